This is an optimization exercise on Yosys and OpenROAD, whose aim is small area, not a production implementation.
RTL that was checked went through simulation tests only; none was proved equivalent to the original.
Order is by start time. A run may have started before the one above it ended, and the first run may already hold edits.
The series may have gaps, and a smaller design here may also do less where the tests do not look.
The RTL of run 3 was laid out without a check of its function.
Power and IR drop assume default switching activity.

[design/flow/config.mk]
export PLATFORM = sky130hd
export DESIGN_NAME = hc11mon_dl
export DESIGN_NICKNAME = hc11mon_dl
export VERILOG_FILES = /design/flow/design.v
export SDC_FILE = /design/flow/constraint.sdc
export NUM_CORES = 4
export LEC_CHECK = 0
export CAP_MARGIN = 20
export CORE_MARGIN = 2
export CORE_UTILIZATION = 40
export PLACE_DENSITY = 0.6
export SLEW_MARGIN = 20
[design/flow/constraint.sdc]
create_clock -name core_clock -period 10.0 [get_ports {clk}]
set_input_delay 2.0000 -clock core_clock [delete_from_list [all_inputs] [get_ports {clk}]]
set_output_delay 2.0000 -clock core_clock [all_outputs]
set_load 0.01 [all_outputs]
[design/flow/design.v]
module hc11_decoder (
    input  wire        clk,
    input  wire        rst,
    input  wire        start,
    input  wire [15:0] addr,
    output reg         done,
    output reg         rd_req,
    output reg  [15:0] rd_addr,
    input  wire        rd_ack,
    input  wire [7:0]  rd_data,
    output reg  [2:0]  len,
    output reg  [47:0] raw,
    output reg         valid,
    output reg  [2:0]  fam,
    output reg  [3:0]  sfx,
    output reg  [2:0]  opform,
    output reg  [15:0] operand
);
    localparam FAM_NULL = 3'd0, FAM_LD = 3'd1, FAM_ST = 3'd2, FAM_SUB = 3'd3, FAM_AD = 3'd4;
    localparam SFX_NONE = 4'd0, SFX_DD = 4'd1, SFX_DB = 4'd2, SFX_CA = 4'd3, SFX_CB = 4'd4,
               SFX_DA = 4'd5, SFX_B = 4'd6, SFX_A = 4'd7, SFX_AA = 4'd8, SFX_AB = 4'd9,
               SFX_D = 4'd10, SFX_S = 4'd11, SFX_X = 4'd12, SFX_Y = 4'd13;
    localparam OF_NONE = 3'd0, OF_IMM8 = 3'd1, OF_IMM16 = 3'd2, OF_DIR = 3'd3,
               OF_IDX_X = 3'd4, OF_IDX_Y = 3'd5, OF_EXT = 3'd6;
    localparam S_IDLE = 3'd0, S_PFX_RD = 3'd1, S_PFX_EV = 3'd2, S_ZERO_RD = 3'd3,
               S_OP1_RD = 3'd4, S_OP2_RD = 3'd5, S_RAW_RD = 3'd6, S_DONE = 3'd7;
    reg [2:0]  state;
    reg [15:0] da;        
    reg [1:0]  k;         
    reg [7:0]  pb;        
    reg [7:0]  b;         
    reg [1:0]  mode;      
    reg        is16;
    reg        extra;     
    reg [7:0]  op_hi;
    reg [2:0]  ri;        
    wire [15:0] p = da + {14'd0, k};             
    wire [15:0] q = p + 16'd1 + {15'd0, extra};   
    wire [7:0] m      = b & 8'h85;
    wire [7:0] v      = b & 8'hCF;
    wire       is_ld  = (m == 8'h84);
    wire       is_st  = (m == 8'h85) && (b != 8'hCD);
    wire       is_sub = (m == 8'h80) || ((m == 8'h81) && (v == 8'h83));
    wire       is_ad  = (m == 8'h81) && (v != 8'h83);
    wire       is_esc = (m == 8'h00) || (b == 8'hCD);
    reg [3:0] sfx_n;
    reg       is16_n;
    always @(*) begin
        sfx_n  = SFX_NONE;
        is16_n = 1'b0;
        case (v)
            8'hC3: begin sfx_n = SFX_DD; is16_n = 1'b1; end
            8'hCB: sfx_n = SFX_DB;
            8'h89: sfx_n = SFX_CA;
            8'hC9: sfx_n = SFX_CB;
            8'h8B: sfx_n = SFX_DA;
            8'hC0: sfx_n = SFX_B;
            8'h80: sfx_n = SFX_A;
            8'h86, 8'h87: sfx_n = SFX_AA;
            8'hC6, 8'hC7: sfx_n = SFX_AB;
            8'h83, 8'hCC, 8'hCD: begin sfx_n = SFX_D; is16_n = 1'b1; end
            8'h8E, 8'h8F: begin sfx_n = SFX_S; is16_n = 1'b1; end
            8'hCE, 8'hCF: begin
                if (pb == 8'h00 || pb == 8'hCD) sfx_n = SFX_X;
                else if (pb == 8'h18)           sfx_n = SFX_Y;
                else                            sfx_n = SFX_NONE;
            end
            default: ;
        endcase
    end
    always @(posedge clk) begin
        if (rst) begin
            state  <= S_IDLE;
            done   <= 1'b0;
            rd_req <= 1'b0;
        end else begin
            done <= 1'b0;
            case (state)
                S_IDLE: begin
                    if (start) begin
                        da      <= addr;
                        k       <= 2'd0;
                        pb      <= 8'h00;
                        is16    <= 1'b0;
                        extra   <= 1'b0;
                        fam     <= FAM_NULL;
                        sfx     <= SFX_NONE;
                        opform  <= OF_NONE;
                        operand <= 16'h0000;
                        valid   <= 1'b0;
                        raw     <= 48'd0;
                        rd_req  <= 1'b1;
                        rd_addr <= addr;
                        state   <= S_PFX_RD;
                    end
                end
                S_PFX_RD: begin
                    if (rd_ack) begin
                        rd_req <= 1'b0;
                        b      <= rd_data;
                        state  <= S_PFX_EV;
                    end
                end
                S_PFX_EV: begin
                    if (is_ld || is_st || is_sub || is_ad) begin
                        valid <= 1'b1;
                        fam   <= is_ld ? FAM_LD : is_st ? FAM_ST : is_sub ? FAM_SUB : FAM_AD;
                        sfx   <= sfx_n;
                        is16  <= is16_n;
                        mode  <= b[5:4];
                        rd_req <= 1'b1;
                        rd_addr <= p + 16'd1;
                        if (b[5:4] == 2'b00 && is16_n)
                            state <= S_ZERO_RD;
                        else
                            state <= S_OP1_RD;
                    end else if (is_esc && k != 2'd3) begin
                        pb      <= b;
                        k       <= k + 2'd1;
                        rd_req  <= 1'b1;
                        rd_addr <= p + 16'd1;
                        state   <= S_PFX_RD;
                    end else begin
                        len     <= {1'b0, k} + 3'd1;
                        ri      <= 3'd0;
                        rd_req  <= 1'b1;
                        rd_addr <= da;
                        state   <= S_RAW_RD;
                    end
                end
                S_ZERO_RD: begin
                    if (rd_ack) begin
                        rd_req <= 1'b0;
                        if (rd_data == 8'h00) begin
                            extra <= 1'b1;
                            is16  <= 1'b0;
                        end
                        state <= S_OP1_RD;
                    end
                end
                S_OP1_RD: begin
                    if (!rd_req) begin
                        rd_req  <= 1'b1;
                        rd_addr <= q;
                    end else if (rd_ack) begin
                        rd_req <= 1'b0;
                        op_hi  <= rd_data;
                        if (mode == 2'b11 || (mode == 2'b00 && is16)) begin
                            state <= S_OP2_RD;
                        end else begin
                            operand <= {8'h00, rd_data};
                            case (mode)
                                2'b00: opform <= OF_IMM8;
                                2'b01: opform <= OF_DIR;
                                2'b10: begin
                                    if (pb == 8'h00 || pb == 8'h1A)      opform <= OF_IDX_X;
                                    else if (pb == 8'h18 || pb == 8'hCD) opform <= OF_IDX_Y;
                                    else                                 opform <= OF_DIR;
                                end
                                default: opform <= OF_EXT;
                            endcase
                            len     <= {1'b0, k} + 3'd2 + {2'd0, extra};
                            ri      <= 3'd0;
                            state   <= S_RAW_RD;
                        end
                    end
                end
                S_OP2_RD: begin
                    if (!rd_req) begin
                        rd_req  <= 1'b1;
                        rd_addr <= q + 16'd1;
                    end else if (rd_ack) begin
                        rd_req  <= 1'b0;
                        operand <= {op_hi, rd_data};
                        opform  <= (mode == 2'b11) ? OF_EXT : OF_IMM16;
                        len     <= {1'b0, k} + 3'd3;
                        ri      <= 3'd0;
                        state   <= S_RAW_RD;
                    end
                end
                S_RAW_RD: begin
                    if (!rd_req) begin
                        rd_req  <= 1'b1;
                        rd_addr <= da + {13'd0, ri};
                    end else if (rd_ack) begin
                        rd_req <= 1'b0;
                        raw[ri*8 +: 8] <= rd_data;
                        if (ri == len - 3'd1) begin
                            state <= S_DONE;
                        end else begin
                            ri <= ri + 3'd1;
                        end
                    end
                end
                S_DONE: begin
                    done  <= 1'b1;
                    state <= S_IDLE;
                end
                default: state <= S_IDLE;
            endcase
        end
    end
endmodule
module hc11mon_dl #(
    parameter [15:0] MIN      = 16'h0400,
    parameter [15:0] MAX      = 16'h7DFF,
    parameter [15:0] LF_START = 16'h1000,
    parameter [15:0] LF_MAX   = 16'h7DC0
) (
    input  wire        clk,
    input  wire        rst,
    input  wire        cmd_valid,
    output wire        cmd_ready,
    input  wire [1:0]  cmd_op,
    input  wire [15:0] cmd_start,
    input  wire [15:0] cmd_end,
    input  wire        in_valid,
    output wire        in_ready,
    input  wire [7:0]  in_data,
    input  wire        in_eos,
    output wire        mem_req,
    output wire        mem_we,
    output wire [15:0] mem_addr,
    output wire [7:0]  mem_wdata,
    input  wire        mem_ack,
    input  wire [7:0]  mem_rdata,
    output reg         ev_valid,
    input  wire        ev_ready,
    output reg  [2:0]  ev_type,
    output reg  [15:0] ev_addr,
    output reg  [15:0] ev_data,
    output reg  [15:0] ev_line,
    output reg  [2:0]  ev_kind,
    output reg         ev_flag,
    output reg  [2:0]  ev_len,
    output reg  [47:0] ev_raw,
    output reg  [2:0]  ev_fam,
    output reg  [3:0]  ev_sfx,
    output reg  [2:0]  ev_opform
);
    localparam OP_DECODE = 2'd0, OP_DISASM = 2'd1, OP_LOAD = 2'd2;
    localparam EV_ORG = 3'd1, EV_INSTR = 3'd2, EV_END = 3'd3, EV_PROGRESS = 3'd4,
               EV_SUMMARY = 3'd5, EV_REPORT = 3'd6;
    localparam ERR_BOUNDS = 3'd2, ERR_FORMAT = 3'd3, ERR_CHECKSUM = 3'd4,
               ERR_STREAMEND = 3'd5, ERR_RANGE = 3'd6;
    localparam M_IDLE     = 4'd0,
               M_EVWAIT   = 4'd1,
               M_DIS_LOOP = 4'd2,
               M_DIS_WAIT = 4'd3,
               M_L_FILL   = 4'd4,
               M_L_SCAN   = 4'd5,
               M_L_SHIFT  = 4'd6,
               M_L_HDR    = 4'd7,
               M_L_C1     = 4'd8,
               M_L_C2     = 4'd9,
               M_L_PAIR   = 4'd10,
               M_L_WR     = 4'd11;
    reg [3:0]  state;
    reg [3:0]  ret_state;    
    reg        single;       
    reg [16:0] cur;          
    reg [15:0] dend;
    reg [63:0] win;          
    reg [2:0]  fcnt;
    reg [15:0] line;
    reg [15:0] written;
    reg        first_v;
    reg [15:0] first;
    reg [7:0]  acc;
    reg [15:0] wc;
    reg [7:0]  cnt;
    reg [7:0]  c1, c2;
    reg [7:0]  wdat;
    reg        dec_start;
    wire       dec_done;
    wire       dec_rd_req;
    wire [15:0] dec_rd_addr;
    wire [2:0]  dec_len;
    wire [47:0] dec_raw;
    wire        dec_valid;
    wire [2:0]  dec_fam;
    wire [3:0]  dec_sfx;
    wire [2:0]  dec_opform;
    wire [15:0] dec_operand;
    hc11_decoder u_dec (
        .clk(clk), .rst(rst),
        .start(dec_start), .addr(cur[15:0]), .done(dec_done),
        .rd_req(dec_rd_req), .rd_addr(dec_rd_addr),
        .rd_ack(mem_ack), .rd_data(mem_rdata),
        .len(dec_len), .raw(dec_raw), .valid(dec_valid), .fam(dec_fam),
        .sfx(dec_sfx), .opform(dec_opform), .operand(dec_operand)
    );
    wire loading_wr = (state == M_L_WR);
    assign mem_req   = loading_wr | dec_rd_req;
    assign mem_we    = loading_wr;
    assign mem_addr  = loading_wr ? wc : dec_rd_addr;
    assign mem_wdata = wdat;
    assign cmd_ready = (state == M_IDLE);
    assign in_ready  = (state == M_L_FILL) || (state == M_L_SHIFT) ||
                       (state == M_L_C1) || (state == M_L_C2);
    wire   in_take   = in_valid & in_ready;
    function [4:0] hexval;           
        input [7:0] c;
        begin
            if (c >= 8'h30 && c <= 8'h39)      hexval = {1'b0, c[3:0]};
            else if (c >= 8'h41 && c <= 8'h46) hexval = {1'b0, c[3:0] + 4'd9};
            else                               hexval = 5'h10;
        end
    endfunction
    wire [4:0] h2 = hexval(win[23:16]);
    wire [4:0] h3 = hexval(win[31:24]);
    wire [4:0] h4 = hexval(win[39:32]);
    wire [4:0] h5 = hexval(win[47:40]);
    wire [4:0] h6 = hexval(win[55:48]);
    wire [4:0] h7 = hexval(win[63:56]);
    wire       hdr_bad = h2[4] | h3[4] | h4[4] | h5[4] | h6[4] | h7[4];
    wire [7:0] hdr_n  = {h2[3:0], h3[3:0]};
    wire [7:0] hdr_ah = {h4[3:0], h5[3:0]};
    wire [7:0] hdr_al = {h6[3:0], h7[3:0]};
    wire [15:0] hdr_la = {hdr_ah, hdr_al};
    wire [4:0] hc1 = hexval(c1);
    wire [4:0] hc2 = hexval(c2);
    wire       pair_bad = hc1[4] | hc2[4];
    wire [7:0] pair = {hc1[3:0], hc2[3:0]};
    wire [7:0] acc_n = acc + pair;
    wire [7:0] fsum = ~acc;
    task emit_report;
        input [2:0]  kind;
        input [15:0] a;
        input [15:0] d;
        input [15:0] l;
        begin
            ev_valid  <= 1'b1;
            ev_type   <= EV_REPORT;
            ev_kind   <= kind;
            ev_addr   <= a;
            ev_data   <= d;
            ev_line   <= l;
            ret_state <= M_IDLE;
            state     <= M_EVWAIT;
        end
    endtask
    always @(posedge clk) begin
        if (rst) begin
            state     <= M_IDLE;
            ev_valid  <= 1'b0;
            dec_start <= 1'b0;
        end else begin
            dec_start <= 1'b0;
            case (state)
                M_IDLE: begin
                    if (cmd_valid) begin
                        case (cmd_op)
                            OP_DECODE: begin
                                single    <= 1'b1;
                                cur       <= {1'b0, cmd_start};
                                dec_start <= 1'b1;
                                state     <= M_DIS_WAIT;
                            end
                            OP_DISASM: begin
                                single <= 1'b0;
                                cur    <= {1'b0, cmd_start};
                                dend   <= cmd_end;
                                if (cmd_start > cmd_end)
                                    emit_report(ERR_RANGE, cmd_start, cmd_end, 16'd0);
                                else if (cmd_start < MIN || cmd_start > MAX)
                                    emit_report(ERR_BOUNDS, cmd_start, 16'd0, 16'd0);
                                else if (cmd_end < MIN || cmd_end > MAX)
                                    emit_report(ERR_BOUNDS, cmd_end, 16'd0, 16'd0);
                                else begin
                                    ev_valid  <= 1'b1;
                                    ev_type   <= EV_ORG;
                                    ev_addr   <= cmd_start;
                                    ret_state <= M_DIS_LOOP;
                                    state     <= M_EVWAIT;
                                end
                            end
                            OP_LOAD: begin
                                line    <= 16'd1;
                                written <= 16'd0;
                                first_v <= 1'b0;
                                first   <= 16'd0;
                                fcnt    <= 3'd0;
                                state   <= M_L_FILL;
                            end
                            default: ;   
                        endcase
                    end
                end
                M_EVWAIT: begin
                    if (ev_ready) begin
                        ev_valid <= 1'b0;
                        state    <= ret_state;
                    end
                end
                M_DIS_LOOP: begin
                    if (cur <= {1'b0, dend}) begin
                        dec_start <= 1'b1;
                        state     <= M_DIS_WAIT;
                    end else begin
                        ev_valid  <= 1'b1;
                        ev_type   <= EV_END;
                        ev_addr   <= dend;
                        ret_state <= M_IDLE;
                        state     <= M_EVWAIT;
                    end
                end
                M_DIS_WAIT: begin
                    if (dec_done) begin
                        ev_valid  <= 1'b1;
                        ev_type   <= EV_INSTR;
                        ev_addr   <= cur[15:0];
                        ev_len    <= dec_len;
                        ev_raw    <= dec_raw;
                        ev_flag   <= dec_valid;
                        ev_fam    <= dec_fam;
                        ev_sfx    <= dec_sfx;
                        ev_opform <= dec_opform;
                        ev_data   <= dec_operand;
                        cur       <= cur + {14'd0, dec_len};
                        ret_state <= single ? M_IDLE : M_DIS_LOOP;
                        state     <= M_EVWAIT;
                    end
                end
                M_L_FILL: begin
                    if (in_take) begin
                        if (in_eos)
                            emit_report(ERR_STREAMEND, 16'd0, 16'd0, line);
                        else begin
                            win  <= {in_data, win[63:8]};
                            fcnt <= fcnt + 3'd1;
                            if (fcnt == 3'd7)
                                state <= M_L_SCAN;
                        end
                    end
                end
                M_L_SHIFT: begin
                    if (in_take) begin
                        if (in_eos)
                            emit_report(ERR_STREAMEND, 16'd0, 16'd0, line);
                        else begin
                            win   <= {in_data, win[63:8]};
                            state <= M_L_SCAN;
                        end
                    end
                end
                M_L_SCAN: begin
                    if (win[7:0] == "S" && win[15:8] == "9") begin
                        ev_valid  <= 1'b1;
                        ev_type   <= EV_SUMMARY;
                        ev_flag   <= first_v;
                        ev_addr   <= first;
                        ev_data   <= written;
                        ret_state <= M_IDLE;
                        state     <= M_EVWAIT;
                    end else if (win[7:0] == "S" && win[15:8] == "1") begin
                        state <= M_L_HDR;
                    end else begin
                        state <= M_L_SHIFT;
                    end
                end
                M_L_HDR: begin
                    if (hdr_bad)
                        emit_report(ERR_FORMAT, 16'd0, 16'd0, line);
                    else if (hdr_la < LF_START || hdr_la > LF_MAX)
                        emit_report(ERR_BOUNDS, hdr_la, 16'd0, line);
                    else begin
                        if (!first_v) begin
                            first_v <= 1'b1;
                            first   <= hdr_la;
                        end
                        acc   <= hdr_ah + hdr_al + hdr_n;
                        wc    <= hdr_la;
                        cnt   <= (hdr_n >= 8'd3) ? hdr_n - 8'd3 : 8'd0;
                        state <= M_L_C1;
                    end
                end
                M_L_C1: begin
                    if (in_take) begin
                        if (in_eos)
                            emit_report(ERR_STREAMEND, 16'd0, 16'd0, line);
                        else begin
                            c1    <= in_data;
                            state <= M_L_C2;
                        end
                    end
                end
                M_L_C2: begin
                    if (in_take) begin
                        if (in_eos)
                            emit_report(ERR_STREAMEND, 16'd0, 16'd0, line);
                        else begin
                            c2    <= in_data;
                            state <= M_L_PAIR;
                        end
                    end
                end
                M_L_PAIR: begin
                    if (pair_bad)
                        emit_report(ERR_FORMAT, 16'd0, 16'd0, line);
                    else if (cnt != 8'd0) begin
                        acc <= acc_n;
                        if (wc < MIN || wc > MAX)
                            emit_report(ERR_BOUNDS, wc, 16'd0, line);
                        else begin
                            wdat  <= pair;
                            state <= M_L_WR;
                        end
                    end else begin
                        if (fsum != pair || pair == 8'h00)
                            emit_report(ERR_CHECKSUM, 16'd0, {fsum, pair}, line);
                        else begin
                            ev_valid  <= 1'b1;
                            ev_type   <= EV_PROGRESS;
                            line      <= line + 16'd1;
                            fcnt      <= 3'd0;
                            ret_state <= M_L_FILL;
                            state     <= M_EVWAIT;
                        end
                    end
                end
                M_L_WR: begin
                    if (mem_ack) begin
                        wc      <= wc + 16'd1;
                        written <= written + 16'd1;
                        cnt     <= cnt - 8'd1;
                        state   <= M_L_C1;
                    end
                end
                default: state <= M_IDLE;
            endcase
        end
    end
endmodule
[design/flow/run.sh]
#!/bin/bash
# synth_recipe.tcl (not shown) runs the flow's synth.tcl, then flattens the netlist and writes it again
# the make line also repeats each setting of config.mk as NAME=value (left out here)
make -C /OpenROAD-flow-scripts/flow DESIGN_CONFIG=/design/flow/config.mk WORK_HOME=/design/flow/orfs CLKGATE_MAP_FILE= SYNTH_SCRIPT=/design/flow/synth_recipe.tcl finish
==> results of run 1 <==
## path summary, 6_finish.rpt
| check | cells past startpoint | to | startpoint |
|---|---|---|---|
| max | 7 | mem_addr[7] | state[1]$_SDFFE_PP0P_ |
| min | 0 | ev_sfx[3]$_DFFE_PP_ | u_dec.sfx[3]$_SDFFCE_PN0P_ |
| max reg2reg | 17 | acc[7]$_DFFE_PP_ | win[25]$_DFFE_PP_ |
| min reg2reg | 0 | ev_sfx[3]$_DFFE_PP_ | u_dec.sfx[3]$_SDFFCE_PN0P_ |
## layout make-up
| cell class | instances | area, sq um | area share (%) |
|---|---|---|---|
| clock inverter | 26 | 292 | 0.955 |
| sequential | 478 | 14200 | 46.7 |
| multi-input combinational | 1601 | 10700 | 34.9 |
| tap | 846 | 1060 | 3.47 |
| inverter | 129 | 484 | 1.59 |
| clock buffer | 70 | 1440 | 4.72 |
| timing repair buffer | 245 | 2340 | 7.67 |
## layout by cell type (no fill, tap or decap), types with 7 or more instances in the layout
cell	n
and3_1	37
nor4_1	26
a21o_1	16
clkdlybuf4s50_1	201
dfxtp_1	11
a21oi_1	112
or4_1	7
fa_1	13
xnor2_1	72
clkbuf_16	53
clkbuf_1	12
o221ai_1	32
a31oi_1	11
a222oi_1	27
nand2b_1	12
ha_1	103
o31ai_1	7
o21a_1	13
nor2_1	250
inv_1	125
nor2b_1	40
buf_4	44
mux2i_1	27
edfxtp_1	467
a22oi_1	70
xor2_1	56
or3_1	16
and2_1	21
o21bai_1	18
a211oi_1	11
nand3_1	57
o21ai_0	101
o22ai_1	14
clkinv_1	11
nand4_1	21
o211ai_1	12
nand2_1	224
and4_1	9
nor3_1	30
## kinds of logic after synthesis
kind of cell / count (synthesis)
AND/OR/NAND/NOR: 805
multiplexers: 32
XOR/XNOR: 131
buffers and inverters: 243
flip-flops: 478
adder cells (fa/ha/maj): 117
AO/OA/AOI/OAI: 516
## per-stage QoR
stage	instances	setup WS, ps
after floorplan	2322	328
after global placement	3298	4800
after detailed placement	3299	4740
after CTS	3395	4350
after global routing	3395	4090
final	3395	4340
## power by group through the flow
stage / Clock, mW / Combinational (mW) / Sequential, mW
final: 1.97 / 1.05 / 2.64
after global routing: 2.08 / 1.13 / 2.66
after CTS: 2.01 / 1.04 / 2.64
after detailed placement: 0 / 1.04 / 2.68
after global placement: 0 / 1.03 / 2.68
after floorplan: 0 / 0.532 / 2.63
## routing by layer
metal	vias to the layer above	wire, um	GRT usage, %
li1	9008	-	-
met1	9776	35300	33.1
met2	773	39300	40.1
met3	123	6060	4.33
met4	14	2020	6.57
met5	-	73	0
## sequential cells by signal, summed over array words and instances (netlist names), 16 cells and up
register / flops
win: 64
line: 16
dend: 16
ev_line: 16
u_dec.da: 16
first: 16
u_dec.raw: 48
written: 16
wc: 16
u_dec.rd_addr: 16
u_dec.operand: 16
cur: 17
ev_data: 16
ev_raw: 48
ev_addr: 16
==> metrics.md, run 1 <==
| Metric | Value |
|---|---|
| Top Ports | `202` |
| Die ar. | `66400 sq um` |
| Largest net degree at the start of global routing | `65` |
| DRT Pass-1 Iters | `8` |
| Crit path DAT | `3660 ps` |
| Synth top cells by count | `edfxtp_1 (467), nor2_1 (252), nand2_1 (224), inv_1 (125), a21oi_1 (112)` |
| Sink Count | `478` |
| Largest family of logic cells by synthesized area | `simple AND/OR/NAND/NOR gates` |
| Worst slew pin tran | `1090 ps` |
| Min-Delay Path Class | `reg2reg` |
| First-pass GRT wire length | `123000 um` |
| Die H | `258 um` |
| Top-count cell post-synth | `edfxtp_1` |
| Avg WL per Cell | `24.4 um` |
| Synth-to-Final Area Change | `18.6%` |
| Xor/xnor share of the synthesized area | `4.54%` |
| H-tree levels | `2` |
| Clk pin slew, worst setup/hold paths | `60 ps` |
| YS warnings | `2` |
| Post-Syn Area | `25700 sq um` |
| Count of input and output buffers | `201` |
| Vias in the first global route | `19100` |
| Leak | `10.9 nW` |
| Clock network fraction of design power | `34.8%` |
| Req. time, crit path | `8000 ps` |
| Antenna violations before repair | `7` |
| Period utilisation layout | `56.6%` |
| Crit path max-delay family | `buffers and inverters` |
| Synth top area cells | `edfxtp_1 (54%), ha_1 (5.0%), nor2_1 (3.7%)` |
| TNS Setup | `0 ps` |
| Total Power | `5.67 mW` |
| Yosys top cell by area | `edfxtp_1` |
| Synth unique cells | `101` |
| TritonCTS clock tree | `built` |
| Logic pwr share | `18.6%` |
| Final ANT Viol Nets | `0` |
| Area of the core | `63300 sq um` |
| Cts hold-fix bufs | `0` |
| Global route overflow | `0` |
| Yosys reg bits | `478` |
| Slew headroom | `27.0%` |
| Iter 0 DRT Violations | `2185` |
| CP max stage cell | `inv_1` |
| Final Cell Area | `30500 sq um` |
| Total wire length | `82800 um` |
| Reg2reg setup slack | `4990 ps` |
| Initial Util | `40.7%` |
| Setup CP Type | `reg2out` |
| Min Tclk post-route | `5660 ps` |
| Syn_area_per_cell | `11.1 sq um` |
| Row cnt | `92` |
| Nature of the critical path endpoint | `primary output` |
| Sequential-to-total area share from yosys stat | `55.3%` |
| CP Launch Type | `flop` |
| NetSw | `1.65 mW` |
| Cell Int Power | `4.02 mW` |
| PostCTS Resize Cnt | `0` |
| Critical path peak fanout | `20` |
| Post-Place Cell Area | `28800 sq um` |
| Post-synthesis compound-gate area fraction | `14.0%` |
| Worst skew pair latency | `620 ps` |
| Final max-slew violation count | `0` |
| Switching portion of total power | `29.0%` |
| RSZ-0062 raised after global routing | `no` |
| Final Skew | `36.0 ps` |
| Fmax | `177 MHz` |
| Setup-violating endpoint count in the final report | `0` |
| Post-synth EDFFs | `467` |
| Fill cell count | `5719` |
| Buffer count from post-CTS setup fixing | `0` |
| Die Wd | `258 um` |
| Worst-path cell chain | `inv_1 > nor2_1 > nand3_2 > inv_1 > nand2_1 > nand2_1 > clkdlybuf4s50_1` |
| Net count reported at finish | `2681` |
| N_diodes | `0` |
| Adder and majority gate portion of the synthesized area | `6.06%` |
| FFs w/ async S/R, synth | `0%` |
| Vias/cell | `5.80` |
| Hold slack | `418 ps` |
| Synthesized instance count | `2322` |
| GPL Wtd Cong | `0.940` |
| Proportion of synthesized area in mux cells | `1.31%` |
| Final hold vios | `0` |
| Num CTS Buffers | `53` |
| Finished Core Util | `48.2%` |
| Clock tree buffer depth | `3` |
| Synth top area share | `54.5%` |
| Gr usage total | `24.3%` |
| Cell Pwr Density | `186 nW/um^2` |
| Net Count, Synth | `2495` |
| Buffers & Inverters on Critical Path | `3` |
| Status | `finished clean` |
| Synth Flop Type | `edfxtp_1` |
| Peak per-stage delay on the critical path | `720 ps` |
| Simple-Gate Fraction of Synth Area | `15.1%` |
| DR DRC count | `0` |
| Share of layout cells above drive strength 1 | `7.18%` |
| Maxcap violations | `0` |
| Clock root buffer | `clkbuf_16` |
| DR vias | `19700` |
| Final HPWL DP | `60700 um` |
| VDD IR max | `0.125 mV` |
| Sequential power share | `46.6%` |
==> run 2: changes to the inputs <==
==> design/flow/design.v (replaced) <==
module hc11_decoder (
    input  wire [7:0] fb,       
    input  wire [2:0] pbc,      
    input  wire       valid,    
    input  wire       extra,    
    output wire [2:0] fam,
    output reg  [3:0] sfx,
    output reg  [2:0] opform,
    output wire       two       
);
    wire [7:0] m = fb & 8'h85;
    wire [7:0] v = fb & 8'hCF;
    wire is_ld  = (m == 8'h84);
    wire is_st  = (m == 8'h85);
    wire is_sub = (m == 8'h80) || ((m == 8'h81) && (v == 8'h83));
    wire [2:0] f = is_ld ? 3'd1 : is_st ? 3'd2 : is_sub ? 3'd3 : 3'd4;
    assign fam = valid ? f : 3'd0;
    reg [3:0] s;
    reg       is16;
    always @(*) begin
        s    = 4'd0;
        is16 = 1'b0;
        case (v)
            8'hC3: begin s = 4'd1; is16 = 1'b1; end
            8'hCB: s = 4'd2;
            8'h89: s = 4'd3;
            8'hC9: s = 4'd4;
            8'h8B: s = 4'd5;
            8'hC0: s = 4'd6;
            8'h80: s = 4'd7;
            8'h86, 8'h87: s = 4'd8;
            8'hC6, 8'hC7: s = 4'd9;
            8'h83, 8'hCC, 8'hCD: begin s = 4'd10; is16 = 1'b1; end
            8'h8E, 8'h8F: begin s = 4'd11; is16 = 1'b1; end
            8'hCE, 8'hCF: s = (pbc == 3'd0 || pbc == 3'd1) ? 4'd12 :
                              (pbc == 3'd2) ? 4'd13 : 4'd0;
            default: ;
        endcase
        sfx = valid ? s : 4'd0;
        case (fb[5:4])
            2'b00: opform = (is16 && !extra) ? 3'd2 : 3'd1;
            2'b01: opform = 3'd3;
            2'b10: opform = (pbc == 3'd0 || pbc == 3'd3) ? 3'd4 :
                            (pbc == 3'd1 || pbc == 3'd2) ? 3'd5 : 3'd3;
            default: opform = 3'd6;
        endcase
        if (!valid) opform = 3'd0;
    end
    assign two = (fb[5:4] == 2'b11) || (fb[5:4] == 2'b00 && is16);
endmodule
module hc11mon_dl #(
    parameter [15:0] MIN      = 16'h0400,
    parameter [15:0] MAX      = 16'h7DFF,
    parameter [15:0] LF_START = 16'h1000,
    parameter [15:0] LF_MAX   = 16'h7DC0
) (
    input  wire        clk,
    input  wire        rst,
    input  wire        cmd_valid,
    output wire        cmd_ready,
    input  wire [1:0]  cmd_op,
    input  wire [15:0] cmd_start,
    input  wire [15:0] cmd_end,
    input  wire        in_valid,
    output wire        in_ready,
    input  wire [7:0]  in_data,
    input  wire        in_eos,
    output wire        mem_req,
    output wire        mem_we,
    output wire [15:0] mem_addr,
    output wire [7:0]  mem_wdata,
    input  wire        mem_ack,
    input  wire [7:0]  mem_rdata,
    output wire        ev_valid,
    input  wire        ev_ready,
    output wire [2:0]  ev_type,
    output wire [15:0] ev_addr,
    output wire [15:0] ev_data,
    output wire [15:0] ev_line,
    output wire [2:0]  ev_kind,
    output wire        ev_flag,
    output wire [2:0]  ev_len,
    output wire [47:0] ev_raw,
    output wire [2:0]  ev_fam,
    output wire [3:0]  ev_sfx,
    output wire [2:0]  ev_opform
);
    localparam EV_ORG = 3'd1, EV_INSTR = 3'd2, EV_END = 3'd3, EV_PROGRESS = 3'd4,
               EV_SUMMARY = 3'd5, EV_REPORT = 3'd6;
    localparam ERR_BOUNDS = 3'd2, ERR_FORMAT = 3'd3, ERR_CHECKSUM = 3'd4,
               ERR_STREAMEND = 3'd5, ERR_RANGE = 3'd6;
    localparam S_IDLE  = 4'd0,
               S_EV    = 4'd1,    
               S_DCHK  = 4'd2,    
               S_DLOOP = 4'd3,    
               S_DPRD  = 4'd4,    
               S_DPEV  = 4'd5,    
               S_DORD  = 4'd6,    
               S_LSCAN = 4'd7,    
               S_LHDR  = 4'd8,    
               S_LHCHK = 4'd9,    
               S_LC    = 4'd10,   
               S_LPAIR = 4'd11,   
               S_LWR   = 4'd12,   
               S_LINC  = 4'd13;   
    reg [3:0]  state;
    reg [2:0]  etype;
    reg [2:0]  ekind;
    reg        asel;         
    reg [15:0] ra;           
    reg [15:0] re;           
    reg [15:0] rd;           
    reg [15:0] rl;           
    reg [47:0] raw;          
    reg [2:0]  i;            
    reg [1:0]  k;            
    reg [2:0]  pbc;          
    reg        extra;        
    reg        fl;           
    reg        single;       
    reg        ph;           
    wire [7:0] fb  = rl[7:0];
    wire [7:0] d8  = raw[7:0];
    wire [7:0] cnt = raw[15:8];
    wire [7:0] acc = raw[23:16];
    wire [2:0] c_fam;
    wire [3:0] c_sfx;
    wire [2:0] c_opform;
    wire       c_two;
    hc11_decoder u_cls (
        .fb(fb), .pbc(pbc), .valid(fl), .extra(extra),
        .fam(c_fam), .sfx(c_sfx), .opform(c_opform), .two(c_two)
    );
    wire [7:0] fm     = fb & 8'h85;
    wire       is_fam = fb[7] && (fb != 8'hCD);
    wire       is_esc = (fm == 8'h00) || (fb == 8'hCD);
    wire [2:0] len    = {1'b0, k} + (c_two ? 3'd3 : 3'd2);
    wire [2:0] esc_cls = (fb == 8'h00) ? 3'd0 : (fb == 8'hCD) ? 3'd1 :
                         (fb == 8'h18) ? 3'd2 : (fb == 8'h1A) ? 3'd3 : 3'd4;
    wire [15:0] asum = ra + {13'd0, i};
    wire        c_num = (in_data >= 8'h30) && (in_data <= 8'h39);
    wire        c_af  = (in_data >= 8'h41) && (in_data <= 8'h46);
    wire        hexok = c_num | c_af;
    wire [3:0]  nib   = in_data[3:0] + (c_af ? 4'd9 : 4'd0);
    wire [7:0]  byte_now = {d8[3:0], nib};
    wire [7:0]  acc_add  = acc + byte_now;
    wire ra_le_re = (ra <= re);
    wire ra_lo    = (ra < MIN);
    wire ra_hi    = (ra > MAX);
    wire re_oob   = (re < MIN) || (re > MAX);
    wire la_oob   = (ra < LF_START) || (ra > LF_MAX);
    wire data_pr  = (cnt[7:2] != 6'd0);    
    assign cmd_ready = (state == S_IDLE);
    assign in_ready  = (state == S_LSCAN) || (state == S_LHDR) || (state == S_LC);
    wire   in_take   = in_valid & in_ready;
    assign mem_req   = (state == S_DPRD) || (state == S_DORD) || (state == S_LWR);
    assign mem_we    = (state == S_LWR);
    assign mem_addr  = asum;
    assign mem_wdata = d8;
    wire   ack       = mem_ack;
    assign ev_valid  = (state == S_EV);
    assign ev_type   = etype;
    assign ev_kind   = ekind;
    assign ev_addr   = asel ? re : ra;
    assign ev_data   = rd;
    assign ev_line   = rl;
    assign ev_flag   = fl;
    assign ev_len    = i;
    assign ev_raw    = raw;
    assign ev_fam    = c_fam;
    assign ev_sfx    = c_sfx;
    assign ev_opform = c_opform;
    task emit;
        input [2:0] t;
        input [2:0] kd;
        input       as;
        begin
            etype <= t;
            ekind <= kd;
            asel  <= as;
            state <= S_EV;
        end
    endtask
    always @(posedge clk) begin
        if (rst) begin
            state <= S_IDLE;
        end else begin
            case (state)
                S_IDLE: begin
                    if (cmd_valid) begin
                        ra <= cmd_start;
                        case (cmd_op)
                            2'd0: begin
                                single <= 1'b1;
                                i <= 3'd0; k <= 2'd0; pbc <= 3'd0; extra <= 1'b0;
                                state <= S_DPRD;
                            end
                            2'd1: begin
                                single <= 1'b0;
                                re <= cmd_end;
                                rd <= cmd_end;
                                rl <= 16'd0;
                                state <= S_DCHK;
                            end
                            2'd2: begin
                                rl <= 16'd1;
                                rd <= 16'd0;
                                fl <= 1'b0;
                                ph <= 1'b0;
                                state <= S_LSCAN;
                            end
                            default: ;
                        endcase
                    end
                end
                S_EV: begin
                    if (ev_ready) begin
                        case (etype)
                            EV_ORG: state <= S_DLOOP;
                            EV_INSTR: begin
                                ra <= asum;
                                state <= single ? S_IDLE : S_DLOOP;
                            end
                            EV_PROGRESS: begin
                                ph <= 1'b0;
                                state <= S_LSCAN;
                            end
                            default: state <= S_IDLE;
                        endcase
                    end
                end
                S_DCHK: begin
                    if (!ra_le_re)            emit(EV_REPORT, ERR_RANGE, 1'b0);
                    else if (ra_lo || ra_hi)  emit(EV_REPORT, ERR_BOUNDS, 1'b0);
                    else if (re_oob)          emit(EV_REPORT, ERR_BOUNDS, 1'b1);
                    else                      emit(EV_ORG, 3'd0, 1'b0);
                end
                S_DLOOP: begin
                    if (ra_le_re) begin
                        i <= 3'd0; k <= 2'd0; pbc <= 3'd0; extra <= 1'b0;
                        state <= S_DPRD;
                    end else
                        emit(EV_END, 3'd0, 1'b1);
                end
                S_DPRD: begin
                    if (ack) begin
                        rl[7:0] <= mem_rdata;
                        raw[8*i +: 8] <= mem_rdata;
                        state <= S_DPEV;
                    end
                end
                S_DPEV: begin
                    i <= i + 3'd1;
                    if (is_fam) begin
                        fl <= 1'b1;
                        state <= S_DORD;
                    end else if (is_esc && k != 2'd3) begin
                        pbc <= esc_cls;
                        k <= k + 2'd1;
                        state <= S_DPRD;
                    end else begin
                        fl <= 1'b0;
                        emit(EV_INSTR, 3'd0, 1'b0);
                    end
                end
                S_DORD: begin
                    if (ack) begin
                        raw[8*i +: 8] <= mem_rdata;
                        rd <= {rd[7:0], mem_rdata};
                        if (i == {1'b0, k} + 3'd1)
                            extra <= (mem_rdata == 8'h00);
                        i <= i + 3'd1;
                        if (i == len - 3'd1)
                            emit(EV_INSTR, 3'd0, 1'b0);
                    end
                end
                S_LSCAN: begin
                    if (in_take) begin
                        if (in_eos)
                            emit(EV_REPORT, ERR_STREAMEND, 1'b0);
                        else if (ph && (in_data == "1" || in_data == "9")) begin
                            extra <= (in_data == "9");
                            single <= 1'b0;
                            i <= 3'd0;
                            raw[23:16] <= 8'd0;
                            state <= S_LHDR;
                        end else
                            ph <= (in_data == "S");
                    end
                end
                S_LHDR: begin
                    if (in_take) begin
                        if (in_eos)
                            emit(EV_REPORT, ERR_STREAMEND, 1'b0);
                        else begin
                            raw[15:8] <= {raw[11:8], ra[15:12]};
                            ra <= {ra[11:0], nib};
                            raw[7:0] <= byte_now;
                            if (i[0]) raw[23:16] <= acc_add;
                            if (!hexok) single <= 1'b1;
                            i <= i + 3'd1;
                            if (i == 3'd5) begin
                                if (extra)
                                    emit(EV_SUMMARY, 3'd0, 1'b1);
                                else
                                    state <= S_LHCHK;
                            end
                        end
                    end
                end
                S_LHCHK: begin
                    i <= 3'd0;
                    ph <= 1'b0;
                    if (single)
                        emit(EV_REPORT, ERR_FORMAT, 1'b0);
                    else if (la_oob)
                        emit(EV_REPORT, ERR_BOUNDS, 1'b0);
                    else begin
                        if (!fl) begin
                            fl <= 1'b1;
                            re <= ra;
                        end
                        state <= S_LC;
                    end
                end
                S_LC: begin
                    if (in_take) begin
                        if (in_eos)
                            emit(EV_REPORT, ERR_STREAMEND, 1'b0);
                        else begin
                            raw[7:0] <= byte_now;
                            if (!hexok) single <= 1'b1;
                            ph <= ~ph;
                            if (ph) begin
                                if (data_pr) raw[23:16] <= acc_add;
                                state <= S_LPAIR;
                            end
                        end
                    end
                end
                S_LPAIR: begin
                    if (single)
                        emit(EV_REPORT, ERR_FORMAT, 1'b0);
                    else if (data_pr) begin
                        if (ra_lo || ra_hi)
                            emit(EV_REPORT, ERR_BOUNDS, 1'b0);
                        else
                            state <= S_LWR;
                    end else begin
                        if (~acc != d8 || d8 == 8'h00) begin
                            rd <= {~acc, d8};
                            emit(EV_REPORT, ERR_CHECKSUM, 1'b0);
                        end else begin
                            rl <= rl + 16'd1;
                            emit(EV_PROGRESS, 3'd0, 1'b0);
                        end
                    end
                end
                S_LWR: begin
                    if (ack) begin
                        i <= 3'd1;
                        state <= S_LINC;
                    end
                end
                S_LINC: begin
                    ra <= asum;
                    i <= 3'd0;
                    rd <= rd + 16'd1;
                    raw[15:8] <= cnt - 8'd1;
                    state <= S_LC;
                end
                default: state <= S_IDLE;
            endcase
        end
    end
endmodule
==> metrics.md, run 2 <==
| Metric | Value |
|---|---|
| Status | `finished clean` |
| RSZ-0062 raised after global routing | `no` |
| Final Cell Area | `12900 sq um (-58%)` |
| Critical path peak fanout | `36 (+80%)` |
| Syn_area_per_cell | `9.02 sq um (-19%)` |
| DR vias | `9851 (-50%)` |
| Vias/cell | `6.10 (+5.1%)` |
| Nature of the critical path endpoint | `primary output` |
| Num CTS Buffers | `17 (-68%)` |
| Post-Syn Area | `10000 sq um (-61%)` |
| Hold depth | `1 (+1)` |
| Period utilisation layout | `54.2% (-2.4 points)` |
| Largest Register | `raw` |
| FFs w/ async S/R, synth | `0% (unchanged)` |
| Fill cell count | `2278 (-60%)` |
| Gr usage total | `27.6% (+3.3 points)` |
| Crit path DAT | `3420 ps (-240 ps)` |
| Synthesized instance count | `1112 (-52%)` |
| Die H | `162 um (-37%)` |
| Share of layout cells above drive strength 1 | `6.42% (-0.76 points)` |
| Cts hold-fix bufs | `0 (unchanged)` |
| Iter 0 DRT Violations | `1146 (-48%)` |
| Simple-Gate Fraction of Synth Area | `20.3% (+5.2 points)` |
| Global route overflow | `0 (unchanged)` |
| Synth top area cells | `edfxtp_1 (39%), ha_1 (6.0%), nand2_1 (5.4%)` |
| Final max-slew violation count | `0 (unchanged)` |
| Initial Util | `41.0% (+0.34 points)` |
| Total wire length | `36900 um (-55%)` |
| Most frequent cells in the layout | `clkdlybuf4s50_1 (201), nand2_1 (144), edfxtp_1 (131)` |
| Synth unique cells | `80 (-21%)` |
| Synth-to-Final Area Change | `28.9%` |
| Count of input and output buffers | `201 (unchanged)` |
| Buffer count from post-CTS setup fixing | `0 (unchanged)` |
| Yosys top cell by area | `edfxtp_1` |
| Synth top area share | `39.2% (-15 points)` |
| Net count reported at finish | `1386 (-48%)` |
| Net Count, Synth | `1219 (-51%)` |
| Sequential-to-total area share from yosys stat | `40.0% (-15 points)` |
| Worst-case reg-to-reg path depth | `14 (-3)` |
| Commonest non-fill, non-tap cell in the layout | `clkdlybuf4s50_1` |
| Min-Delay Path Class | `reg2reg` |
| Final ANT Viol Nets | `0 (unchanged)` |
| Hold slack | `583 ps (+165 ps)` |
| Leak | `4.86 nW (-56%)` |
| N_diodes | `0 (unchanged)` |
| Clock tree buffer depth | `2 (-1)` |
| Worst skew pair latency | `430 ps (-190 ps)` |
| YS warnings | `2 (unchanged)` |
| Synth top cells by count | `nand2_1 (144), edfxtp_1 (131), nor2_1 (103), o21ai_0 (68), clkbuf_1 (51)` |
| Sink Count | `135 (-72%)` |
| TNS Setup | `0 ps (unchanged)` |
| Fmax | `185 MHz (+4.5%)` |
| CP Launch Type | `flop` |
| Adder and majority gate portion of the synthesized area | `6.39% (+0.33 points)` |
| DRT Pass-1 Iters | `6 (-2)` |
| Setup CP Type | `reg2out` |
| Row cnt | `57 (-38%)` |
| Area of the core | `24500 sq um (-61%)` |
| Top-count cell post-synth | `nand2_1` |
| Largest family of logic cells by synthesized area | `compound AO/OA/AOI/OAI gates` |
| Slew headroom | `29.8% (+2.8 points)` |
| DR DRC count | `0 (unchanged)` |
| Min Tclk post-route | `5420 ps (-244 ps)` |
| Post-Place Cell Area | `12300 sq um (-57%)` |
| Max FFs per register | `48 (-25%)` |
| Largest net degree at the start of global routing | `37 (-43%)` |
| Setup-violating endpoint count in the final report | `0 (unchanged)` |
| H-tree levels | `4 (+2)` |
| Final hold vios | `0 (unchanged)` |
| Die Wd | `162 um (-37%)` |
| VDD IR max | `0.0866 mV (-31%)` |
| Antenna violations before repair | `0 (-7)` |
| Worst slew pin tran | `1050 ps (-42.2 ps)` |
| Clk pin slew, worst setup/hold paths | `60 ps (about the same)` |
| Avg WL per Cell | `22.8 um (-6.3%)` |
| Cell Pwr Density | `204 nW/um^2 (+9.7%)` |
| Maxcap violations | `0 (unchanged)` |
| Finished Core Util | `52.9% (+4.6 points)` |
| Post-synth EDFFs | `131 (-72%)` |
| Final Skew | `14.3 ps (-21.7 ps)` |
| GPL Wtd Cong | `0.932 (-0.83%)` |
| Post-synthesis compound-gate area fraction | `20.3% (+6.3 points)` |
| Req. time, crit path | `8000 ps (about the same)` |
| Final HPWL DP | `26800 um (-56%)` |
| Clock root buffer | `clkbuf_16` |
| Yosys reg bits | `135 (-72%)` |
| Proportion of synthesized area in mux cells | `1.55% (+0.23 points)` |
| Synth Flop Type | `edfxtp_1` |
| First-pass GRT wire length | `55500 um (-55%)` |
| Die ar. | `26400 sq um (-60%)` |
| Xor/xnor share of the synthesized area | `6.37% (+1.8 points)` |
| Top Ports | `202 (unchanged)` |
| PostCTS Resize Cnt | `0 (unchanged)` |
| Total Power | `2.64 mW (-54%)` |
| Vias in the first global route | `9163 (-52%)` |
| TritonCTS clock tree | `built` |
[run 2: cell count changes after synthesis, sizes merged, moves of 28 or more]
cell	previous run	this run
nor2	253	103
a22oi	71	33
o21ai	106	70
ha	103	48
nand2	226	144
nor2b	40	10
o221ai	33	5
edfxtp	467	131
xnor2	74	31
a21oi	114	48
inv	128	49
clkbuf	96	51
[run 2: worst paths after layout]
| path | from | endpoint | slack, ps |
|---|---|---|---|
| worst max-delay path | state[3]$_SDFFE_PP0P_ | in_ready | 4580 |
| worst min-delay path | raw[40]$_DFFE_PP_ | raw[40]$_DFFE_PP_ | 580 |
| worst max register to register | rl[7]$_DFFE_PP_ | ekind[0]$_DFFE_PP_ | 5420 |
| worst min register to register | raw[40]$_DFFE_PP_ | raw[40]$_DFFE_PP_ | 580 |
[run 2: cells by family after synthesis]
logic type | Yosys count
adder cells (fa/ha/maj) | 50
multiplexers | 14
buffers and inverters | 123
AND/OR/NAND/NOR | 425
XOR/XNOR | 73
AO/OA/AOI/OAI | 292
flip-flops | 135
[run 2: per-stage QoR]
step | setup slack (ps) | std cells
finish | 4580 | 1616
global route | 4360 | 1616
CTS | 4610 | 1616
detailed placement | 4170 | 1584
global placement | 4300 | 1584
floorplan | 5080 | 1112
[run 2: routing by layer]
layer	global-route usage [%]	routed length (um)	vias to the layer above
met5	0	0	-
met4	8.93	873	0
met2	39.8	15900	582
met3	5.63	3760	56
li1	-	-	4485
met1	41.4	16400	4728
[run 2: cell type report]
| class | instances | area [sq um] | area share (%) |
|---|---|---|---|
| multi-input combinational | 854 | 5570 | 43.1 |
| sequential | 135 | 4010 | 31.0 |
| timing repair buffer | 222 | 2170 | 16.8 |
| clock buffer | 17 | 425 | 3.29 |
| tap | 324 | 405 | 3.14 |
| inverter | 49 | 184 | 1.42 |
| clock inverter | 15 | 163 | 1.26 |
[run 2: critical path: stages, from the launching register on]
cell and delay (ps):
dfxtp_1 300, buf_4 340, nor2b_1 570, nand2_1 610, nand2_1 520, clkdlybuf4s50_1 630
[run 2: power by group]
group	total, mW	switching, mW	internal (mW)
registers	0.895	0.138	0.758
clock network	0.645	0.273	0.372
logic	1.10	0.628	0.467
==> run 3: changes to the inputs <==
--- a/design/flow/design.v
+++ b/design/flow/design.v
@@ -102,7 +102,9 @@
                S_LC    = 4'd10,   
                S_LPAIR = 4'd11,   
                S_LWR   = 4'd12,   
-               S_LINC  = 4'd13;   
+               S_LINC  = 4'd13,   
+               S_DALN  = 4'd14,   
+               S_LLINE = 4'd15;   
     reg [3:0]  state;
     reg [2:0]  etype;
     reg [2:0]  ekind;
@@ -119,6 +121,7 @@
     reg        fl;           
     reg        single;       
     reg        ph;           
+    reg        cy;           
     wire [7:0] fb  = rl[7:0];
     wire [7:0] d8  = raw[7:0];
     wire [7:0] cnt = raw[15:8];
@@ -144,6 +147,9 @@
     wire [3:0]  nib   = in_data[3:0] + (c_af ? 4'd9 : 4'd0);
     wire [7:0]  byte_now = {d8[3:0], nib};
     wire [7:0]  acc_add  = acc + byte_now;
+    wire [3:0]  bc   = {ph, i};
+    wire        c_in = (bc == 4'd0) | cy;
+    wire        bc_last = (bc == 4'd15);
     wire ra_le_re = (ra <= re);
     wire ra_lo    = (ra < MIN);
     wire ra_hi    = (ra > MAX);
@@ -245,7 +251,7 @@
                 S_DPRD: begin
                     if (ack) begin
                         rl[7:0] <= mem_rdata;
-                        raw[8*i +: 8] <= mem_rdata;
+                        raw <= {mem_rdata, raw[47:8]};
                         state <= S_DPEV;
                     end
                 end
@@ -260,18 +266,27 @@
                         state <= S_DPRD;
                     end else begin
                         fl <= 1'b0;
-                        emit(EV_INSTR, 3'd0, 1'b0);
+                        state <= S_DALN;
                     end
                 end
                 S_DORD: begin
                     if (ack) begin
-                        raw[8*i +: 8] <= mem_rdata;
+                        raw <= {mem_rdata, raw[47:8]};
                         rd <= {rd[7:0], mem_rdata};
                         if (i == {1'b0, k} + 3'd1)
                             extra <= (mem_rdata == 8'h00);
                         i <= i + 3'd1;
                         if (i == len - 3'd1)
-                            emit(EV_INSTR, 3'd0, 1'b0);
+                            state <= S_DALN;
+                    end
+                end
+                S_DALN: begin
+                    if (i == 3'd6) begin
+                        i <= fl ? len : {1'b0, k} + 3'd1;
+                        emit(EV_INSTR, 3'd0, 1'b0);
+                    end else begin
+                        raw <= {mem_rdata, raw[47:8]};
+                        i <= i + 3'd1;
                     end
                 end
                 S_LSCAN: begin
@@ -351,23 +366,32 @@
                             rd <= {~acc, d8};
                             emit(EV_REPORT, ERR_CHECKSUM, 1'b0);
                         end else begin
-                            rl <= rl + 16'd1;
-                            emit(EV_PROGRESS, 3'd0, 1'b0);
+                            i <= 3'd0;
+                            ph <= 1'b0;
+                            state <= S_LLINE;
                         end
                     end
                 end
                 S_LWR: begin
                     if (ack) begin
-                        i <= 3'd1;
+                        i <= 3'd0;
+                        ph <= 1'b0;
+                        raw[15:8] <= cnt - 8'd1;
                         state <= S_LINC;
                     end
                 end
                 S_LINC: begin
-                    ra <= asum;
-                    i <= 3'd0;
-                    rd <= rd + 16'd1;
-                    raw[15:8] <= cnt - 8'd1;
-                    state <= S_LC;
+                    if (bc == 4'd1) ra <= asum;
+                    rd <= {rd[0] ^ c_in, rd[15:1]};
+                    cy <= rd[0] & c_in;
+                    {ph, i} <= bc + 4'd1;
+                    if (bc_last) state <= S_LC;
+                end
+                S_LLINE: begin
+                    rl <= {rl[0] ^ c_in, rl[15:1]};
+                    cy <= rl[0] & c_in;
+                    {ph, i} <= bc + 4'd1;
+                    if (bc_last) emit(EV_PROGRESS, 3'd0, 1'b0);
                 end
                 default: state <= S_IDLE;
             endcase
==> design/flow/flow/run.sh (new file) <==
#!/bin/bash
cp standard.sh standard_sh_copy.log
export BUFFER_PORTS_ARGS="-buffer_cell sky130_fd_sc_hd__buf_1"
bash standard.sh > standard.log 2>&1
==> design/flow/standard.sh (new file) <==
#!/bin/bash
# synth_recipe.tcl (not shown) runs the flow's synth.tcl, then flattens the netlist and writes it again
# the make line also repeats each setting of config.mk as NAME=value (left out here)
make -C /OpenROAD-flow-scripts/flow DESIGN_CONFIG=/design/flow/config.mk WORK_HOME=/design/flow/orfs CLKGATE_MAP_FILE= SYNTH_SCRIPT=/design/flow/synth_recipe.tcl "${@:-finish}"
removed: design/flow/run.sh
==> metrics.md, run 3 <==
| Metric | Value |
|---|---|
| GPL Wtd Cong | `0.972 (+4.3%)` |
| Crit path DAT | `5120 ps (+1700 ps)` |
| Share of layout cells above drive strength 1 | `7.35% (+0.93 points)` |
| Synth top cells by count | `nand2_1 (171), edfxtp_1 (132), nor2_1 (66), o21ai_0 (64), a21oi_1 (50)` |
| Num CTS Buffers | `17 (unchanged)` |
| VDD IR max | `0.0953 mV (+10%)` |
| Row cnt | `56 (-1.8%)` |
| Cell Pwr Density | `235 nW/um^2 (+15%)` |
| Die ar. | `24800 sq um (-6.1%)` |
| Worst skew pair latency | `440 ps (about the same)` |
| Synth unique cells | `88 (+10%)` |
| Sequential-to-total area share from yosys stat | `43.0% (+3.0 points)` |
| Largest Register | `raw` |
| First-pass GRT wire length | `50700 um (-8.8%)` |
| DR vias | `8892 (-9.7%)` |
| Gr usage total | `27.3% (-0.39 points)` |
| Cts hold-fix bufs | `0 (unchanged)` |
| CP Launch Type | `primary input` |
| Most frequent cells in the layout | `buf_1 (201), nand2_1 (171), edfxtp_1 (132)` |
| Count of input and output buffers | `201 (unchanged)` |
| Slew headroom | `25.8% (-4.0 points)` |
| Min Tclk post-route | `4950 ps (-470 ps)` |
| Fmax | `202 MHz (+9.5%)` |
| Vias in the first global route | `8395 (-8.4%)` |
| Global route overflow | `0 (unchanged)` |
| Buffer count from post-CTS setup fixing | `0 (unchanged)` |
| Req. time, crit path | `10170 ps (+2170 ps)` |
| Die H | `157 um (-3.1%)` |
| Maxcap violations | `0 (unchanged)` |
| Status | `finished clean` |
| Clk pin slew, worst setup/hold paths | `70 ps (about the same)` |
| Sink Count | `136 (+0.74%)` |
| Synth top area share | `42.1% (+2.9 points)` |
| Nature of the critical path endpoint | `flop` |
| DR DRC count | `0 (unchanged)` |
| RSZ-0062 raised after global routing | `no` |
| RR Endpoint | `re[7]$_DFFE_PP_` |
| Top Ports | `202 (unchanged)` |
| Net count reported at finish | `1270 (-8.4%)` |
| FFs w/ async S/R, synth | `0% (unchanged)` |
| Synth Flop Type | `edfxtp_1` |
| Synthesized instance count | `1000 (-10%)` |
| Max FFs per register | `48 (unchanged)` |
| Yosys top cell by area | `edfxtp_1` |
| Worst-case reg-to-reg path depth | `7 (-7)` |
| Post-Syn Area | `9410 sq um (-6.2%)` |
| Setup ws final | `5050 ps (+470 ps)` |
| Commonest non-fill, non-tap cell in the layout | `buf_1` |
| End of the critical path | `raw[23]$_DFFE_PP_` |
| Top-count cell post-synth | `nand2_1` |
| Period utilisation layout | `49.5% (-4.7 points)` |
| Die Wd | `157 um (-3.1%)` |
| Reg2reg setup slack | `6100 ps (+680 ps)` |
| Leak | `4.00 nW (-18%)` |
| Setup CP Type | `in2reg` |
| Critical Path Source | `in_data[7]` |
| Worst slew pin tran | `1110 ps (+57.0 ps)` |
| Area of the core | `23300 sq um (-4.9%)` |
| Total wire length | `33500 um (-9.3%)` |
| Post-synth EDFFs | `132 (+0.76%)` |
| Total Power | `2.59 mW (-1.9%)` |
| Initial Util | `40.4% (-0.56 points)` |
| Syn_area_per_cell | `9.41 sq um (+4.3%)` |
| Avg WL per Cell | `22.3 um (-2.5%)` |
| Critical path peak fanout | `3 (-92%)` |
| Iter 0 DRT Violations | `1033 (-9.9%)` |
| Vias/cell | `5.91 (-3.0%)` |
| Fill cell count | `2320 (+1.8%)` |
| PostCTS Resize Cnt | `0 (unchanged)` |
| Finished Core Util | `47.2% (-5.6 points)` |
| YS warnings | `2 (unchanged)` |
| Largest net degree at the start of global routing | `42 (+14%)` |
| H-tree levels | `4 (unchanged)` |
| Clock root buffer | `clkbuf_16` |
| Final hold vios | `0 (unchanged)` |
| Final HPWL DP | `25100 um (-6.3%)` |
| TritonCTS clock tree | `built` |
| Yosys reg bits | `136 (+0.74%)` |
| Final ANT Viol Nets | `0 (unchanged)` |
| Clock tree buffer depth | `2 (unchanged)` |
| FF-to-FF Start | `state[3]$_SDFFE_PP0P_` |
| Min-Delay Path Class | `reg2reg` |
| Synth-to-Final Area Change | `16.8%` |
| TNS Setup | `0 ps (unchanged)` |
| Final max-slew violation count | `0 (unchanged)` |
| DRT Pass-1 Iters | `5 (-1)` |
| Net Count, Synth | `1100 (-9.8%)` |
| Setup-violating endpoint count in the final report | `0 (unchanged)` |
| Synth top area cells | `edfxtp_1 (42%), nand2_1 (6.8%), ha_1 (5.3%)` |
| Pre-CTS setup slack | `4720 ps (+544 ps)` |
| Antenna violations before repair | `2 (+2)` |
| Final Skew | `11.5 ps (-2.80 ps)` |
-- run 3: cell types whose count changed after synthesis, sizes merged, moves of 12 or more --
cell    change
nor3       -13
a221oi     -13
a22oi      -21
nand2      +28
nand3      -12
xor2       -23
nor2       -37
a22o       -15
clkbuf     -15
-- run 3: cell type report --
cell class              instances  area [sq um]  area share (%)
diodes                          2          5.00          0.0456
clock buffers                  17           425            3.87
clock inverters                15           180            1.64
inverters                      40           150            1.37
multi-input cells             759          4910            44.7
flip-flops and latches        136          4040            36.8
well taps                     319           399            3.63
repair buffers                216           867            7.89
-- run 3: logic make-up (layout without fill, tap and decap cells) --
group / count (synthesis) / in the layout / synth area share, %
adder cells (fa/ha/maj): 43 / 43 / 5.96
other: 0 / 2 / 0
buffers and inverters: 105 / 288 / 5.13
flip-flops: 136 / 136 / 43.0
AND/OR/NAND/NOR: 401 / 401 / 20.8
AO/OA/AOI/OAI: 248 / 248 / 18.4
multiplexers: 18 / 18 / 2.11
XOR/XNOR: 49 / 49 / 4.56
-- run 3: worst min path at each step --
stage / cells after the start / endpoint / from
floorplan: 0 / raw[24]$_DFFE_PP_ / raw[32]$_DFFE_PP_
global placement: 0 / raw[25]$_DFFE_PP_ / raw[33]$_DFFE_PP_
detailed placement: 0 / raw[34]$_DFFE_PP_ / raw[42]$_DFFE_PP_
CTS: 0 / raw[34]$_DFFE_PP_ / raw[42]$_DFFE_PP_
global route: 0 / raw[34]$_DFFE_PP_ / raw[42]$_DFFE_PP_
finish: 0 / raw[34]$_DFFE_PP_ / raw[42]$_DFFE_PP_
-- run 3: power breakdown --
group / internal (mW) / switching, mW
combinational: 0.348 / 0.596
clock: 0.378 / 0.284
sequential: 0.771 / 0.207
total: 1.50 / 1.09
-- run 3: critical path, stage by stage --
cell      delay [ps]
buf_1             90
or4b_1           550
nor4_1           420
ha_1             280
ha_1             160
xnor2_1          170
inv_1            100
ha_1             330
a21oi_1          230
a21boi_0         150
o21ai_0          270
a21oi_1          130
xnor2_1          150
o21ai_0           80
-- run 3: per-stage QoR --
step	std cells	hold WS (ps)	area (sq um)
6_report	1504	447	11000
2_1_floorplan	1000	499	9410
4_1_cts	1502	448	11000
3_3_place_gp	1470	430	10400
5_1_grt	1502	459	11000
3_5_place_dp	1470	434	10400
-- run 3: per-layer routing --
metal / GRT usage [%] / part of all wire, % / vias to the layer above
met4: 8.66 / 2.3 / 0
met5: 0 / 0 / -
met1: 37.4 / 41 / 4266
li1: - / - / 4058
met2: 43.1 / 47 / 513
met3: 5.73 / 9.5 / 55
==> run 4: changes to the inputs <==
--- a/design/flow/design.v
+++ b/design/flow/design.v
@@ -89,26 +89,32 @@
                EV_SUMMARY = 3'd5, EV_REPORT = 3'd6;
     localparam ERR_BOUNDS = 3'd2, ERR_FORMAT = 3'd3, ERR_CHECKSUM = 3'd4,
                ERR_STREAMEND = 3'd5, ERR_RANGE = 3'd6;
-    localparam S_IDLE  = 4'd0,
-               S_EV    = 4'd1,    
-               S_DCHK  = 4'd2,    
-               S_DLOOP = 4'd3,    
-               S_DPRD  = 4'd4,    
-               S_DPEV  = 4'd5,    
-               S_DORD  = 4'd6,    
-               S_LSCAN = 4'd7,    
-               S_LHDR  = 4'd8,    
-               S_LHCHK = 4'd9,    
-               S_LC    = 4'd10,   
-               S_LPAIR = 4'd11,   
-               S_LWR   = 4'd12,   
-               S_LINC  = 4'd13,   
-               S_DALN  = 4'd14,   
-               S_LLINE = 4'd15;   
-    reg [3:0]  state;
+    localparam S_IDLE  = 5'd0,
+               S_EV    = 5'd1,    
+               S_DCMP  = 5'd2,    
+               S_DCHK  = 5'd3,    
+               S_DPRD  = 5'd4,    
+               S_DPEV  = 5'd5,    
+               S_DINC  = 5'd6,    
+               S_DORD  = 5'd7,    
+               S_DREW  = 5'd8,    
+               S_DALN  = 5'd9,    
+               S_DADV  = 5'd10,   
+               S_LINIT = 5'd11,   
+               S_LSCAN = 5'd12,   
+               S_LHDR  = 5'd13,   
+               S_LHCHK = 5'd14,   
+               S_LFRST = 5'd15,   
+               S_LC    = 5'd16,   
+               S_LPAIR = 5'd17,   
+               S_LWR   = 5'd18,   
+               S_LINCA = 5'd19,   
+               S_LINCD = 5'd20,   
+               S_LLINE = 5'd21,   
+               S_CPEA  = 5'd22;   
+    reg [4:0]  state;
     reg [2:0]  etype;
     reg [2:0]  ekind;
-    reg        asel;         
     reg [15:0] ra;           
     reg [15:0] re;           
     reg [15:0] rd;           
@@ -121,7 +127,9 @@
     reg        fl;           
     reg        single;       
     reg        ph;           
+    reg [3:0]  bc;           
     reg        cy;           
+    reg        bw;           
     wire [7:0] fb  = rl[7:0];
     wire [7:0] d8  = raw[7:0];
     wire [7:0] cnt = raw[15:8];
@@ -137,37 +145,59 @@
     wire [7:0] fm     = fb & 8'h85;
     wire       is_fam = fb[7] && (fb != 8'hCD);
     wire       is_esc = (fm == 8'h00) || (fb == 8'hCD);
-    wire [2:0] len    = {1'b0, k} + (c_two ? 3'd3 : 3'd2);
+    wire [2:0] len    = {1'b0, k} + (fl ? (c_two ? 3'd3 : 3'd2) : 3'd1);
     wire [2:0] esc_cls = (fb == 8'h00) ? 3'd0 : (fb == 8'hCD) ? 3'd1 :
                          (fb == 8'h18) ? 3'd2 : (fb == 8'h1A) ? 3'd3 : 3'd4;
-    wire [15:0] asum = ra + {13'd0, i};
+    wire p_dcmp  = (state == S_DCMP);
+    wire p_dinc  = (state == S_DINC);
+    wire p_drew  = (state == S_DREW);
+    wire p_dadv  = (state == S_DADV);
+    wire p_linit = (state == S_LINIT);
+    wire p_lfrst = (state == S_LFRST);
+    wire p_linca = (state == S_LINCA);
+    wire p_lincd = (state == S_LINCD);
+    wire p_lline = (state == S_LLINE);
+    wire p_cpea  = (state == S_CPEA);
+    wire t_ra = p_dcmp | p_dinc | p_drew | p_dadv | p_lfrst | p_linca;
+    wire a_bit = (t_ra & ra[0]) | (p_lincd & rd[0]) | (p_lline & rl[0]) | (p_cpea & re[0]);
+    wire b_bit = ((p_drew | p_dadv) & ~bc[3] & ~bc[2] & (bc[1:0] != 2'd3) & i[bc[1:0]]) ^ p_drew;
+    wire c0    = p_dinc | p_drew | p_linit | p_linca | p_lincd | p_lline;
+    wire c_in  = (bc == 4'd0) ? c0 : cy;
+    wire sum   = a_bit ^ b_bit ^ c_in;
+    wire c_out = (a_bit & b_bit) | (a_bit & c_in) | (b_bit & c_in);
+    wire bw_in = (bc == 4'd0) ? 1'b0 : bw;
+    wire bw_out = (~re[0] & sum) | (~(re[0] ^ sum) & bw_in);
+    wire bc_last = (bc == 4'd15);
+    wire sh_ra = t_ra | p_cpea;
+    wire sh_re = p_dcmp | p_dadv | p_lfrst | p_cpea;
+    wire sh_rd = p_dcmp | p_linit | p_lincd;
+    wire sh_rl = p_dcmp | p_linit | p_lline;
+    wire re_in = p_lfrst ? sum : re[0];
+    wire rd_in = p_dcmp ? re[0] : (p_lincd & sum);
+    wire rl_in = ~p_dcmp & sum;
+    wire pass  = sh_ra | sh_re | sh_rd | sh_rl;
     wire        c_num = (in_data >= 8'h30) && (in_data <= 8'h39);
     wire        c_af  = (in_data >= 8'h41) && (in_data <= 8'h46);
     wire        hexok = c_num | c_af;
     wire [3:0]  nib   = in_data[3:0] + (c_af ? 4'd9 : 4'd0);
     wire [7:0]  byte_now = {d8[3:0], nib};
     wire [7:0]  acc_add  = acc + byte_now;
-    wire [3:0]  bc   = {ph, i};
-    wire        c_in = (bc == 4'd0) | cy;
-    wire        bc_last = (bc == 4'd15);
-    wire ra_le_re = (ra <= re);
-    wire ra_lo    = (ra < MIN);
-    wire ra_hi    = (ra > MAX);
-    wire re_oob   = (re < MIN) || (re > MAX);
-    wire la_oob   = (ra < LF_START) || (ra > LF_MAX);
-    wire data_pr  = (cnt[7:2] != 6'd0);    
+    wire ra_oob = (ra < MIN) || (ra > MAX);
+    wire re_oob = (re < MIN) || (re > MAX);
+    wire la_oob = (ra < LF_START) || (ra > LF_MAX);
+    wire data_pr = (cnt[7:2] != 6'd0);    
     assign cmd_ready = (state == S_IDLE);
     assign in_ready  = (state == S_LSCAN) || (state == S_LHDR) || (state == S_LC);
     wire   in_take   = in_valid & in_ready;
     assign mem_req   = (state == S_DPRD) || (state == S_DORD) || (state == S_LWR);
     assign mem_we    = (state == S_LWR);
-    assign mem_addr  = asum;
+    assign mem_addr  = ra;
     assign mem_wdata = d8;
     wire   ack       = mem_ack;
     assign ev_valid  = (state == S_EV);
     assign ev_type   = etype;
     assign ev_kind   = ekind;
-    assign ev_addr   = asel ? re : ra;
+    assign ev_addr   = ra;
     assign ev_data   = rd;
     assign ev_line   = rl;
     assign ev_flag   = fl;
@@ -183,37 +213,46 @@
         begin
             etype <= t;
             ekind <= kd;
-            asel  <= as;
-            state <= S_EV;
+            state <= as ? S_CPEA : S_EV;
+        end
+    endtask
+    task dec_begin;
+        begin
+            i <= 3'd0; k <= 2'd0; pbc <= 3'd0; extra <= 1'b0; fl <= 1'b0;
+            state <= S_DPRD;
         end
     endtask
     always @(posedge clk) begin
+        if (pass) begin
+            bc <= bc + 4'd1;
+            cy <= c_out;
+            bw <= bw_out;
+        end
+        if (sh_ra) ra <= {sum, ra[15:1]};
+        if (sh_re) re <= {re_in, re[15:1]};
+        if (sh_rd) rd <= {rd_in, rd[15:1]};
+        if (sh_rl) rl <= {rl_in, rl[15:1]};
         if (rst) begin
             state <= S_IDLE;
+            bc    <= 4'd0;
         end else begin
             case (state)
                 S_IDLE: begin
                     if (cmd_valid) begin
                         ra <= cmd_start;
+                        re <= cmd_end;
                         case (cmd_op)
                             2'd0: begin
                                 single <= 1'b1;
-                                i <= 3'd0; k <= 2'd0; pbc <= 3'd0; extra <= 1'b0;
-                                state <= S_DPRD;
+                                dec_begin;
                             end
                             2'd1: begin
                                 single <= 1'b0;
-                                re <= cmd_end;
-                                rd <= cmd_end;
-                                rl <= 16'd0;
-                                state <= S_DCHK;
+                                state <= S_DCMP;
                             end
                             2'd2: begin
-                                rl <= 16'd1;
-                                rd <= 16'd0;
                                 fl <= 1'b0;
-                                ph <= 1'b0;
-                                state <= S_LSCAN;
+                                state <= S_LINIT;
                             end
                             default: ;
                         endcase
@@ -222,11 +261,8 @@
                 S_EV: begin
                     if (ev_ready) begin
                         case (etype)
-                            EV_ORG: state <= S_DLOOP;
-                            EV_INSTR: begin
-                                ra <= asum;
-                                state <= single ? S_IDLE : S_DLOOP;
-                            end
+                            EV_ORG: dec_begin;
+                            EV_INSTR: state <= single ? S_IDLE : S_DADV;
                             EV_PROGRESS: begin
                                 ph <= 1'b0;
                                 state <= S_LSCAN;
@@ -235,18 +271,12 @@
                         endcase
                     end
                 end
+                S_DCMP: if (bc_last) state <= S_DCHK;
                 S_DCHK: begin
-                    if (!ra_le_re)            emit(EV_REPORT, ERR_RANGE, 1'b0);
-                    else if (ra_lo || ra_hi)  emit(EV_REPORT, ERR_BOUNDS, 1'b0);
-                    else if (re_oob)          emit(EV_REPORT, ERR_BOUNDS, 1'b1);
-                    else                      emit(EV_ORG, 3'd0, 1'b0);
-                end
-                S_DLOOP: begin
-                    if (ra_le_re) begin
-                        i <= 3'd0; k <= 2'd0; pbc <= 3'd0; extra <= 1'b0;
-                        state <= S_DPRD;
-                    end else
-                        emit(EV_END, 3'd0, 1'b1);
+                    if (bw)          emit(EV_REPORT, ERR_RANGE, 1'b0);
+                    else if (ra_oob) emit(EV_REPORT, ERR_BOUNDS, 1'b0);
+                    else if (re_oob) emit(EV_REPORT, ERR_BOUNDS, 1'b1);
+                    else             emit(EV_ORG, 3'd0, 1'b0);
                 end
                 S_DPRD: begin
                     if (ack) begin
@@ -256,17 +286,20 @@
                     end
                 end
                 S_DPEV: begin
-                    i <= i + 3'd1;
                     if (is_fam) begin
                         fl <= 1'b1;
-                        state <= S_DORD;
+                        state <= S_DINC;
                     end else if (is_esc && k != 2'd3) begin
                         pbc <= esc_cls;
                         k <= k + 2'd1;
-                        state <= S_DPRD;
-                    end else begin
-                        fl <= 1'b0;
-                        state <= S_DALN;
+                        state <= S_DINC;
+                    end else
+                        state <= S_DREW;
+                end
+                S_DINC: begin
+                    if (bc_last) begin
+                        i <= i + 3'd1;
+                        state <= fl ? S_DORD : S_DPRD;
                     end
                 end
                 S_DORD: begin
@@ -275,20 +308,31 @@
                         rd <= {rd[7:0], mem_rdata};
                         if (i == {1'b0, k} + 3'd1)
                             extra <= (mem_rdata == 8'h00);
-                        i <= i + 3'd1;
-                        if (i == len - 3'd1)
-                            state <= S_DALN;
+                        state <= (i == len - 3'd1) ? S_DREW : S_DINC;
                     end
                 end
+                S_DREW: if (bc_last) state <= S_DALN;
                 S_DALN: begin
-                    if (i == 3'd6) begin
-                        i <= fl ? len : {1'b0, k} + 3'd1;
+                    if (i == 3'd5) begin
+                        i <= len;
                         emit(EV_INSTR, 3'd0, 1'b0);
                     end else begin
                         raw <= {mem_rdata, raw[47:8]};
                         i <= i + 3'd1;
                     end
                 end
+                S_DADV: begin
+                    if (bc_last) begin
+                        if (bw_out) emit(EV_END, 3'd0, 1'b1);
+                        else        dec_begin;
+                    end
+                end
+                S_LINIT: begin
+                    if (bc_last) begin
+                        ph <= 1'b0;
+                        state <= S_LSCAN;
+                    end
+                end
                 S_LSCAN: begin
                     if (in_take) begin
                         if (in_eos)
@@ -324,20 +368,18 @@
                     end
                 end
                 S_LHCHK: begin
-                    i <= 3'd0;
                     ph <= 1'b0;
                     if (single)
                         emit(EV_REPORT, ERR_FORMAT, 1'b0);
                     else if (la_oob)
                         emit(EV_REPORT, ERR_BOUNDS, 1'b0);
-                    else begin
-                        if (!fl) begin
-                            fl <= 1'b1;
-                            re <= ra;
-                        end
+                    else if (!fl) begin
+                        fl <= 1'b1;
+                        state <= S_LFRST;
+                    end else
                         state <= S_LC;
-                    end
                 end
+                S_LFRST: if (bc_last) state <= S_LC;
                 S_LC: begin
                     if (in_take) begin
                         if (in_eos)
@@ -357,7 +399,7 @@
                     if (single)
                         emit(EV_REPORT, ERR_FORMAT, 1'b0);
                     else if (data_pr) begin
-                        if (ra_lo || ra_hi)
+                        if (ra_oob)
                             emit(EV_REPORT, ERR_BOUNDS, 1'b0);
                         else
                             state <= S_LWR;
@@ -365,34 +407,20 @@
                         if (~acc != d8 || d8 == 8'h00) begin
                             rd <= {~acc, d8};
                             emit(EV_REPORT, ERR_CHECKSUM, 1'b0);
-                        end else begin
-                            i <= 3'd0;
-                            ph <= 1'b0;
+                        end else
                             state <= S_LLINE;
-                        end
                     end
                 end
                 S_LWR: begin
                     if (ack) begin
-                        i <= 3'd0;
-                        ph <= 1'b0;
                         raw[15:8] <= cnt - 8'd1;
-                        state <= S_LINC;
+                        state <= S_LINCA;
                     end
                 end
-                S_LINC: begin
-                    if (bc == 4'd1) ra <= asum;
-                    rd <= {rd[0] ^ c_in, rd[15:1]};
-                    cy <= rd[0] & c_in;
-                    {ph, i} <= bc + 4'd1;
-                    if (bc_last) state <= S_LC;
-                end
-                S_LLINE: begin
-                    rl <= {rl[0] ^ c_in, rl[15:1]};
-                    cy <= rl[0] & c_in;
-                    {ph, i} <= bc + 4'd1;
-                    if (bc_last) emit(EV_PROGRESS, 3'd0, 1'b0);
-                end
+                S_LINCA: if (bc_last) state <= S_LINCD;
+                S_LINCD: if (bc_last) state <= S_LC;
+                S_LLINE: if (bc_last) emit(EV_PROGRESS, 3'd0, 1'b0);
+                S_CPEA:  if (bc_last) state <= S_EV;
                 default: state <= S_IDLE;
             endcase
         end
--- a/design/flow/config.mk
+++ b/design/flow/config.mk
@@ -8,5 +8,6 @@
 export CAP_MARGIN = 20
 export CORE_MARGIN = 2
 export CORE_UTILIZATION = 40
+export CTS_BUF_LIST = sky130_fd_sc_hd__clkbuf_8
 export PLACE_DENSITY = 0.6
 export SLEW_MARGIN = 20
==> metrics.md, run 4 <==
| Metric | Value |
|---|---|
| CP max stage cell | `fa_1` |
| Fill cell count | `2286 (-1.5%)` |
| Clock tree buffer depth | `2 (unchanged)` |
| Cts hold-fix bufs | `0 (unchanged)` |
| Clk pin slew, worst setup/hold paths | `110 ps (+40 ps)` |
| Buffer count from post-CTS setup fixing | `0 (unchanged)` |
| CP Launch Type | `flop` |
| First-pass GRT wire length | `47800 um (-5.6%)` |
| Area of the core | `22800 sq um (-2.1%)` |
| Most frequent cells in the layout | `buf_1 (200), nand2_1 (96), o21ai_0 (79)` |
| Sink Count | `141 (+3.7%)` |
| TNS Setup | `0 ps (unchanged)` |
| Slew headroom | `30.0% (+4.2 points)` |
| Synth unique cells | `91 (+3.4%)` |
| Vias in the first global route | `8145 (-3.0%)` |
| Yosys top cell by area | `edfxtp_1` |
| Status | `finished clean` |
| Largest Register | `raw` |
| FFs w/ async S/R, synth | `0% (unchanged)` |
| Most frequent CP cell | `a21oi_1` |
| Hold depth | `0 (unchanged)` |
| Crit path max-delay family | `compound AO/OA/AOI/OAI gates` |
| Synth top cells by count | `nand2_1 (96), o21ai_0 (79), nor2_1 (78), edfxtp_1 (76), dfxtp_1 (65)` |
| Final HPWL DP | `23300 um (-7.2%)` |
| Largest net degree at the start of global routing | `50 (+19%)` |
| RSZ-0062 raised after global routing | `no` |
| Crit path DAT | `5060 ps (-60 ps)` |
| H-tree levels | `4 (unchanged)` |
| Commonest non-fill, non-tap cell in the layout | `buf_1` |
| Worst skew pair latency | `490 ps (+50 ps)` |
| Net count reported at finish | `1259 (-0.87%)` |
| Num CTS Buffers | `17 (unchanged)` |
| Synth Flop Type | `edfxtp_1` |
| GPL Wtd Cong | `0.982 (+1.0%)` |
| Logic pwr share | `49.6% (+13 points)` |
| Buffers & Inverters on Critical Path | `3 (+1)` |
| Leak | `3.73 nW (-6.7%)` |
| Nature of the critical path endpoint | `flop` |
| Synthesized instance count | `1037 (+3.7%)` |
| Sequential-to-total area share from yosys stat | `38.4% (-4.6 points)` |
| Final Cell Area | `10500 sq um (-4.3%)` |
| Fmax | `203 MHz (+0.26%)` |
| Net Count, Synth | `1119 (+1.7%)` |
| Maxcap violations | `0 (unchanged)` |
| Antenna violations before repair | `0 (-2)` |
| Iter 0 DRT Violations | `896 (-13%)` |
| Row cnt | `55 (-1.8%)` |
| Final hold vios | `0 (unchanged)` |
| Req. time, crit path | `10130 ps (-40 ps)` |
| DR DRC count | `0 (unchanged)` |
| VDD IR max | `0.116 mV (+22%)` |
| Synth top area cells | `edfxtp_1 (24%), dfxtp_1 (14%), mux2i_1 (5.6%)` |
| Die ar. | `24600 sq um (-0.84%)` |
| Yosys reg bits | `141 (+3.7%)` |
| Max FFs per register | `48 (unchanged)` |
| Clock root buffer | `clkbuf_8` |
| Top-count cell post-synth | `nand2_1` |
| Worst-path cell chain | `buf_4 > clkinv_1 > nor2_1 > a21oi_1 > o21ai_0 > a32oi_1 > fa_1 > inv_1 > ha_1 > a31oi_1 > a21oi_1 > a21oi_1 > o21ai_1 > a2111oi_2` |
| Synth top area share | `24.5% (-18 points)` |
| Stages on worst setup path | `14 (unchanged)` |
| Setup CP Type | `reg2reg` |
| Die H | `157 um (-0.42%)` |
| Worst slew pin tran | `1050 ps (-57.5 ps)` |
| Min Tclk post-route | `4940 ps (-12.9 ps)` |
| Finished Core Util | `46.2% (-1.1 points)` |
| Post-Syn Area | `9330 sq um (-0.86%)` |
| PostCTS Resize Cnt | `0 (unchanged)` |
| Global route overflow | `0 (unchanged)` |
| TritonCTS clock tree | `built` |
| Share of layout cells above drive strength 1 | `6.05% (-1.3 points)` |
| Count of input and output buffers | `201 (unchanged)` |
| Peak per-stage delay on the critical path | `660 ps (+110 ps)` |
| Sequential power share | `34.1% (-3.8 points)` |
| N_diodes | `0 (-2)` |
| Clock network fraction of design power | `16.3% (-9.3 points)` |
| DRT Pass-1 Iters | `6 (+1)` |
| Vias/cell | `5.92 (about the same)` |
| Setup-violating endpoint count in the final report | `0 (unchanged)` |
| Min-Delay Path Class | `reg2reg` |
| Final ANT Viol Nets | `0 (unchanged)` |
| Initial Util | `40.9% (+0.50 points)` |
| Synth-to-Final Area Change | `12.7%` |
| Total wire length | `31800 um (-5.1%)` |
| Total Power | `3.07 mW (+19%)` |
| Cell Pwr Density | `292 nW/um^2 (+24%)` |
| Switching portion of total power | `48.4% (+6.4 points)` |
| Worst-case reg-to-reg path depth | `14 (+7)` |
| Post-synth EDFFs | `76 (-42%)` |
| Syn_area_per_cell | `8.99 sq um (-4.4%)` |
| Final Skew | `17.6 ps (+6.13 ps)` |
| NetSw | `1.49 mW (+37%)` |
| Cell Int Power | `1.58 mW (+5.6%)` |
| Avg WL per Cell | `21.1 um (-5.1%)` |
| Period utilisation layout | `49.4% (-0.13 points)` |
| DR vias | `8894 (+0.022%)` |
| Gr usage total | `25.5% (-1.8 points)` |
| Top Ports | `202 (unchanged)` |
| Post-Place Cell Area | `10100 sq um (-3.1%)` |
| Final max-slew violation count | `0 (unchanged)` |
| Die Wd | `157 um (-0.42%)` |
| YS warnings | `2 (unchanged)` |
| Critical path peak fanout | `49 (+46)` |
-- run 4: cell types whose count changed after synthesis, moves of 18 or more --
| cell | delta |
|---|---|
| ha_1 | -18 |
| a22oi_1 | +20 |
| edfxtp_1 | -56 |
| o22ai_1 | +22 |
| buf_4 | +25 |
| mux2i_1 | +49 |
| dfxtp_1 | +61 |
| nand2_1 | -75 |
-- run 4: per-layer routing --
metal  global-route usage (%)  up-vias  wire [um]
li1                         -     4115          -
met1                     34.5     4262      13800
met2                     40.2      444      14400
met3                     4.79       73       2410
met4                     10.1        0       1150
met5                        0        -          0
-- run 4: power groups by stage --
| stage | Sequential, mW | Combinational, mW | Clock [mW] |
|---|---|---|---|
| CTS | 1.04 | 1.49 | 0.509 |
| global placement | 1.05 | 1.49 | 0 |
| finish | 1.04 | 1.52 | 0.501 |
| global route | 1.07 | 1.66 | 0.528 |
| floorplan | 0.989 | 1.13 | 0 |
| detailed placement | 1.05 | 1.49 | 0 |
-- run 4: logic make-up after synthesis --
| group | Yosys count | share of synthesized area [%] |
|---|---|---|
| AND/OR/NAND/NOR | 335 | 18.3 |
| AO/OA/AOI/OAI | 311 | 22.6 |
| flip-flops | 141 | 38.4 |
| buffers and inverters | 132 | 7.37 |
| multiplexers | 55 | 5.94 |
| XOR/XNOR | 38 | 3.72 |
| adder cells (fa/ha/maj) | 25 | 3.60 |
-- run 4: path summary, 6_finish.rpt --
kind	slack, ps	end	startpoint
worst max-delay path	5060	pbc[2]$_SDFFCE_PP0P_	state[1]$_SDFFE_PP0P_
worst min-delay path	460	rl[13]$_DFFE_PN_	rl[14]$_DFFE_PN_
worst max register to register	5060	pbc[2]$_SDFFCE_PP0P_	state[1]$_SDFFE_PP0P_
worst min register to register	460	rl[13]$_DFFE_PN_	rl[14]$_DFFE_PN_
-- run 4: stage by stage --
stage               setup WS [ps]  hold slack (ps)  instances
floorplan                    5280              499       1037
global placement             4900              429       1471
detailed placement           4870              432       1471
CTS                          5140              459       1503
global route                 4720              471       1503
finish                       5060              458       1503
-- run 4: cell type report --
type / count / area (sq um) / area share (%)
inverter: 43 / 161 / 1.54
sequential: 141 / 3580 / 34.1
clock buffer: 17 / 234 / 2.23
multi-input combinational: 764 / 5120 / 48.7
timing repair buffer: 210 / 823 / 7.83
tap: 313 / 392 / 3.72
clock inverter: 15 / 198 / 1.88
==> run 5: changes to the inputs <==
==> design/flow/flow/run.sh (replaced) <==
#!/bin/bash
# Own layout flow: the standard flow (standard.sh) with two changes.
#  1. Synthesis maps the logic with ABC's default area-oriented script instead of
#     ORFS's delay-oriented one (the 10 ns clock has ample slack). Everything else in
#     the synthesis is synth_recipe.tcl unchanged: same passes, same register mapping,
#     flattening and renaming.
#  2. The port buffers that placement inserts on every input and output are the
#     smallest buffer cell (buf_1).
# Each tool's output goes to the ORFS logs under orfs/logs; make's own output goes to
# flow_make.log.
set -euo pipefail
here=$(pwd)

# synthesis script: synth_recipe.tcl with its "source .../synth.tcl" replaced by a copy
# of synth.tcl whose abc call uses the default script (flow/area_abc.tcl does this)
python3 - "$here" <<'PY'
import sys, re
here = sys.argv[1]
src = open(f"{here}/synth_recipe.tcl").read()
line = "source $::env(SCRIPTS_DIR)/synth.tcl"
assert line in src, "synth_recipe.tcl changed"
src = src.replace(line, f"source {here}/flow/area_abc.tcl")
open(f"{here}/own_synth.tcl", "w").write(src)
std = open(f"{here}/standard.sh").read()
new, n = re.subn(r"SYNTH_SCRIPT=\S*synth_recipe\.tcl", f"SYNTH_SCRIPT={here}/own_synth.tcl", std)
assert n == 1, "standard.sh changed"
open(f"{here}/own_standard.sh", "w").write(new)
PY

export BUFFER_PORTS_ARGS="-buffer_cell sky130_fd_sc_hd__buf_1"
bash "$here/own_standard.sh" > "$here/flow_make.log" 2>&1
==> design/flow/flow/area_abc.tcl (new file) <==
# ORFS synth.tcl, run with one change: the abc call maps with ABC's default script
# (area oriented, no delay target) instead of the script chosen by synth_preamble.tcl.
set f [open $::env(SCRIPTS_DIR)/synth.tcl]
set txt [read $f]
close $f
set old {log_cmd abc {*}$abc_args}
if { [string first $old $txt] < 0 } { error "abc call not found in synth.tcl" }
set new {log_cmd abc {*}$lib_args {*}$lib_dont_use_args}
uplevel #0 [string map [list $old $new] $txt]
==> metrics.md, run 5 <==
| Metric | Value |
|---|---|
| Total Power | `2.78 mW (-9.3%)` |
| CP Launch Type | `flop` |
| Iter 0 DRT Violations | `753 (-16%)` |
| Initial Util | `40.6% (-0.34 points)` |
| Row cnt | `52 (-5.5%)` |
| Min Tclk post-route | `5140 ps (+203 ps)` |
| Final std cells w/o fill | `1386 (-7.8%)` |
| Synth top area share | `27.9% (+3.4 points)` |
| Switching portion of total power | `45.1% (-3.3 points)` |
| Post-synthesis compound-gate area fraction | `17.1% (-5.5 points)` |
| Most frequent cells in the layout | `buf_1 (201), nand2_1 (117), nor2_1 (109)` |
| Buffer count from post-CTS setup fixing | `0 (unchanged)` |
| Cts hold-fix bufs | `0 (unchanged)` |
| Worst slew pin tran | `982 ps (-67.9 ps)` |
| YS warnings | `2 (unchanged)` |
| Clock tree buffer depth | `2 (unchanged)` |
| Sink Count | `141 (unchanged)` |
| Req. time, crit path | `8000 ps (-2130 ps)` |
| Clock network fraction of design power | `15.9% (-0.4 points)` |
| Vias in the first global route | `7617 (-6.5%)` |
| Final Skew | `17.1 ps (-0.494 ps)` |
| Synth Flop Type | `edfxtp_1` |
| Antenna violations before repair | `0 (unchanged)` |
| Leak | `3.45 nW (-7.6%)` |
| Post-Syn Area | `8190 sq um (-12%)` |
| Avg WL per Cell | `20.4 um (-3.5%)` |
| DR DRC count | `0 (unchanged)` |
| GPL Wtd Cong | `1.01 (+3.3%)` |
| Synth unique cells | `60 (-34%)` |
| Net Count, Synth | `977 (-13%)` |
| Area of the core | `20200 sq um (-11%)` |
| Die H | `147 um (-6.1%)` |
| Commonest non-fill, non-tap cell in the layout | `buf_1` |
| Final hold vios | `0 (unchanged)` |
| PostCTS Resize Cnt | `0 (unchanged)` |
| Synthesized instance count | `895 (-14%)` |
| NetSw | `1.26 mW (-15%)` |
| Min-Delay Path Class | `reg2reg` |
| Buffers & Inverters on Critical Path | `2 (-1)` |
| Cell Int Power | `1.53 mW (-3.5%)` |
| Slew headroom | `34.2% (+4.2 points)` |
| Maxcap violations | `0 (unchanged)` |
| TritonCTS clock tree | `built` |
| Worst-path cell chain | `nor4bb_1 > nand2_1 > nand2_1 > nor2_1 > clkinv_1 > buf_1` |
| Xor/xnor share of the synthesized area | `2.89% (-0.83 points)` |
| Critical path peak fanout | `15 (-69%)` |
| Worst skew pair latency | `460 ps (-30 ps)` |
| Synth top cells by count | `nand2_1 (117), nor2_1 (110), edfxtp_1 (76), dfxtp_1 (65), o21ai_0 (54)` |
| Die ar. | `21600 sq um (-12%)` |
| CP max stage cell | `dfxtp_1` |
| Area of the multi-input gates | `4340 sq um (-15%)` |
| Total wire length | `28200 um (-11%)` |
| Setup-violating endpoint count in the final report | `0 (unchanged)` |
| Finished Core Util | `47.5% (+1.4 points)` |
| Cell Pwr Density | `290 nW/um^2 (-0.54%)` |
| Hold slack | `450 ps (-8.01 ps)` |
| Most frequent CP cell | `nand2_1` |
| Synth top area cells | `edfxtp_1 (28%), dfxtp_1 (16%), mux2i_1 (5.7%)` |
| Syn_area_per_cell | `9.15 sq um (+1.7%)` |
| Sequential-to-total area share from yosys stat | `43.8% (+5.3 points)` |
| Seq. cell area | `3580 sq um (unchanged)` |
| Share of layout cells above drive strength 1 | `4.21% (-1.8 points)` |
| Fmax | `195 MHz (-3.9%)` |
| Period utilisation layout | `51.4% (+2.0 points)` |
| Crit path DAT | `3140 ps (-1920 ps)` |
| Placed cells | `1354 (-8.0%)` |
| Logic pwr share | `44.1% (-5.5 points)` |
| Synth-to-Final Area Change | `17.1%` |
| TNS Setup | `0 ps (unchanged)` |
| Top Ports | `202 (unchanged)` |
| Status | `finished clean` |
| RSZ-0062 raised after global routing | `no` |
| Gr usage total | `26.0% (+0.57 points)` |
| Yosys reg bits | `141 (unchanged)` |
| Final max-slew violation count | `0 (unchanged)` |
| Simple-Gate Fraction of Synth Area | `22.6% (+4.3 points)` |
| Post-synth EDFFs | `76 (unchanged)` |
| Crit path max-delay family | `simple AND/OR/NAND/NOR gates` |
| Largest Register | `raw` |
| Final HPWL DP | `21400 um (-8.1%)` |
| Sequential power share | `40.0% (+5.9 points)` |
| Largest net degree at the start of global routing | `43 (-14%)` |
| Peak per-stage delay on the critical path | `700 ps (+40 ps)` |
| Num CTS Buffers | `17 (unchanged)` |
| Die Wd | `147 um (-6.1%)` |
| Setup CP Type | `reg2out` |
| Clock root buffer | `clkbuf_8` |
| DR vias | `8014 (-9.9%)` |
| Largest family of logic cells by synthesized area | `simple AND/OR/NAND/NOR gates` |
| Yosys top cell by area | `edfxtp_1` |
| N_diodes | `0 (unchanged)` |
| Adder and majority gate portion of the synthesized area | `4.10% (+0.50 points)` |
| DRT Pass-1 Iters | `5 (-1)` |
| FFs w/ async S/R, synth | `0% (unchanged)` |
| Final ANT Viol Nets | `0 (unchanged)` |
| Global route overflow | `0 (unchanged)` |
| First-pass GRT wire length | `43800 um (-8.3%)` |
| Fill cell count | `2061 (-9.8%)` |
| Vias/cell | `5.78 (-2.3%)` |
| Count of input and output buffers | `201 (unchanged)` |
| Top-count cell post-synth | `nand2_1` |
| Clk pin slew, worst setup/hold paths | `80 ps (-30 ps)` |
| VDD IR max | `0.111 mV (-4.5%)` |
| Proportion of synthesized area in mux cells | `5.88% (-0.061 points)` |
| H-tree levels | `4 (unchanged)` |
| Net count reported at finish | `1185 (-5.9%)` |
| Nature of the critical path endpoint | `primary output` |
| Max FFs per register | `48 (unchanged)` |
==> run 5: area by class of cell <==
class                      count  area share (%)
multi-input combinational    700            45.3
sequential                   141            37.4
timing repair buffer         213            8.81
tap                          270            3.52
clock buffer                  18            2.58
clock inverter                14            1.27
inverter                      30            1.17
==> run 5: per-stage QoR <==
step | worst slack (ps) | instance area, sq um
after global placement | 5060 | 9210
final | 4860 | 9590
after floorplan | 5470 | 8190
after CTS | 4910 | 9580
after global routing | 4700 | 9590
after detailed placement | 4960 | 9210
==> run 5: cells by family (layout without fill, tap and decap cells) <==
kind of cell    after synthesis  in the layout
buf+inv                      54            275
fa+ha+maj                    25             25
simple gates                388            388
flops                       141            141
compound gates              212            212
xor+xnor                     27             27
mux                          48             48
==> run 5: power by group through the flow <==
stage	Combinational [mW]	Clock (mW)	Sequential [mW]
3_3_place_gp	1.22	0	1.12
2_1_floorplan	0.827	0	1.08
3_5_place_dp	1.22	0	1.12
4_1_cts	1.22	0.451	1.11
5_1_grt	1.36	0.473	1.14
6_report	1.23	0.443	1.11
==> run 5: path summary, 6_finish.rpt <==
path / slack, ps / cells after the start / end / from
worst max-delay path: 4860 / 6 / in_ready / state[4]$_SDFFE_PP0P_
worst min-delay path: 450 / 0 / raw[31]$_DFFE_PP_ / raw[39]$_DFFE_PP_
worst max register to register: 5100 / 12 / k[1]$_SDFFCE_PN0P_ / state[1]$_SDFFE_PP0P_
worst min register to register: 450 / 0 / raw[31]$_DFFE_PP_ / raw[39]$_DFFE_PP_
==> run 5: metal layers <==
metal / up-vias / global-route usage, % / part of all wire, %
met3: 73 / 6.06 / 7.6
li1: 3787 / - / -
met4: 0 / 9.95 / 3.5
met2: 369 / 40.8 / 47
met5: - / 0 / 0
met1: 3785 / 35.1 / 42
==> run 6: changes to the inputs <==
--- a/design/flow/design.v
+++ b/design/flow/design.v
@@ -103,15 +103,21 @@
                S_LINIT = 5'd11,   
                S_LSCAN = 5'd12,   
                S_LHDR  = 5'd13,   
-               S_LHCHK = 5'd14,   
-               S_LFRST = 5'd15,   
-               S_LC    = 5'd16,   
-               S_LPAIR = 5'd17,   
-               S_LWR   = 5'd18,   
-               S_LINCA = 5'd19,   
-               S_LINCD = 5'd20,   
-               S_LLINE = 5'd21,   
-               S_CPEA  = 5'd22;   
+               S_LHB   = 5'd14,   
+               S_LHROT = 5'd15,   
+               S_LHCHK = 5'd16,   
+               S_LFRST = 5'd17,   
+               S_LC    = 5'd18,   
+               S_LPAIR = 5'd19,   
+               S_LPACC = 5'd20,   
+               S_LWR   = 5'd21,   
+               S_LINCA = 5'd22,   
+               S_LINCD = 5'd23,   
+               S_LCNT  = 5'd24,   
+               S_LCMP  = 5'd25,   
+               S_LFT   = 5'd26,   
+               S_LLINE = 5'd27,   
+               S_CPEA  = 5'd28;   
     reg [4:0]  state;
     reg [2:0]  etype;
     reg [2:0]  ekind;
@@ -153,35 +159,53 @@
     wire p_drew  = (state == S_DREW);
     wire p_dadv  = (state == S_DADV);
     wire p_linit = (state == S_LINIT);
+    wire p_lhb   = (state == S_LHB);
+    wire p_lhrot = (state == S_LHROT);
     wire p_lfrst = (state == S_LFRST);
+    wire p_lpacc = (state == S_LPACC);
     wire p_linca = (state == S_LINCA);
     wire p_lincd = (state == S_LINCD);
+    wire p_lcnt  = (state == S_LCNT);
+    wire p_lcmp  = (state == S_LCMP);
+    wire p_lft   = (state == S_LFT);
     wire p_lline = (state == S_LLINE);
     wire p_cpea  = (state == S_CPEA);
-    wire t_ra = p_dcmp | p_dinc | p_drew | p_dadv | p_lfrst | p_linca;
-    wire a_bit = (t_ra & ra[0]) | (p_lincd & rd[0]) | (p_lline & rl[0]) | (p_cpea & re[0]);
-    wire b_bit = ((p_drew | p_dadv) & ~bc[3] & ~bc[2] & (bc[1:0] != 2'd3) & i[bc[1:0]]) ^ p_drew;
+    wire hb_first = (i == 3'd2);           
+    wire lo8      = ~bc[3];
+    wire t_ra  = p_dcmp | p_dinc | p_drew | p_dadv | p_lfrst | p_linca | p_lhrot;
+    wire t_acc = (p_lhb & ~hb_first) | p_lpacc;
+    wire a_bit = (t_ra & ra[0]) | (p_lincd & rd[0]) | (p_lline & rl[0]) | (p_cpea & re[0]) |
+                 (t_acc & acc[0]) | (p_lcnt & cnt[0]);
+    wire b_bit = ((p_drew | p_dadv) & ~bc[3] & ~bc[2] & (bc[1:0] != 2'd3) & i[bc[1:0]]) ^ p_drew |
+                 ((p_lhb | p_lpacc) & d8[0]) | p_lcnt;
     wire c0    = p_dinc | p_drew | p_linit | p_linca | p_lincd | p_lline;
     wire c_in  = (bc == 4'd0) ? c0 : cy;
     wire sum   = a_bit ^ b_bit ^ c_in;
     wire c_out = (a_bit & b_bit) | (a_bit & c_in) | (b_bit & c_in);
     wire bw_in = (bc == 4'd0) ? 1'b0 : bw;
     wire bw_out = (~re[0] & sum) | (~(re[0] ^ sum) & bw_in);
-    wire bc_last = (bc == 4'd15);
-    wire sh_ra = t_ra | p_cpea;
-    wire sh_re = p_dcmp | p_dadv | p_lfrst | p_cpea;
-    wire sh_rd = p_dcmp | p_linit | p_lincd;
-    wire sh_rl = p_dcmp | p_linit | p_lline;
-    wire re_in = p_lfrst ? sum : re[0];
-    wire rd_in = p_dcmp ? re[0] : (p_lincd & sum);
-    wire rl_in = ~p_dcmp & sum;
-    wire pass  = sh_ra | sh_re | sh_rd | sh_rl;
+    wire eq_out = ((bc == 4'd0) | cy) & (d8[0] ^ acc[0]);
+    wire nz_out = ((bc != 4'd0) & bw) | d8[0];
+    wire p8    = p_lhb | p_lhrot | p_lpacc | p_lcnt | p_lcmp;
+    wire pend  = p8 ? (bc[2:0] == 3'd7) : (bc == 4'd15);
+    wire sh_ra  = t_ra | p_cpea | (p_lhb & ~hb_first);
+    wire sh_re  = p_dcmp | p_dadv | p_lfrst | p_cpea;
+    wire sh_rd  = p_dcmp | p_linit | p_lincd | p_lft;
+    wire sh_rl  = p_dcmp | p_linit | p_lline;
+    wire sh_d8  = p_lhb | p_lpacc | p_lcmp | (p_lft & lo8);
+    wire sh_cnt = (p_lhb & hb_first) | p_lcnt;
+    wire sh_acc = p_lhb | p_lpacc | p_lcmp | p_lft;
+    wire ra_in  = p_lhb ? d8[0] : sum;
+    wire re_in  = p_lfrst ? sum : re[0];
+    wire rd_in  = p_dcmp ? re[0] : p_lft ? (lo8 ? d8[0] : ~acc[0]) : (p_lincd & sum);
+    wire rl_in  = ~p_dcmp & sum;
+    wire cnt_in = p_lhb ? d8[0] : sum;
+    wire acc_in = p_lcmp | p_lft ? acc[0] : sum;
+    wire pass   = sh_ra | sh_re | sh_rd | sh_rl | sh_d8 | sh_acc | sh_cnt | p_lhrot;
     wire        c_num = (in_data >= 8'h30) && (in_data <= 8'h39);
     wire        c_af  = (in_data >= 8'h41) && (in_data <= 8'h46);
     wire        hexok = c_num | c_af;
     wire [3:0]  nib   = in_data[3:0] + (c_af ? 4'd9 : 4'd0);
-    wire [7:0]  byte_now = {d8[3:0], nib};
-    wire [7:0]  acc_add  = acc + byte_now;
     wire ra_oob = (ra < MIN) || (ra > MAX);
     wire re_oob = (re < MIN) || (re > MAX);
     wire la_oob = (ra < LF_START) || (ra > LF_MAX);
@@ -224,14 +248,17 @@
     endtask
     always @(posedge clk) begin
         if (pass) begin
-            bc <= bc + 4'd1;
-            cy <= c_out;
-            bw <= bw_out;
+            bc <= pend ? 4'd0 : bc + 4'd1;
+            cy <= p_lcmp ? eq_out : c_out;
+            bw <= p_lcmp ? nz_out : bw_out;
         end
-        if (sh_ra) ra <= {sum, ra[15:1]};
-        if (sh_re) re <= {re_in, re[15:1]};
-        if (sh_rd) rd <= {rd_in, rd[15:1]};
-        if (sh_rl) rl <= {rl_in, rl[15:1]};
+        if (sh_ra)  ra <= {ra_in, ra[15:1]};
+        if (sh_re)  re <= {re_in, re[15:1]};
+        if (sh_rd)  rd <= {rd_in, rd[15:1]};
+        if (sh_rl)  rl <= {rl_in, rl[15:1]};
+        if (sh_d8)  raw[7:0]   <= {d8[0], d8[7:1]};
+        if (sh_cnt) raw[15:8]  <= {cnt_in, cnt[7:1]};
+        if (sh_acc) raw[23:16] <= {acc_in, acc[7:1]};
         if (rst) begin
             state <= S_IDLE;
             bc    <= 4'd0;
@@ -271,7 +298,7 @@
                         endcase
                     end
                 end
-                S_DCMP: if (bc_last) state <= S_DCHK;
+                S_DCMP: if (pend) state <= S_DCHK;
                 S_DCHK: begin
                     if (bw)          emit(EV_REPORT, ERR_RANGE, 1'b0);
                     else if (ra_oob) emit(EV_REPORT, ERR_BOUNDS, 1'b0);
@@ -297,7 +324,7 @@
                         state <= S_DREW;
                 end
                 S_DINC: begin
-                    if (bc_last) begin
+                    if (pend) begin
                         i <= i + 3'd1;
                         state <= fl ? S_DORD : S_DPRD;
                     end
@@ -311,7 +338,7 @@
                         state <= (i == len - 3'd1) ? S_DREW : S_DINC;
                     end
                 end
-                S_DREW: if (bc_last) state <= S_DALN;
+                S_DREW: if (pend) state <= S_DALN;
                 S_DALN: begin
                     if (i == 3'd5) begin
                         i <= len;
@@ -322,13 +349,13 @@
                     end
                 end
                 S_DADV: begin
-                    if (bc_last) begin
+                    if (pend) begin
                         if (bw_out) emit(EV_END, 3'd0, 1'b1);
                         else        dec_begin;
                     end
                 end
                 S_LINIT: begin
-                    if (bc_last) begin
+                    if (pend) begin
                         ph <= 1'b0;
                         state <= S_LSCAN;
                     end
@@ -341,7 +368,6 @@
                             extra <= (in_data == "9");
                             single <= 1'b0;
                             i <= 3'd0;
-                            raw[23:16] <= 8'd0;
                             state <= S_LHDR;
                         end else
                             ph <= (in_data == "S");
@@ -352,21 +378,18 @@
                         if (in_eos)
                             emit(EV_REPORT, ERR_STREAMEND, 1'b0);
                         else begin
-                            raw[15:8] <= {raw[11:8], ra[15:12]};
-                            ra <= {ra[11:0], nib};
-                            raw[7:0] <= byte_now;
-                            if (i[0]) raw[23:16] <= acc_add;
+                            raw[7:0] <= {d8[3:0], nib};
                             if (!hexok) single <= 1'b1;
                             i <= i + 3'd1;
-                            if (i == 3'd5) begin
-                                if (extra)
-                                    emit(EV_SUMMARY, 3'd0, 1'b1);
-                                else
-                                    state <= S_LHCHK;
-                            end
+                            if (i == 3'd5 && extra)
+                                emit(EV_SUMMARY, 3'd0, 1'b1);
+                            else if (i[0])
+                                state <= S_LHB;
                         end
                     end
                 end
+                S_LHB: if (pend) state <= (i == 3'd6) ? S_LHROT : S_LHDR;
+                S_LHROT: if (pend) state <= S_LHCHK;
                 S_LHCHK: begin
                     ph <= 1'b0;
                     if (single)
@@ -379,48 +402,45 @@
                     end else
                         state <= S_LC;
                 end
-                S_LFRST: if (bc_last) state <= S_LC;
+                S_LFRST: if (pend) state <= S_LC;
                 S_LC: begin
                     if (in_take) begin
                         if (in_eos)
                             emit(EV_REPORT, ERR_STREAMEND, 1'b0);
                         else begin
-                            raw[7:0] <= byte_now;
+                            raw[7:0] <= {d8[3:0], nib};
                             if (!hexok) single <= 1'b1;
                             ph <= ~ph;
-                            if (ph) begin
-                                if (data_pr) raw[23:16] <= acc_add;
-                                state <= S_LPAIR;
-                            end
+                            if (ph) state <= S_LPAIR;
                         end
                     end
                 end
                 S_LPAIR: begin
                     if (single)
                         emit(EV_REPORT, ERR_FORMAT, 1'b0);
-                    else if (data_pr) begin
+                    else if (data_pr)
+                        state <= S_LPACC;
+                    else
+                        state <= S_LCMP;
+                end
+                S_LPACC: begin
+                    if (pend) begin
                         if (ra_oob)
                             emit(EV_REPORT, ERR_BOUNDS, 1'b0);
                         else
                             state <= S_LWR;
-                    end else begin
-                        if (~acc != d8 || d8 == 8'h00) begin
-                            rd <= {~acc, d8};
-                            emit(EV_REPORT, ERR_CHECKSUM, 1'b0);
-                        end else
-                            state <= S_LLINE;
-                    end
-                end
-                S_LWR: begin
-                    if (ack) begin
-                        raw[15:8] <= cnt - 8'd1;
-                        state <= S_LINCA;
                     end
                 end
-                S_LINCA: if (bc_last) state <= S_LINCD;
-                S_LINCD: if (bc_last) state <= S_LC;
-                S_LLINE: if (bc_last) emit(EV_PROGRESS, 3'd0, 1'b0);
-                S_CPEA:  if (bc_last) state <= S_EV;
+                S_LWR: if (ack) state <= S_LINCA;
+                S_LINCA: if (pend) state <= S_LINCD;
+                S_LINCD: if (pend) state <= S_LCNT;
+                S_LCNT:  if (pend) state <= S_LC;
+                S_LCMP: begin
+                    if (pend) state <= (eq_out & nz_out) ? S_LLINE : S_LFT;
+                end
+                S_LFT:   if (pend) emit(EV_REPORT, ERR_CHECKSUM, 1'b0);
+                S_LLINE: if (pend) emit(EV_PROGRESS, 3'd0, 1'b0);
+                S_CPEA:  if (pend) state <= S_EV;
                 default: state <= S_IDLE;
             endcase
         end
==> metrics.md, run 6 <==
| Metric | Value |
|---|---|
| Clock tree buffer depth | `2 (unchanged)` |
| Sequential-to-total area share from yosys stat | `42.1% (-1.7 points)` |
| Cts hold-fix bufs | `0 (unchanged)` |
| Iter 0 DRT Violations | `689 (-8.5%)` |
| Synth top cells by count | `nand2_1 (119), dfxtp_1 (89), mux2i_1 (80), nor2_1 (73), o21ai_0 (66)` |
| NetSw | `1.33 mW (+6.0%)` |
| Die ar. | `21000 sq um (-3.0%)` |
| N_diodes | `0 (unchanged)` |
| Synth top area share | `22.4% (-5.4 points)` |
| Final max-slew violation count | `0 (unchanged)` |
| DR vias | `7810 (-2.5%)` |
| Synth-to-Final Area Change | `17.8%` |
| Crit path DAT | `5520 ps (+2380 ps)` |
| Cell Int Power | `1.57 mW (+2.6%)` |
| Area of the core | `19500 sq um (-3.5%)` |
| Cell Pwr Density | `310 nW/um^2 (+6.9%)` |
| Share of layout cells above drive strength 1 | `4.11% (-0.10 points)` |
| Peak per-stage delay on the critical path | `730 ps (+30 ps)` |
| Min Tclk post-route | `5430 ps (+294 ps)` |
| Fill cell count | `1994 (-3.3%)` |
| Synth unique cells | `63 (+5.0%)` |
| Synthesized instance count | `874 (-2.3%)` |
| Top Ports | `202 (unchanged)` |
| Num CTS Buffers | `17 (unchanged)` |
| Yosys top cell by area | `dfxtp_1` |
| TritonCTS clock tree | `built` |
| Top-count cell post-synth | `nand2_1` |
| Buffer count from post-CTS setup fixing | `0 (unchanged)` |
| Count of input and output buffers | `201 (unchanged)` |
| CP max stage cell | `dfxtp_1` |
| Final std cells w/o fill | `1360 (-1.9%)` |
| Row cnt | `51 (-1.9%)` |
| Vias in the first global route | `7135 (-6.3%)` |
| PostCTS Resize Cnt | `0 (unchanged)` |
| Min-Delay Path Class | `reg2reg` |
| Antenna violations before repair | `0 (unchanged)` |
| Setup CP Type | `reg2reg` |
| Setup-violating endpoint count in the final report | `0 (unchanged)` |
| Hold slack | `440 ps (-9.71 ps)` |
| Leak | `3.48 nW (+1.1%)` |
| Gr usage total | `26.2% (+0.15 points)` |
| Sequential power share | `38.3% (-1.7 points)` |
| Final Skew | `23.8 ps (+6.64 ps)` |
| Final ANT Viol Nets | `0 (unchanged)` |
| Post-Syn Area | `7940 sq um (-3.0%)` |
| CP Launch Type | `flop` |
| Yosys reg bits | `141 (unchanged)` |
| Largest net degree at the start of global routing | `65 (+51%)` |
| Final hold vios | `0 (unchanged)` |
| Logic pwr share | `45.5% (+1.4 points)` |
| DRT Pass-1 Iters | `5 (unchanged)` |
| Synth Flop Type | `dfxtp_1` |
| Worst slew pin tran | `965 ps (-17.2 ps)` |
| Clock network fraction of design power | `16.2% (+0.3 points)` |
| H-tree levels | `4 (unchanged)` |
| Synth top area cells | `dfxtp_1 (22%), edfxtp_1 (20%), mux2i_1 (10%)` |
| GPL Wtd Cong | `0.990 (-2.4%)` |
| Slew headroom | `35.7% (+1.5 points)` |
| Total Power | `2.90 mW (+4.2%)` |
| Syn_area_per_cell | `9.08 sq um (-0.71%)` |
| Vias/cell | `5.74 (-0.68%)` |
| Net count reported at finish | `1156 (-2.4%)` |
| Clock root buffer | `clkbuf_8` |
| Met1 Routed Length | `12700 um (+6.1%)` |
| DR DRC count | `0 (unchanged)` |
| Most frequent cells in the layout | `buf_1 (200), nand2_1 (119), dfxtp_1 (89)` |
| Placed cells | `1328 (-1.9%)` |
| Worst-path cell chain | `nand2b_1 > nor3_1 > o21ai_0 > nor4_1 > mux2i_1 > a21oi_1 > fa_1 > clkinv_1 > ha_1 > a31oi_1 > a2111oi_0 > nand3_1 > a211oi_1` |
| Status | `finished clean` |
| Period utilisation layout | `54.3% (+2.9 points)` |
| Commonest non-fill, non-tap cell in the layout | `buf_1` |
| RSZ-0062 raised after global routing | `no` |
| Clk pin slew, worst setup/hold paths | `90 ps (about the same)` |
| Maxcap violations | `0 (unchanged)` |
| Die Wd | `145 um (-1.5%)` |
| VDD IR max | `0.116 mV (+4.2%)` |
| Post-synth EDFFs | `52 (-32%)` |
| DR WL met2 | `12200 um (-7.3%)` |
| Die H | `145 um (-1.5%)` |
| Critical path peak fanout | `21 (+6)` |
| Initial Util | `40.8% (+0.20 points)` |
| Global route overflow | `0 (unchanged)` |
| Total wire length | `27500 um (-2.7%)` |
| Final HPWL DP | `20600 um (-3.6%)` |
| Nature of the critical path endpoint | `flop` |
| Largest Register | `raw` |
| YS warnings | `2 (unchanged)` |
| Max FFs per register | `48 (unchanged)` |
| Sink Count | `141 (unchanged)` |
| First-pass GRT wire length | `41600 um (-5.0%)` |
| TNS Setup | `0 ps (unchanged)` |
| Worst skew pair latency | `460 ps (about the same)` |
| Switching portion of total power | `45.9% (+0.81 points)` |
| Met3 Routed Length | `2000 um (-6.8%)` |
| Max layer used | `met4` |
| Avg WL per Cell | `20.2 um (-0.82%)` |
| FFs w/ async S/R, synth | `0% (unchanged)` |
| Req. time, crit path | `10080 ps (+2080 ps)` |
| Fmax | `184 MHz (-5.4%)` |
| Net Count, Synth | `948 (-3.0%)` |
[run 6: changes by cell type after synthesis, moves of 11 or more]
cell,change
mux2i_1,+33
o21ai_0,+12
dfxtp_1,+24
nor2_1,-37
a221o_1,-17
edfxtp_1,-24
xnor2_1,-11
[run 6: power groups by stage]
| stage | Clock, mW | Combinational (mW) | Sequential, mW |
|---|---|---|---|
| after CTS | 0.484 | 1.31 | 1.11 |
| after detailed placement | 0 | 1.30 | 1.12 |
| after global placement | 0 | 1.31 | 1.12 |
| after floorplan | 0 | 0.856 | 1.11 |
| after global routing | 0.505 | 1.46 | 1.15 |
| final | 0.471 | 1.32 | 1.11 |
[run 6: logic make-up after synthesis]
logic type	count (synthesis)	share of synthesized area, %
mux	81	10.2
buf+inv	46	3.31
fa+ha+maj	17	2.87
flops	141	42.1
compound gates	210	16.6
simple gates	366	23.2
xor+xnor	13	1.62
[run 6: worst max-delay path, delay by kind of cell, from the launching register on]
kind            cells  cell delay (ps)
fa+ha+maj           2              940
buf+inv             1              210
compound gates      5             1570
flops               1              730
simple gates        4             1370
mux                 1              240
[run 6: area by class of cell]
class,instances,area [sq um],share of cell area [%]
Timing Repair Buffer,213,846,9.05
Tap cell,265,332,3.55
Inverter,22,82.6,0.883
Sequential cell,141,3340,35.8
Multi-Input combinational cell,687,4350,46.5
Clock buffer,17,234,2.50
Clock inverter,15,161,1.73
[run 6: worst paths after layout]
kind,cells past startpoint,from,slack [ps],endpoint
setup / recovery,13,state[1]$_SDFFE_PP0P_,4570,ekind[0]$_DFFE_PP_
hold / removal,0,raw[46]$_DFFE_PP_,440,raw[38]$_DFFE_PP_
setup reg to reg,13,state[1]$_SDFFE_PP0P_,4570,ekind[0]$_DFFE_PP_
hold reg to reg,0,raw[46]$_DFFE_PP_,440,raw[38]$_DFFE_PP_
[run 6: layer usage]
layer  up-vias  track usage, %
li1       3712               -
met1      3690            37.6
met2       358            38.8
met3        50            6.42
met4         0            7.92
met5         -               0
[run 6: stage by stage]
step | utilization, % | cell area [sq um] | setup slack (ps)
6_report | 48.0 | 9350 | 4570
5_1_grt | 48.0 | 9350 | 4030
4_1_cts | 48.0 | 9350 | 4710
3_3_place_gp | 46.0 | 8950 | 4850
3_5_place_dp | 46.0 | 8950 | 4750
2_1_floorplan | - | 7940 | 5700
==> run 7: changes to the inputs <==
--- a/design/flow/design.v
+++ b/design/flow/design.v
@@ -98,6 +98,7 @@
                S_DINC  = 5'd6,    
                S_DORD  = 5'd7,    
                S_DREW  = 5'd8,    
+               S_DROT  = 5'd29,   
                S_DALN  = 5'd9,    
                S_DADV  = 5'd10,   
                S_LINIT = 5'd11,   
@@ -136,7 +137,7 @@
     reg [3:0]  bc;           
     reg        cy;           
     reg        bw;           
-    wire [7:0] fb  = rl[7:0];
+    wire [7:0] fb  = rl[15:8];
     wire [7:0] d8  = raw[7:0];
     wire [7:0] cnt = raw[15:8];
     wire [7:0] acc = raw[23:16];
@@ -170,6 +171,12 @@
     wire p_lft   = (state == S_LFT);
     wire p_lline = (state == S_LLINE);
     wire p_cpea  = (state == S_CPEA);
+    wire p_drot  = (state == S_DROT);
+    wire s_dprd  = (state == S_DPRD);
+    wire s_dord  = (state == S_DORD);
+    wire rd_bit  = mem_rdata[bc[2:0]];
+    wire rd_take = (s_dprd | s_dord) & mem_ack;    
+    wire chain   = rd_take | ((state == S_DALN) & (i != 3'd6));   
     wire hb_first = (i == 3'd2);           
     wire lo8      = ~bc[3];
     wire t_ra  = p_dcmp | p_dinc | p_drew | p_dadv | p_lfrst | p_linca | p_lhrot;
@@ -186,22 +193,22 @@
     wire bw_out = (~re[0] & sum) | (~(re[0] ^ sum) & bw_in);
     wire eq_out = ((bc == 4'd0) | cy) & (d8[0] ^ acc[0]);
     wire nz_out = ((bc != 4'd0) & bw) | d8[0];
-    wire p8    = p_lhb | p_lhrot | p_lpacc | p_lcnt | p_lcmp;
+    wire p8    = p_lhb | p_lhrot | p_lpacc | p_lcnt | p_lcmp | p_drot;
     wire pend  = p8 ? (bc[2:0] == 3'd7) : (bc == 4'd15);
     wire sh_ra  = t_ra | p_cpea | (p_lhb & ~hb_first);
     wire sh_re  = p_dcmp | p_dadv | p_lfrst | p_cpea;
-    wire sh_rd  = p_dcmp | p_linit | p_lincd | p_lft;
-    wire sh_rl  = p_dcmp | p_linit | p_lline;
+    wire sh_rd  = p_dcmp | p_linit | p_lincd | p_lft | p_drot | (s_dord & mem_ack);
+    wire sh_rl  = p_dcmp | p_linit | p_lline | (s_dprd & mem_ack);
     wire sh_d8  = p_lhb | p_lpacc | p_lcmp | (p_lft & lo8);
     wire sh_cnt = (p_lhb & hb_first) | p_lcnt;
     wire sh_acc = p_lhb | p_lpacc | p_lcmp | p_lft;
     wire ra_in  = p_lhb ? d8[0] : sum;
     wire re_in  = p_lfrst ? sum : re[0];
-    wire rd_in  = p_dcmp ? re[0] : p_lft ? (lo8 ? d8[0] : ~acc[0]) : (p_lincd & sum);
-    wire rl_in  = ~p_dcmp & sum;
+    wire rd_in  = p_dcmp ? re[0] : p_lft ? (lo8 ? d8[0] : ~acc[0]) : p_drot ? rd[0] : s_dord ? rd_bit : (p_lincd & sum);
+    wire rl_in  = s_dprd ? rd_bit : (~p_dcmp & sum);
     wire cnt_in = p_lhb ? d8[0] : sum;
     wire acc_in = p_lcmp | p_lft ? acc[0] : sum;
-    wire pass   = sh_ra | sh_re | sh_rd | sh_rl | sh_d8 | sh_acc | sh_cnt | p_lhrot;
+    wire pass   = sh_ra | sh_re | p_dcmp | p_linit | p_lincd | p_lft | p_drot | p_lline | sh_d8 | sh_acc | sh_cnt | p_lhrot;
     wire        c_num = (in_data >= 8'h30) && (in_data <= 8'h39);
     wire        c_af  = (in_data >= 8'h41) && (in_data <= 8'h46);
     wire        hexok = c_num | c_af;
@@ -256,6 +263,10 @@
         if (sh_re)  re <= {re_in, re[15:1]};
         if (sh_rd)  rd <= {rd_in, rd[15:1]};
         if (sh_rl)  rl <= {rl_in, rl[15:1]};
+        if (chain) begin
+            raw <= {rd_bit, raw[47:1]};
+            bc[2:0] <= bc[2:0] + 3'd1;
+        end
         if (sh_d8)  raw[7:0]   <= {d8[0], d8[7:1]};
         if (sh_cnt) raw[15:8]  <= {cnt_in, cnt[7:1]};
         if (sh_acc) raw[23:16] <= {acc_in, acc[7:1]};
@@ -305,13 +316,7 @@
                     else if (re_oob) emit(EV_REPORT, ERR_BOUNDS, 1'b1);
                     else             emit(EV_ORG, 3'd0, 1'b0);
                 end
-                S_DPRD: begin
-                    if (ack) begin
-                        rl[7:0] <= mem_rdata;
-                        raw <= {mem_rdata, raw[47:8]};
-                        state <= S_DPEV;
-                    end
-                end
+                S_DPRD: if (ack && bc[2:0] == 3'd7) state <= S_DPEV;
                 S_DPEV: begin
                     if (is_fam) begin
                         fl <= 1'b1;
@@ -330,23 +335,25 @@
                     end
                 end
                 S_DORD: begin
-                    if (ack) begin
-                        raw <= {mem_rdata, raw[47:8]};
-                        rd <= {rd[7:0], mem_rdata};
+                    if (ack && bc[2:0] == 3'd7) begin
                         if (i == {1'b0, k} + 3'd1)
-                            extra <= (mem_rdata == 8'h00);
-                        state <= (i == len - 3'd1) ? S_DREW : S_DINC;
+                            extra <= ({mem_rdata[7], raw[47:41]} == 8'h00);
+                        state <= (i == len - 3'd1) ? S_DROT : S_DINC;
+                    end
+                end
+                S_DROT: if (pend) state <= S_DREW;
+                S_DREW: begin
+                    if (pend) begin
+                        i <= i + 3'd1;
+                        state <= S_DALN;
                     end
                 end
-                S_DREW: if (pend) state <= S_DALN;
                 S_DALN: begin
-                    if (i == 3'd5) begin
+                    if (i == 3'd6) begin
                         i <= len;
                         emit(EV_INSTR, 3'd0, 1'b0);
-                    end else begin
-                        raw <= {mem_rdata, raw[47:8]};
+                    end else if (bc[2:0] == 3'd7)
                         i <= i + 3'd1;
-                    end
                 end
                 S_DADV: begin
                     if (pend) begin
==> metrics.md, run 7 <==
| Metric | Value |
|---|---|
| Met3 Routed Length | `1800 um (-10%)` |
| Antenna violations before repair | `0 (unchanged)` |
| DR DRC count | `0 (unchanged)` |
| Num CTS Buffers | `17 (unchanged)` |
| Met1 Routed Length | `10400 um (-18%)` |
| Min Tclk post-route | `5100 ps (-330 ps)` |
| Fmax | `196 MHz (+6.5%)` |
| Sequential-to-total area share from yosys stat | `49.7% (+7.6 points)` |
| Share of layout cells above drive strength 1 | `4.68% (+0.57 points)` |
| Min-Delay Path Class | `reg2reg` |
| GPL Wtd Cong | `0.962 (-2.9%)` |
| Maxcap violations | `0 (unchanged)` |
| DR vias | `6962 (-11%)` |
| Final ANT Viol Nets | `0 (unchanged)` |
| Reg2reg setup slack | `4900 ps (+330 ps)` |
| RR Endpoint | `pbc[1]$_SDFFCE_PP0P_` |
| Final hold vios | `0 (unchanged)` |
| Avg WL per Cell | `19.3 um (-4.6%)` |
| Worst-case reg-to-reg path depth | `12 (-1)` |
| DR WL met2 | `10700 um (-13%)` |
| Req. time, crit path | `10070 ps (about the same)` |
| Worst slew pin tran | `1110 ps (+146 ps)` |
| Status | `finished clean` |
| Peak per-stage delay on the critical path | `800 ps (+70 ps)` |
| Vias in the first global route | `6476 (-9.2%)` |
| Synth top area share | `36.7% (+14 points)` |
| Yosys top cell by area | `edfxtp_1` |
| Count of input and output buffers | `201 (unchanged)` |
| Syn_area_per_cell | `9.87 sq um (+8.7%)` |
| YS warnings | `2 (unchanged)` |
| Setup CP Type | `reg2reg` |
| Finished Core Util | `48.1% (+0.085 points)` |
| TNS Setup | `0 ps (unchanged)` |
| Total wire length | `23500 um (-15%)` |
| Synth top cells by count | `edfxtp_1 (92), nor2_1 (87), nand2_1 (72), a21oi_1 (68), dfxtp_1 (49)` |
| VDD IR max | `0.141 mV (+22%)` |
| Setup-violating endpoint count in the final report | `0 (unchanged)` |
| Net count reported at finish | `1045 (-9.6%)` |
| Iter 0 DRT Violations | `596 (-13%)` |
| Clock root buffer | `clkbuf_8` |
| Worst-path cell chain | `buf_4 > clkinv_1 > nor3_1 > a32oi_1 > o221ai_1 > a211oi_1 > fa_1 > clkinv_1 > ha_1 > a31oi_1 > a21oi_1 > nor4_1` |
| Vias/cell | `5.72 (-0.38%)` |
| Worst skew pair latency | `450 ps (about the same)` |
| Buffers & Inverters on Critical Path | `3 (+2)` |
| Global route overflow | `0 (unchanged)` |
| Max FFs per register | `48 (unchanged)` |
| Die ar. | `19900 sq um (-5.0%)` |
| Largest Register | `raw` |
| H-tree levels | `4 (unchanged)` |
| Synth unique cells | `56 (-11%)` |
| RSZ-0062 raised after global routing | `no` |
| Die Wd | `141 um (-2.5%)` |
| Cts hold-fix bufs | `0 (unchanged)` |
| CP Launch Type | `flop` |
| Clock tree buffer depth | `2 (unchanged)` |
| CP max stage cell | `nor4_1` |
| Die H | `141 um (-2.5%)` |
| Synth Flop Type | `edfxtp_1` |
| Synth-to-Final Area Change | `18.7%` |
| Top-count cell post-synth | `edfxtp_1` |
| Cell Pwr Density | `296 nW/um^2 (-4.5%)` |
| N_diodes | `0 (unchanged)` |
| Initial Util | `40.5% (-0.26 points)` |
| Crit path DAT | `5180 ps (-340 ps)` |
| Fill cell count | `1841 (-7.7%)` |
| Most frequent CP cell | `clkinv_1` |
| Stages on worst setup path | `12 (-1)` |
| Net Count, Synth | `838 (-12%)` |
| Worst Hold Launch | `raw[37]$_DFFE_PN_` |
| TritonCTS clock tree | `built` |
| Buffer count from post-CTS setup fixing | `0 (unchanged)` |
| Nature of the critical path endpoint | `flop` |
| Worst Hold Path EP | `raw[36]$_DFFE_PN_` |
| Top Ports | `202 (unchanged)` |
| Period utilisation layout | `51.0% (-3.3 points)` |
| Commonest non-fill, non-tap cell in the layout | `buf_1` |
| Crit path max-delay family | `simple AND/OR/NAND/NOR gates` |
| Sink Count | `141 (unchanged)` |
| Slew headroom | `25.3% (-10 points)` |
| Post-synth EDFFs | `92 (+77%)` |
| Final HPWL DP | `17600 um (-15%)` |
| Largest net degree at the start of global routing | `65 (unchanged)` |
| Yosys reg bits | `141 (unchanged)` |
| Post-Syn Area | `7530 sq um (-5.1%)` |
| FF-to-FF Start | `state[4]$_SDFFE_PP0P_` |
| PostCTS Resize Cnt | `0 (unchanged)` |
| Synth top area cells | `edfxtp_1 (37%), dfxtp_1 (13%), mux2i_1 (5.8%)` |
| Most frequent cells in the layout | `buf_1 (201), edfxtp_1 (92), nor2_1 (87)` |
| Final max-slew violation count | `0 (unchanged)` |
| Max layer used | `met4` |
| Critical path peak fanout | `31 (+48%)` |
| Area of the core | `18600 sq um (-4.5%)` |
| Gr usage total | `23.1% (-3.1 points)` |
| Leak | `3.19 nW (-8.4%)` |
| Clk pin slew, worst setup/hold paths | `90 ps (about the same)` |
| Final Skew | `12.8 ps (-11.0 ps)` |
| DRT Pass-1 Iters | `5 (unchanged)` |
| Row cnt | `50 (-2.0%)` |
| Hold depth | `0 (unchanged)` |
| First-pass GRT wire length | `35700 um (-14%)` |
| FFs w/ async S/R, synth | `0% (unchanged)` |
| Synthesized instance count | `763 (-13%)` |
-- run 7: through the flow --
step / worst slack [ps] / std cells / hold WS (ps) / total power, mW / instance area, sq um
after floorplan: 5620 / 763 / 471 / 1.78 / 7530
after global placement: 4990 / 1185 / 428 / 2.13 / 8480
after detailed placement: 5060 / 1185 / 430 / 2.13 / 8480
after CTS: 5030 / 1217 / 449 / 2.66 / 8930
after global routing: 4650 / 1217 / 459 / 2.82 / 8940
final: 4900 / 1217 / 450 / 2.65 / 8940
-- run 7: worst max-delay path by stage --
| stage | start | to |
|---|---|---|
| floorplan | state[4]$_SDFFE_PP0P_ | k[0]$_SDFFCE_PN0P_ |
| global placement | state[4]$_SDFFE_PP0P_ | pbc[0]$_SDFFCE_PP0P_ |
| detailed placement | state[4]$_SDFFE_PP0P_ | pbc[2]$_SDFFCE_PP0P_ |
| CTS | state[4]$_SDFFE_PP0P_ | pbc[2]$_SDFFCE_PP0P_ |
| global route | state[4]$_SDFFE_PP0P_ | pbc[0]$_SDFFCE_PP0P_ |
| finish | state[4]$_SDFFE_PP0P_ | pbc[1]$_SDFFCE_PP0P_ |
-- run 7: cell families after synthesis --
family | share of synthesized area [%]
AOI/OAI and AO/OA | 12.4
xor gates and xnor gates | 1.59
adders and majority gates | 3.19
buffers and inverters | 3.44
DFF | 49.7
muxes | 6.60
and+or+nand+nor | 23.1
-- run 7: where the power goes --
group / total (mW) / internal (mW) / switching (mW)
logic: 1.09 / 0.405 / 0.688
clock network: 0.515 / 0.287 / 0.228
registers: 1.04 / 0.846 / 0.193
-- run 7: layout make-up --
cell class | instances | area [sq um] | area share, %
Clock buffer | 19 | 262 | 2.92
Clock inverter | 13 | 189 | 2.11
Inverter | 21 | 78.8 | 0.881
Multi-Input combinational cell | 577 | 3540 | 39.6
Sequential cell | 141 | 3740 | 41.9
Tap cell | 234 | 293 | 3.27
Timing Repair Buffer | 212 | 837 | 9.36
-- run 7: per-layer routing --
| layer | global-route usage [%] | vias to the layer above |
|---|---|---|
| met5 | 0 | - |
| met4 | 9.11 | 0 |
| met3 | 5.26 | 42 |
| met2 | 35.1 | 305 |
| met1 | 32.1 | 3321 |
| li1 | - | 3294 |
==> run 8: changes to the inputs <==
--- a/design/flow/config.mk
+++ b/design/flow/config.mk
@@ -5,9 +5,9 @@
 export SDC_FILE = /design/flow/constraint.sdc
 export NUM_CORES = 4
 export LEC_CHECK = 0
-export CAP_MARGIN = 20
+export CAP_MARGIN = 0
 export CORE_MARGIN = 2
 export CORE_UTILIZATION = 40
 export CTS_BUF_LIST = sky130_fd_sc_hd__clkbuf_8
 export PLACE_DENSITY = 0.6
-export SLEW_MARGIN = 20
+export SLEW_MARGIN = 0
==> metrics.md, run 8 <==
| Metric | Value |
|---|---|
| Maxcap violations | `0 (unchanged)` |
| Total wire length | `23400 um (-0.18%)` |
| Iter 0 DRT Violations | `605 (+1.5%)` |
| Post-Syn Area | `7530 sq um (unchanged)` |
| Final max-slew violation count | `0 (unchanged)` |
| Worst-case reg-to-reg path depth | `12 (unchanged)` |
| Largest Register | `raw` |
| Yosys top cell by area | `edfxtp_1` |
| YS warnings | `2 (unchanged)` |
| Clock network fraction of design power | `19.5% (about the same)` |
| RSZ-0062 raised after global routing | `no` |
| Critical path peak fanout | `31 (unchanged)` |
| Hold depth | `0 (unchanged)` |
| Clock tree buffer depth | `2 (unchanged)` |
| Sequential power share | `39.3% (about the same)` |
| Crit path DAT | `5170 ps (about the same)` |
| Antenna violations before repair | `0 (unchanged)` |
| Setup ws final | `4900 ps (+2.26 ps)` |
| Leak | `3.19 nW (about the same)` |
| FF-to-FF Start | `state[4]$_SDFFE_PP0P_` |
| Vias in the first global route | `6476 (unchanged)` |
| Nature of the critical path endpoint | `flop` |
| GPL Wtd Cong | `0.962 (unchanged)` |
| Synth Flop Type | `edfxtp_1` |
| Synth top area cells | `edfxtp_1 (37%), dfxtp_1 (13%), mux2i_1 (5.8%)` |
| Synthesized instance count | `763 (unchanged)` |
| Sink Count | `141 (unchanged)` |
| TritonCTS clock tree | `built` |
| NetSw | `1.11 mW (-0.19%)` |
| H-tree levels | `4 (unchanged)` |
| Cell Int Power | `1.54 mW (about the same)` |
| Die H | `141 um (unchanged)` |
| Cell Pwr Density | `296 nW/um^2 (about the same)` |
| Commonest non-fill, non-tap cell in the layout | `buf_1` |
| RR Endpoint | `pbc[1]$_SDFFCE_PP0P_` |
| First-pass GRT wire length | `35700 um (unchanged)` |
| FFs w/ async S/R, synth | `0% (unchanged)` |
| Die Wd | `141 um (unchanged)` |
| Worst Hold Launch | `raw[37]$_DFFE_PN_` |
| Status | `finished clean` |
| Pre-CTS setup slack | `5060 ps (unchanged)` |
| Setup-violating endpoint count in the final report | `0 (unchanged)` |
| Net count reported at finish | `1045 (unchanged)` |
| Max FFs per register | `48 (unchanged)` |
| Clock root buffer | `clkbuf_8` |
| Final Skew | `12.3 ps (-0.561 ps)` |
| Share of layout cells above drive strength 1 | `4.48% (-0.20 points)` |
| Top-count cell post-synth | `edfxtp_1` |
| Most frequent cells in the layout | `buf_1 (201), edfxtp_1 (92), nor2_1 (87)` |
| Final Cell Area | `8930 sq um (-0.13%)` |
| Cts hold-fix bufs | `0 (unchanged)` |
| Total Power | `2.64 mW (-0.13%)` |
| DRT Pass-1 Iters | `7 (+2)` |
| Final ANT Viol Nets | `0 (unchanged)` |
| Fmax | `196 MHz (about the same)` |
| Clk pin slew, worst setup/hold paths | `90 ps (about the same)` |
| Synth-to-Final Area Change | `18.6%` |
| Yosys reg bits | `141 (unchanged)` |
| Synth top cells by count | `edfxtp_1 (92), nor2_1 (87), nand2_1 (72), a21oi_1 (68), dfxtp_1 (49)` |
| Avg WL per Cell | `19.2 um (-0.18%)` |
| Die ar. | `19900 sq um (unchanged)` |
| Count of input and output buffers | `201 (unchanged)` |
| Slew headroom | `20.8% (-4.4 points)` |
| Net Count, Synth | `838 (unchanged)` |
| Reg2reg setup slack | `4900 ps (about the same)` |
| Num CTS Buffers | `17 (unchanged)` |
| Global route overflow | `0 (unchanged)` |
| Setup CP Type | `reg2reg` |
| DR vias | `6972 (+0.14%)` |
| Min-Delay Path Class | `reg2reg` |
| Min Tclk post-route | `5100 ps (-2.26 ps)` |
| Period utilisation layout | `51.0% (about the same)` |
| Final HPWL DP | `17600 um (unchanged)` |
| PostCTS Resize Cnt | `0 (unchanged)` |
| CP Launch Type | `flop` |
| Post-synth EDFFs | `92 (unchanged)` |
| Switching portion of total power | `41.9% (about the same)` |
| Initial Util | `40.5% (unchanged)` |
| Sequential-to-total area share from yosys stat | `49.7% (unchanged)` |
| DR DRC count | `0 (unchanged)` |
| Req. time, crit path | `10070 ps (about the same)` |
| Syn_area_per_cell | `9.87 sq um (unchanged)` |
| Largest net degree at the start of global routing | `65 (unchanged)` |
| Top Ports | `202 (unchanged)` |
| Logic pwr share | `41.2% (about the same)` |
| Worst slew pin tran | `1180 ps (+69.8 ps)` |
| TNS Setup | `0 ps (unchanged)` |
| Vias/cell | `5.73 (+0.14%)` |
| VDD IR max | `0.142 mV (+0.30%)` |
| Worst skew pair latency | `450 ps (about the same)` |
| Area of the core | `18600 sq um (unchanged)` |
| Gr usage total | `23.1% (unchanged)` |
| N_diodes | `0 (unchanged)` |
| Worst Hold Path EP | `raw[36]$_DFFE_PN_` |
| Synth unique cells | `56 (unchanged)` |
| Synth top area share | `36.7% (unchanged)` |
| Row cnt | `50 (unchanged)` |
| Final hold vios | `0 (unchanged)` |
| Post-Place Cell Area | `8480 sq um (unchanged)` |
| Buffer count from post-CTS setup fixing | `0 (unchanged)` |
## run 8: cell counts after synthesis
No cell type changed its count.
## run 8: per-layer routing
metal	wire (um)	global-route usage, %	part of all wire (%)	vias to the layer above
met3	1740	5.26	7.4	42
met4	612	9.11	2.6	0
met1	10400	32.1	44	3317
met5	0	0	0	-
li1	-	-	-	3295
met2	10700	35.1	46	318
## run 8: area by class of cell
cell class | count | area [sq um]
fill | 1842 | 9650
sequential | 141 | 3740
multi-input combinational | 577 | 3530
timing repair buffer | 212 | 837
tap | 234 | 293
clock buffer | 19 | 262
clock inverter | 13 | 189
inverter | 21 | 78.8
## run 8: power by group through the flow
stage / Combinational, mW / Sequential, mW / Clock [mW]
2_1_floorplan: 0.730 / 1.05 / 0
6_report: 1.09 / 1.04 / 0.516
3_3_place_gp: 1.08 / 1.05 / 0
3_5_place_dp: 1.08 / 1.05 / 0
5_1_grt: 1.20 / 1.07 / 0.553
4_1_cts: 1.09 / 1.04 / 0.531
## run 8: critical path, stage by stage, from the launching register on
cell	delay (ps)
dfxtp_1	310
buf_4	300
clkinv_1	470
nor3_1	690
a32oi_1	120
o221ai_1	110
a211oi_1	90
fa_1	660
clkinv_1	120
ha_1	290
a31oi_1	490
a21oi_1	250
nor4_1	810
## run 8: worst max-delay path by stage
stage	from	endpoint	slack [ps]
3_5_place_dp	state[4]$_SDFFE_PP0P_	pbc[2]$_SDFFCE_PP0P_	5060
5_1_grt	state[4]$_SDFFE_PP0P_	pbc[0]$_SDFFCE_PP0P_	4650
2_1_floorplan	state[4]$_SDFFE_PP0P_	k[0]$_SDFFCE_PN0P_	5620
3_3_place_gp	state[4]$_SDFFE_PP0P_	pbc[0]$_SDFFCE_PP0P_	4990
6_report	state[4]$_SDFFE_PP0P_	pbc[1]$_SDFFCE_PP0P_	4900
4_1_cts	state[4]$_SDFFE_PP0P_	pbc[2]$_SDFFCE_PP0P_	5030
## run 8: metrics by stage
step,util (%),instances,hold WS (ps)
floorplan,-,763,471
CTS,48.1,1217,449
finish,48.1,1217,448
global placement,45.6,1185,428
detailed placement,45.6,1185,430
global route,48.1,1217,459
## run 8: logic make-up (layout without fill, tap and decap cells)
logic type      after synthesis  count (layout)  synth area share [%]
xor+xnor                     12              12                  1.59
mux                          47              47                  6.60
simple gates                347             347                  23.1
compound gates              153             153                  12.4
flops                       141             141                  49.7
buf+inv                      45             265                  3.44
fa+ha+maj                    18              18                  3.19
==> run 9: changes to the inputs <==
--- a/design/flow/flow/run.sh
+++ b/design/flow/flow/run.sh
@@ -28,4 +28,5 @@
 PY
 
 export BUFFER_PORTS_ARGS="-buffer_cell sky130_fd_sc_hd__buf_1"
+export CTS_ARGS="-sink_clustering_enable -repair_clock_nets -dont_use_dummy_load -sink_clustering_size 30 -sink_clustering_max_diameter 100 -buf_list sky130_fd_sc_hd__clkbuf_8"
 bash "$here/own_standard.sh" > "$here/flow_make.log" 2>&1
--- a/design/flow/config.mk
+++ b/design/flow/config.mk
@@ -5,9 +5,9 @@
 export SDC_FILE = /design/flow/constraint.sdc
 export NUM_CORES = 4
 export LEC_CHECK = 0
-export CAP_MARGIN = 0
+export CAP_MARGIN = 20
 export CORE_MARGIN = 2
 export CORE_UTILIZATION = 40
 export CTS_BUF_LIST = sky130_fd_sc_hd__clkbuf_8
 export PLACE_DENSITY = 0.6
-export SLEW_MARGIN = 0
+export SLEW_MARGIN = 20
==> metrics.md, run 9 <==
| Metric | Value |
|---|---|
| Status | `finished clean` |
| Iter 0 DRT Violations | `559 (-7.6%)` |
| Syn_area_per_cell | `9.87 sq um (unchanged)` |
| PostCTS Resize Cnt | `0 (unchanged)` |
| TNS Setup | `0 ps (unchanged)` |
| Switching portion of total power | `43.2% (+1.3 points)` |
| Gr usage total | `23.2% (+0.060 points)` |
| Setup-violating endpoint count in the final report | `0 (unchanged)` |
| Die ar. | `19900 sq um (unchanged)` |
| Worst skew pair latency | `460 ps (about the same)` |
| Clock tree buffer depth | `2 (unchanged)` |
| Post-Syn Area | `7530 sq um (unchanged)` |
| Max FFs per register | `48 (unchanged)` |
| Synth unique cells | `56 (unchanged)` |
| Sink Count | `141 (unchanged)` |
| Xor/xnor share of the synthesized area | `1.59% (unchanged)` |
| VDD IR max | `0.134 mV (-5.7%)` |
| Yosys reg bits | `141 (unchanged)` |
| Synth top area cells | `edfxtp_1 (37%), dfxtp_1 (13%), mux2i_1 (5.8%)` |
| Setup CP Type | `reg2reg` |
| Share of layout cells above drive strength 1 | `3.31% (-1.2 points)` |
| DRT Pass-1 Iters | `5 (-2)` |
| Net count reported at finish | `1045 (unchanged)` |
| Grt met3 use | `5.98% (+0.71 points)` |
| Period utilisation layout | `50.9% (-0.13 points)` |
| Clock network fraction of design power | `13.6% (-5.9 points)` |
| Num CTS Buffers | `17 (unchanged)` |
| CP Launch Type | `flop` |
| Global route overflow | `0 (unchanged)` |
| Clock root buffer | `clkbuf_8` |
| Worst slew pin tran | `1090 ps (-86.3 ps)` |
| Fmax | `197 MHz (+0.25%)` |
| Net Count, Synth | `838 (unchanged)` |
| Avg WL per Cell | `19.4 um (+1.1%)` |
| Cell Int Power | `1.40 mW (-8.8%)` |
| Cell Pwr Density | `283 nW/um^2 (-4.5%)` |
| Sequential-to-total area share from yosys stat | `49.7% (unchanged)` |
| Vias in the first global route | `6402 (-1.1%)` |
| Initial Util | `40.5% (unchanged)` |
| Grt met1 use | `32.4% (+0.35 points)` |
| Proportion of synthesized area in mux cells | `6.60% (unchanged)` |
| Nature of the critical path endpoint | `flop` |
| Clk pin slew, worst setup/hold paths | `80 ps (about the same)` |
| Pre-CTS setup slack | `5060 ps (unchanged)` |
| Vias/cell | `5.75 (+0.32%)` |
| Final max-slew violation count | `0 (unchanged)` |
| Most frequent cells in the layout | `buf_1 (201), edfxtp_1 (92), nor2_1 (87)` |
| Total wire length | `23400 um (-0.19%)` |
| Largest net degree at the start of global routing | `65 (unchanged)` |
| Sequential power share | `42.1% (+2.8 points)` |
| Adder and majority gate portion of the synthesized area | `3.19% (unchanged)` |
| Simple-Gate Fraction of Synth Area | `23.1% (unchanged)` |
| Top Ports | `202 (unchanged)` |
| Gr busiest metal | `met2` |
| TritonCTS clock tree | `built` |
| DR vias | `6908 (-0.92%)` |
| Commonest non-fill, non-tap cell in the layout | `buf_1` |
| Largest family of logic cells by synthesized area | `simple AND/OR/NAND/NOR gates` |
| FFs w/ async S/R, synth | `0% (unchanged)` |
| Final Skew | `28.9 ps (+16.6 ps)` |
| Synth top area share | `36.7% (unchanged)` |
| Count of input and output buffers | `201 (unchanged)` |
| Req. time, crit path | `10060 ps (about the same)` |
| Slew headroom | `26.4% (+5.6 points)` |
| GPL Wtd Cong | `0.962 (unchanged)` |
| Synth Flop Type | `edfxtp_1` |
| Placed cells | `1185 (unchanged)` |
| Min Tclk post-route | `5090 ps (-12.5 ps)` |
| First-pass GRT wire length | `35600 um (-0.19%)` |
| Row cnt | `50 (unchanged)` |
| N_diodes | `0 (unchanged)` |
| H-tree levels | `4 (unchanged)` |
| Top-count cell post-synth | `edfxtp_1` |
| Leak | `3.08 nW (-3.3%)` |
| Logic pwr share | `44.3% (+3.1 points)` |
| Critical path peak fanout | `31 (unchanged)` |
| Antenna violations before repair | `0 (unchanged)` |
| Yosys top cell by area | `edfxtp_1` |
| Die H | `141 um (unchanged)` |
| Post-Place Cell Area | `8480 sq um (unchanged)` |
| Min-Delay Path Class | `reg2reg` |
| Crit path DAT | `5140 ps (-30 ps)` |
| DR DRC count | `0 (unchanged)` |
| Post-synthesis compound-gate area fraction | `12.4% (unchanged)` |
| Post-synth EDFFs | `92 (unchanged)` |
| Final std cells w/o fill | `1202 (-1.2%)` |
| YS warnings | `2 (unchanged)` |
| Largest Register | `raw` |
| Final hold vios | `0 (unchanged)` |
| Synthesized instance count | `763 (unchanged)` |
| Final ANT Viol Nets | `0 (unchanged)` |
| Setup ws final | `4910 ps (+12.5 ps)` |
| Die Wd | `141 um (unchanged)` |
| RSZ-0062 raised after global routing | `no` |
| Maxcap violations | `0 (unchanged)` |
| Buffer count from post-CTS setup fixing | `0 (unchanged)` |
| Final Cell Area | `8730 sq um (-2.3%)` |
| Synth top cells by count | `edfxtp_1 (92), nor2_1 (87), nand2_1 (72), a21oi_1 (68), dfxtp_1 (49)` |
| Final HPWL DP | `17600 um (unchanged)` |
| Met2 Use GR | `35.0% (-0.10 points)` |
| Area of the core | `18600 sq um (unchanged)` |
| NetSw | `1.07 mW (-3.8%)` |
| Cts hold-fix bufs | `0 (unchanged)` |
| Synth-to-Final Area Change | `15.9%` |
run 9: power groups by stage:
stage | clock network, mW | logic, mW | registers (mW)
finish | 0.335 | 1.09 | 1.04
global route | 0.373 | 1.20 | 1.07
CTS | 0.350 | 1.09 | 1.04
detailed placement | 0 | 1.08 | 1.05
global placement | 0 | 1.08 | 1.05
floorplan | 0 | 0.730 | 1.05
run 9: worst max-delay path: stages, from the launching register on:
cell      delay, ps
dfxtp_1         300
buf_4           290
clkinv_1        480
nor3_1          690
a32oi_1         110
o221ai_1        110
a211oi_1         90
fa_1            670
clkinv_1        130
ha_1            290
a31oi_1         480
a21oi_1         240
nor4_1          800
run 9: final cells by class:
type | instances | area, sq um
well taps | 234 | 293
fillers | 1852 | 9850
flip-flops and latches | 141 | 3740
clock buffers | 17 | 234
inverters | 21 | 78.8
multi-input cells | 577 | 3540
repair buffers | 212 | 837
run 9: per-stage QoR:
step	util (%)	total power, mW	hold slack [ps]
after floorplan	-	1.78	471
after global placement	45.6	2.13	428
after detailed placement	45.6	2.13	430
after CTS	46.9	2.48	434
after global routing	47.0	2.64	446
final	47.0	2.47	436
run 9: final timing paths:
path	startpoint	end	depth (start not counted)	slack, ps
max reg2reg	state[4]$_SDFFE_PP0P_	pbc[0]$_SDFFCE_PP0P_	12	4910
min reg2reg	raw[25]$_DFFE_PN_	raw[24]$_DFFE_PN_	0	440
max	state[4]$_SDFFE_PP0P_	pbc[0]$_SDFFCE_PP0P_	12	4910
min	raw[25]$_DFFE_PN_	raw[24]$_DFFE_PN_	0	440
run 9: layer usage:
| layer | vias to the layer above | share of wire [%] |
|---|---|---|
| li1 | 3283 | - |
| met1 | 3275 | 45 |
| met2 | 305 | 45 |
| met3 | 45 | 7.8 |
| met4 | 0 | 2.7 |
| met5 | - | 0 |
run 9: logic make-up (layout without fill, tap and decap cells):
kind of cell,after synthesis,count (layout)
AOI/OAI and AO/OA,153,153
xor gates and xnor gates,12,12
adders and majority gates,18,18
buffers and inverters,45,250
DFF,141,141
muxes,47,47
and+or+nand+nor,347,347
==> run 10: changes to the inputs <==
--- a/design/flow/flow/run.sh
+++ b/design/flow/flow/run.sh
@@ -28,5 +28,5 @@
 PY
 
 export BUFFER_PORTS_ARGS="-buffer_cell sky130_fd_sc_hd__buf_1"
-export CTS_ARGS="-sink_clustering_enable -repair_clock_nets -dont_use_dummy_load -sink_clustering_size 30 -sink_clustering_max_diameter 100 -buf_list sky130_fd_sc_hd__clkbuf_8"
+export CTS_ARGS="-sink_clustering_enable -repair_clock_nets -dont_use_dummy_load -buf_list sky130_fd_sc_hd__clkbuf_8"
 bash "$here/own_standard.sh" > "$here/flow_make.log" 2>&1
==> metrics.md, run 10 <==
| Metric | Value |
|---|---|
| Status | `finished clean` |
| Yosys reg bits | `141 (unchanged)` |
| Initial Util | `40.5% (unchanged)` |
| Maxcap violations | `0 (unchanged)` |
| Most frequent cells in the layout | `buf_1 (201), edfxtp_1 (92), nor2_1 (87)` |
| Die ar. | `19900 sq um (unchanged)` |
| Min-Delay Path Class | `reg2reg` |
| H-tree levels | `4 (unchanged)` |
| Min Tclk post-route | `5090 ps (unchanged)` |
| Peak per-stage delay on the critical path | `800 ps (about the same)` |
| Row cnt | `50 (unchanged)` |
| Post-Place Cell Area | `8480 sq um (unchanged)` |
| Worst-path cell chain | `buf_4 > clkinv_1 > nor3_1 > a32oi_1 > o221ai_1 > a211oi_1 > fa_1 > clkinv_1 > ha_1 > a31oi_1 > a21oi_1 > nor4_1` |
| Slew headroom | `26.4% (unchanged)` |
| Worst slew pin tran | `1090 ps (unchanged)` |
| Synth top area cells | `edfxtp_1 (37%), dfxtp_1 (13%), mux2i_1 (5.8%)` |
| Simple-Gate Fraction of Synth Area | `23.1% (unchanged)` |
| N_diodes | `0 (unchanged)` |
| Iter 0 DRT Violations | `559 (unchanged)` |
| Clock root buffer | `clkbuf_8` |
| Final max-slew violation count | `0 (unchanged)` |
| Adder and majority gate portion of the synthesized area | `3.19% (unchanged)` |
| Antenna violations before repair | `0 (unchanged)` |
| TNS Setup | `0 ps (unchanged)` |
| Total wire length | `23400 um (unchanged)` |
| Synth-to-Final Area Change | `15.9% (unchanged)` |
| DRT Pass-1 Iters | `5 (unchanged)` |
| Final HPWL DP | `17600 um (unchanged)` |
| Global route overflow | `0 (unchanged)` |
| Cell Pwr Density | `283 nW/um^2 (unchanged)` |
| TritonCTS clock tree | `built` |
| Synthesized instance count | `763 (unchanged)` |
| CP max stage cell | `nor4_1` |
| Most frequent CP cell | `clkinv_1` |
| Cts hold-fix bufs | `0 (unchanged)` |
| Crit path DAT | `5140 ps (about the same)` |
| Proportion of synthesized area in mux cells | `6.60% (unchanged)` |
| Max FFs per register | `48 (unchanged)` |
| CP Launch Type | `flop` |
| Setup-violating endpoint count in the final report | `0 (unchanged)` |
| YS warnings | `2 (unchanged)` |
| Post-synth EDFFs | `92 (unchanged)` |
| Num CTS Buffers | `17 (unchanged)` |
| Synth Flop Type | `edfxtp_1` |
| Synth top area share | `36.7% (unchanged)` |
| Sink Count | `141 (unchanged)` |
| Count of input and output buffers | `201 (unchanged)` |
| Setup ws final | `4910 ps (unchanged)` |
| Commonest non-fill, non-tap cell in the layout | `buf_1` |
| Vias in the first global route | `6402 (unchanged)` |
| First-pass GRT wire length | `35600 um (unchanged)` |
| Syn_area_per_cell | `9.87 sq um (unchanged)` |
| Net Count, Synth | `838 (unchanged)` |
| Sequential-to-total area share from yosys stat | `49.7% (unchanged)` |
| Die H | `141 um (unchanged)` |
| Synth unique cells | `56 (unchanged)` |
| Crit path max-delay family | `simple AND/OR/NAND/NOR gates` |
| Yosys top cell by area | `edfxtp_1` |
| Final ANT Viol Nets | `0 (unchanged)` |
| Buffer count from post-CTS setup fixing | `0 (unchanged)` |
| Pre-CTS setup slack | `5060 ps (unchanged)` |
| Final Cell Area | `8730 sq um (unchanged)` |
| Gr usage total | `23.2% (unchanged)` |
| DR vias | `6908 (unchanged)` |
| Clk pin slew, worst setup/hold paths | `80 ps (about the same)` |
| Top Ports | `202 (unchanged)` |
| Area of the core | `18600 sq um (unchanged)` |
| Final hold vios | `0 (unchanged)` |
| Req. time, crit path | `10060 ps (about the same)` |
| PostCTS Resize Cnt | `0 (unchanged)` |
| Xor/xnor share of the synthesized area | `1.59% (unchanged)` |
| RSZ-0062 raised after global routing | `no` |
| Synth top cells by count | `edfxtp_1 (92), nor2_1 (87), nand2_1 (72), a21oi_1 (68), dfxtp_1 (49)` |
| Nature of the critical path endpoint | `flop` |
| Final Skew | `28.9 ps (unchanged)` |
| Die Wd | `141 um (unchanged)` |
| Setup CP Type | `reg2reg` |
| DR DRC count | `0 (unchanged)` |
| Buffers & Inverters on Critical Path | `3 (unchanged)` |
| Clock tree buffer depth | `2 (unchanged)` |
| Top-count cell post-synth | `edfxtp_1` |
| Largest net degree at the start of global routing | `65 (unchanged)` |
| Post-synthesis compound-gate area fraction | `12.4% (unchanged)` |
| Worst skew pair latency | `460 ps (about the same)` |
| Leak | `3.08 nW (unchanged)` |
| Net count reported at finish | `1045 (unchanged)` |
| Largest Register | `raw` |
| Critical path peak fanout | `31 (unchanged)` |
| Period utilisation layout | `50.9% (unchanged)` |
| FFs w/ async S/R, synth | `0% (unchanged)` |
| Vias/cell | `5.75 (unchanged)` |
| GPL Wtd Cong | `0.962 (unchanged)` |
| Share of layout cells above drive strength 1 | `3.31% (unchanged)` |
| Post-Syn Area | `7530 sq um (unchanged)` |
| Fmax | `197 MHz (unchanged)` |
| Total Power | `2.47 mW (unchanged)` |
| VDD IR max | `0.134 mV (unchanged)` |
| Largest family of logic cells by synthesized area | `simple AND/OR/NAND/NOR gates` |
| Avg WL per Cell | `19.4 um (unchanged)` |
[run 10: routing by layer]
layer  global-route usage, %  wire [um]
met3                    5.98       1830
met2                    35.0      10500
met4                    7.79        622
met1                    32.4      10400
met5                       0          0
[run 10: kinds of logic after synthesis]
logic type                 count (synthesis)
AOI/OAI and AO/OA                        153
xor gates and xnor gates                  12
adders and majority gates                 18
buffers and inverters                     45
DFF                                      141
muxes                                     47
and+or+nand+nor                          347
[run 10: stage by stage]
stage | utilization [%] | hold slack, ps | std cells
after floorplan | - | 471 | 763
after global routing | 47.0 | 446 | 1202
final | 47.0 | 436 | 1202
after global placement | 45.6 | 428 | 1185
after CTS | 46.9 | 434 | 1202
after detailed placement | 45.6 | 430 | 1185
[run 10: worst paths after layout]
check	startpoint	endpoint	slack, ps	depth (start not counted)
min	raw[25]$_DFFE_PN_	raw[24]$_DFFE_PN_	440	0
max reg2reg	state[4]$_SDFFE_PP0P_	pbc[0]$_SDFFCE_PP0P_	4910	12
max	state[4]$_SDFFE_PP0P_	pbc[0]$_SDFFCE_PP0P_	4910	12
min reg2reg	raw[25]$_DFFE_PN_	raw[24]$_DFFE_PN_	440	0
[run 10: cell type report]
type / count / area [sq um]
tap: 234 / 293
timing repair buffer: 212 / 837
multi-input combinational: 577 / 3540
fill: 1852 / 9850
clock buffer: 17 / 234
sequential: 141 / 3740
inverter: 21 / 78.8
[run 10: worst reg2reg max path, cell delays in order (launching register included)]
cell and delay (ps):
dfxtp_1 300, buf_4 290, clkinv_1 490, nor3_1 690, a32oi_1 110, o221ai_1 110, a211oi_1 100, fa_1 670
clkinv_1 130, ha_1 290, a31oi_1 480, a21oi_1 240, nor4_1 800
[run 10: where the power goes]
group / total (mW) / internal, mW / switching (mW)
clock: 0.335 / 0.149 / 0.186
sequential: 1.04 / 0.847 / 0.192
combinational: 1.09 / 0.406 / 0.688
==> run 11: changes to the inputs <==
--- a/design/flow/flow/run.sh
+++ b/design/flow/flow/run.sh
@@ -28,5 +28,5 @@
 PY
 
 export BUFFER_PORTS_ARGS="-buffer_cell sky130_fd_sc_hd__buf_1"
-export CTS_ARGS="-sink_clustering_enable -repair_clock_nets -dont_use_dummy_load -buf_list sky130_fd_sc_hd__clkbuf_8"
+export CTS_ARGS="-sink_clustering_enable -repair_clock_nets -dont_use_dummy_load -sink_clustering_size 40 -sink_clustering_max_diameter 200 -buf_list sky130_fd_sc_hd__clkbuf_16"
 bash "$here/own_standard.sh" > "$here/flow_make.log" 2>&1
==> metrics.md, run 11 <==
| Metric | Value |
|---|---|
| Count of input and output buffers | `201 (unchanged)` |
| Final HPWL DP | `17600 um (unchanged)` |
| Cell Pwr Density | `296 nW/um^2 (+4.7%)` |
| Num CTS Buffers | `17 (unchanged)` |
| Peak per-stage delay on the critical path | `810 ps (about the same)` |
| Setup-violating endpoint count in the final report | `0 (unchanged)` |
| Sink Count | `141 (unchanged)` |
| Synth Flop Type | `edfxtp_1` |
| Post-Syn Area | `7530 sq um (unchanged)` |
| Stages on worst setup path | `12 (unchanged)` |
| N_diodes | `0 (unchanged)` |
| Die H | `141 um (unchanged)` |
| RSZ-0062 raised after global routing | `no` |
| Synthesized instance count | `763 (unchanged)` |
| Synth unique cells | `56 (unchanged)` |
| Hold depth | `0 (unchanged)` |
| GPL Wtd Cong | `0.962 (unchanged)` |
| Setup ws final | `4900 ps (-11.0 ps)` |
| Slew headroom | `27.2% (+0.84 points)` |
| Total wire length | `23500 um (+0.50%)` |
| Final ANT Viol Nets | `0 (unchanged)` |
| Buffers & Inverters on Critical Path | `3 (unchanged)` |
| Final hold vios | `0 (unchanged)` |
| Req. time, crit path | `10020 ps (-40 ps)` |
| Antenna violations before repair | `0 (unchanged)` |
| Final max-slew violation count | `0 (unchanged)` |
| Crit path max-delay family | `simple AND/OR/NAND/NOR gates` |
| Fill cell count | `1824 (-1.5%)` |
| Iter 0 DRT Violations | `559 (unchanged)` |
| Synth top area share | `36.7% (unchanged)` |
| Largest net degree at the start of global routing | `65 (unchanged)` |
| Nature of the critical path endpoint | `flop` |
| Top-count cell post-synth | `edfxtp_1` |
| Synth top area cells | `edfxtp_1 (37%), dfxtp_1 (13%), mux2i_1 (5.8%)` |
| Syn_area_per_cell | `9.87 sq um (unchanged)` |
| Share of layout cells above drive strength 1 | `3.31% (unchanged)` |
| Initial Util | `40.5% (unchanged)` |
| Commonest non-fill, non-tap cell in the layout | `buf_1` |
| Fmax | `196 MHz (-0.22%)` |
| Vias in the first global route | `6430 (+0.44%)` |
| Total Power | `2.64 mW (+7.0%)` |
| Global route overflow | `0 (unchanged)` |
| Cts hold-fix bufs | `0 (unchanged)` |
| Clk pin slew, worst setup/hold paths | `60 ps (-20 ps)` |
| First-pass GRT wire length | `35600 um (about the same)` |
| Critical path peak fanout | `31 (unchanged)` |
| Crit path DAT | `5120 ps (-20 ps)` |
| Worst-path cell chain | `buf_4 > clkinv_1 > nor3_1 > a32oi_1 > o221ai_1 > a211oi_1 > fa_1 > clkinv_1 > ha_1 > a31oi_1 > a21oi_1 > nor4_1` |
| Critical Path Source | `state[4]$_SDFFE_PP0P_` |
| Post-synth EDFFs | `92 (unchanged)` |
| Worst slew pin tran | `1080 ps (-12.5 ps)` |
| Status | `finished clean` |
| Yosys reg bits | `141 (unchanged)` |
| H-tree levels | `4 (unchanged)` |
| Gr usage total | `23.1% (-0.087 points)` |
| Sequential-to-total area share from yosys stat | `49.7% (unchanged)` |
| RR Endpoint | `pbc[1]$_SDFFCE_PP0P_` |
| Post-Place Cell Area | `8480 sq um (unchanged)` |
| DRT Pass-1 Iters | `5 (unchanged)` |
| FF-to-FF Start | `state[4]$_SDFFE_PP0P_` |
| DR DRC count | `0 (unchanged)` |
| Die ar. | `19900 sq um (unchanged)` |
| Synth top cells by count | `edfxtp_1 (92), nor2_1 (87), nand2_1 (72), a21oi_1 (68), dfxtp_1 (49)` |
| Reg2reg setup slack | `4900 ps (about the same)` |
| Max FFs per register | `48 (unchanged)` |
| Most frequent cells in the layout | `buf_1 (201), edfxtp_1 (92), nor2_1 (87)` |
| Avg WL per Cell | `19.5 um (+0.50%)` |
| Setup CP Type | `reg2reg` |
| Most frequent CP cell | `clkinv_1` |
| TNS Setup | `0 ps (unchanged)` |
| Worst skew pair latency | `420 ps (-40 ps)` |
| Worst-case reg-to-reg path depth | `12 (unchanged)` |
| Maxcap violations | `0 (unchanged)` |
| Net Count, Synth | `838 (unchanged)` |
| Min Tclk post-route | `5100 ps (+11.0 ps)` |
| Largest Register | `raw` |
| Final Skew | `18.3 ps (-10.6 ps)` |
| Row cnt | `50 (unchanged)` |
| Final Cell Area | `8920 sq um (+2.2%)` |
| YS warnings | `2 (unchanged)` |
| VDD IR max | `0.144 mV (+7.9%)` |
| Net count reported at finish | `1045 (unchanged)` |
| TritonCTS clock tree | `built` |
| Die Wd | `141 um (unchanged)` |
| FFs w/ async S/R, synth | `0% (unchanged)` |
| Buffer count from post-CTS setup fixing | `0 (unchanged)` |
| CP Launch Type | `flop` |
| Top Ports | `202 (unchanged)` |
| DR vias | `6940 (+0.46%)` |
| CP max stage cell | `nor4_1` |
| Pre-CTS setup slack | `5060 ps (unchanged)` |
| PostCTS Resize Cnt | `0 (unchanged)` |
| End of the critical path | `pbc[1]$_SDFFCE_PP0P_` |
| Clock root buffer | `clkbuf_16` |
| Synth-to-Final Area Change | `18.4%` |
| Clock tree buffer depth | `2 (unchanged)` |
| Area of the core | `18600 sq um (unchanged)` |
| Vias/cell | `5.77 (+0.46%)` |
| Leak | `3.17 nW (+2.8%)` |
| Min-Delay Path Class | `reg2reg` |
| Period utilisation layout | `51.0% (+0.11 points)` |
| Yosys top cell by area | `edfxtp_1` |
| Finished Core Util | `48.0% (+1.0 points)` |
[run 11: metrics by stage]
stage,hold slack [ps],cells
after floorplan,471,763
final,441,1202
after CTS,438,1202
after global routing,443,1202
after global placement,428,1185
after detailed placement,430,1185
[run 11: kinds of logic (layout without fill, tap and decap cells)]
kind of cell,count (synthesis),after routing,synth area share [%]
mux,47,47,6.60
xor+xnor,12,12,1.59
simple gates,347,347,23.1
flops,141,141,49.7
buf+inv,45,250,3.44
fa+ha+maj,18,18,3.19
compound gates,153,153,12.4
[run 11: worst register-to-register path, delay by kind of cell (launching register included)]
kind	cells	cell delay (ps)
AND/OR/NAND/NOR	2	1500
AO/OA/AOI/OAI	5	1050
adder cells (fa/ha/maj)	2	950
buffers and inverters	3	910
flip-flops	1	300
[run 11: worst min path at each step]
stage,from,slack [ps],end
finish,raw[25]$_DFFE_PN_,440,raw[24]$_DFFE_PN_
CTS,raw[19]$_DFFE_PP_,440,raw[18]$_DFFE_PP_
floorplan,bc[1]$_SDFFE_PP0P_,470,bc[1]$_SDFFE_PP0P_
global placement,raw[38]$_DFFE_PN_,430,raw[37]$_DFFE_PN_
detailed placement,raw[40]$_DFFE_PN_,430,raw[39]$_DFFE_PN_
global route,raw[19]$_DFFE_PP_,440,raw[18]$_DFFE_PP_
[run 11: report_power, final]
group,internal [mW],total [mW],switching (mW)
Combinational,0.406,1.10,0.691
Sequential,0.848,1.04,0.193
Clock,0.294,0.502,0.208
[run 11: layer usage]
| layer | GRT usage [%] | wire (um) | share of wire, % | vias up |
|---|---|---|---|---|
| li1 | - | - | - | 3286 |
| met1 | 32.4 | 10700 | 45 | 3319 |
| met2 | 34.9 | 10600 | 45 | 291 |
| met3 | 5.64 | 1650 | 7.0 | 44 |
| met4 | 7.79 | 550 | 2.3 | 0 |
| met5 | 0 | 0 | 0 | - |
[run 11: final cells by class]
cell class / instances / area (sq um) / share of cell area (%)
well taps: 234 / 293 / 3.28
flip-flops and latches: 141 / 3740 / 42.0
repair buffers: 212 / 837 / 9.39
multi-input cells: 577 / 3540 / 39.7
clock buffers: 17 / 425 / 4.77
inverters: 21 / 78.8 / 0.884
==> run 12: changes to the inputs <==
--- a/design/flow/flow/run.sh
+++ b/design/flow/flow/run.sh
@@ -28,5 +28,5 @@
 PY
 
 export BUFFER_PORTS_ARGS="-buffer_cell sky130_fd_sc_hd__buf_1"
-export CTS_ARGS="-sink_clustering_enable -repair_clock_nets -dont_use_dummy_load -sink_clustering_size 40 -sink_clustering_max_diameter 200 -buf_list sky130_fd_sc_hd__clkbuf_16"
+export CTS_ARGS="-sink_clustering_enable -repair_clock_nets -dont_use_dummy_load -buf_list {sky130_fd_sc_hd__clkbuf_4 sky130_fd_sc_hd__clkbuf_8}"
 bash "$here/own_standard.sh" > "$here/flow_make.log" 2>&1
==> metrics.md, run 12 <==
| Metric | Value |
|---|---|
| Yosys reg bits | `141 (unchanged)` |
| Fmax | `197 MHz (+0.22%)` |
| Worst-path cell chain | `buf_4 > clkinv_1 > nor3_1 > a32oi_1 > o221ai_1 > a211oi_1 > fa_1 > clkinv_1 > ha_1 > a31oi_1 > a21oi_1 > nor4_1` |
| VDD IR max | `0.134 mV (-7.3%)` |
| Clock root buffer | `clkbuf_8` |
| Largest net degree at the start of global routing | `65 (unchanged)` |
| Synth unique cells | `56 (unchanged)` |
| Most frequent CP cell | `clkinv_1` |
| Row cnt | `50 (unchanged)` |
| CP max stage cell | `nor4_1` |
| Yosys top cell by area | `edfxtp_1` |
| Top-count cell post-synth | `edfxtp_1` |
| Worst skew pair latency | `460 ps (+40 ps)` |
| TNS Setup | `0 ps (unchanged)` |
| N_diodes | `0 (unchanged)` |
| Die Wd | `141 um (unchanged)` |
| Antenna violations before repair | `0 (unchanged)` |
| Synth top cells by count | `edfxtp_1 (92), nor2_1 (87), nand2_1 (72), a21oi_1 (68), dfxtp_1 (49)` |
| Adder and majority gate portion of the synthesized area | `3.19% (unchanged)` |
| YS warnings | `2 (unchanged)` |
| First-pass GRT wire length | `35600 um (about the same)` |
| Hold slack | `436 ps (-5.20 ps)` |
| Vias in the first global route | `6402 (-0.44%)` |
| DR vias | `6908 (-0.46%)` |
| Worst slew pin tran | `1090 ps (+12.5 ps)` |
| Die ar. | `19900 sq um (unchanged)` |
| Global route overflow | `0 (unchanged)` |
| Simple-Gate Fraction of Synth Area | `23.1% (unchanged)` |
| Sink Count | `141 (unchanged)` |
| Avg WL per Cell | `19.4 um (-0.50%)` |
| GPL Wtd Cong | `0.962 (unchanged)` |
| Synth Flop Type | `edfxtp_1` |
| Setup-violating endpoint count in the final report | `0 (unchanged)` |
| Synth top area cells | `edfxtp_1 (37%), dfxtp_1 (13%), mux2i_1 (5.8%)` |
| TritonCTS clock tree | `built` |
| Buffers & Inverters on Critical Path | `3 (unchanged)` |
| Critical Path Source | `state[4]$_SDFFE_PP0P_` |
| DR DRC count | `0 (unchanged)` |
| Syn_area_per_cell | `9.87 sq um (unchanged)` |
| Cts hold-fix bufs | `0 (unchanged)` |
| Proportion of synthesized area in mux cells | `6.60% (unchanged)` |
| Finished Core Util | `47.0% (-1.0 points)` |
| Pre-CTS setup slack | `5060 ps (unchanged)` |
| Final max-slew violation count | `0 (unchanged)` |
| Top Ports | `202 (unchanged)` |
| Clk pin slew, worst setup/hold paths | `80 ps (+20 ps)` |
| Total Power | `2.47 mW (-6.5%)` |
| Synth-to-Final Area Change | `15.9%` |
| Initial Util | `40.5% (unchanged)` |
| Cell Pwr Density | `283 nW/um^2 (-4.5%)` |
| Count of input and output buffers | `201 (unchanged)` |
| PostCTS Resize Cnt | `0 (unchanged)` |
| Gr usage total | `23.2% (+0.087 points)` |
| Post-synth EDFFs | `92 (unchanged)` |
| Req. time, crit path | `10060 ps (+40 ps)` |
| Peak per-stage delay on the critical path | `800 ps (about the same)` |
| Vias/cell | `5.75 (-0.46%)` |
| Leak | `3.08 nW (-2.8%)` |
| Max FFs per register | `48 (unchanged)` |
| Largest Register | `raw` |
| Most frequent cells in the layout | `buf_1 (201), edfxtp_1 (92), nor2_1 (87)` |
| Post-synthesis compound-gate area fraction | `12.4% (unchanged)` |
| Net Count, Synth | `838 (unchanged)` |
| Iter 0 DRT Violations | `559 (unchanged)` |
| Min-Delay Path Class | `reg2reg` |
| Num CTS Buffers | `17 (unchanged)` |
| Setup CP Type | `reg2reg` |
| Clock tree buffer depth | `2 (unchanged)` |
| Crit path max-delay family | `simple AND/OR/NAND/NOR gates` |
| Synthesized instance count | `763 (unchanged)` |
| Final HPWL DP | `17600 um (unchanged)` |
| Crit path DAT | `5140 ps (+20 ps)` |
| Synth top area share | `36.7% (unchanged)` |
| Die H | `141 um (unchanged)` |
| Net count reported at finish | `1045 (unchanged)` |
| Area of the core | `18600 sq um (unchanged)` |
| H-tree levels | `4 (unchanged)` |
| Xor/xnor share of the synthesized area | `1.59% (unchanged)` |
| Maxcap violations | `0 (unchanged)` |
| Largest family of logic cells by synthesized area | `simple AND/OR/NAND/NOR gates` |
| FF-to-FF Start | `state[4]$_SDFFE_PP0P_` |
| Worst Hold Launch | `raw[25]$_DFFE_PN_` |
| Reg2reg setup slack | `4910 ps (about the same)` |
| Nature of the critical path endpoint | `flop` |
| Buffer count from post-CTS setup fixing | `0 (unchanged)` |
| Sequential-to-total area share from yosys stat | `49.7% (unchanged)` |
| FFs w/ async S/R, synth | `0% (unchanged)` |
| RSZ-0062 raised after global routing | `no` |
| Status | `finished clean` |
| Total wire length | `23400 um (-0.50%)` |
| Post-Syn Area | `7530 sq um (unchanged)` |
| Final hold vios | `0 (unchanged)` |
| Min Tclk post-route | `5090 ps (-11.0 ps)` |
| Commonest non-fill, non-tap cell in the layout | `buf_1` |
| DRT Pass-1 Iters | `5 (unchanged)` |
| Share of layout cells above drive strength 1 | `3.31% (unchanged)` |
| Critical path peak fanout | `31 (unchanged)` |
| CP Launch Type | `flop` |
| Final ANT Viol Nets | `0 (unchanged)` |
| Final Skew | `28.9 ps (+10.6 ps)` |
| Slew headroom | `26.4% (-0.84 points)` |
| Setup ws final | `4910 ps (+11.0 ps)` |
| Period utilisation layout | `50.9% (-0.11 points)` |
-- run 12: cell counts after synthesis --
Identical to the previous run, type by type.
-- run 12: power by group --
part	switching, mW	leakage, nW	total (mW)	internal [mW]
Sequential	0.192	1.25	1.04	0.847
Combinational	0.688	1.71	1.09	0.406
Clock	0.186	0.122	0.335	0.149
-- run 12: cell families after synthesis --
logic type      after synthesis
simple gates                347
compound gates              153
flops                       141
mux                          47
buf+inv                      45
fa+ha+maj                    18
xor+xnor                     12
-- run 12: final cells by class --
cell class	instances	area, sq um
fill	1852	9850
sequential	141	3740
multi-input combinational	577	3540
timing repair buffer	212	837
tap	234	293
clock buffer	17	234
inverter	21	78.8
-- run 12: path summary, 6_finish.rpt --
| kind | end | depth (start not counted) |
|---|---|---|
| hold reg to reg | raw[24]$_DFFE_PN_ | 0 |
| setup / recovery | pbc[0]$_SDFFCE_PP0P_ | 12 |
| setup reg to reg | pbc[0]$_SDFFCE_PP0P_ | 12 |
| hold / removal | raw[24]$_DFFE_PN_ | 0 |
-- run 12: per-stage QoR --
stage               area [sq um]  cells
floorplan                   7530    763
CTS                         8710   1202
global placement            8480   1185
finish                      8730   1202
detailed placement          8480   1185
global route                8730   1202
-- run 12: routing by layer --
layer | wire (um) | GRT usage (%)
met5 | 0 | 0
met3 | 1830 | 5.98
met2 | 10500 | 35.0
met4 | 622 | 7.79
met1 | 10400 | 32.4
==> run 13: changes to the inputs <==
--- a/design/flow/flow/run.sh
+++ b/design/flow/flow/run.sh
@@ -28,5 +28,5 @@
 PY
 
 export BUFFER_PORTS_ARGS="-buffer_cell sky130_fd_sc_hd__buf_1"
-export CTS_ARGS="-sink_clustering_enable -repair_clock_nets -dont_use_dummy_load -buf_list {sky130_fd_sc_hd__clkbuf_4 sky130_fd_sc_hd__clkbuf_8}"
+export CTS_ARGS="-sink_clustering_enable -repair_clock_nets -dont_use_dummy_load -buf_list sky130_fd_sc_hd__clkbuf_8"
 bash "$here/own_standard.sh" > "$here/flow_make.log" 2>&1
--- a/design/flow/config.mk
+++ b/design/flow/config.mk
@@ -7,7 +7,7 @@
 export LEC_CHECK = 0
 export CAP_MARGIN = 20
 export CORE_MARGIN = 2
-export CORE_UTILIZATION = 40
+export CORE_UTILIZATION = 65
 export CTS_BUF_LIST = sky130_fd_sc_hd__clkbuf_8
-export PLACE_DENSITY = 0.6
+export PLACE_DENSITY = 0.8
 export SLEW_MARGIN = 20
==> metrics.md, run 13 <==
| Metric | Value |
|---|---|
| Status | `finished clean` |
| Gr usage total | `38.2% (+15 points)` |
| Crit path max-delay family | `simple AND/OR/NAND/NOR gates` |
| Count of input and output buffers | `201 (unchanged)` |
| Share of layout cells above drive strength 1 | `2.90% (-0.40 points)` |
| GPL Wtd Cong | `1.02 (+5.8%)` |
| Worst skew pair latency | `450 ps (about the same)` |
| Post-Place Cell Area | `8340 sq um (-1.7%)` |
| Total Power | `2.50 mW (+1.3%)` |
| VDD IR max | `0.195 mV (+46%)` |
| Final std cells w/o fill | `1108 (-7.8%)` |
| Fill cell count | `783 (-58%)` |
| Clk pin slew, worst setup/hold paths | `70 ps (about the same)` |
| Crit path DAT | `5180 ps (+40 ps)` |
| Sink Count | `141 (unchanged)` |
| Row cnt | `39 (-22%)` |
| RSZ-0062 raised after global routing | `no` |
| Min-Delay Path Class | `reg2reg` |
| Req. time, crit path | `10050 ps (about the same)` |
| Vias in the first global route | `6922 (+8.1%)` |
| Fmax | `195 MHz (-0.81%)` |
| Area of the multi-input gates | `3530 sq um (-0.14%)` |
| Sequential-to-total area share from yosys stat | `49.7% (unchanged)` |
| Largest net degree at the start of global routing | `65 (unchanged)` |
| Finished Core Util | `75.6% (+29 points)` |
| Synthesized instance count | `763 (unchanged)` |
| Yosys reg bits | `141 (unchanged)` |
| Min Tclk post-route | `5130 ps (+41.4 ps)` |
| Die Wd | `112 um (-21%)` |
| Synth unique cells | `56 (unchanged)` |
| Worst Hold Path EP | `raw[35]$_DFFE_PN_` |
| Synth top area cells | `edfxtp_1 (37%), dfxtp_1 (13%), mux2i_1 (5.8%)` |
| Nature of the critical path endpoint | `flop` |
| Worst Hold Launch | `raw[36]$_DFFE_PN_` |
| Initial Util | `66.2% (+26 points)` |
| Top-count cell post-synth | `edfxtp_1` |
| Iter 0 DRT Violations | `1079 (+93%)` |
| Clock root buffer | `clkbuf_8` |
| DR DRC count | `0 (unchanged)` |
| FF-to-FF Start | `state[3]$_SDFFE_PP0P_` |
| Avg WL per Cell | `21.7 um (+12%)` |
| Final Skew | `22.1 ps (-6.84 ps)` |
| Post-Syn Area | `7530 sq um (unchanged)` |
| Reg2reg setup slack | `4870 ps (-40 ps)` |
| Hold depth | `0 (unchanged)` |
| Final max-slew violation count | `0 (unchanged)` |
| Commonest non-fill, non-tap cell in the layout | `buf_1` |
| Net count reported at finish | `1042 (-0.29%)` |
| Placed cells | `1090 (-8.0%)` |
| First-pass GRT wire length | `37100 um (+4.4%)` |
| Peak per-stage delay on the critical path | `790 ps (about the same)` |
| Area of the core | `11400 sq um (-39%)` |
| Top Ports | `202 (unchanged)` |
| Cell Pwr Density | `291 nW/um^2 (+2.9%)` |
| Slew headroom | `22.6% (-3.8 points)` |
| Final ANT Viol Nets | `0 (unchanged)` |
| FFs w/ async S/R, synth | `0% (unchanged)` |
| Max FFs per register | `48 (unchanged)` |
| PostCTS Resize Cnt | `0 (unchanged)` |
| Maxcap violations | `0 (unchanged)` |
| Num CTS Buffers | `17 (unchanged)` |
| Cts hold-fix bufs | `0 (unchanged)` |
| Synth top cells by count | `edfxtp_1 (92), nor2_1 (87), nand2_1 (72), a21oi_1 (68), dfxtp_1 (49)` |
| Total wire length | `24100 um (+3.1%)` |
| Vias/cell | `6.65 (+16%)` |
| Global route overflow | `0 (unchanged)` |
| Leak | `3.07 nW (-0.48%)` |
| CP max stage cell | `nor4_1` |
| TNS Setup | `0 ps (unchanged)` |
| Yosys top cell by area | `edfxtp_1` |
| Hold slack | `447 ps (+10.5 ps)` |
| Synth Flop Type | `edfxtp_1` |
| Buffers & Inverters on Critical Path | `1 (-2)` |
| Buffer count from post-CTS setup fixing | `0 (unchanged)` |
| Net Count, Synth | `838 (unchanged)` |
| Most frequent cells in the layout | `buf_1 (201), edfxtp_1 (92), nor2_1 (87)` |
| Post-synth EDFFs | `92 (unchanged)` |
| CP Launch Type | `flop` |
| Setup ws final | `4870 ps (-41.4 ps)` |
| H-tree levels | `4 (unchanged)` |
| Syn_area_per_cell | `9.87 sq um (unchanged)` |
| Largest Register | `raw` |
| DRT Pass-1 Iters | `7 (+2)` |
| Die H | `112 um (-21%)` |
| Final HPWL DP | `17800 um (+0.95%)` |
| Final Cell Area | `8590 sq um (-1.5%)` |
| Worst-path cell chain | `nor4b_1 > o21ai_0 > nand3_1 > a211oi_1 > fa_1 > clkinv_1 > ha_1 > a31oi_1 > a21oi_1 > nor4_1` |
| Final hold vios | `0 (unchanged)` |
| RR Endpoint | `pbc[2]$_SDFFCE_PP0P_` |
| Clock tree buffer depth | `2 (unchanged)` |
| Antenna violations before repair | `0 (unchanged)` |
| YS warnings | `2 (unchanged)` |
| Synth-to-Final Area Change | `14.1%` |
| Pre-CTS setup slack | `5140 ps (+83.2 ps)` |
| Setup CP Type | `reg2reg` |
| Seq. cell area | `3740 sq um (unchanged)` |
| Die ar. | `12500 sq um (-38%)` |
| Worst slew pin tran | `1150 ps (+56.2 ps)` |
| Setup-violating endpoint count in the final report | `0 (unchanged)` |
| Worst-case reg-to-reg path depth | `10 (-2)` |
| TritonCTS clock tree | `built` |
| DR vias | `7372 (+6.7%)` |
| Period utilisation layout | `51.3% (+0.41 points)` |
| Critical path peak fanout | `13 (-58%)` |
| Synth top area share | `36.7% (unchanged)` |
| N_diodes | `0 (unchanged)` |
-- run 13: worst reg2reg max path, delay by kind of cell (launching register included) --
family / cells / cell delay [ps]
compound gates: 4 / 1380
fa+ha+maj: 2 / 940
buf+inv: 1 / 130
flops: 1 / 550
simple gates: 3 / 1760
-- run 13: kinds of logic after synthesis --
group / share of synthesized area, %
compound gates: 12.4
simple gates: 23.1
mux: 6.60
fa+ha+maj: 3.19
xor+xnor: 1.59
flops: 49.7
buf+inv: 3.44
-- run 13: metal layers --
layer | global-route usage, % | vias to the layer above | wire (um)
met5 | 0 | - | 0
met4 | 16.5 | 0 | 976
met3 | 9.36 | 96 | 2620
met2 | 61.4 | 532 | 11300
met1 | 49.7 | 3465 | 9170
li1 | - | 3279 | -
-- run 13: how the worst max path moves through the flow --
stage,start,slack (ps),cells past startpoint,to
2_1_floorplan,state[4]$_SDFFE_PP0P_,5620,11,k[0]$_SDFFCE_PN0P_
3_3_place_gp,state[3]$_SDFFE_PP0P_,5160,10,pbc[0]$_SDFFCE_PP0P_
4_1_cts,state[1]$_SDFFE_PP0P_,5090,11,pbc[2]$_SDFFCE_PP0P_
6_report,state[3]$_SDFFE_PP0P_,4870,10,pbc[2]$_SDFFCE_PP0P_
3_5_place_dp,state[1]$_SDFFE_PP0P_,5140,11,pbc[2]$_SDFFCE_PP0P_
5_1_grt,state[2]$_SDFFE_PP0P_,4510,10,pbc[2]$_SDFFCE_PP0P_
-- run 13: power by group --
part           leakage, nW  total, mW  internal (mW)  switching, mW
Combinational         1.69       1.12          0.407          0.709
Sequential            1.25       1.05          0.847          0.201
Clock                0.122      0.336          0.149          0.186
-- run 13: layout make-up --
type / instances / area share [%]
inverters: 21 / 0.917
repair buffers: 209 / 9.57
flip-flops and latches: 141 / 43.6
clock buffers: 17 / 2.72
multi-input cells: 577 / 41.1
well taps: 143 / 2.08
==> run 14: changes to the inputs <==
--- a/design/flow/design.v
+++ b/design/flow/design.v
@@ -97,28 +97,28 @@
                S_DPEV  = 5'd5,    
                S_DINC  = 5'd6,    
                S_DORD  = 5'd7,    
-               S_DREW  = 5'd8,    
-               S_DROT  = 5'd29,   
-               S_DALN  = 5'd9,    
-               S_DADV  = 5'd10,   
-               S_LINIT = 5'd11,   
-               S_LSCAN = 5'd12,   
-               S_LHDR  = 5'd13,   
-               S_LHB   = 5'd14,   
-               S_LHROT = 5'd15,   
-               S_LHCHK = 5'd16,   
-               S_LFRST = 5'd17,   
-               S_LC    = 5'd18,   
-               S_LPAIR = 5'd19,   
-               S_LPACC = 5'd20,   
-               S_LWR   = 5'd21,   
-               S_LINCA = 5'd22,   
-               S_LINCD = 5'd23,   
-               S_LCNT  = 5'd24,   
-               S_LCMP  = 5'd25,   
-               S_LFT   = 5'd26,   
-               S_LLINE = 5'd27,   
-               S_CPEA  = 5'd28;   
+               S_DREW  = 5'd9,    
+               S_DROT  = 5'd8,   
+               S_DALN  = 5'd10,    
+               S_DADV  = 5'd11,   
+               S_LINIT = 5'd12,   
+               S_LSCAN = 5'd13,   
+               S_LHDR  = 5'd14,   
+               S_LHB   = 5'd15,   
+               S_LHROT = 5'd16,   
+               S_LHCHK = 5'd17,   
+               S_LFRST = 5'd18,   
+               S_LC    = 5'd19,   
+               S_LPAIR = 5'd20,   
+               S_LPACC = 5'd21,   
+               S_LWR   = 5'd22,   
+               S_LINCA = 5'd23,   
+               S_LINCD = 5'd24,   
+               S_LCNT  = 5'd25,   
+               S_LCMP  = 5'd26,   
+               S_LFT   = 5'd27,   
+               S_LLINE = 5'd28,   
+               S_CPEA  = 5'd29;   
     reg [4:0]  state;
     reg [2:0]  etype;
     reg [2:0]  ekind;
--- a/design/flow/flow/run.sh
+++ b/design/flow/flow/run.sh
@@ -6,6 +6,8 @@
 #     flattening and renaming.
 #  2. The port buffers that placement inserts on every input and output are the
 #     smallest buffer cell (buf_1).
+#  3. Clock tree synthesis builds the tree from clkbuf_8 and adds no dummy loads
+#     (-dont_use_dummy_load); every register is still clocked through the buffered tree.
 # Each tool's output goes to the ORFS logs under orfs/logs; make's own output goes to
 # flow_make.log.
 set -euo pipefail
==> metrics.md, run 14 <==
| Metric | Value |
|---|---|
| Final HPWL DP | `17400 um (-1.9%)` |
| DR DRC count | `0 (unchanged)` |
| Min Tclk post-route | `5110 ps (-17.2 ps)` |
| Row cnt | `39 (unchanged)` |
| Worst Hold Launch | `raw[28]$_DFFE_PN_` |
| Top Ports | `202 (unchanged)` |
| Nature of the critical path endpoint | `flop` |
| Clock root buffer | `clkbuf_8` |
| Final max-slew violation count | `0 (unchanged)` |
| CP max stage cell | `nor4_1` |
| Cell Pwr Density | `288 nW/um^2 (-1.1%)` |
| Largest net degree at the start of global routing | `65 (unchanged)` |
| Period utilisation layout | `51.1% (-0.17 points)` |
| TritonCTS clock tree | `built` |
| Worst-path cell chain | `nor2b_1 > nand3_1 > nand2_1 > o21ai_0 > and4_1 > fa_1 > clkinv_1 > ha_1 > a31oi_1 > a21oi_1 > nor4_1` |
| TNS Setup | `0 ps (unchanged)` |
| RR Endpoint | `k[0]$_SDFFCE_PN0P_` |
| FF-to-FF Start | `state[3]$_SDFFE_PP0P_` |
| Crit path DAT | `5170 ps (about the same)` |
| Sink Count | `141 (unchanged)` |
| H-tree levels | `4 (unchanged)` |
| Reg2reg setup slack | `4890 ps (+20 ps)` |
| Crit path max-delay family | `simple AND/OR/NAND/NOR gates` |
| Worst-case reg-to-reg path depth | `11 (+1)` |
| Num CTS Buffers | `17 (unchanged)` |
| Final hold vios | `0 (unchanged)` |
| Worst skew pair latency | `460 ps (about the same)` |
| Synth top cells by count | `nand2_1 (114), edfxtp_1 (92), o21ai_0 (65), nor2_1 (59), dfxtp_1 (49)` |
| Synthesized instance count | `754 (-1.2%)` |
| DRT Pass-1 Iters | `6 (-1)` |
| Initial Util | `66.3% (+0.076 points)` |
| Area of the multi-input gates | `3530 sq um (unchanged)` |
| Min-Delay Path Class | `reg2reg` |
| Share of layout cells above drive strength 1 | `2.73% (-0.17 points)` |
| GPL Wtd Cong | `1.06 (+3.8%)` |
| Buffer count from post-CTS setup fixing | `0 (unchanged)` |
| Setup CP Type | `reg2reg` |
| Count of input and output buffers | `201 (unchanged)` |
| Antenna violations before repair | `0 (unchanged)` |
| Worst slew pin tran | `1070 ps (-78.3 ps)` |
| Die Wd | `111 um (-0.15%)` |
| Cts hold-fix bufs | `0 (unchanged)` |
| N_diodes | `0 (unchanged)` |
| Hold slack | `452 ps (+5.77 ps)` |
| Yosys top cell by area | `edfxtp_1` |
| Gr usage total | `37.1% (-1.1 points)` |
| Synth-to-Final Area Change | `13.9%` |
| CP Launch Type | `flop` |
| Synth Flop Type | `edfxtp_1` |
| Worst Hold Path EP | `raw[27]$_DFFE_PN_` |
| Final Skew | `29.8 ps (+7.70 ps)` |
| YS warnings | `2 (unchanged)` |
| Sequential-to-total area share from yosys stat | `49.9% (+0.16 points)` |
| Area of the core | `11300 sq um (-0.43%)` |
| Top-count cell post-synth | `nand2_1` |
| Iter 0 DRT Violations | `1005 (-6.9%)` |
| Clk pin slew, worst setup/hold paths | `70 ps (about the same)` |
| Total wire length | `23200 um (-3.7%)` |
| Final ANT Viol Nets | `0 (unchanged)` |
| Post-Syn Area | `7510 sq um (-0.32%)` |
| Seq. cell area | `3740 sq um (unchanged)` |
| Critical path peak fanout | `18 (+5)` |
| Vias/cell | `6.66 (+0.13%)` |
| Fmax | `196 MHz (+0.34%)` |
| Status | `finished clean` |
| VDD IR max | `0.226 mV (+16%)` |
| Global route overflow | `0 (unchanged)` |
| Syn_area_per_cell | `9.96 sq um (+0.87%)` |
| Peak per-stage delay on the critical path | `800 ps (about the same)` |
| Largest Register | `raw` |
| Synth top area share | `36.8% (+0.12 points)` |
| Maxcap violations | `0 (unchanged)` |
| Max FFs per register | `48 (unchanged)` |
| Setup-violating endpoint count in the final report | `0 (unchanged)` |
| First-pass GRT wire length | `35800 um (-3.5%)` |
| Final std cells w/o fill | `1095 (-1.2%)` |
| Fill cell count | `791 (+1.0%)` |
| DR vias | `7295 (-1.0%)` |
| Slew headroom | `27.9% (+5.3 points)` |
| Clock tree buffer depth | `2 (unchanged)` |
| Hold depth | `0 (unchanged)` |
| Placed cells | `1077 (-1.2%)` |
| Post-synth EDFFs | `92 (unchanged)` |
| Die ar. | `12400 sq um (-0.30%)` |
| Leak | `3.04 nW (-1.1%)` |
| PostCTS Resize Cnt | `0 (unchanged)` |
| Yosys reg bits | `141 (unchanged)` |
| Synth unique cells | `62 (+11%)` |
| Req. time, crit path | `10060 ps (about the same)` |
| Commonest non-fill, non-tap cell in the layout | `buf_1` |
| Net Count, Synth | `825 (-1.6%)` |
| Net count reported at finish | `1025 (-1.6%)` |
| RSZ-0062 raised after global routing | `no` |
| Most frequent cells in the layout | `buf_1 (201), nand2_1 (114), edfxtp_1 (92)` |
| FFs w/ async S/R, synth | `0% (unchanged)` |
| Avg WL per Cell | `21.2 um (-2.5%)` |
| Buffers & Inverters on Critical Path | `1 (unchanged)` |
| Synth top area cells | `edfxtp_1 (37%), dfxtp_1 (13%), mux2i_1 (6.0%)` |
| Vias in the first global route | `6852 (-1.0%)` |
| Die H | `111 um (-0.15%)` |
[run 14: worst register-to-register path: stages (launching register included)]
cell and delay, ps:
dfxtp_1 610, nor2b_1 520, nand3_1 470, nand2_1 230, o21ai_0 110, and4_1 190
fa_1 650, clkinv_1 90, ha_1 280, a31oi_1 510, a21oi_1 280, nor4_1 800
[run 14: through the flow]
stage          area [sq um]  utilization [%]  power [mW]  setup WS, ps
2_1_floorplan          7510                -        1.76          5810
6_report               8550             75.5        2.46          4890
4_1_cts                8530             75.3        2.43          5000
3_5_place_dp           8290             73.3        2.10          5040
5_1_grt                8550             75.5        2.59          4590
3_3_place_gp           8290             73.3        2.05          5180
[run 14: worst max-delay path by stage]
stage,end,depth (start not counted),slack (ps),startpoint
floorplan,ra[0]$_DFF_P_,3,5810,cmd_valid
global placement,k[0]$_SDFFCE_PN0P_,11,5180,state[3]$_SDFFE_PP0P_
detailed placement,k[1]$_SDFFCE_PN0P_,11,5040,state[3]$_SDFFE_PP0P_
CTS,k[0]$_SDFFCE_PN0P_,11,5000,state[3]$_SDFFE_PP0P_
global route,k[0]$_SDFFCE_PN0P_,11,4590,state[3]$_SDFFE_PP0P_
finish,k[0]$_SDFFCE_PN0P_,11,4890,state[3]$_SDFFE_PP0P_
[run 14: kinds of logic (layout without fill, tap and decap cells)]
family | after synthesis | in the layout | synth area share [%]
and+or+nand+nor | 336 | 336 | 22.4
AOI/OAI and AO/OA | 160 | 160 | 13.6
DFF | 141 | 141 | 49.9
muxes | 49 | 49 | 6.90
buffers and inverters | 41 | 239 | 3.25
adders and majority gates | 14 | 14 | 2.53
xor gates and xnor gates | 13 | 13 | 1.52
[run 14: cell type report]
| cell class | instances | share of cell area [%] |
|---|---|---|
| flip-flops and latches | 141 | 43.8 |
| multi-input cells | 572 | 41.3 |
| repair buffers | 205 | 9.32 |
| clock buffers | 17 | 2.74 |
| well taps | 143 | 2.09 |
| inverters | 17 | 0.746 |
[run 14: where the power goes]
| part | internal (mW) | total [mW] | leakage [nW] | switching (mW) |
|---|---|---|---|---|
| clock network | 0.149 | 0.333 | 0.122 | 0.184 |
| logic | 0.372 | 1.05 | 1.66 | 0.683 |
| registers | 0.863 | 1.07 | 1.26 | 0.211 |
[run 14: metal layers]
| metal | global-route usage, % | routed length (um) | vias up |
|---|---|---|---|
| li1 | - | - | 3233 |
| met1 | 47.3 | 8780 | 3434 |
| met2 | 60.3 | 11000 | 519 |
| met3 | 8.00 | 2310 | 109 |
| met4 | 18.6 | 1080 | 0 |
| met5 | 0 | 0 | - |
==> run 15: changes to the inputs <==
--- a/design/flow/design.v
+++ b/design/flow/design.v
@@ -97,28 +97,28 @@
                S_DPEV  = 5'd5,    
                S_DINC  = 5'd6,    
                S_DORD  = 5'd7,    
-               S_DREW  = 5'd9,    
-               S_DROT  = 5'd8,   
-               S_DALN  = 5'd10,    
-               S_DADV  = 5'd11,   
-               S_LINIT = 5'd12,   
-               S_LSCAN = 5'd13,   
-               S_LHDR  = 5'd14,   
-               S_LHB   = 5'd15,   
-               S_LHROT = 5'd16,   
-               S_LHCHK = 5'd17,   
-               S_LFRST = 5'd18,   
-               S_LC    = 5'd19,   
-               S_LPAIR = 5'd20,   
-               S_LPACC = 5'd21,   
-               S_LWR   = 5'd22,   
-               S_LINCA = 5'd23,   
-               S_LINCD = 5'd24,   
-               S_LCNT  = 5'd25,   
-               S_LCMP  = 5'd26,   
-               S_LFT   = 5'd27,   
-               S_LLINE = 5'd28,   
-               S_CPEA  = 5'd29;   
+               S_DREW  = 5'd8,    
+               S_DROT  = 5'd29,   
+               S_DALN  = 5'd9,    
+               S_DADV  = 5'd10,   
+               S_LINIT = 5'd11,   
+               S_LSCAN = 5'd12,   
+               S_LHDR  = 5'd13,   
+               S_LHB   = 5'd14,   
+               S_LHROT = 5'd15,   
+               S_LHCHK = 5'd16,   
+               S_LFRST = 5'd17,   
+               S_LC    = 5'd18,   
+               S_LPAIR = 5'd19,   
+               S_LPACC = 5'd20,   
+               S_LWR   = 5'd21,   
+               S_LINCA = 5'd22,   
+               S_LINCD = 5'd23,   
+               S_LCNT  = 5'd24,   
+               S_LCMP  = 5'd25,   
+               S_LFT   = 5'd26,   
+               S_LLINE = 5'd27,   
+               S_CPEA  = 5'd28;   
     reg [4:0]  state;
     reg [2:0]  etype;
     reg [2:0]  ekind;
--- a/design/flow/flow/run.sh
+++ b/design/flow/flow/run.sh
@@ -6,8 +6,6 @@
 #     flattening and renaming.
 #  2. The port buffers that placement inserts on every input and output are the
 #     smallest buffer cell (buf_1).
-#  3. Clock tree synthesis builds the tree from clkbuf_8 and adds no dummy loads
-#     (-dont_use_dummy_load); every register is still clocked through the buffered tree.
 # Each tool's output goes to the ORFS logs under orfs/logs; make's own output goes to
 # flow_make.log.
 set -euo pipefail
@@ -30,5 +28,5 @@
 PY
 
 export BUFFER_PORTS_ARGS="-buffer_cell sky130_fd_sc_hd__buf_1"
-export CTS_ARGS="-sink_clustering_enable -repair_clock_nets -dont_use_dummy_load -buf_list sky130_fd_sc_hd__clkbuf_8"
+export CTS_ARGS="-repair_clock_nets -dont_use_dummy_load -buf_list sky130_fd_sc_hd__clkbuf_8"
 bash "$here/own_standard.sh" > "$here/flow_make.log" 2>&1
--- a/design/flow/config.mk
+++ b/design/flow/config.mk
@@ -7,7 +7,7 @@
 export LEC_CHECK = 0
 export CAP_MARGIN = 20
 export CORE_MARGIN = 2
-export CORE_UTILIZATION = 65
+export CORE_UTILIZATION = 40
 export CTS_BUF_LIST = sky130_fd_sc_hd__clkbuf_8
-export PLACE_DENSITY = 0.8
+export PLACE_DENSITY = 0.6
 export SLEW_MARGIN = 20
==> metrics.md, run 15 <==
| Metric | Value |
|---|---|
| TNS Setup | `0 ps (unchanged)` |
| Most frequent CP cell | `clkinv_1` |
| Area of the core | `18600 sq um (+64%)` |
| Req. time, crit path | `10060 ps (about the same)` |
| Yosys top cell by area | `edfxtp_1` |
| Die H | `141 um (+27%)` |
| Final Skew | `28.9 ps (-0.865 ps)` |
| DR vias | `6908 (-5.3%)` |
| Synth top area cells | `edfxtp_1 (37%), dfxtp_1 (13%), mux2i_1 (5.8%)` |
| Vias in the first global route | `6402 (-6.6%)` |
| Die Wd | `141 um (+27%)` |
| Pre-CTS setup slack | `5060 ps (+16.8 ps)` |
| Hold depth | `0 (unchanged)` |
| Yosys reg bits | `141 (unchanged)` |
| VDD IR max | `0.134 mV (-41%)` |
| Setup CP Type | `reg2reg` |
| Crit path DAT | `5140 ps (-30 ps)` |
| Synthesized instance count | `763 (+1.2%)` |
| FFs w/ async S/R, synth | `0% (unchanged)` |
| DR DRC count | `0 (unchanged)` |
| Clock tree buffer depth | `2 (unchanged)` |
| Status | `finished clean` |
| Final ANT Viol Nets | `0 (unchanged)` |
| First-pass GRT wire length | `35600 um (-0.67%)` |
| Reg2reg setup slack | `4910 ps (+20 ps)` |
| Synth unique cells | `56 (-9.7%)` |
| CP Launch Type | `flop` |
| Gr usage total | `23.2% (-14 points)` |
| Worst Hold Launch | `raw[25]$_DFFE_PN_` |
| Min-Delay Path Class | `reg2reg` |
| Peak per-stage delay on the critical path | `800 ps (about the same)` |
| N_diodes | `0 (unchanged)` |
| Final hold vios | `0 (unchanged)` |
| Synth Flop Type | `edfxtp_1` |
| Cts hold-fix bufs | `0 (unchanged)` |
| Top Ports | `202 (unchanged)` |
| Net count reported at finish | `1045 (+2.0%)` |
| PostCTS Resize Cnt | `0 (unchanged)` |
| Initial Util | `40.5% (-26 points)` |
| Most frequent cells in the layout | `buf_1 (201), edfxtp_1 (92), nor2_1 (87)` |
| Die ar. | `19900 sq um (+60%)` |
| Clk pin slew, worst setup/hold paths | `80 ps (about the same)` |
| Vias/cell | `5.75 (-14%)` |
| Iter 0 DRT Violations | `559 (-44%)` |
| Final HPWL DP | `17600 um (+1.0%)` |
| Num CTS Buffers | `17 (unchanged)` |
| Final max-slew violation count | `0 (unchanged)` |
| Synth top area share | `36.7% (-0.12 points)` |
| Row cnt | `50 (+28%)` |
| Fmax | `197 MHz (+0.48%)` |
| Crit path max-delay family | `simple AND/OR/NAND/NOR gates` |
| DRT Pass-1 Iters | `5 (-1)` |
| Max FFs per register | `48 (unchanged)` |
| Antenna violations before repair | `0 (unchanged)` |
| Sequential-to-total area share from yosys stat | `49.7% (-0.16 points)` |
| Worst skew pair latency | `460 ps (about the same)` |
| Largest Register | `raw` |
| TritonCTS clock tree | `built` |
| Global route overflow | `0 (unchanged)` |
| Placed cells | `1185 (+10%)` |
| Sink Count | `141 (unchanged)` |
| Slew headroom | `26.4% (-1.5 points)` |
| Worst-case reg-to-reg path depth | `12 (+1)` |
| Logic pwr share | `44.3% (+1.5 points)` |
| H-tree levels | `4 (unchanged)` |
| Buffer count from post-CTS setup fixing | `0 (unchanged)` |
| GPL Wtd Cong | `0.962 (-8.9%)` |
| Final std cells w/o fill | `1202 (+9.8%)` |
| RR Endpoint | `pbc[0]$_SDFFCE_PP0P_` |
| Top-count cell post-synth | `edfxtp_1` |
| Post-synth EDFFs | `92 (unchanged)` |
| Maxcap violations | `0 (unchanged)` |
| Synth top cells by count | `edfxtp_1 (92), nor2_1 (87), nand2_1 (72), a21oi_1 (68), dfxtp_1 (49)` |
| Worst-path cell chain | `buf_4 > clkinv_1 > nor3_1 > a32oi_1 > o221ai_1 > a211oi_1 > fa_1 > clkinv_1 > ha_1 > a31oi_1 > a21oi_1 > nor4_1` |
| Synth-to-Final Area Change | `15.9%` |
| Net Count, Synth | `838 (+1.6%)` |
| Min Tclk post-route | `5090 ps (-24.3 ps)` |
| Commonest non-fill, non-tap cell in the layout | `buf_1` |
| Clock root buffer | `clkbuf_8` |
| Finished Core Util | `47.0% (-29 points)` |
| Share of layout cells above drive strength 1 | `3.31% (+0.57 points)` |
| NetSw | `1.07 mW (-1.1%)` |
| Fill cell count | `1852 (+130%)` |
| Leak | `3.08 nW (+1.6%)` |
| RSZ-0062 raised after global routing | `no` |
| FF-to-FF Start | `state[4]$_SDFFE_PP0P_` |
| Setup ws final | `4910 ps (+24.3 ps)` |
| Switching portion of total power | `43.2% (-0.57 points)` |
| Worst Hold Path EP | `raw[24]$_DFFE_PN_` |
| Avg WL per Cell | `19.4 um (-8.3%)` |
| Sequential power share | `42.1% (-1.6 points)` |
| Hold slack | `436 ps (-16.3 ps)` |
| YS warnings | `2 (unchanged)` |
| Syn_area_per_cell | `9.87 sq um (-0.87%)` |
| Count of input and output buffers | `201 (unchanged)` |
| Cell Pwr Density | `283 nW/um^2 (-1.7%)` |
| CP max stage cell | `nor4_1` |
| Cell Int Power | `1.40 mW (+1.3%)` |
| Critical path peak fanout | `31 (+13)` |
| Nature of the critical path endpoint | `flop` |
| Largest net degree at the start of global routing | `65 (unchanged)` |
| Post-Syn Area | `7530 sq um (+0.32%)` |
| Buffers & Inverters on Critical Path | `3 (+2)` |
| Worst slew pin tran | `1090 ps (+22.1 ps)` |
| Setup-violating endpoint count in the final report | `0 (unchanged)` |
| Total wire length | `23400 um (+0.69%)` |
| Period utilisation layout | `50.9% (-0.24 points)` |
| Clock network fraction of design power | `13.6% (about the same)` |
-- run 15: cell types whose count changed after synthesis, sizes merged, moves of 5 or more --
| cell | previous run | this run |
|---|---|---|
| a31oi | 4 | 12 |
| nand2b | 7 | 12 |
| o31a | 5 | 0 |
| a21oi | 24 | 68 |
| a211oi | 7 | 13 |
| nand2 | 114 | 72 |
| o21ai | 65 | 22 |
| nor3 | 18 | 40 |
| nor2 | 59 | 87 |
-- run 15: worst max path at each step --
stage / to / depth (start not counted) / slack, ps / from
floorplan: k[0]$_SDFFCE_PN0P_ / 11 / 5620 / state[4]$_SDFFE_PP0P_
global placement: pbc[0]$_SDFFCE_PP0P_ / 12 / 4990 / state[4]$_SDFFE_PP0P_
detailed placement: pbc[2]$_SDFFCE_PP0P_ / 12 / 5060 / state[4]$_SDFFE_PP0P_
CTS: pbc[1]$_SDFFCE_PP0P_ / 12 / 5030 / state[4]$_SDFFE_PP0P_
global route: pbc[0]$_SDFFCE_PP0P_ / 12 / 4640 / state[4]$_SDFFE_PP0P_
finish: pbc[0]$_SDFFCE_PP0P_ / 12 / 4910 / state[4]$_SDFFE_PP0P_
-- run 15: cells by family (layout without fill, tap and decap cells) --
| kind of cell | after synthesis | after routing | synth area share (%) |
|---|---|---|---|
| simple gates | 347 | 347 | 23.1 |
| compound gates | 153 | 153 | 12.4 |
| flops | 141 | 141 | 49.7 |
| mux | 47 | 47 | 6.60 |
| buf+inv | 45 | 250 | 3.44 |
| fa+ha+maj | 18 | 18 | 3.19 |
| xor+xnor | 12 | 12 | 1.59 |
-- run 15: final cells by class --
| class | instances | area (sq um) | area share, % |
|---|---|---|---|
| tap | 234 | 293 | 3.36 |
| clock buffer | 17 | 234 | 2.68 |
| multi-input combinational | 577 | 3540 | 40.6 |
| inverter | 21 | 78.8 | 0.903 |
| sequential | 141 | 3740 | 42.9 |
| timing repair buffer | 212 | 837 | 9.59 |
-- run 15: power by group through the flow --
stage	Sequential [mW]	Clock (mW)	Combinational (mW)
after floorplan	1.05	0	0.730
after global placement	1.05	0	1.08
after detailed placement	1.05	0	1.08
after CTS	1.04	0.350	1.09
after global routing	1.07	0.373	1.20
final	1.04	0.335	1.09
-- run 15: worst reg2reg max path: cells and delay by family (launching register included) --
| kind | cells | cell delay [ps] |
|---|---|---|
| simple gates | 2 | 1490 |
| compound gates | 5 | 1040 |
| fa+ha+maj | 2 | 960 |
| buf+inv | 3 | 910 |
| flops | 1 | 300 |
-- run 15: through the flow --
stage | total power, mW | cell area, sq um
floorplan | 1.78 | 7530
global placement | 2.13 | 8480
detailed placement | 2.13 | 8480
CTS | 2.48 | 8710
global route | 2.64 | 8730
finish | 2.47 | 8730
-- run 15: metal layers --
metal | GRT usage, % | wire, um
met4 | 7.79 | 622
met1 | 32.4 | 10400
met2 | 35.0 | 10500
met3 | 5.98 | 1830
met5 | 0 | 0
==> run 16: changes to the inputs <==
--- a/design/flow/design.v
+++ b/design/flow/design.v
@@ -97,28 +97,28 @@
                S_DPEV  = 5'd5,    
                S_DINC  = 5'd6,    
                S_DORD  = 5'd7,    
-               S_DREW  = 5'd8,    
-               S_DROT  = 5'd29,   
-               S_DALN  = 5'd9,    
-               S_DADV  = 5'd10,   
-               S_LINIT = 5'd11,   
-               S_LSCAN = 5'd12,   
-               S_LHDR  = 5'd13,   
-               S_LHB   = 5'd14,   
-               S_LHROT = 5'd15,   
-               S_LHCHK = 5'd16,   
-               S_LFRST = 5'd17,   
-               S_LC    = 5'd18,   
-               S_LPAIR = 5'd19,   
-               S_LPACC = 5'd20,   
-               S_LWR   = 5'd21,   
-               S_LINCA = 5'd22,   
-               S_LINCD = 5'd23,   
-               S_LCNT  = 5'd24,   
-               S_LCMP  = 5'd25,   
-               S_LFT   = 5'd26,   
-               S_LLINE = 5'd27,   
-               S_CPEA  = 5'd28;   
+               S_DREW  = 5'd9,    
+               S_DROT  = 5'd8,   
+               S_DALN  = 5'd10,    
+               S_DADV  = 5'd11,   
+               S_LINIT = 5'd12,   
+               S_LSCAN = 5'd13,   
+               S_LHDR  = 5'd14,   
+               S_LHB   = 5'd15,   
+               S_LHROT = 5'd16,   
+               S_LHCHK = 5'd17,   
+               S_LFRST = 5'd18,   
+               S_LC    = 5'd19,   
+               S_LPAIR = 5'd20,   
+               S_LPACC = 5'd21,   
+               S_LWR   = 5'd22,   
+               S_LINCA = 5'd23,   
+               S_LINCD = 5'd24,   
+               S_LCNT  = 5'd25,   
+               S_LCMP  = 5'd26,   
+               S_LFT   = 5'd27,   
+               S_LLINE = 5'd28,   
+               S_CPEA  = 5'd29;   
     reg [4:0]  state;
     reg [2:0]  etype;
     reg [2:0]  ekind;
--- a/design/flow/flow/run.sh
+++ b/design/flow/flow/run.sh
@@ -6,6 +6,8 @@
 #     flattening and renaming.
 #  2. The port buffers that placement inserts on every input and output are the
 #     smallest buffer cell (buf_1).
+#  3. Clock tree synthesis builds the tree from clkbuf_8 and adds no dummy loads
+#     (-dont_use_dummy_load); every register is still clocked through the buffered tree.
 # Each tool's output goes to the ORFS logs under orfs/logs; make's own output goes to
 # flow_make.log.
 set -euo pipefail
@@ -28,5 +30,5 @@
 PY
 
 export BUFFER_PORTS_ARGS="-buffer_cell sky130_fd_sc_hd__buf_1"
-export CTS_ARGS="-repair_clock_nets -dont_use_dummy_load -buf_list sky130_fd_sc_hd__clkbuf_8"
+export CTS_ARGS="-sink_clustering_enable -repair_clock_nets -dont_use_dummy_load -buf_list sky130_fd_sc_hd__clkbuf_8"
 bash "$here/own_standard.sh" > "$here/flow_make.log" 2>&1
--- a/design/flow/config.mk
+++ b/design/flow/config.mk
@@ -7,7 +7,7 @@
 export LEC_CHECK = 0
 export CAP_MARGIN = 20
 export CORE_MARGIN = 2
-export CORE_UTILIZATION = 40
+export CORE_UTILIZATION = 72
 export CTS_BUF_LIST = sky130_fd_sc_hd__clkbuf_8
-export PLACE_DENSITY = 0.6
+export PLACE_DENSITY = 0.85
 export SLEW_MARGIN = 20
==> metrics.md, run 16 <==
| Metric | Value |
|---|---|
| Status | `finished clean` |
| TNS Setup | `0 ps (unchanged)` |
| Iter 0 DRT Violations | `1367 (+140%)` |
| Yosys top cell by area | `edfxtp_1` |
| N_diodes | `0 (unchanged)` |
| Initial Util | `73.4% (+33 points)` |
| Req. time, crit path | `10030 ps (-30 ps)` |
| Final Skew | `33.9 ps (+5.04 ps)` |
| Synth top area cells | `edfxtp_1 (37%), dfxtp_1 (13%), mux2i_1 (6.0%)` |
| Met3 Routed Length | `2400 um (+32%)` |
| VDD IR max | `0.232 mV (+74%)` |
| Row cnt | `37 (-26%)` |
| FFs w/ async S/R, synth | `0% (unchanged)` |
| Min-Delay Path Class | `reg2reg` |
| Top Ports | `202 (unchanged)` |
| Total Power | `2.44 mW (-1.3%)` |
| Pre-CTS setup slack | `4920 ps (-136 ps)` |
| Critical path peak fanout | `26 (-16%)` |
| Reg2reg setup slack | `4590 ps (-330 ps)` |
| Met1 Routed Length | `8060 um (-23%)` |
| Min Tclk post-route | `5410 ps (+325 ps)` |
| Syn_area_per_cell | `9.96 sq um (+0.87%)` |
| Vias/cell | `6.60 (+15%)` |
| Crit path DAT | `5440 ps (+300 ps)` |
| PostCTS Resize Cnt | `0 (unchanged)` |
| Synth Flop Type | `edfxtp_1` |
| Cell Int Power | `1.38 mW (-1.4%)` |
| Gr usage total | `38.0% (+15 points)` |
| Buffers & Inverters on Critical Path | `2 (-1)` |
| Most frequent CP cell | `clkinv_1` |
| Die Wd | `106 um (-25%)` |
| Largest Register | `raw` |
| Cts hold-fix bufs | `0 (unchanged)` |
| Avg WL per Cell | `19.7 um (+1.3%)` |
| Hold slack | `445 ps (+8.60 ps)` |
| Share of layout cells above drive strength 1 | `2.73% (-0.57 points)` |
| Logic pwr share | `42.2% (-2.1 points)` |
| Worst-path cell chain | `clkinv_1 > a22oi_1 > nand2_1 > o21ai_0 > and4_1 > fa_1 > clkinv_1 > ha_1 > a31oi_1 > a21oi_1 > nor4_1` |
| Post-Syn Area | `7510 sq um (-0.32%)` |
| YS warnings | `2 (unchanged)` |
| Total wire length | `21400 um (-8.4%)` |
| GPL Wtd Cong | `1.35 (+40%)` |
| Leak | `3.03 nW (-1.8%)` |
| Yosys reg bits | `141 (unchanged)` |
| Placed cells | `1069 (-9.8%)` |
| Clock tree buffer depth | `2 (unchanged)` |
| First-pass GRT wire length | `33200 um (-6.8%)` |
| NetSw | `1.05 mW (-1.1%)` |
| Synth top area share | `36.8% (+0.12 points)` |
| DR WL met2 | `9860 um (-6.1%)` |
| Largest net degree at the start of global routing | `65 (unchanged)` |
| Setup ws final | `4590 ps (-325 ps)` |
| Count of input and output buffers | `201 (unchanged)` |
| Die H | `106 um (-25%)` |
| Clock root buffer | `clkbuf_8` |
| Synth unique cells | `62 (+11%)` |
| Fmax | `185 MHz (-6.0%)` |
| Area of the core | `10200 sq um (-45%)` |
| RSZ-0062 raised after global routing | `no` |
| DRT Pass-1 Iters | `12 (+7)` |
| Max FFs per register | `48 (unchanged)` |
| Period utilisation layout | `54.1% (+3.3 points)` |
| Maxcap violations | `0 (unchanged)` |
| Net Count, Synth | `825 (-1.6%)` |
| Final HPWL DP | `15300 um (-13%)` |
| Final std cells w/o fill | `1087 (-9.6%)` |
| Most frequent cells in the layout | `buf_1 (201), nand2_1 (114), edfxtp_1 (92)` |
| Setup-violating endpoint count in the final report | `0 (unchanged)` |
| DR DRC count | `0 (unchanged)` |
| CP max stage cell | `nor4_1` |
| Commonest non-fill, non-tap cell in the layout | `buf_1` |
| Peak per-stage delay on the critical path | `940 ps (+140 ps)` |
| Vias in the first global route | `6421 (+0.30%)` |
| Final max-slew violation count | `0 (unchanged)` |
| Clk pin slew, worst setup/hold paths | `80 ps (about the same)` |
| Antenna violations before repair | `0 (unchanged)` |
| Slew headroom | `29.7% (+3.3 points)` |
| Num CTS Buffers | `17 (unchanged)` |
| Sequential power share | `44.3% (+2.2 points)` |
| Switching portion of total power | `43.3% (+0.068 points)` |
| Die ar. | `11300 sq um (-44%)` |
| Setup CP Type | `reg2reg` |
| Fill cell count | `612 (-67%)` |
| Nature of the critical path endpoint | `flop` |
| DR vias | `7175 (+3.9%)` |
| Net count reported at finish | `1024 (-2.0%)` |
| Synthesized instance count | `754 (-1.2%)` |
| Global route overflow | `0 (unchanged)` |
| Crit path max-delay family | `compound AO/OA/AOI/OAI gates` |
| CP Launch Type | `flop` |
| Cell Pwr Density | `285 nW/um^2 (+0.86%)` |
| Synth top cells by count | `nand2_1 (114), edfxtp_1 (92), o21ai_0 (65), nor2_1 (59), dfxtp_1 (49)` |
| Final hold vios | `0 (unchanged)` |
| H-tree levels | `4 (unchanged)` |
| Final ANT Viol Nets | `0 (unchanged)` |
| Post-synth EDFFs | `92 (unchanged)` |
| TritonCTS clock tree | `built` |
| Synth-to-Final Area Change | `13.8%` |
| Max layer used | `met4` |
| Top-count cell post-synth | `nand2_1` |
| Buffer count from post-CTS setup fixing | `0 (unchanged)` |
| Worst slew pin tran | `1040 ps (-49.1 ps)` |
| Clock network fraction of design power | `13.5% (about the same)` |
| Sink Count | `141 (unchanged)` |
| Worst skew pair latency | `450 ps (about the same)` |
| Sequential-to-total area share from yosys stat | `49.9% (+0.16 points)` |
[run 16: logic make-up (layout without fill, tap and decap cells)]
| group | count (synthesis) | in the layout | share of synthesized area, % |
|---|---|---|---|
| and+or+nand+nor | 336 | 336 | 22.4 |
| AOI/OAI and AO/OA | 160 | 160 | 13.6 |
| DFF | 141 | 141 | 49.9 |
| muxes | 49 | 49 | 6.90 |
| buffers and inverters | 41 | 238 | 3.25 |
| adders and majority gates | 14 | 14 | 2.53 |
| xor gates and xnor gates | 13 | 13 | 1.52 |
[run 16: per-stage QoR]
stage               area [sq um]  utilization, %
finish                      8540            83.5
floorplan                   7510               -
CTS                         8510            83.2
global placement            8280            80.9
global route                8540            83.5
detailed placement          8280            80.9
[run 16: path summary, 6_finish.rpt]
kind / start / cells past startpoint / to
max: state[4]$_SDFFE_PP0P_ / 11 / pbc[0]$_SDFFCE_PP0P_
min: rd[3]$_DFFE_PP_ / 0 / rd[2]$_DFFE_PP_
max reg2reg: state[4]$_SDFFE_PP0P_ / 11 / pbc[0]$_SDFFCE_PP0P_
min reg2reg: rd[3]$_DFFE_PP_ / 0 / rd[2]$_DFFE_PP_
[run 16: power groups by stage]
| stage | combinational, mW | sequential (mW) | clock (mW) |
|---|---|---|---|
| final | 1.03 | 1.08 | 0.329 |
| after global routing | 1.12 | 1.10 | 0.356 |
| after CTS | 0.991 | 1.07 | 0.329 |
| after detailed placement | 0.984 | 1.08 | 0 |
| after global placement | 0.948 | 1.06 | 0 |
| after floorplan | 0.676 | 1.08 | 0 |
[run 16: per-layer routing]
layer | GRT usage (%) | vias to the layer above
met5 | 0 | -
met4 | 13.4 | 0
met3 | 12.7 | 142
met2 | 59.6 | 537
met1 | 49.6 | 3278
li1 | - | 3218
[run 16: layout make-up]
cell class | instances | area [sq um] | share of cell area, %
clock buffer | 17 | 234 | 2.74
timing repair buffer | 204 | 790 | 9.24
sequential | 141 | 3740 | 43.8
multi-input combinational | 572 | 3540 | 41.5
inverter | 17 | 63.8 | 0.747
tap | 136 | 170 | 1.99
==> run 17: changes to the inputs <==
--- a/design/flow/flow/run.sh
+++ b/design/flow/flow/run.sh
@@ -30,5 +30,5 @@
 PY
 
 export BUFFER_PORTS_ARGS="-buffer_cell sky130_fd_sc_hd__buf_1"
-export CTS_ARGS="-sink_clustering_enable -repair_clock_nets -dont_use_dummy_load -buf_list sky130_fd_sc_hd__clkbuf_8"
+export CTS_ARGS="-sink_clustering_enable -sink_clustering_size 30 -sink_clustering_max_diameter 300 -sink_clustering_buffer sky130_fd_sc_hd__clkbuf_8 -repair_clock_nets -dont_use_dummy_load -buf_list sky130_fd_sc_hd__clkbuf_8"
 bash "$here/own_standard.sh" > "$here/flow_make.log" 2>&1
--- a/design/flow/config.mk
+++ b/design/flow/config.mk
@@ -7,7 +7,7 @@
 export LEC_CHECK = 0
 export CAP_MARGIN = 20
 export CORE_MARGIN = 2
-export CORE_UTILIZATION = 72
+export CORE_UTILIZATION = 65
 export CTS_BUF_LIST = sky130_fd_sc_hd__clkbuf_8
-export PLACE_DENSITY = 0.85
+export PLACE_DENSITY = 0.8
 export SLEW_MARGIN = 20
==> metrics.md, run 17 <==
| Metric | Value |
|---|---|
| Status | `finished clean` |
| DR vias | `7295 (+1.7%)` |
| Crit path DAT | `5170 ps (-270 ps)` |
| Commonest non-fill, non-tap cell in the layout | `buf_1` |
| Leak | `3.04 nW (+0.16%)` |
| Synthesized instance count | `754 (unchanged)` |
| Placed cells | `1077 (+0.75%)` |
| Final Cell Area | `8550 sq um (+0.12%)` |
| First-pass GRT wire length | `35800 um (+8.1%)` |
| Final HPWL DP | `17400 um (+14%)` |
| Critical path peak fanout | `18 (-31%)` |
| Synth top area share | `36.8% (unchanged)` |
| FFs w/ async S/R, synth | `0% (unchanged)` |
| Die ar. | `12400 sq um (+10%)` |
| Worst slew pin tran | `1070 ps (+27.0 ps)` |
| Fmax | `196 MHz (+5.9%)` |
| Setup CP Type | `reg2reg` |
| Total Power | `2.46 mW (+1.0%)` |
| Setup-violating endpoint count in the final report | `0 (unchanged)` |
| Synth top cells by count | `nand2_1 (114), edfxtp_1 (92), o21ai_0 (65), nor2_1 (59), dfxtp_1 (49)` |
| Post-Syn Area | `7510 sq um (unchanged)` |
| Top-count cell post-synth | `nand2_1` |
| Post-synth EDFFs | `92 (unchanged)` |
| Share of layout cells above drive strength 1 | `2.73% (-0.0029 points)` |
| VDD IR max | `0.226 mV (-2.6%)` |
| TNS Setup | `0 ps (unchanged)` |
| Clk pin slew, worst setup/hold paths | `70 ps (about the same)` |
| Die H | `111 um (+5.1%)` |
| End of the critical path | `k[0]$_SDFFCE_PN0P_` |
| Synth-to-Final Area Change | `13.9%` |
| FF-to-FF Start | `state[3]$_SDFFE_PP0P_` |
| Synth Flop Type | `edfxtp_1` |
| Critical Path Source | `state[3]$_SDFFE_PP0P_` |
| Final std cells w/o fill | `1095 (+0.74%)` |
| CP Launch Type | `flop` |
| Final ANT Viol Nets | `0 (unchanged)` |
| Initial Util | `66.3% (-7.1 points)` |
| Total wire length | `23200 um (+8.4%)` |
| Fill cell count | `791 (+29%)` |
| Area of the core | `11300 sq um (+11%)` |
| Maxcap violations | `0 (unchanged)` |
| Clock tree buffer depth | `2 (unchanged)` |
| Gr usage total | `37.1% (-0.93 points)` |
| Max FFs per register | `48 (unchanged)` |
| Req. time, crit path | `10060 ps (+30 ps)` |
| Yosys top cell by area | `edfxtp_1` |
| Final hold vios | `0 (unchanged)` |
| Post-Place Cell Area | `8290 sq um (+0.20%)` |
| Reg2reg setup slack | `4890 ps (+300 ps)` |
| N_diodes | `0 (unchanged)` |
| Cell Pwr Density | `288 nW/um^2 (+0.91%)` |
| Buffer count from post-CTS setup fixing | `0 (unchanged)` |
| Die Wd | `111 um (+5.1%)` |
| Final max-slew violation count | `0 (unchanged)` |
| TritonCTS clock tree | `built` |
| Net count reported at finish | `1025 (+0.098%)` |
| Worst-path cell chain | `nor2b_1 > nand3_1 > nand2_1 > o21ai_0 > and4_1 > fa_1 > clkinv_1 > ha_1 > a31oi_1 > a21oi_1 > nor4_1` |
| Num CTS Buffers | `17 (unchanged)` |
| Iter 0 DRT Violations | `1005 (-26%)` |
| Synth unique cells | `62 (unchanged)` |
| Synth top area cells | `edfxtp_1 (37%), dfxtp_1 (13%), mux2i_1 (6.0%)` |
| Final Skew | `29.8 ps (-4.18 ps)` |
| Largest Register | `raw` |
| DRT Pass-1 Iters | `6 (-6)` |
| Clock network fraction of design power | `13.5% (about the same)` |
| Min Tclk post-route | `5110 ps (-301 ps)` |
| DR DRC count | `0 (unchanged)` |
| Vias in the first global route | `6852 (+6.7%)` |
| Yosys reg bits | `141 (unchanged)` |
| Top Ports | `202 (unchanged)` |
| Net Count, Synth | `825 (unchanged)` |
| Sequential power share | `43.7% (-0.6 points)` |
| Worst skew pair latency | `460 ps (about the same)` |
| RSZ-0062 raised after global routing | `no` |
| YS warnings | `2 (unchanged)` |
| H-tree levels | `4 (unchanged)` |
| GPL Wtd Cong | `1.06 (-22%)` |
| Largest net degree at the start of global routing | `65 (unchanged)` |
| Syn_area_per_cell | `9.96 sq um (unchanged)` |
| Period utilisation layout | `51.1% (-3.0 points)` |
| Peak per-stage delay on the critical path | `800 ps (-140 ps)` |
| Switching portion of total power | `43.8% (+0.50 points)` |
| Global route overflow | `0 (unchanged)` |
| Cell Int Power | `1.38 mW (+0.13%)` |
| Worst Hold Launch | `raw[28]$_DFFE_PN_` |
| Most frequent cells in the layout | `buf_1 (201), nand2_1 (114), edfxtp_1 (92)` |
| Count of input and output buffers | `201 (unchanged)` |
| Logic pwr share | `42.8% (+0.6 points)` |
| Vias/cell | `6.66 (+0.93%)` |
| PostCTS Resize Cnt | `0 (unchanged)` |
| Sequential-to-total area share from yosys stat | `49.9% (unchanged)` |
| Sink Count | `141 (unchanged)` |
| Worst-case reg-to-reg path depth | `11 (unchanged)` |
| NetSw | `1.08 mW (+2.2%)` |
| RR Endpoint | `k[0]$_SDFFCE_PN0P_` |
| Clock root buffer | `clkbuf_8` |
| Slew headroom | `27.9% (-1.8 points)` |
| Antenna violations before repair | `0 (unchanged)` |
| Avg WL per Cell | `21.2 um (+7.6%)` |
| Min-Delay Path Class | `reg2reg` |
| CP max stage cell | `nor4_1` |
| Row cnt | `39 (+5.4%)` |
| Cts hold-fix bufs | `0 (unchanged)` |
| Nature of the critical path endpoint | `flop` |
[run 17: cell counts after synthesis]
No cell type changed its count.
[run 17: final cells by class]
| type | instances | area [sq um] | area share (%) |
|---|---|---|---|
| repair buffers | 205 | 797 | 9.32 |
| flip-flops and latches | 141 | 3740 | 43.8 |
| multi-input cells | 572 | 3530 | 41.3 |
| inverters | 17 | 63.8 | 0.746 |
| well taps | 143 | 179 | 2.09 |
| clock buffers | 17 | 234 | 2.74 |
[run 17: power groups by stage]
stage                     Combinational [mW]  Clock, mW  Sequential, mW
after floorplan                        0.676          0            1.08
after CTS                               1.03      0.333            1.07
after global routing                    1.14      0.354            1.10
after global placement                 0.992          0            1.05
after detailed placement                1.02          0            1.08
final                                   1.05      0.333            1.07
[run 17: through the flow]
stage	hold WS, ps	utilization, %	setup slack (ps)
final	452	75.5	4890
after global routing	460	75.5	4590
after CTS	446	75.3	5000
after detailed placement	433	73.3	5040
after global placement	426	73.3	5180
after floorplan	492	-	5810
[run 17: worst min path at each step]
stage / endpoint / depth (start not counted) / slack (ps)
floorplan: bc[1]$_SDFFE_PP0P_ / 2 / 490
global placement: rd[1]$_DFFE_PP_ / 0 / 430
detailed placement: rl[2]$_DFFE_PP_ / 0 / 430
CTS: raw[37]$_DFFE_PN_ / 0 / 450
global route: raw[37]$_DFFE_PN_ / 0 / 460
finish: raw[27]$_DFFE_PN_ / 0 / 450
[run 17: logic make-up after synthesis]
logic type,share of synthesized area [%]
fa+ha+maj,2.53
buf+inv,3.25
mux,6.90
flops,49.9
xor+xnor,1.52
compound gates,13.6
simple gates,22.4
[run 17: layer usage]
metal	part of all wire, %	track usage [%]	wire [um]	vias up
met3	9.9	8.00	2310	109
met2	48	60.3	11000	519
met5	0	0	0	-
li1	-	-	-	3233
met1	38	47.3	8780	3434
met4	4.7	18.6	1080	0
[run 17: worst max-delay path: cells and delay by family (launching register included)]
kind	cells	cell delay (ps)
AND/OR/NAND/NOR	5	2210
flip-flops	1	610
AO/OA/AOI/OAI	3	900
adder cells (fa/ha/maj)	2	930
buffers and inverters	1	90
==> run 18: changes to the inputs <==
--- a/design/flow/flow/run.sh
+++ b/design/flow/flow/run.sh
@@ -30,5 +30,5 @@
 PY
 
 export BUFFER_PORTS_ARGS="-buffer_cell sky130_fd_sc_hd__buf_1"
-export CTS_ARGS="-sink_clustering_enable -sink_clustering_size 30 -sink_clustering_max_diameter 300 -sink_clustering_buffer sky130_fd_sc_hd__clkbuf_8 -repair_clock_nets -dont_use_dummy_load -buf_list sky130_fd_sc_hd__clkbuf_8"
+export CTS_ARGS="-sink_clustering_enable -sink_clustering_size 40 -sink_clustering_max_diameter 300 -sink_clustering_levels 1 -repair_clock_nets -dont_use_dummy_load -buf_list sky130_fd_sc_hd__clkbuf_8"
 bash "$here/own_standard.sh" > "$here/flow_make.log" 2>&1
==> metrics.md, run 18 <==
| Metric | Value |
|---|---|
| Iter 0 DRT Violations | `1005 (unchanged)` |
| H-tree levels | `4 (unchanged)` |
| VDD IR max | `0.226 mV (unchanged)` |
| Maxcap violations | `0 (unchanged)` |
| Crit path DAT | `5170 ps (about the same)` |
| Sequential-to-total area share from yosys stat | `49.9% (unchanged)` |
| Net count reported at finish | `1025 (unchanged)` |
| Synth Flop Type | `edfxtp_1` |
| Row cnt | `39 (unchanged)` |
| GPL Wtd Cong | `1.06 (unchanged)` |
| Slew headroom | `27.9% (unchanged)` |
| Vias in the first global route | `6852 (unchanged)` |
| Antenna violations before repair | `0 (unchanged)` |
| Avg WL per Cell | `21.2 um (unchanged)` |
| Req. time, crit path | `10060 ps (about the same)` |
| Net Count, Synth | `825 (unchanged)` |
| Buffer count from post-CTS setup fixing | `0 (unchanged)` |
| Share of layout cells above drive strength 1 | `2.73% (unchanged)` |
| Synth top area cells | `edfxtp_1 (37%), dfxtp_1 (13%), mux2i_1 (6.0%)` |
| Cell Pwr Density | `288 nW/um^2 (unchanged)` |
| Total wire length | `23200 um (unchanged)` |
| Commonest non-fill, non-tap cell in the layout | `buf_1` |
| CP Launch Type | `flop` |
| Synthesized instance count | `754 (unchanged)` |
| DRT Pass-1 Iters | `6 (unchanged)` |
| Final Skew | `29.8 ps (unchanged)` |
| Worst-path cell chain | `nor2b_1 > nand3_1 > nand2_1 > o21ai_0 > and4_1 > fa_1 > clkinv_1 > ha_1 > a31oi_1 > a21oi_1 > nor4_1` |
| Yosys top cell by area | `edfxtp_1` |
| Worst-case reg-to-reg path depth | `11 (unchanged)` |
| Clk pin slew, worst setup/hold paths | `70 ps (about the same)` |
| Critical Path Source | `state[3]$_SDFFE_PP0P_` |
| Min-Delay Path Class | `reg2reg` |
| Most frequent cells in the layout | `buf_1 (201), nand2_1 (114), edfxtp_1 (92)` |
| Vias/cell | `6.66 (unchanged)` |
| Peak per-stage delay on the critical path | `800 ps (about the same)` |
| Fmax | `196 MHz (unchanged)` |
| Worst slew pin tran | `1070 ps (unchanged)` |
| FFs w/ async S/R, synth | `0% (unchanged)` |
| Syn_area_per_cell | `9.96 sq um (unchanged)` |
| Die H | `111 um (unchanged)` |
| Synth unique cells | `62 (unchanged)` |
| Count of input and output buffers | `201 (unchanged)` |
| Yosys reg bits | `141 (unchanged)` |
| TritonCTS clock tree | `built` |
| Global route overflow | `0 (unchanged)` |
| Die Wd | `111 um (unchanged)` |
| Worst skew pair latency | `460 ps (about the same)` |
| TNS Setup | `0 ps (unchanged)` |
| Area of the core | `11300 sq um (unchanged)` |
| Final hold vios | `0 (unchanged)` |
| N_diodes | `0 (unchanged)` |
| Synth top area share | `36.8% (unchanged)` |
| Top-count cell post-synth | `nand2_1` |
| Synth-to-Final Area Change | `13.9% (unchanged)` |
| Top Ports | `202 (unchanged)` |
| Final ANT Viol Nets | `0 (unchanged)` |
| FF-to-FF Start | `state[3]$_SDFFE_PP0P_` |
| Clock root buffer | `clkbuf_8` |
| Post-Syn Area | `7510 sq um (unchanged)` |
| Gr usage total | `37.1% (unchanged)` |
| Largest net degree at the start of global routing | `65 (unchanged)` |
| Min Tclk post-route | `5110 ps (unchanged)` |
| Reg2reg setup slack | `4890 ps (about the same)` |
| End of the critical path | `k[0]$_SDFFCE_PN0P_` |
| Largest Register | `raw` |
| Max FFs per register | `48 (unchanged)` |
| First-pass GRT wire length | `35800 um (unchanged)` |
| Num CTS Buffers | `17 (unchanged)` |
| Clock tree buffer depth | `2 (unchanged)` |
| DR vias | `7295 (unchanged)` |
| DR DRC count | `0 (unchanged)` |
| Setup-violating endpoint count in the final report | `0 (unchanged)` |
| Stages on worst setup path | `11 (unchanged)` |
| Final max-slew violation count | `0 (unchanged)` |
| Buffers & Inverters on Critical Path | `1 (unchanged)` |
| Sink Count | `141 (unchanged)` |
| Leak | `3.04 nW (unchanged)` |
| Status | `finished clean` |
| Period utilisation layout | `51.1% (unchanged)` |
| Initial Util | `66.3% (unchanged)` |
| Critical path peak fanout | `18 (unchanged)` |
| Crit path max-delay family | `simple AND/OR/NAND/NOR gates` |
| CP max stage cell | `nor4_1` |
| Post-synth EDFFs | `92 (unchanged)` |
| RSZ-0062 raised after global routing | `no` |
| PostCTS Resize Cnt | `0 (unchanged)` |
| Final HPWL DP | `17400 um (unchanged)` |
| Hold slack | `452 ps (unchanged)` |
| RR Endpoint | `k[0]$_SDFFCE_PN0P_` |
| Cts hold-fix bufs | `0 (unchanged)` |
| YS warnings | `2 (unchanged)` |
| Die ar. | `12400 sq um (unchanged)` |
| Synth top cells by count | `nand2_1 (114), edfxtp_1 (92), o21ai_0 (65), nor2_1 (59), dfxtp_1 (49)` |
| Setup CP Type | `reg2reg` |
| Nature of the critical path endpoint | `flop` |
-- run 18: cell type report --
class                   count  area (sq um)
multi-input cells         572          3530
inverters                  17          63.8
clock buffers              17           234
flip-flops and latches    141          3740
fillers                   791          2770
well taps                 143           179
repair buffers            205           797
-- run 18: logic make-up (layout without fill, tap and decap cells) --
logic type | after synthesis | in the layout | synth area share [%]
adders and majority gates | 14 | 14 | 2.53
and+or+nand+nor | 336 | 336 | 22.4
AOI/OAI and AO/OA | 160 | 160 | 13.6
muxes | 49 | 49 | 6.90
xor gates and xnor gates | 13 | 13 | 1.52
DFF | 141 | 141 | 49.9
buffers and inverters | 41 | 239 | 3.25
-- run 18: through the flow --
step | utilization (%) | setup slack (ps) | instance area, sq um | power (mW) | cells
finish | 75.5 | 4890 | 8550 | 2.46 | 1095
global route | 75.5 | 4590 | 8550 | 2.59 | 1095
CTS | 75.3 | 5000 | 8530 | 2.43 | 1094
detailed placement | 73.3 | 5040 | 8290 | 2.10 | 1077
global placement | 73.3 | 5180 | 8290 | 2.05 | 1077
floorplan | - | 5810 | 7510 | 1.76 | 754
-- run 18: worst register-to-register path: cells and delay by family (launching register included) --
kind                       cells  cell delay (ps)
and+or+nand+nor                5             2210
adders and majority gates      2              930
AOI/OAI and AO/OA              3              900
DFF                            1              610
buffers and inverters          1               90
-- run 18: worst min-delay path by stage --
stage | startpoint | end | cells past startpoint
final | raw[28]$_DFFE_PN_ | raw[27]$_DFFE_PN_ | 0
after global routing | raw[38]$_DFFE_PN_ | raw[37]$_DFFE_PN_ | 0
after CTS | raw[38]$_DFFE_PN_ | raw[37]$_DFFE_PN_ | 0
after detailed placement | rl[3]$_DFFE_PP_ | rl[2]$_DFFE_PP_ | 0
after global placement | rd[2]$_DFFE_PP_ | rd[1]$_DFFE_PP_ | 0
after floorplan | bc[1]$_SDFFE_PP0P_ | bc[1]$_SDFFE_PP0P_ | 2
-- run 18: layer usage --
| layer | vias to the layer above | GRT usage, % | part of all wire [%] |
|---|---|---|---|
| met2 | 519 | 60.3 | 48 |
| met3 | 109 | 8.00 | 9.9 |
| met1 | 3434 | 47.3 | 38 |
| met4 | 0 | 18.6 | 4.7 |
| met5 | - | 0 | 0 |
| li1 | 3233 | - | - |
-- run 18: report_power, final --
group	internal (mW)	total [mW]	switching, mW	leakage, nW
sequential	0.863	1.07	0.211	1.26
combinational	0.372	1.05	0.683	1.66
clock	0.149	0.333	0.184	0.122

-- static timing again, ports no longer ideal --
How much do the figures lean on ideal ports? The routed layouts below were timed once more, with nothing changed but the port constraints.
Step 1, drivers: a clkbuf_16 drives clk and a buf_2 each remaining input, both assumed.
Step 2 times the ports against the registers' clock, not the clock port: input delays grow and output delays shrink by t, the midpoint of the rising clock arrivals with the driver on.
Slacks: ideal / step 1 / step 2; pairs: ideal / step 1.
| run | shift t [ns] | slack for setup (ns) | latest minus earliest clock arrival (ns) | cell pins on the clock port's net |
|---|---|---|---|---|
| run 1 | 0.667 | 4.336 / 4.271 / 4.642 | 0.037 / 0.037 | 1 |
| run 2 | 0.475 | 4.581 / 4.533 / 4.153 | 0.014 / 0.014 | 1 |
| run 3 | 0.477 | 5.051 / 5.058 / 4.581 | 0.011 / 0.012 | 1 |
| run 4 | 0.521 | 5.064 / 5.064 / 4.831 | 0.023 / 0.024 | 1 |
| run 5 | 0.495 | 4.861 / 4.817 / 4.923 | 0.018 / 0.018 | 1 |
| run 6 | 0.486 | 4.567 / 4.567 / 4.567 | 0.024 / 0.024 | 1 |
| run 7 | 0.481 | 4.898 / 4.898 / 4.898 | 0.013 / 0.013 | 1 |
| run 8 | 0.483 | 4.900 / 4.900 / 4.900 | 0.012 / 0.012 | 1 |
| run 9 | 0.480 | 4.912 / 4.912 / 4.912 | 0.029 / 0.029 | 1 |
| run 10 | 0.480 | 4.912 / 4.912 / 4.912 | 0.029 / 0.029 | 1 |
| run 11 | 0.450 | 4.901 / 4.901 / 4.901 | 0.018 / 0.018 | 1 |
| run 12 | 0.480 | 4.912 / 4.912 / 4.912 | 0.029 / 0.029 | 1 |
| run 13 | 0.475 | 4.871 / 4.871 / 4.871 | 0.022 / 0.022 | 1 |
| run 14 | 0.487 | 4.888 / 4.888 / 4.888 | 0.030 / 0.030 | 1 |
| run 15 | 0.480 | 4.912 / 4.912 / 4.912 | 0.029 / 0.029 | 1 |
| run 16 | 0.469 | 4.587 / 4.587 / 4.587 | 0.034 / 0.034 | 1 |
| run 17 | 0.487 | 4.888 / 4.888 / 4.888 | 0.030 / 0.030 | 1 |
| run 18 | 0.487 | 4.888 / 4.888 / 4.888 | 0.030 / 0.030 | 1 |
After both steps setup and hold are still met in every run listed. The setup slack of run 3, which loses most, moves by +0.007 ns with the drivers and by -0.470 ns with both steps.
